From an optimization exercise on the open Yosys and OpenROAD flow, aimed at small area; shortcuts taken in it are not production practice.
In this exercise RTL edits were held to simulation tests only and were not proved equivalent to the original.
Order is by start time. A run may have started before the one above it ended, and the first run may already hold edits.
The series may have gaps, and a smaller design here may also do less where the tests do not look.
Power figures rest on the tool's default switching activity, not on a simulated workload.

**flow/run.sh**
```bash
#!/bin/bash
# synth_recipe.tcl (not shown) runs the flow's synth.tcl, then flattens the netlist and writes it again
# the make line also repeats each setting of config.mk as NAME=value (left out here)
make -C /OpenROAD-flow-scripts/flow DESIGN_CONFIG=/design/flow/config.mk WORK_HOME=/design/flow/orfs CLKGATE_MAP_FILE= SYNTH_SCRIPT=/design/flow/synth_recipe.tcl finish
```
**flow/config.mk**
```make
export PLATFORM = sky130hd
export DESIGN_NAME = fgtc
export DESIGN_NICKNAME = fgtc
export VERILOG_FILES = /design/flow/design.v
export SDC_FILE = /design/flow/constraint.sdc
export NUM_CORES = 4
export LEC_CHECK = 0
export CAP_MARGIN = 20
export CORE_MARGIN = 2
export CORE_UTILIZATION = 40
export SLEW_MARGIN = 20
```
**flow/constraint.sdc**
```tcl
create_clock -name core_clock -period 10.0 [get_ports {clk}]
set_input_delay 2.0000 -clock core_clock [delete_from_list [all_inputs] [get_ports {clk}]]
set_output_delay 2.0000 -clock core_clock [all_outputs]
set_load 0.01 [all_outputs]
```
**flow/design.v**
```verilog
module fgtc #(
    parameter [6:0]  P_DEV_ADDR      = 7'h36,
    parameter [7:0]  P_RA_RCOMP0     = 8'h38,
    parameter [7:0]  P_RA_TEMPCO     = 8'h39,
    parameter [7:0]  P_RA_FULLCAPREP = 8'h10,
    parameter [7:0]  P_RA_CYCLES     = 8'h17,
    parameter [7:0]  P_RA_FULLCAPNOM = 8'h23,
    parameter [15:0] P_SETTLE_MS     = 16'd10,
    parameter [15:0] P_POLL_MS       = 16'd1
) (
    input             clk,
    input             rst,           
    input             host_we,
    input      [5:0]  host_addr,
    input      [15:0] host_wdata,
    output reg [15:0] host_rdata,
    output            irq,
    output            bus_req,
    output reg [2:0]  bus_kind,
    output reg [7:0]  bus_byte,
    input             bus_ack,
    input      [7:0]  bus_st,
    input      [7:0]  bus_d,
    output            nv_req,
    output reg        nv_we,
    output reg [15:0] nv_addr,
    output reg [15:0] nv_wdata,
    input             nv_ack,
    input      [15:0] nv_rdata,
    input             ms_tick
);
    localparam [15:0] NV_MAGIC = 16'hBEEF;
    localparam [2:0] K_START = 3'd0, K_ADDR = 3'd1, K_TX = 3'd2,
                     K_RXACK = 3'd3, K_RXNACK = 3'd4, K_STOP = 3'd5;
    localparam [3:0] E_NONE = 4'd0, E_BUS = 4'd1, E_VERIFY = 4'd2, E_TIMEOUT = 4'd3,
                     E_ILLEGAL = 4'd4, E_STATE = 4'd5, E_ARG = 4'd6;
    localparam [1:0] LP_UNCHECKED = 2'd0, LP_UNINIT = 2'd1, LP_VALID = 2'd2;
    localparam [3:0] OP_NOP = 4'h0, OP_START = 4'h1, OP_WRBYTE = 4'h2, OP_RDACK = 4'h3,
                     OP_RDNACK = 4'h4, OP_STOP = 4'h5, OP_XFER = 4'h6, OP_RDREG = 4'h7,
                     OP_WRREG = 4'h8, OP_WRVFY = 4'h9, OP_POLLCLR = 4'hA, OP_LP = 4'hB;
    localparam [2:0] S_IDLE = 3'd0, S_DECODE = 3'd1, S_EXEC = 3'd2,
                     S_PHASE = 3'd3, S_WAIT = 3'd4, S_NV = 3'd5;
    localparam [2:0] PH_START0 = 3'd0, PH_ADDR0 = 3'd1, PH_TX = 3'd2, PH_START1 = 3'd3,
                     PH_ADDR1 = 3'd4, PH_RXA = 3'd5, PH_RXN = 3'd6, PH_STOP = 3'd7;
    localparam [1:0] XM_TRANS = 2'd0,    
                     XM_PRIM  = 2'd1,    
                     XM_STOP  = 2'd2;    
    localparam [1:0] XD_RXBUF = 2'd0, XD_PRIV = 2'd1, XD_RXBYTE = 2'd2;
    localparam [3:0] PC_FIN = 4'd15;     
    reg         ctrl_ie, ctrl_autostop;
    reg         st_done, st_bus_held, st_match, st_toggled, st_overrun;
    reg  [1:0]  st_lpstate;
    reg  [3:0]  st_errcode;
    reg  [15:0] cmd;
    reg  [6:0]  target;
    reg  [6:0]  devaddr;
    reg  [15:0] wdata;
    reg  [15:0] rdata;
    reg  [7:0]  busstat;
    reg  [15:0] errinfo;
    reg  [1:0]  attempts;
    reg  [15:0] pmask;
    reg  [15:0] pollmax;
    reg  [15:0] pollcnt;
    reg  [15:0] settle;
    reg  [15:0] pollivl;
    reg  [7:0]  rxbyte;
    reg  [127:0] txbuf;
    reg  [127:0] rxbuf;
    reg  [15:0] designcap;
    reg  [39:0] ra;           
    reg  [15:0] nvbase;       
    reg  [79:0] cache;        
    reg  [2:0]  state;
    reg  [3:0]  pc;
    reg  [2:0]  k;            
    reg  [3:0]  steps;        
    reg         err;          
    reg  [3:0]  last;         
    reg  [15:0] wcnt;         
    reg  [15:0] wlen;         
    reg  [79:0] stage;        
    reg  [15:0] p;            
    reg  [15:0] nvd;          
    reg  [2:0]  ph;
    reg  [1:0]  x_mode;
    reg  [6:0]  x_t7;
    reg  [3:0]  x_n;          
    reg  [3:0]  x_m;          
    reg         x_keep;
    reg         x_src_tx;     
    reg  [1:0]  x_dst;
    reg  [3:0]  x_i;          
    reg  [7:0]  x_a;          
    reg  [15:0] x_v;          
    wire        busy = (state != S_IDLE);
    wire [3:0]  op   = cmd[15:12];
    wire [2:0]  sub  = cmd[2:0];
    assign irq     = ctrl_ie & st_done;
    assign bus_req = (state == S_PHASE);
    assign nv_req  = (state == S_NV);
    function legal_cmd(input [15:0] w);
        case (w[15:12])
            OP_NOP, OP_RDACK, OP_RDNACK, OP_STOP:
                legal_cmd = (w[11:0] == 12'd0);
            OP_START, OP_WRBYTE, OP_RDREG, OP_WRREG, OP_WRVFY, OP_POLLCLR:
                legal_cmd = (w[11:8] == 4'd0);
            OP_XFER:
                legal_cmd = (w[11:9] == 3'd0);
            OP_LP:
                legal_cmd = (w[11:3] == 9'd0) && (w[2:0] < 3'd6);
            default:
                legal_cmd = 1'b0;
        endcase
    endfunction
    reg lp_state_ok;
    always @(*) begin
        case (sub)
            3'd0:    lp_state_ok = 1'b1;                          
            3'd2:    lp_state_ok = (st_lpstate != LP_UNCHECKED);  
            default: lp_state_ok = (st_lpstate == LP_VALID);
        endcase
    end
    reg [7:0] tx_byte;
    always @(*) begin
        if (x_mode == XM_PRIM)
            tx_byte = cmd[7:0];
        else if (x_src_tx)
            tx_byte = txbuf[x_i*8 +: 8];
        else if (x_i == 4'd0)
            tx_byte = x_a;
        else if (x_i == 4'd1)
            tx_byte = x_v[7:0];
        else
            tx_byte = x_v[15:8];
    end
    always @(*) begin
        case (ph)
            PH_START0, PH_START1: bus_kind = K_START;
            PH_ADDR0, PH_ADDR1:   bus_kind = K_ADDR;
            PH_TX:                bus_kind = K_TX;
            PH_RXA:               bus_kind = K_RXACK;
            PH_RXN:               bus_kind = K_RXNACK;
            default:              bus_kind = K_STOP;
        endcase
        case (ph)
            PH_ADDR0: bus_byte = (x_mode == XM_PRIM) ? cmd[7:0]
                               : {x_t7, (x_n == 4'd0) && (x_m != 4'd0)};
            PH_ADDR1: bus_byte = {x_t7, 1'b1};
            PH_TX:    bus_byte = tx_byte;
            default:  bus_byte = 8'h00;
        endcase
    end
    reg       ph_ok;
    reg [2:0] ph_code;    
    reg [7:0] ph_idx;     
    always @(*) begin
        case (ph)
            PH_START0, PH_START1: ph_ok = (bus_st == 8'h08) || (bus_st == 8'h10);
            PH_ADDR0, PH_ADDR1:   ph_ok = (bus_st == (bus_byte[0] ? 8'h40 : 8'h18));
            PH_TX:                ph_ok = (bus_st == 8'h28);
            PH_RXA:               ph_ok = (bus_st == 8'h50);
            PH_RXN:               ph_ok = (bus_st == 8'h58);
            default:              ph_ok = 1'b1;
        endcase
        case (ph)
            PH_START0, PH_START1: ph_code = 3'd1;
            PH_ADDR0, PH_ADDR1:   ph_code = 3'd2;
            PH_TX:                ph_code = 3'd3;
            PH_RXA:               ph_code = 3'd4;
            PH_RXN:               ph_code = 3'd5;
            default:              ph_code = 3'd0;
        endcase
        case (ph)
            PH_START0, PH_ADDR0:  ph_idx = 8'd0;
            PH_START1, PH_ADDR1:  ph_idx = 8'd1;
            default:              ph_idx = {4'd0, x_i};
        endcase
    end
    wire [15:0] nva_k = nvbase + 16'd2 + {12'd0, k, 1'b0};
    wire [7:0]  ra_k    = ra[k*8 +: 8];
    wire [15:0] cache_k = cache[k*16 +: 16];
    always @(*) begin
        case (host_addr)
            6'h00: host_rdata = {14'd0, ctrl_autostop, ctrl_ie};
            6'h01: host_rdata = {4'd0, st_errcode, st_lpstate, st_overrun, st_toggled,
                                 st_match, st_bus_held, st_done, busy};
            6'h02: host_rdata = cmd;
            6'h03: host_rdata = {9'd0, target};
            6'h04: host_rdata = {9'd0, devaddr};
            6'h05: host_rdata = wdata;
            6'h06: host_rdata = rdata;
            6'h07: host_rdata = {8'd0, busstat};
            6'h08: host_rdata = errinfo;
            6'h09: host_rdata = {14'd0, attempts};
            6'h0A: host_rdata = pmask;
            6'h0B: host_rdata = pollmax;
            6'h0C: host_rdata = pollcnt;
            6'h0D: host_rdata = settle;
            6'h0E: host_rdata = pollivl;
            6'h0F: host_rdata = {8'd0, rxbyte};
            6'h10, 6'h11, 6'h12, 6'h13, 6'h14, 6'h15, 6'h16, 6'h17:
                   host_rdata = txbuf[host_addr[2:0]*16 +: 16];
            6'h18, 6'h19, 6'h1A, 6'h1B, 6'h1C, 6'h1D, 6'h1E, 6'h1F:
                   host_rdata = rxbuf[host_addr[2:0]*16 +: 16];
            6'h20: host_rdata = designcap;
            6'h21: host_rdata = {8'd0, ra[7:0]};
            6'h22: host_rdata = {8'd0, ra[15:8]};
            6'h23: host_rdata = {8'd0, ra[23:16]};
            6'h24: host_rdata = {8'd0, ra[31:24]};
            6'h25: host_rdata = {8'd0, ra[39:32]};
            6'h26: host_rdata = nvbase;
            6'h27: host_rdata = NV_MAGIC;
            6'h28: host_rdata = cache[15:0];
            6'h29: host_rdata = cache[31:16];
            6'h2A: host_rdata = cache[47:32];
            6'h2B: host_rdata = cache[63:48];
            6'h2C: host_rdata = cache[79:64];
            default: host_rdata = 16'd0;
        endcase
    end
    wire soft_reset = host_we && !busy && (host_addr == 6'h00) && host_wdata[2];
    always @(posedge clk) begin
        if (rst || soft_reset) begin
            ctrl_ie       <= 1'b0;
            ctrl_autostop <= 1'b0;
            st_done       <= 1'b0;
            st_bus_held   <= 1'b0;
            st_match      <= 1'b0;
            st_toggled    <= 1'b0;
            st_overrun    <= 1'b0;
            st_lpstate    <= LP_UNCHECKED;
            st_errcode    <= E_NONE;
            cmd           <= 16'd0;
            target        <= 7'd0;
            devaddr       <= P_DEV_ADDR;
            wdata         <= 16'd0;
            rdata         <= 16'd0;
            busstat       <= 8'd0;
            errinfo       <= 16'd0;
            attempts      <= 2'd0;
            pmask         <= 16'd0;
            pollmax       <= 16'hFFFF;
            pollcnt       <= 16'd0;
            settle        <= P_SETTLE_MS;
            pollivl       <= P_POLL_MS;
            rxbyte        <= 8'd0;
            txbuf         <= 128'd0;
            rxbuf         <= 128'd0;
            designcap     <= 16'd0;
            ra            <= {P_RA_FULLCAPNOM, P_RA_CYCLES, P_RA_FULLCAPREP,
                              P_RA_TEMPCO, P_RA_RCOMP0};
            nvbase        <= 16'd0;
            cache         <= 80'd0;
            state    <= S_IDLE;
            pc       <= 4'd0;
            k        <= 3'd0;
            steps    <= 4'd0;
            err      <= 1'b0;
            last     <= E_NONE;
            wcnt     <= 16'd0;
            wlen     <= 16'd0;
            stage    <= 80'd0;
            p        <= 16'd0;
            nvd      <= 16'd0;
            ph       <= PH_START0;
            x_mode   <= XM_TRANS;
            x_t7     <= 7'd0;
            x_n      <= 4'd0;
            x_m      <= 4'd0;
            x_keep   <= 1'b0;
            x_src_tx <= 1'b0;
            x_dst    <= XD_RXBUF;
            x_i      <= 4'd0;
            x_a      <= 8'd0;
            x_v      <= 16'd0;
            nv_we    <= 1'b0;
            nv_addr  <= 16'd0;
            nv_wdata <= 16'd0;
        end else begin
            if (host_we) begin
                if (host_addr == 6'h01) begin
                    if (host_wdata[1]) st_done    <= 1'b0;
                    if (host_wdata[5]) st_overrun <= 1'b0;
                end else if (busy) begin
                    st_overrun <= 1'b1;
                end else begin
                    case (host_addr)
                        6'h00: begin
                            ctrl_ie       <= host_wdata[0];
                            ctrl_autostop <= host_wdata[1];
                        end
                        6'h02: begin
                            cmd        <= host_wdata;
                            st_done    <= 1'b0;
                            st_match   <= 1'b0;
                            st_toggled <= 1'b0;
                            st_errcode <= E_NONE;
                            errinfo    <= 16'd0;
                            attempts   <= 2'd0;
                            pollcnt    <= 16'd0;
                            steps      <= 4'd0;
                            err        <= 1'b0;
                            state      <= S_DECODE;
                        end
                        6'h03: target  <= host_wdata[6:0];
                        6'h04: devaddr <= host_wdata[6:0];
                        6'h05: wdata   <= host_wdata;
                        6'h0A: pmask   <= host_wdata;
                        6'h0B: pollmax <= host_wdata;
                        6'h0D: settle  <= host_wdata;
                        6'h0E: pollivl <= host_wdata;
                        6'h10, 6'h11, 6'h12, 6'h13, 6'h14, 6'h15, 6'h16, 6'h17:
                            txbuf[host_addr[2:0]*16 +: 16] <= host_wdata;
                        6'h20: designcap   <= host_wdata;
                        6'h21: ra[7:0]     <= host_wdata[7:0];
                        6'h22: ra[15:8]    <= host_wdata[7:0];
                        6'h23: ra[23:16]   <= host_wdata[7:0];
                        6'h24: ra[31:24]   <= host_wdata[7:0];
                        6'h25: ra[39:32]   <= host_wdata[7:0];
                        6'h26: nvbase      <= {host_wdata[15:1], 1'b0};
                        default: ;
                    endcase
                end
            end
            case (state)
            S_IDLE: ;
            S_DECODE: begin
                if (!legal_cmd(cmd)) begin
                    st_errcode <= E_ILLEGAL;
                    pc    <= PC_FIN;
                    state <= S_EXEC;
                end else if (op == OP_POLLCLR && pollmax == 16'd0) begin
                    st_errcode <= E_ARG;
                    pc    <= PC_FIN;
                    state <= S_EXEC;
                end else if (((op == OP_WRBYTE || op == OP_RDACK || op == OP_RDNACK) && !st_bus_held)
                             || (op == OP_LP && !lp_state_ok)) begin
                    st_errcode <= E_STATE;
                    pc    <= PC_FIN;
                    state <= S_EXEC;
                end else begin
                    pc    <= 4'd0;
                    k     <= 3'd0;
                    state <= S_EXEC;
                end
            end
            S_EXEC: begin
                if (err) begin
                    err <= 1'b0;
                    if (op == OP_WRVFY && pc != PC_FIN) begin
                        last <= E_BUS;
                        pc   <= 4'd4;
                        if (st_bus_held) begin
                            x_mode <= XM_STOP;
                            ph     <= PH_STOP;
                            state  <= S_PHASE;
                        end
                    end else begin
                        st_errcode <= E_BUS;
                        pc <= PC_FIN;
                        if (ctrl_autostop && st_bus_held) begin
                            x_mode <= XM_STOP;
                            ph     <= PH_STOP;
                            state  <= S_PHASE;
                        end
                    end
                end else if (pc == PC_FIN) begin
                    st_done <= 1'b1;
                    state   <= S_IDLE;
                end else begin
                    case (op)
                    OP_NOP: pc <= PC_FIN;
                    OP_START: begin
                        x_mode <= XM_PRIM;
                        ph     <= PH_START0;
                        state  <= S_PHASE;
                        pc     <= PC_FIN;
                    end
                    OP_WRBYTE: begin
                        x_mode <= XM_PRIM;
                        x_i    <= 4'd0;
                        ph     <= PH_TX;
                        state  <= S_PHASE;
                        pc     <= PC_FIN;
                    end
                    OP_RDACK, OP_RDNACK: begin
                        x_mode <= XM_PRIM;
                        x_i    <= 4'd0;
                        x_dst  <= XD_RXBYTE;
                        ph     <= (op == OP_RDACK) ? PH_RXA : PH_RXN;
                        state  <= S_PHASE;
                        pc     <= PC_FIN;
                    end
                    OP_STOP: begin
                        x_mode <= XM_STOP;
                        ph     <= PH_STOP;
                        state  <= S_PHASE;
                        pc     <= PC_FIN;
                    end
                    OP_XFER: begin
                        x_mode   <= XM_TRANS;
                        x_t7     <= target;
                        x_n      <= cmd[3:0];
                        x_m      <= cmd[7:4];
                        x_keep   <= cmd[8];
                        x_src_tx <= 1'b1;
                        x_dst    <= XD_RXBUF;
                        x_i      <= 4'd0;
                        ph       <= PH_START0;
                        state    <= S_PHASE;
                        pc       <= PC_FIN;
                    end
                    OP_RDREG: begin
                        case (pc)
                        4'd0: begin
                            x_mode <= XM_TRANS; x_t7 <= devaddr; x_n <= 4'd1; x_m <= 4'd2;
                            x_keep <= 1'b0; x_src_tx <= 1'b0; x_dst <= XD_PRIV; x_i <= 4'd0;
                            x_a    <= cmd[7:0];
                            ph     <= PH_START0;
                            state  <= S_PHASE;
                            pc     <= 4'd1;
                        end
                        default: begin
                            rdata <= p;
                            pc    <= PC_FIN;
                        end
                        endcase
                    end
                    OP_WRREG: begin
                        x_mode <= XM_TRANS; x_t7 <= devaddr; x_n <= 4'd3; x_m <= 4'd0;
                        x_keep <= 1'b0; x_src_tx <= 1'b0; x_dst <= XD_PRIV; x_i <= 4'd0;
                        x_a    <= cmd[7:0];
                        x_v    <= wdata;
                        ph     <= PH_START0;
                        state  <= S_PHASE;
                        pc     <= PC_FIN;
                    end
                    OP_WRVFY: begin
                        case (pc)
                        4'd0: begin
                            attempts <= attempts + 2'd1;
                            x_mode <= XM_TRANS; x_t7 <= devaddr; x_n <= 4'd3; x_m <= 4'd0;
                            x_keep <= 1'b0; x_src_tx <= 1'b0; x_dst <= XD_PRIV; x_i <= 4'd0;
                            x_a    <= cmd[7:0];
                            x_v    <= wdata;
                            ph     <= PH_START0;
                            state  <= S_PHASE;
                            pc     <= 4'd1;
                        end
                        4'd1: begin
                            pc <= 4'd2;
                            if (settle != 16'd0) begin
                                wcnt  <= 16'd0;
                                wlen  <= settle;
                                state <= S_WAIT;
                            end
                        end
                        4'd2: begin
                            x_mode <= XM_TRANS; x_t7 <= devaddr; x_n <= 4'd1; x_m <= 4'd2;
                            x_keep <= 1'b0; x_src_tx <= 1'b0; x_dst <= XD_PRIV; x_i <= 4'd0;
                            x_a    <= cmd[7:0];
                            ph     <= PH_START0;
                            state  <= S_PHASE;
                            pc     <= 4'd3;
                        end
                        4'd3: begin
                            rdata <= p;
                            if (p == wdata) begin
                                st_match <= 1'b1;
                                pc       <= PC_FIN;
                            end else begin
                                last <= E_VERIFY;
                                pc   <= 4'd4;
                            end
                        end
                        default: begin
                            if (attempts == 2'd3) begin
                                st_errcode <= last;
                                pc <= PC_FIN;
                            end else begin
                                pc <= 4'd0;
                            end
                        end
                        endcase
                    end
                    OP_POLLCLR: begin
                        case (pc)
                        4'd0: begin
                            x_mode <= XM_TRANS; x_t7 <= devaddr; x_n <= 4'd1; x_m <= 4'd2;
                            x_keep <= 1'b0; x_src_tx <= 1'b0; x_dst <= XD_PRIV; x_i <= 4'd0;
                            x_a    <= cmd[7:0];
                            ph     <= PH_START0;
                            state  <= S_PHASE;
                            pc     <= 4'd1;
                        end
                        4'd1: begin
                            rdata   <= p;
                            pollcnt <= pollcnt + 16'd1;
                            if ((p & pmask) == 16'd0) begin
                                pc <= PC_FIN;
                            end else if (pollcnt + 16'd1 == pollmax) begin
                                st_errcode <= E_TIMEOUT;
                                pc <= PC_FIN;
                            end else begin
                                pc <= 4'd2;
                            end
                        end
                        default: begin
                            pc <= 4'd0;
                            if (pollivl != 16'd0) begin
                                wcnt  <= 16'd0;
                                wlen  <= pollivl;
                                state <= S_WAIT;
                            end
                        end
                        endcase
                    end
                    OP_LP: begin
                        if (pc >= 4'd8) begin
                            case (pc)
                            4'd8: begin
                                x_mode <= XM_TRANS; x_t7 <= devaddr; x_n <= 4'd1; x_m <= 4'd2;
                                x_keep <= 1'b0; x_src_tx <= 1'b0; x_dst <= XD_PRIV; x_i <= 4'd0;
                                x_a    <= ra_k;
                                ph     <= PH_START0;
                                state  <= S_PHASE;
                                pc     <= 4'd9;
                            end
                            4'd9: begin
                                stage[k*16 +: 16] <= p;
                                if (k == 3'd4) begin
                                    pc <= 4'd10;
                                end else begin
                                    k  <= k + 3'd1;
                                    pc <= 4'd8;
                                end
                            end
                            4'd10: begin
                                cache <= stage;
                                k     <= 3'd0;
                                pc    <= 4'd11;
                            end
                            4'd11: begin
                                nv_we    <= 1'b1;
                                nv_addr  <= nva_k;
                                nv_wdata <= cache_k;
                                state    <= S_NV;
                                pc       <= 4'd12;
                            end
                            default: begin
                                if (k == 3'd4) begin
                                    pc <= PC_FIN;
                                end else begin
                                    k  <= k + 3'd1;
                                    pc <= 4'd11;
                                end
                            end
                            endcase
                        end else begin
                            case (sub)
                            3'd0: begin
                                if (pc == 4'd0) begin
                                    nv_we   <= 1'b0;
                                    nv_addr <= nvbase;
                                    state   <= S_NV;
                                    pc      <= 4'd1;
                                end else begin
                                    st_lpstate <= (nvd == NV_MAGIC) ? LP_VALID : LP_UNINIT;
                                    pc <= PC_FIN;
                                end
                            end
                            3'd1: begin
                                if (pc == 4'd0) begin
                                    nv_we   <= 1'b0;
                                    nv_addr <= nva_k;
                                    state   <= S_NV;
                                    pc      <= 4'd1;
                                end else begin
                                    cache[k*16 +: 16] <= nvd;
                                    if (k == 3'd4) begin
                                        pc <= PC_FIN;
                                    end else begin
                                        k  <= k + 3'd1;
                                        pc <= 4'd0;
                                    end
                                end
                            end
                            3'd2: begin
                                case (pc)
                                4'd0, 4'd1: begin
                                    if (pc == 4'd1)
                                        stage[15:0] <= p;
                                    x_mode <= XM_TRANS; x_t7 <= devaddr; x_n <= 4'd1; x_m <= 4'd2;
                                    x_keep <= 1'b0; x_src_tx <= 1'b0; x_dst <= XD_PRIV; x_i <= 4'd0;
                                    x_a    <= (pc == 4'd0) ? ra[7:0] : ra[15:8];
                                    ph     <= PH_START0;
                                    state  <= S_PHASE;
                                    pc     <= pc + 4'd1;
                                end
                                4'd2: begin
                                    stage[31:16] <= p;
                                    cache <= {designcap, 16'd0, designcap, p, stage[15:0]};
                                    k     <= 3'd0;
                                    pc    <= 4'd3;
                                end
                                4'd3: begin
                                    nv_we    <= 1'b1;
                                    nv_addr  <= nva_k;
                                    nv_wdata <= cache_k;
                                    state    <= S_NV;
                                    pc       <= 4'd4;
                                end
                                4'd4: begin
                                    if (k == 3'd4) begin
                                        pc <= 4'd5;
                                    end else begin
                                        k  <= k + 3'd1;
                                        pc <= 4'd3;
                                    end
                                end
                                4'd5: begin
                                    nv_we    <= 1'b1;
                                    nv_addr  <= nvbase;
                                    nv_wdata <= NV_MAGIC;
                                    state    <= S_NV;
                                    pc       <= 4'd6;
                                end
                                default: begin
                                    st_lpstate <= LP_VALID;
                                    pc <= PC_FIN;
                                end
                                endcase
                            end
                            3'd3: begin
                                k  <= 3'd0;
                                pc <= 4'd8;
                            end
                            3'd4: begin
                                if (pc == 4'd0) begin
                                    x_mode <= XM_TRANS; x_t7 <= devaddr; x_n <= 4'd3; x_m <= 4'd0;
                                    x_keep <= 1'b0; x_src_tx <= 1'b0; x_dst <= XD_PRIV; x_i <= 4'd0;
                                    x_a    <= ra_k;
                                    x_v    <= cache_k;
                                    ph     <= PH_START0;
                                    state  <= S_PHASE;
                                    pc     <= 4'd1;
                                end else begin
                                    if (k == 3'd4) begin
                                        pc <= PC_FIN;
                                    end else begin
                                        k  <= k + 3'd1;
                                        pc <= 4'd0;
                                    end
                                end
                            end
                            default: begin
                                if (pc == 4'd0) begin
                                    x_mode <= XM_TRANS; x_t7 <= devaddr; x_n <= 4'd1; x_m <= 4'd2;
                                    x_keep <= 1'b0; x_src_tx <= 1'b0; x_dst <= XD_PRIV; x_i <= 4'd0;
                                    x_a    <= ra[31:24];
                                    ph     <= PH_START0;
                                    state  <= S_PHASE;
                                    pc     <= 4'd1;
                                end else begin
                                    cache[63:48] <= p;
                                    if (p[6] != cache[54]) begin
                                        st_toggled <= 1'b1;
                                        k  <= 3'd0;
                                        pc <= 4'd8;
                                    end else begin
                                        pc <= PC_FIN;
                                    end
                                end
                            end
                            endcase
                        end
                    end
                    default: pc <= PC_FIN;
                    endcase
                end
            end
            S_WAIT: begin
                if (ms_tick) begin
                    wcnt <= wcnt + 16'd1;
                    if (wcnt + 16'd1 == wlen)
                        state <= S_EXEC;
                end
            end
            S_NV: begin
                if (nv_ack) begin
                    nvd   <= nv_rdata;
                    state <= S_EXEC;
                end
            end
            S_PHASE: begin
                if (bus_ack) begin
                    if (ph != PH_STOP)
                        busstat <= bus_st;
                    if (!ph_ok) begin
                        errinfo <= {ph_idx, steps, 1'b0, ph_code};
                        err     <= 1'b1;
                        state   <= S_EXEC;
                    end else begin
                        case (ph)
                        PH_START0: begin
                            st_bus_held <= 1'b1;
                            ph <= PH_ADDR0;
                        end
                        PH_ADDR0: begin
                            x_i <= 4'd0;
                            if (x_mode == XM_PRIM)
                                state <= S_EXEC;
                            else if (x_n != 4'd0)
                                ph <= PH_TX;
                            else if (x_m > 4'd1)
                                ph <= PH_RXA;
                            else if (x_m == 4'd1)
                                ph <= PH_RXN;
                            else if (x_keep) begin
                                steps <= steps + 4'd1;
                                state <= S_EXEC;
                            end else
                                ph <= PH_STOP;
                        end
                        PH_TX: begin
                            if (x_mode == XM_PRIM)
                                state <= S_EXEC;
                            else if (x_i != x_n - 4'd1)
                                x_i <= x_i + 4'd1;
                            else if (x_m != 4'd0)
                                ph <= PH_START1;
                            else if (x_keep) begin
                                steps <= steps + 4'd1;
                                state <= S_EXEC;
                            end else
                                ph <= PH_STOP;
                        end
                        PH_START1: begin
                            st_bus_held <= 1'b1;
                            ph <= PH_ADDR1;
                        end
                        PH_ADDR1: begin
                            x_i <= 4'd0;
                            ph  <= (x_m > 4'd1) ? PH_RXA : PH_RXN;
                        end
                        PH_RXA, PH_RXN: begin
                            case (x_dst)
                                XD_RXBUF:  rxbuf[x_i*8 +: 8] <= bus_d;
                                XD_PRIV:   if (x_i[0]) p[15:8] <= bus_d; else p[7:0] <= bus_d;
                                default:   rxbyte <= bus_d;
                            endcase
                            if (x_mode == XM_PRIM)
                                state <= S_EXEC;
                            else if (ph == PH_RXA) begin
                                x_i <= x_i + 4'd1;
                                if (x_i == x_m - 4'd2)
                                    ph <= PH_RXN;
                            end else if (x_keep) begin
                                steps <= steps + 4'd1;
                                state <= S_EXEC;
                            end else
                                ph <= PH_STOP;
                        end
                        default: begin
                            st_bus_held <= 1'b0;
                            if (x_mode == XM_TRANS)
                                steps <= steps + 4'd1;
                            state <= S_EXEC;
                        end
                        endcase
                    end
                end
            end
            default: state <= S_IDLE;
            endcase
        end
    end
endmodule
```
==> results.toml, run 1 <==
[finish]
num-nets-final = 5235
syn2layout_area_growth_pct = 13.0
seq_area_um2 = 16800
layout-drive-gt1-share_pct = 10.2
multi_input_area_um2 = 25300
stdcell_count = 6632
fill_cells = 10700
fin_util_pct = 45.6

[yosys]
syn_area_per_cell_um2 = 8.41
synth_top_flop_cell = "sky130_fd_sc_hd__dfxtp_1"
area_fraction_of_the_dominant_cell_type_after_synthesis_pct = 38.3
post-synth-top-area-cell = "sky130_fd_sc_hd__dfxtp_1"
synth_comb_area_leader = "compound AO/OA/AOI/OAI gates"
netlist-cell-type-count = 109
netlist_area_um2 = 44000
synth_sequential_area_ratio_pct = 38.3
synthesis.yosys.warnings = 1
synth_compound_area_share_pct = 23.9
ys_async_sr_fraction_pct = 0
synth-edff-count = 0
post_synthesis_share_of_cell_area_spent_on_xor_and_xnor_gates_pct = 1.86
share_of_synthesized_area_spent_on_multiplexers_pct = 9.88
adder_cell_share_of_the_synthesized_area_pct = 1.15
synthSimpleGateAreaFrac_pct = 20.4
postSynthRegisterBits = 841
postSynthCellCount = 5229
yosys-top-cells-area = "sky130_fd_sc_hd__dfxtp_1 38%, sky130_fd_sc_hd__a22oi_1 6.1%, sky130_fd_sc_hd__nor2_1 5.9%"

[power_and_ir_drop]
max-vdd-ir-drop_uv = 125
pwr_density_cell_nw_per_um2 = 148
combPwrFrac_pct = 4.6
p_sw_share_pct = 24.3
p_switching_uw = 1780
p_leak_uw = 0.0170
p_int_uw = 5550
p_clk_share_pct = 49.5
power.sequential.fraction_pct = 45.9
totalPowerFinal_uw = 7330

[critical_path]
setup.worst_path.class = "input pin to output port"
worst-endpoint-arrival_ns = 6.98
required_time_of_the_critical_path_ns = 8.00
worstPathCellList = "clkdlybuf4s50_1 -> buf_4 -> inv_1 -> ha_1 -> or4_1 -> nand3_2 -> buf_4 -> mux4_2 -> mux2i_1 -> a21oi_1 -> nand3_1 -> nand3_1 -> clkdlybuf4s50_1"
endpoint_kind = "output port"
cp-start-kind = "input pin"
crit_slowest_cell = "sky130_fd_sc_hd__clkdlybuf4s50_1"
crit_path_max_incr_delay_ns = 0.60
path_max_fanout = 46

[timing]
timing.final.setup_violations = 0
final_period_minus_worst_setup_slack_ns = 8.98
finalHoldViolCount = 0
slew_headroom_pct = 11.9
max_clock_freq_mhz = 111
setup_tns_ns = 0
final.setup.worst_slack_ns = 1.02
layout_worst_path_cycle_share_pct = 89.8
finalMaxSlewViolations = 0
fin_skew_ns = 0.0375
max_slew.worst_pin.slew_ns = 1.32
grt_setup_unrepaired = "false"

[clocking]
cts_stage_hold_buffer_count = 0
tritoncts_clock_tree = "built"
h_tree_lvl_count = 3
ctsResizeCount = 0
cts_num_sinks = 841
root_buffer = "sky130_fd_sc_hd__clkbuf_16"
clockBufferDepth = 3
post_cts_setup_buffers = 0
clkLatencyLatePin_ns = 0.71
clk_pin_slew_ns = 0.05
numCtsBuffers = 95

[global_routing]
largest_net_degree_at_the_start_of_global_routing = 204
first_pass_grt_wire_length_mm = 303
global_route.usage.total_pct = 37.1
grt_antenna_before_repair = 14
grt_overflow_total = 0
grt_pass1_vias = 39800

[placement]
dpl.hpwl_mm = 155
dpl_worst_slack_ns = 1.24
globalplace.congestion = 1.06
numPortBuffers = 121
post_placement_cell_count = 6450

[floorplanning]
fp.dieW_um = 336
design.die.area_um2 = 113000
i_o_pin_cnt = 123
initial_core_util_pct = 40.4
dieHeight_um = 336
core_region_area_um2 = 109000
fp-row-count = 121

[status]
run_status = "finished clean"

[routing]
drt-pass1-iter-count = 6
detail_route.iter0.violations = 6902
route.detailed.drc = 0
route.detailed.wl_per_inst_um = 32.6
vias = 44200
route.detailed.vias_per_inst = 6.67
postRouteAntennaNets = 0
drt-total-wl_mm = 216

[worst_hold_path]
hold_path_class = "flip-flop to flip-flop"

[run]
maxCapViolCount = 0
==> final timing paths <==
path,startpoint,to,slack (ns),cells past startpoint
worst max register to register,cmd[2],x_a[6],5.59,10
worst min-delay path,x_v[3],x_v[3],0.45,2
worst min register to register,x_v[3],x_v[3],0.45,2
worst max-delay path,host_addr[1],host_rdata[6],1.02,13
==> kinds of logic (layout without fill, tap and decap cells) <==
| group | after synthesis | after routing |
|---|---|---|
| mux | 319 | 319 |
| fa+ha+maj | 40 | 40 |
| other cells | 1 | 7 |
| xor+xnor | 90 | 90 |
| flops | 841 | 841 |
| compound gates | 1493 | 1493 |
| buf+inv | 502 | 485 |
| simple gates | 1943 | 1943 |
==> per-stage QoR <==
stage / cell area, µm² / hold WS [ns]
floorplan: 44000 / 0.422
global placement: 46400 / 0.439
detailed placement: 46400 / 0.445
CTS: 49600 / 0.452
global route: 49700 / 0.469
finish: 49700 / 0.452
==> synthesized netlist by cell type (30+ instances only) <==
cell type	n
sky130_fd_sc_hd__or3_1	43
sky130_fd_sc_hd__o21ai_0	109
sky130_fd_sc_hd__mux2i_1	225
sky130_fd_sc_hd__a21oi_1	434
sky130_fd_sc_hd__a22o_1	43
sky130_fd_sc_hd__nand4_1	45
sky130_fd_sc_hd__xor2_1	31
sky130_fd_sc_hd__nor2_1	697
sky130_fd_sc_hd__a221oi_1	69
sky130_fd_sc_hd__dfxtp_1	841
sky130_fd_sc_hd__o2bb2ai_1	96
sky130_fd_sc_hd__and3_1	30
sky130_fd_sc_hd__nand3_1	128
sky130_fd_sc_hd__xnor2_1	57
sky130_fd_sc_hd__a211oi_1	80
sky130_fd_sc_hd__mux4_2	92
sky130_fd_sc_hd__ha_1	39
sky130_fd_sc_hd__clkbuf_1	359
sky130_fd_sc_hd__o22ai_1	36
sky130_fd_sc_hd__nand2_1	637
sky130_fd_sc_hd__nor2b_1	39
sky130_fd_sc_hd__nor3_1	103
sky130_fd_sc_hd__a22oi_1	357
sky130_fd_sc_hd__and2_1	40
sky130_fd_sc_hd__inv_1	41
sky130_fd_sc_hd__buf_1	55
sky130_fd_sc_hd__buf_2	33
==> area by class of cell <==
class | count | area share (%)
Tap cell | 1414 | 3.56
Antenna cell | 6 | 0.0302
Timing Repair Buffer | 266 | 4.73
Clock buffer | 145 | 5.79
Inverter | 45 | 0.342
Sequential cell | 841 | 33.9
Clock inverter | 29 | 0.619
Multi-Input combinational cell | 3886 | 51.0
==> cells in the final DEF (no fill, tap or decap), types with 79 or more instances in the layout <==
| cell type | count |
|---|---|
| sky130_fd_sc_hd__a211oi_1 | 79 |
| sky130_fd_sc_hd__a21oi_1 | 431 |
| sky130_fd_sc_hd__a22oi_1 | 357 |
| sky130_fd_sc_hd__buf_4 | 140 |
| sky130_fd_sc_hd__clkbuf_16 | 98 |
| sky130_fd_sc_hd__clkdlybuf4s50_1 | 119 |
| sky130_fd_sc_hd__dfxtp_1 | 836 |
| sky130_fd_sc_hd__mux2i_1 | 225 |
| sky130_fd_sc_hd__mux4_2 | 92 |
| sky130_fd_sc_hd__nand2_1 | 637 |
| sky130_fd_sc_hd__nand3_1 | 127 |
| sky130_fd_sc_hd__nor2_1 | 695 |
| sky130_fd_sc_hd__nor3_1 | 95 |
| sky130_fd_sc_hd__o21ai_0 | 108 |
| sky130_fd_sc_hd__o2bb2ai_1 | 96 |
==> metal layers <==
metal	track usage (%)	vias to the layer above	part of all wire, %	wire length, µm
met3	8.65	670	10	22300
met2	54.8	2821	42	91300
met4	25.2	8	8.1	17600
li1	-	19100	-	-
met5	0	-	0.025	55
met1	48.0	21700	39	84800
==> power by group through the flow <==
stage          clock network, µW  registers, µW  logic, µW
2_1_floorplan                  0           3430        165
3_3_place_gp                   0           3440        322
3_5_place_dp                   0           3440        322
4_1_cts                     3650           3360        323
5_1_grt                     3790           3360        342
6_report                    3630           3360        337
==> worst max-delay path, delay by kind of cell <==
kind | cells | cell delay, ns
AO/OA/AOI/OAI | 1 | 0.37
adder cells (fa/ha/maj) | 1 | 0.44
buffers and inverters | 5 | 2.15
multiplexers | 2 | 0.42
AND/OR/NAND/NOR | 4 | 1.54
==> state kept, by name (all words and copies together) (netlist names), 15 cells and up <==
signal     cells
ra            40
pmask         16
settle        16
errinfo       16
nv_wdata      16
rxbuf        128
p             16
x_v           16
nvbase        15
nvd           16
wdata         16
designcap     16
pollcnt       16
wcnt          16
wlen          16
pollmax       16
cmd           16
pollivl       16
stage         80
txbuf        128
nv_addr       15
cache         80
rdata         16
==> run 2: changes to the inputs <==
==> flow/design.v (replaced) <==
module fgtc #(
    parameter [6:0]  P_DEV_ADDR      = 7'h36,
    parameter [7:0]  P_RA_RCOMP0     = 8'h38,
    parameter [7:0]  P_RA_TEMPCO     = 8'h39,
    parameter [7:0]  P_RA_FULLCAPREP = 8'h10,
    parameter [7:0]  P_RA_CYCLES     = 8'h17,
    parameter [7:0]  P_RA_FULLCAPNOM = 8'h23,
    parameter [15:0] P_SETTLE_MS     = 16'd10,
    parameter [15:0] P_POLL_MS       = 16'd1
) (
    input             clk,
    input             rst,           
    input             host_we,
    input      [5:0]  host_addr,
    input      [15:0] host_wdata,
    output     [15:0] host_rdata,
    output            irq,
    output            bus_req,
    output     [2:0]  bus_kind,
    output     [7:0]  bus_byte,
    input             bus_ack,
    input      [7:0]  bus_st,
    input      [7:0]  bus_d,
    output            nv_req,
    output            nv_we,
    output     [15:0] nv_addr,
    output     [15:0] nv_wdata,
    input             nv_ack,
    input      [15:0] nv_rdata,
    input             ms_tick
);
    localparam [15:0] NV_MAGIC = 16'hBEEF;
    localparam [2:0] K_START = 3'd0, K_ADDR = 3'd1, K_TX = 3'd2,
                     K_RXACK = 3'd3, K_RXNACK = 3'd4, K_STOP = 3'd5;
    localparam [2:0] S_IDLE = 3'd0, S_SEQ = 3'd1, S_PH = 3'd2, S_NV = 3'd3, S_WAIT = 3'd4;
    localparam [4:0] P_DEC  = 5'd0,    
                     P_FIN  = 5'd1,    
                     P_VA   = 5'd2,    
                     P_VB   = 5'd3,    
                     P_VC   = 5'd4,    
                     P_VD   = 5'd5,    
                     P_PA   = 5'd6,    
                     P_PB   = 5'd7,    
                     P_IN   = 5'd8,    
                     P_IND  = 5'd9,    
                     P_RN   = 5'd10,   
                     P_RD   = 5'd11,   
                     P_SPIN = 5'd12,   
                     P_SR   = 5'd13,   
                     P_SD   = 5'd14,   
                     P_E1   = 5'd15,   
                     P_E2   = 5'd16,   
                     P_E3   = 5'd17,   
                     P_CW   = 5'd18,   
                     P_CN   = 5'd19,   
                     P_MK   = 5'd20,   
                     P_MKD  = 5'd21,   
                     P_LA   = 5'd22,   
                     P_LB   = 5'd23,   
                     P_UA   = 5'd24,   
                     P_UB   = 5'd25;   
    reg         ctrl_ie, ctrl_as;
    reg         st_done, st_held, st_match, st_toggled, st_overrun;
    reg  [1:0]  st_lp;
    reg  [3:0]  st_err;
    reg  [15:0] cmd;
    reg  [6:0]  target;
    reg  [6:0]  devaddr;
    reg  [15:0] wdata;
    reg  [15:0] rdata;
    reg  [7:0]  busstat;
    reg  [10:0] errinfo;      
    reg  [1:0]  attempts;
    reg  [15:0] pmask;
    reg  [15:0] pollmax;
    reg  [15:0] pollcnt;
    reg  [15:0] settle;
    reg  [15:0] pollivl;
    reg  [7:0]  rxbyte;
    reg  [127:0] txbuf;
    reg  [127:0] rxbuf;
    reg  [15:0] dcap;
    reg  [39:0] ra;
    reg  [15:1] nvbase;
    reg  [79:0] cache;
    reg  [2:0]  state;
    reg  [4:0]  pc;
    reg  [2:0]  ph;
    reg  [3:0]  xi;           
    reg  [2:0]  kk;           
    reg  [3:0]  steps;
    reg         err;
    reg  [7:0]  p_lo;
    reg  [63:0] stage;        
    wire busy = (state != S_IDLE);
    wire [3:0] op  = cmd[15:12];
    wire [2:0] sub = cmd[2:0];
    wire op_start = (op == 4'h1);
    wire op_stopc = (op == 4'h5);
    wire op_xfer  = (op == 4'h6);
    wire op_wrreg = (op == 4'h8);
    wire op_wrvfy = (op == 4'h9);
    wire op_poll  = (op == 4'hA);
    wire op_lp    = (op == 4'hB);
    wire prim     = (op == 4'h1) || (op == 4'h2) || (op == 4'h3) || (op == 4'h4);
    wire lp_seed  = op_lp && (sub == 3'd2);
    wire lp_push  = op_lp && (sub == 3'd4);
    wire rst_all = rst || (host_we && !busy && (host_addr == 6'h00) && host_wdata[2]);
    wire nrst    = !rst_all;
    assign irq      = ctrl_ie & st_done;
    assign bus_req  = (state == S_PH);
    assign nv_req   = (state == S_NV);
    assign bus_kind = ph;
    wire       t_wr   = op_wrreg || (op_wrvfy && pc == P_VB) || lp_push;
    wire [3:0] t_n    = op_xfer ? cmd[3:0] : (t_wr ? 4'd3 : 4'd1);
    wire [3:0] t_m    = op_xfer ? cmd[7:4] : (t_wr ? 4'd0 : 4'd2);
    wire       t_keep = op_xfer & cmd[8];
    reg [5:0] iaddr;          
    always @(*) begin
        case (state)
            S_PH: begin
                if (prim)
                    iaddr = 6'h02;                                   
                else if (ph == K_ADDR)
                    iaddr = op_xfer ? 6'h03 : 6'h04;                 
                else if (op_xfer)
                    iaddr = {3'b010, xi[3:1]};                       
                else if (xi[1:0] == 2'd0)
                    iaddr = op_lp ? {3'b100, kk} : 6'h02;            
                else
                    iaddr = op_lp ? 6'h28 : 6'h05;                   
            end
            S_NV:    iaddr = (kk == 3'd0) ? 6'h27 : 6'h2C;           
            default: begin
                case (pc)
                    P_VB:    iaddr = 6'h0D;                          
                    P_PB:    iaddr = 6'h0E;                          
                    P_E2:    iaddr = 6'h2D;                          
                    P_DEC:   iaddr = 6'h0B;                          
                    default: iaddr = 6'h20;                          
                endcase
            end
        endcase
    end
    wire [5:0] raddr = busy ? iaddr : host_addr;
    reg [63:0] rsel;          
    always @(*) begin
        rsel = 64'd0;
        rsel[raddr] = 1'b1;
    end
    wire [15:0] rmux;
    aomux #(42) u_rm0 (.sel({rsel[0], rsel[2], rsel[3], rsel[4], rsel[5], rsel[6], rsel[7], rsel[8], rsel[9], rsel[10], rsel[11], rsel[12], rsel[13], rsel[14], rsel[15], rsel[16], rsel[17], rsel[18], rsel[19], rsel[20], rsel[21], rsel[22], rsel[23], rsel[24], rsel[25], rsel[26], rsel[27], rsel[28], rsel[29], rsel[30], rsel[31], rsel[32], rsel[33], rsel[34], rsel[35], rsel[36], rsel[37], rsel[40], rsel[41], rsel[42], rsel[43], rsel[44]}),
        .d({ctrl_ie, cmd[0], target[0], devaddr[0], wdata[0], rdata[0], busstat[0], errinfo[0], attempts[0], pmask[0], pollmax[0], pollcnt[0], settle[0], pollivl[0], rxbyte[0], txbuf[0], txbuf[16], txbuf[32], txbuf[48], txbuf[64], txbuf[80], txbuf[96], txbuf[112], rxbuf[0], rxbuf[16], rxbuf[32], rxbuf[48], rxbuf[64], rxbuf[80], rxbuf[96], rxbuf[112], dcap[0], ra[0], ra[8], ra[16], ra[24], ra[32], cache[0], cache[16], cache[32], cache[48], cache[64]}),
        .x(rsel[39]), .o(rmux[0]));
    aomux #(44) u_rm1 (.sel({rsel[0], rsel[1], rsel[2], rsel[3], rsel[4], rsel[5], rsel[6], rsel[7], rsel[8], rsel[9], rsel[10], rsel[11], rsel[12], rsel[13], rsel[14], rsel[15], rsel[16], rsel[17], rsel[18], rsel[19], rsel[20], rsel[21], rsel[22], rsel[23], rsel[24], rsel[25], rsel[26], rsel[27], rsel[28], rsel[29], rsel[30], rsel[31], rsel[32], rsel[33], rsel[34], rsel[35], rsel[36], rsel[37], rsel[38], rsel[40], rsel[41], rsel[42], rsel[43], rsel[44]}),
        .d({ctrl_as, st_done, cmd[1], target[1], devaddr[1], wdata[1], rdata[1], busstat[1], errinfo[1], attempts[1], pmask[1], pollmax[1], pollcnt[1], settle[1], pollivl[1], rxbyte[1], txbuf[1], txbuf[17], txbuf[33], txbuf[49], txbuf[65], txbuf[81], txbuf[97], txbuf[113], rxbuf[1], rxbuf[17], rxbuf[33], rxbuf[49], rxbuf[65], rxbuf[81], rxbuf[97], rxbuf[113], dcap[1], ra[1], ra[9], ra[17], ra[25], ra[33], nvbase[1], cache[1], cache[17], cache[33], cache[49], cache[65]}),
        .x(rsel[39]), .o(rmux[1]));
    aomux #(42) u_rm2 (.sel({rsel[1], rsel[2], rsel[3], rsel[4], rsel[5], rsel[6], rsel[7], rsel[8], rsel[10], rsel[11], rsel[12], rsel[13], rsel[14], rsel[15], rsel[16], rsel[17], rsel[18], rsel[19], rsel[20], rsel[21], rsel[22], rsel[23], rsel[24], rsel[25], rsel[26], rsel[27], rsel[28], rsel[29], rsel[30], rsel[31], rsel[32], rsel[33], rsel[34], rsel[35], rsel[36], rsel[37], rsel[38], rsel[40], rsel[41], rsel[42], rsel[43], rsel[44]}),
        .d({st_held, cmd[2], target[2], devaddr[2], wdata[2], rdata[2], busstat[2], errinfo[2], pmask[2], pollmax[2], pollcnt[2], settle[2], pollivl[2], rxbyte[2], txbuf[2], txbuf[18], txbuf[34], txbuf[50], txbuf[66], txbuf[82], txbuf[98], txbuf[114], rxbuf[2], rxbuf[18], rxbuf[34], rxbuf[50], rxbuf[66], rxbuf[82], rxbuf[98], rxbuf[114], dcap[2], ra[2], ra[10], ra[18], ra[26], ra[34], nvbase[2], cache[2], cache[18], cache[34], cache[50], cache[66]}),
        .x(rsel[39]), .o(rmux[2]));
    aomux #(41) u_rm3 (.sel({rsel[1], rsel[2], rsel[3], rsel[4], rsel[5], rsel[6], rsel[7], rsel[10], rsel[11], rsel[12], rsel[13], rsel[14], rsel[15], rsel[16], rsel[17], rsel[18], rsel[19], rsel[20], rsel[21], rsel[22], rsel[23], rsel[24], rsel[25], rsel[26], rsel[27], rsel[28], rsel[29], rsel[30], rsel[31], rsel[32], rsel[33], rsel[34], rsel[35], rsel[36], rsel[37], rsel[38], rsel[40], rsel[41], rsel[42], rsel[43], rsel[44]}),
        .d({st_match, cmd[3], target[3], devaddr[3], wdata[3], rdata[3], busstat[3], pmask[3], pollmax[3], pollcnt[3], settle[3], pollivl[3], rxbyte[3], txbuf[3], txbuf[19], txbuf[35], txbuf[51], txbuf[67], txbuf[83], txbuf[99], txbuf[115], rxbuf[3], rxbuf[19], rxbuf[35], rxbuf[51], rxbuf[67], rxbuf[83], rxbuf[99], rxbuf[115], dcap[3], ra[3], ra[11], ra[19], ra[27], ra[35], nvbase[3], cache[3], cache[19], cache[35], cache[51], cache[67]}),
        .x(rsel[39]), .o(rmux[3]));
    aomux #(42) u_rm4 (.sel({rsel[1], rsel[2], rsel[3], rsel[4], rsel[5], rsel[6], rsel[7], rsel[8], rsel[10], rsel[11], rsel[12], rsel[13], rsel[14], rsel[15], rsel[16], rsel[17], rsel[18], rsel[19], rsel[20], rsel[21], rsel[22], rsel[23], rsel[24], rsel[25], rsel[26], rsel[27], rsel[28], rsel[29], rsel[30], rsel[31], rsel[32], rsel[33], rsel[34], rsel[35], rsel[36], rsel[37], rsel[38], rsel[40], rsel[41], rsel[42], rsel[43], rsel[44]}),
        .d({st_toggled, cmd[4], target[4], devaddr[4], wdata[4], rdata[4], busstat[4], errinfo[3], pmask[4], pollmax[4], pollcnt[4], settle[4], pollivl[4], rxbyte[4], txbuf[4], txbuf[20], txbuf[36], txbuf[52], txbuf[68], txbuf[84], txbuf[100], txbuf[116], rxbuf[4], rxbuf[20], rxbuf[36], rxbuf[52], rxbuf[68], rxbuf[84], rxbuf[100], rxbuf[116], dcap[4], ra[4], ra[12], ra[20], ra[28], ra[36], nvbase[4], cache[4], cache[20], cache[36], cache[52], cache[68]}),
        .x(1'b0), .o(rmux[4]));
    aomux #(42) u_rm5 (.sel({rsel[1], rsel[2], rsel[3], rsel[4], rsel[5], rsel[6], rsel[7], rsel[8], rsel[10], rsel[11], rsel[12], rsel[13], rsel[14], rsel[15], rsel[16], rsel[17], rsel[18], rsel[19], rsel[20], rsel[21], rsel[22], rsel[23], rsel[24], rsel[25], rsel[26], rsel[27], rsel[28], rsel[29], rsel[30], rsel[31], rsel[32], rsel[33], rsel[34], rsel[35], rsel[36], rsel[37], rsel[38], rsel[40], rsel[41], rsel[42], rsel[43], rsel[44]}),
        .d({st_overrun, cmd[5], target[5], devaddr[5], wdata[5], rdata[5], busstat[5], errinfo[4], pmask[5], pollmax[5], pollcnt[5], settle[5], pollivl[5], rxbyte[5], txbuf[5], txbuf[21], txbuf[37], txbuf[53], txbuf[69], txbuf[85], txbuf[101], txbuf[117], rxbuf[5], rxbuf[21], rxbuf[37], rxbuf[53], rxbuf[69], rxbuf[85], rxbuf[101], rxbuf[117], dcap[5], ra[5], ra[13], ra[21], ra[29], ra[37], nvbase[5], cache[5], cache[21], cache[37], cache[53], cache[69]}),
        .x(rsel[39]), .o(rmux[5]));
    aomux #(42) u_rm6 (.sel({rsel[1], rsel[2], rsel[3], rsel[4], rsel[5], rsel[6], rsel[7], rsel[8], rsel[10], rsel[11], rsel[12], rsel[13], rsel[14], rsel[15], rsel[16], rsel[17], rsel[18], rsel[19], rsel[20], rsel[21], rsel[22], rsel[23], rsel[24], rsel[25], rsel[26], rsel[27], rsel[28], rsel[29], rsel[30], rsel[31], rsel[32], rsel[33], rsel[34], rsel[35], rsel[36], rsel[37], rsel[38], rsel[40], rsel[41], rsel[42], rsel[43], rsel[44]}),
        .d({st_lp[0], cmd[6], target[6], devaddr[6], wdata[6], rdata[6], busstat[6], errinfo[5], pmask[6], pollmax[6], pollcnt[6], settle[6], pollivl[6], rxbyte[6], txbuf[6], txbuf[22], txbuf[38], txbuf[54], txbuf[70], txbuf[86], txbuf[102], txbuf[118], rxbuf[6], rxbuf[22], rxbuf[38], rxbuf[54], rxbuf[70], rxbuf[86], rxbuf[102], rxbuf[118], dcap[6], ra[6], ra[14], ra[22], ra[30], ra[38], nvbase[6], cache[6], cache[22], cache[38], cache[54], cache[70]}),
        .x(rsel[39]), .o(rmux[6]));
    aomux #(40) u_rm7 (.sel({rsel[1], rsel[2], rsel[5], rsel[6], rsel[7], rsel[8], rsel[10], rsel[11], rsel[12], rsel[13], rsel[14], rsel[15], rsel[16], rsel[17], rsel[18], rsel[19], rsel[20], rsel[21], rsel[22], rsel[23], rsel[24], rsel[25], rsel[26], rsel[27], rsel[28], rsel[29], rsel[30], rsel[31], rsel[32], rsel[33], rsel[34], rsel[35], rsel[36], rsel[37], rsel[38], rsel[40], rsel[41], rsel[42], rsel[43], rsel[44]}),
        .d({st_lp[1], cmd[7], wdata[7], rdata[7], busstat[7], errinfo[6], pmask[7], pollmax[7], pollcnt[7], settle[7], pollivl[7], rxbyte[7], txbuf[7], txbuf[23], txbuf[39], txbuf[55], txbuf[71], txbuf[87], txbuf[103], txbuf[119], rxbuf[7], rxbuf[23], rxbuf[39], rxbuf[55], rxbuf[71], rxbuf[87], rxbuf[103], rxbuf[119], dcap[7], ra[7], ra[15], ra[23], ra[31], ra[39], nvbase[7], cache[7], cache[23], cache[39], cache[55], cache[71]}),
        .x(rsel[39]), .o(rmux[7]));
    aomux #(33) u_rm8 (.sel({rsel[1], rsel[2], rsel[5], rsel[6], rsel[8], rsel[10], rsel[11], rsel[12], rsel[13], rsel[14], rsel[16], rsel[17], rsel[18], rsel[19], rsel[20], rsel[21], rsel[22], rsel[23], rsel[24], rsel[25], rsel[26], rsel[27], rsel[28], rsel[29], rsel[30], rsel[31], rsel[32], rsel[38], rsel[40], rsel[41], rsel[42], rsel[43], rsel[44]}),
        .d({st_err[0], cmd[8], wdata[8], rdata[8], errinfo[7], pmask[8], pollmax[8], pollcnt[8], settle[8], pollivl[8], txbuf[8], txbuf[24], txbuf[40], txbuf[56], txbuf[72], txbuf[88], txbuf[104], txbuf[120], rxbuf[8], rxbuf[24], rxbuf[40], rxbuf[56], rxbuf[72], rxbuf[88], rxbuf[104], rxbuf[120], dcap[8], nvbase[8], cache[8], cache[24], cache[40], cache[56], cache[72]}),
        .x(1'b0), .o(rmux[8]));
    aomux #(33) u_rm9 (.sel({rsel[1], rsel[2], rsel[5], rsel[6], rsel[8], rsel[10], rsel[11], rsel[12], rsel[13], rsel[14], rsel[16], rsel[17], rsel[18], rsel[19], rsel[20], rsel[21], rsel[22], rsel[23], rsel[24], rsel[25], rsel[26], rsel[27], rsel[28], rsel[29], rsel[30], rsel[31], rsel[32], rsel[38], rsel[40], rsel[41], rsel[42], rsel[43], rsel[44]}),
        .d({st_err[1], cmd[9], wdata[9], rdata[9], errinfo[8], pmask[9], pollmax[9], pollcnt[9], settle[9], pollivl[9], txbuf[9], txbuf[25], txbuf[41], txbuf[57], txbuf[73], txbuf[89], txbuf[105], txbuf[121], rxbuf[9], rxbuf[25], rxbuf[41], rxbuf[57], rxbuf[73], rxbuf[89], rxbuf[105], rxbuf[121], dcap[9], nvbase[9], cache[9], cache[25], cache[41], cache[57], cache[73]}),
        .x(rsel[39]), .o(rmux[9]));
    aomux #(33) u_rm10 (.sel({rsel[1], rsel[2], rsel[5], rsel[6], rsel[8], rsel[10], rsel[11], rsel[12], rsel[13], rsel[14], rsel[16], rsel[17], rsel[18], rsel[19], rsel[20], rsel[21], rsel[22], rsel[23], rsel[24], rsel[25], rsel[26], rsel[27], rsel[28], rsel[29], rsel[30], rsel[31], rsel[32], rsel[38], rsel[40], rsel[41], rsel[42], rsel[43], rsel[44]}),
        .d({st_err[2], cmd[10], wdata[10], rdata[10], errinfo[9], pmask[10], pollmax[10], pollcnt[10], settle[10], pollivl[10], txbuf[10], txbuf[26], txbuf[42], txbuf[58], txbuf[74], txbuf[90], txbuf[106], txbuf[122], rxbuf[10], rxbuf[26], rxbuf[42], rxbuf[58], rxbuf[74], rxbuf[90], rxbuf[106], rxbuf[122], dcap[10], nvbase[10], cache[10], cache[26], cache[42], cache[58], cache[74]}),
        .x(rsel[39]), .o(rmux[10]));
    aomux #(33) u_rm11 (.sel({rsel[1], rsel[2], rsel[5], rsel[6], rsel[8], rsel[10], rsel[11], rsel[12], rsel[13], rsel[14], rsel[16], rsel[17], rsel[18], rsel[19], rsel[20], rsel[21], rsel[22], rsel[23], rsel[24], rsel[25], rsel[26], rsel[27], rsel[28], rsel[29], rsel[30], rsel[31], rsel[32], rsel[38], rsel[40], rsel[41], rsel[42], rsel[43], rsel[44]}),
        .d({st_err[3], cmd[11], wdata[11], rdata[11], errinfo[10], pmask[11], pollmax[11], pollcnt[11], settle[11], pollivl[11], txbuf[11], txbuf[27], txbuf[43], txbuf[59], txbuf[75], txbuf[91], txbuf[107], txbuf[123], rxbuf[11], rxbuf[27], rxbuf[43], rxbuf[59], rxbuf[75], rxbuf[91], rxbuf[107], rxbuf[123], dcap[11], nvbase[11], cache[11], cache[27], cache[43], cache[59], cache[75]}),
        .x(rsel[39]), .o(rmux[11]));
    aomux #(31) u_rm12 (.sel({rsel[2], rsel[5], rsel[6], rsel[10], rsel[11], rsel[12], rsel[13], rsel[14], rsel[16], rsel[17], rsel[18], rsel[19], rsel[20], rsel[21], rsel[22], rsel[23], rsel[24], rsel[25], rsel[26], rsel[27], rsel[28], rsel[29], rsel[30], rsel[31], rsel[32], rsel[38], rsel[40], rsel[41], rsel[42], rsel[43], rsel[44]}),
        .d({cmd[12], wdata[12], rdata[12], pmask[12], pollmax[12], pollcnt[12], settle[12], pollivl[12], txbuf[12], txbuf[28], txbuf[44], txbuf[60], txbuf[76], txbuf[92], txbuf[108], txbuf[124], rxbuf[12], rxbuf[28], rxbuf[44], rxbuf[60], rxbuf[76], rxbuf[92], rxbuf[108], rxbuf[124], dcap[12], nvbase[12], cache[12], cache[28], cache[44], cache[60], cache[76]}),
        .x(rsel[39]), .o(rmux[12]));
    aomux #(31) u_rm13 (.sel({rsel[2], rsel[5], rsel[6], rsel[10], rsel[11], rsel[12], rsel[13], rsel[14], rsel[16], rsel[17], rsel[18], rsel[19], rsel[20], rsel[21], rsel[22], rsel[23], rsel[24], rsel[25], rsel[26], rsel[27], rsel[28], rsel[29], rsel[30], rsel[31], rsel[32], rsel[38], rsel[40], rsel[41], rsel[42], rsel[43], rsel[44]}),
        .d({cmd[13], wdata[13], rdata[13], pmask[13], pollmax[13], pollcnt[13], settle[13], pollivl[13], txbuf[13], txbuf[29], txbuf[45], txbuf[61], txbuf[77], txbuf[93], txbuf[109], txbuf[125], rxbuf[13], rxbuf[29], rxbuf[45], rxbuf[61], rxbuf[77], rxbuf[93], rxbuf[109], rxbuf[125], dcap[13], nvbase[13], cache[13], cache[29], cache[45], cache[61], cache[77]}),
        .x(rsel[39]), .o(rmux[13]));
    aomux #(31) u_rm14 (.sel({rsel[2], rsel[5], rsel[6], rsel[10], rsel[11], rsel[12], rsel[13], rsel[14], rsel[16], rsel[17], rsel[18], rsel[19], rsel[20], rsel[21], rsel[22], rsel[23], rsel[24], rsel[25], rsel[26], rsel[27], rsel[28], rsel[29], rsel[30], rsel[31], rsel[32], rsel[38], rsel[40], rsel[41], rsel[42], rsel[43], rsel[44]}),
        .d({cmd[14], wdata[14], rdata[14], pmask[14], pollmax[14], pollcnt[14], settle[14], pollivl[14], txbuf[14], txbuf[30], txbuf[46], txbuf[62], txbuf[78], txbuf[94], txbuf[110], txbuf[126], rxbuf[14], rxbuf[30], rxbuf[46], rxbuf[62], rxbuf[78], rxbuf[94], rxbuf[110], rxbuf[126], dcap[14], nvbase[14], cache[14], cache[30], cache[46], cache[62], cache[78]}),
        .x(1'b0), .o(rmux[14]));
    aomux #(31) u_rm15 (.sel({rsel[2], rsel[5], rsel[6], rsel[10], rsel[11], rsel[12], rsel[13], rsel[14], rsel[16], rsel[17], rsel[18], rsel[19], rsel[20], rsel[21], rsel[22], rsel[23], rsel[24], rsel[25], rsel[26], rsel[27], rsel[28], rsel[29], rsel[30], rsel[31], rsel[32], rsel[38], rsel[40], rsel[41], rsel[42], rsel[43], rsel[44]}),
        .d({cmd[15], wdata[15], rdata[15], pmask[15], pollmax[15], pollcnt[15], settle[15], pollivl[15], txbuf[15], txbuf[31], txbuf[47], txbuf[63], txbuf[79], txbuf[95], txbuf[111], txbuf[127], rxbuf[15], rxbuf[31], rxbuf[47], rxbuf[63], rxbuf[79], rxbuf[95], rxbuf[111], rxbuf[127], dcap[15], nvbase[15], cache[15], cache[31], cache[47], cache[63], cache[79]}),
        .x(rsel[39]), .o(rmux[15]));
    assign host_rdata = {rmux[15:1], rmux[0] | busy};
    wire addr_dir = xi[0] | ((t_n == 4'd0) & (t_m != 4'd0));
    wire tx_hi    = op_xfer ? xi[0] : xi[1];
    assign bus_byte = (ph == K_ADDR && !prim) ? {rmux[6:0], addr_dir}
                    : (tx_hi && !prim) ? rmux[15:8] : rmux[7:0];
    assign nv_we    = (pc == P_CN) || (pc == P_MKD);
    assign nv_addr  = {nvbase + {12'd0, kk}, 1'b0};
    assign nv_wdata = rmux;
    reg ph_ok;
    always @(*) begin
        case (ph)
            K_START:  ph_ok = (bus_st == 8'h08) || (bus_st == 8'h10);
            K_ADDR:   ph_ok = (bus_st == (bus_byte[0] ? 8'h40 : 8'h18));
            K_TX:     ph_ok = (bus_st == 8'h28);
            K_RXACK:  ph_ok = (bus_st == 8'h50);
            K_RXNACK: ph_ok = (bus_st == 8'h58);
            default:  ph_ok = 1'b1;
        endcase
    end
    reg legal;
    always @(*) begin
        case (op)
            4'h0, 4'h3, 4'h4, 4'h5:                legal = (cmd[11:0] == 12'd0);
            4'h1, 4'h2, 4'h7, 4'h8, 4'h9, 4'hA:    legal = (cmd[11:8] == 4'd0);
            4'h6:                                  legal = (cmd[11:9] == 3'd0);
            4'hB:                                  legal = (cmd[11:3] == 9'd0) && (sub < 3'd6);
            default:                               legal = 1'b0;
        endcase
    end
    reg lp_ok;
    always @(*) begin
        case (sub)
            3'd0:    lp_ok = 1'b1;
            3'd2:    lp_ok = (st_lp != 2'd0);
            default: lp_ok = (st_lp == 2'd2);
        endcase
    end
    wire hw       = host_we && !busy && (host_addr != 6'h01);
    wire accept   = hw && (host_addr == 6'h02);
    wire ph_ack   = (state == S_PH) && bus_ack;
    wire ph_good  = ph_ack && ph_ok;
    wire ph_fail  = ph_ack && !ph_ok;
    wire rx_good  = ph_good && (ph == K_RXACK || ph == K_RXNACK);
    wire priv     = !prim && !op_xfer;
    wire rxn_priv = rx_good && (ph == K_RXNACK) && priv;
    wire nv_done  = (state == S_NV) && nv_ack;
    wire seq      = (state == S_SEQ) && !err;
    wire [15:0] rx_word     = {bus_d, p_lo};
    wire [15:0] pollcnt_inc = pollcnt + 16'd1;
    reg         sh_stage;    
    reg         sh_cache;    
    reg         rot;         
    reg         ld_w;        
    reg         ld_c3;       
    reg  [1:0]  in_sel;      
    always @(*) begin
        sh_stage = 1'b0;
        sh_cache = 1'b0;
        rot      = 1'b0;
        ld_w     = 1'b0;
        ld_c3    = 1'b0;
        in_sel   = 2'd2;
        case (state)
            S_PH: begin
                in_sel = 2'd0;
                if (rxn_priv && op_lp) begin
                    if (pc == P_LB)
                        ld_c3 = 1'b1;
                    else begin
                        sh_stage = 1'b1;
                        sh_cache = (kk == 3'd5);
                    end
                end
            end
            S_NV: begin
                in_sel = 2'd1;
                if (nv_ack && pc == P_RD) begin
                    sh_stage = 1'b1;
                    sh_cache = (kk == 3'd5);
                end
            end
            S_WAIT: begin
                in_sel = 2'd3;
                ld_w   = ms_tick && (stage[63:48] != 16'd0);
            end
            S_SEQ: begin
                if (err) begin
                    if (lp_push && kk != 3'd6) begin
                        sh_cache = 1'b1;
                        rot      = 1'b1;
                    end
                end else begin
                    case (pc)
                        P_SPIN: begin sh_stage = 1'b1; sh_cache = 1'b1; end
                        P_E1:   sh_stage = 1'b1;
                        P_E2:   sh_stage = 1'b1;
                        P_E3:   begin sh_stage = 1'b1; sh_cache = 1'b1; end
                        P_CN:   if (kk != 3'd5) begin sh_stage = 1'b1; sh_cache = 1'b1; end
                        P_UB:   begin sh_cache = 1'b1; rot = 1'b1; end
                        P_VB:   ld_w = 1'b1;
                        P_PB:   ld_w = 1'b1;
                        default: ;
                    endcase
                end
            end
            default: ;
        endcase
    end
    reg [15:0] st_in;
    always @(*) begin
        case (in_sel)
            2'd0:    st_in = rx_word;
            2'd1:    st_in = nv_rdata;
            2'd2:    st_in = rmux;
            default: st_in = stage[63:48] - 16'd1;
        endcase
    end
    reg  [63:0] hsel;
    always @(*) begin
        hsel = 64'd0;
        hsel[host_addr] = hw;
    end
    wire [15:0] hwd = host_wdata;
    wire [1:0]   ctrl_d;
    wire [15:0]  cmd_d, wdata_d, pmask_d, pollmax_d, settle_d, pollivl_d, dcap_d;
    wire [6:0]   target_d, devaddr_d;
    wire [127:0] txbuf_d, rxbuf_d;
    wire [39:0]  ra_d;
    wire [15:1]  nvbase_d;
    wire [7:0]   rxbyte_d, busstat_d, p_lo_d;
    wire [15:0]  rdata_d, pollcnt_d;
    wire [10:0]  errinfo_d;
    wire [63:0]  stage_d;
    wire [79:0]  cache_d;
    rg #(2)  u_ctrl    (.e(hsel[6'h00] & nrst), .h(!hsel[6'h00] & nrst), .c(1'b0),
                        .s(hwd[1:0]),  .q({ctrl_as, ctrl_ie}), .d(ctrl_d));
    rg #(16) u_cmd     (.e(accept & nrst), .h(!accept & nrst), .c(1'b0),
                        .s(hwd),       .q(cmd),     .d(cmd_d));
    rg #(7)  u_target  (.e(hsel[6'h03] & nrst), .h(!hsel[6'h03] & nrst), .c(1'b0),
                        .s(hwd[6:0]),  .q(target),  .d(target_d));
    rg #(7, P_DEV_ADDR) u_devaddr (.e(hsel[6'h04] & nrst), .h(!hsel[6'h04] & nrst), .c(rst_all),
                        .s(hwd[6:0]),  .q(devaddr), .d(devaddr_d));
    rg #(16) u_wdata   (.e(hsel[6'h05] & nrst), .h(!hsel[6'h05] & nrst), .c(1'b0),
                        .s(hwd),       .q(wdata),   .d(wdata_d));
    rg #(16) u_pmask   (.e(hsel[6'h0A] & nrst), .h(!hsel[6'h0A] & nrst), .c(1'b0),
                        .s(hwd),       .q(pmask),   .d(pmask_d));
    rg #(16, 16'hFFFF) u_pollmax (.e(hsel[6'h0B] & nrst), .h(!hsel[6'h0B] & nrst), .c(rst_all),
                        .s(hwd),       .q(pollmax), .d(pollmax_d));
    rg #(16, P_SETTLE_MS) u_settle (.e(hsel[6'h0D] & nrst), .h(!hsel[6'h0D] & nrst), .c(rst_all),
                        .s(hwd),       .q(settle),  .d(settle_d));
    rg #(16, P_POLL_MS) u_pollivl (.e(hsel[6'h0E] & nrst), .h(!hsel[6'h0E] & nrst), .c(rst_all),
                        .s(hwd),       .q(pollivl), .d(pollivl_d));
    rg #(16) u_dcap    (.e(hsel[6'h20] & nrst), .h(!hsel[6'h20] & nrst), .c(1'b0),
                        .s(hwd),       .q(dcap),    .d(dcap_d));
    rg #(15) u_nvbase  (.e(hsel[6'h26] & nrst), .h(!hsel[6'h26] & nrst), .c(1'b0),
                        .s(hwd[15:1]), .q(nvbase),  .d(nvbase_d));
    rg #(8, P_RA_RCOMP0)     u_ra0 (.e(hsel[6'h21] & nrst), .h(!hsel[6'h21] & nrst), .c(rst_all),
                        .s(hwd[7:0]), .q(ra[7:0]),   .d(ra_d[7:0]));
    rg #(8, P_RA_TEMPCO)     u_ra1 (.e(hsel[6'h22] & nrst), .h(!hsel[6'h22] & nrst), .c(rst_all),
                        .s(hwd[7:0]), .q(ra[15:8]),  .d(ra_d[15:8]));
    rg #(8, P_RA_FULLCAPREP) u_ra2 (.e(hsel[6'h23] & nrst), .h(!hsel[6'h23] & nrst), .c(rst_all),
                        .s(hwd[7:0]), .q(ra[23:16]), .d(ra_d[23:16]));
    rg #(8, P_RA_CYCLES)     u_ra3 (.e(hsel[6'h24] & nrst), .h(!hsel[6'h24] & nrst), .c(rst_all),
                        .s(hwd[7:0]), .q(ra[31:24]), .d(ra_d[31:24]));
    rg #(8, P_RA_FULLCAPNOM) u_ra4 (.e(hsel[6'h25] & nrst), .h(!hsel[6'h25] & nrst), .c(rst_all),
                        .s(hwd[7:0]), .q(ra[39:32]), .d(ra_d[39:32]));
    genvar gi;
    generate
        for (gi = 0; gi < 8; gi = gi + 1) begin : g_tx
            rg #(16) u_tx (.e(hsel[6'h10 + gi] & nrst), .h(!hsel[6'h10 + gi] & nrst), .c(1'b0),
                           .s(hwd), .q(txbuf[gi*16 +: 16]), .d(txbuf_d[gi*16 +: 16]));
        end
        for (gi = 0; gi < 16; gi = gi + 1) begin : g_rx
            wire l = rx_good && op_xfer && (xi == gi);
            rg #(8) u_rx (.e(l & nrst), .h(!l & nrst), .c(1'b0),
                          .s(bus_d), .q(rxbuf[gi*8 +: 8]), .d(rxbuf_d[gi*8 +: 8]));
        end
    endgenerate
    wire l_rxbyte = rx_good && prim;
    wire l_bstat  = ph_ack && (ph != K_STOP);
    wire l_rdata  = rxn_priv && !op_lp;
    wire l_plo    = rx_good && (ph == K_RXACK) && priv;
    wire l_einfo  = accept || ph_fail;
    wire l_pcnt   = accept || (seq && pc == P_PB);
    wire l_st3    = sh_stage || ld_w;
    wire l_c3     = sh_cache || ld_c3;
    rg #(8)  u_rxbyte  (.e(l_rxbyte & nrst), .h(!l_rxbyte & nrst), .c(1'b0),
                        .s(bus_d), .q(rxbyte), .d(rxbyte_d));
    rg #(8)  u_busstat (.e(l_bstat & nrst), .h(!l_bstat & nrst), .c(1'b0),
                        .s(bus_st), .q(busstat), .d(busstat_d));
    rg #(16) u_rdata   (.e(l_rdata & nrst), .h(!l_rdata & nrst), .c(1'b0),
                        .s(rx_word), .q(rdata), .d(rdata_d));
    rg #(8)  u_plo     (.e(l_plo & nrst), .h(!l_plo & nrst), .c(1'b0),
                        .s(bus_d), .q(p_lo), .d(p_lo_d));
    rg #(11) u_einfo   (.e(l_einfo & !accept & nrst), .h(!l_einfo & nrst), .c(1'b0),
                        .s({xi, steps, ph + 3'd1}), .q(errinfo), .d(errinfo_d));
    rg #(16) u_pcnt    (.e(l_pcnt & !accept & nrst), .h(!l_pcnt & nrst), .c(1'b0),
                        .s(pollcnt_inc), .q(pollcnt), .d(pollcnt_d));
    rg #(48) u_stage   (.e(sh_stage & nrst), .h(!sh_stage & nrst), .c(1'b0),
                        .s(stage[63:16]), .q(stage[47:0]), .d(stage_d[47:0]));
    rg #(16) u_stage3  (.e(l_st3 & nrst), .h(!l_st3 & nrst), .c(1'b0),
                        .s(st_in), .q(stage[63:48]), .d(stage_d[63:48]));
    rg #(48) u_cache   (.e(sh_cache & nrst), .h(!sh_cache & nrst), .c(1'b0),
                        .s(cache[63:16]), .q(cache[47:0]), .d(cache_d[47:0]));
    rg2 #(16) u_cache3 (.e1(sh_cache & nrst), .s1(cache[79:64]),
                        .e2(ld_c3 & !sh_cache & nrst), .s2(rx_word),
                        .h(!l_c3 & nrst), .q(cache[63:48]), .d(cache_d[63:48]));
    rg2 #(16) u_cache4 (.e1(sh_cache & !rot & nrst), .s1(stage[15:0]),
                        .e2(sh_cache & rot & nrst), .s2(cache[15:0]),
                        .h(!sh_cache & nrst), .q(cache[79:64]), .d(cache_d[79:64]));
    always @(posedge clk) begin
        {ctrl_as, ctrl_ie} <= ctrl_d;
        cmd     <= cmd_d;
        target  <= target_d;
        devaddr <= devaddr_d;
        wdata   <= wdata_d;
        pmask   <= pmask_d;
        pollmax <= pollmax_d;
        settle  <= settle_d;
        pollivl <= pollivl_d;
        dcap    <= dcap_d;
        nvbase  <= nvbase_d;
        ra      <= ra_d;
        txbuf   <= txbuf_d;
        rxbuf   <= rxbuf_d;
        rxbyte  <= rxbyte_d;
        busstat <= busstat_d;
        rdata   <= rdata_d;
        p_lo    <= p_lo_d;
        errinfo <= errinfo_d;
        pollcnt <= pollcnt_d;
        stage   <= stage_d;
        cache   <= cache_d;
    end
    always @(posedge clk) begin
        if (rst_all) begin
            st_done    <= 1'b0;
            st_held    <= 1'b0;
            st_match   <= 1'b0;
            st_toggled <= 1'b0;
            st_overrun <= 1'b0;
            st_lp      <= 2'd0;
            st_err     <= 4'd0;
            attempts   <= 2'd0;
            state      <= S_IDLE;
            pc         <= P_DEC;
            ph         <= K_START;
            xi         <= 4'd0;
            kk         <= 3'd0;
            steps      <= 4'd0;
            err        <= 1'b0;
        end else begin
            if (host_we) begin
                if (host_addr == 6'h01) begin
                    if (host_wdata[1]) st_done    <= 1'b0;
                    if (host_wdata[5]) st_overrun <= 1'b0;
                end else if (busy) begin
                    st_overrun <= 1'b1;
                end else if (host_addr == 6'h02) begin
                    st_done    <= 1'b0;
                    st_match   <= 1'b0;
                    st_toggled <= 1'b0;
                    st_err     <= 4'd0;
                    attempts   <= 2'd0;
                    steps      <= 4'd0;
                    err        <= 1'b0;
                    pc         <= P_DEC;
                    state      <= S_SEQ;
                end
            end
            case (state)
            S_IDLE: ;
            S_SEQ: begin
                if (err) begin
                    if (lp_push && kk != 3'd6) begin
                        kk <= kk + 3'd1;                   
                    end else if (st_held && (ctrl_as || op_wrvfy)) begin
                        ph    <= K_STOP;                   
                        state <= S_PH;
                    end else if (op_wrvfy && attempts != 2'd3) begin
                        err <= 1'b0;
                        pc  <= P_VA;
                    end else begin
                        err     <= 1'b0;
                        st_done <= 1'b1;
                        state   <= S_IDLE;
                    end
                end else begin
                    case (pc)
                    P_DEC: begin
                        xi <= 4'd0;
                        kk <= (sub == 3'd5) ? 3'd4 : 3'd1;
                        if (!legal) begin
                            st_err <= 4'd4;
                            pc     <= P_FIN;
                        end else if (op_poll && rmux == 16'd0) begin
                            st_err <= 4'd6;                    
                            pc     <= P_FIN;
                        end else if ((prim && !op_start && !st_held) || (op_lp && !lp_ok)) begin
                            st_err <= 4'd5;
                            pc     <= P_FIN;
                        end else begin
                            case (op)
                            4'h0: pc <= P_FIN;
                            4'h1: begin ph <= K_START;  state <= S_PH; pc <= P_FIN; end
                            4'h2: begin ph <= K_TX;     state <= S_PH; pc <= P_FIN; end
                            4'h3: begin ph <= K_RXACK;  state <= S_PH; pc <= P_FIN; end
                            4'h4: begin ph <= K_RXNACK; state <= S_PH; pc <= P_FIN; end
                            4'h5: begin ph <= K_STOP;   state <= S_PH; pc <= P_FIN; end
                            4'h6, 4'h7, 4'h8: begin
                                ph <= K_START; state <= S_PH; pc <= P_FIN;
                            end
                            4'h9: pc <= P_VA;
                            4'hA: pc <= P_PA;
                            default: begin
                                case (sub)
                                3'd0:    begin pc <= P_IN; kk <= 3'd0; end
                                3'd1:    pc <= P_RN;
                                3'd2:    pc <= P_SR;
                                3'd3:    pc <= P_SR;
                                3'd4:    pc <= P_UA;
                                default: pc <= P_LA;
                                endcase
                            end
                            endcase
                        end
                    end
                    P_FIN, P_IND, P_MKD: begin
                        st_done <= 1'b1;
                        state   <= S_IDLE;
                    end
                    P_VA: begin
                        attempts <= attempts + 2'd1;
                        xi <= 4'd0; ph <= K_START; state <= S_PH; pc <= P_VB;
                    end
                    P_VB: begin
                        state <= S_WAIT;        
                        pc    <= P_VC;
                    end
                    P_VC: begin
                        xi <= 4'd0; ph <= K_START; state <= S_PH; pc <= P_VD;
                    end
                    P_VD: begin
                        if (rdata == wdata) begin
                            st_match <= 1'b1;
                            st_err   <= 4'd0;
                            st_done  <= 1'b1;
                            state    <= S_IDLE;
                        end else begin
                            st_err <= 4'd2;
                            if (attempts == 2'd3) begin
                                st_done <= 1'b1;
                                state   <= S_IDLE;
                            end else
                                pc <= P_VA;
                        end
                    end
                    P_PA: begin
                        xi <= 4'd0; ph <= K_START; state <= S_PH; pc <= P_PB;
                    end
                    P_PB: begin
                        if ((rdata & pmask) == 16'd0) begin
                            st_done <= 1'b1;
                            state   <= S_IDLE;
                        end else if (pollcnt_inc == pollmax) begin
                            st_err  <= 4'd3;
                            st_done <= 1'b1;
                            state   <= S_IDLE;
                        end else begin
                            state <= S_WAIT;
                            pc    <= P_PA;
                        end
                    end
                    P_IN: begin
                        state <= S_NV; pc <= P_IND;
                    end
                    P_RN: begin
                        state <= S_NV; pc <= P_RD;
                    end
                    P_RD: begin
                        kk <= kk + 3'd1;
                        pc <= (kk == 3'd5) ? P_SPIN : P_RN;
                    end
                    P_SPIN: begin
                        kk <= kk + 3'd1;
                        if (kk == 3'd1) pc <= P_FIN;
                    end
                    P_SR: begin
                        xi <= 4'd0; ph <= K_START; state <= S_PH; pc <= P_SD;
                    end
                    P_SD: begin
                        if (lp_seed && kk == 3'd2) begin
                            pc <= P_E1;
                        end else if (kk == 3'd5) begin
                            kk <= 3'd1;
                            pc <= P_CW;
                        end else begin
                            kk <= kk + 3'd1;
                            pc <= P_SR;
                        end
                    end
                    P_E1: pc <= P_E2;
                    P_E2: pc <= P_E3;
                    P_E3: begin
                        kk <= 3'd1;
                        pc <= P_CW;
                    end
                    P_CW: begin
                        state <= S_NV; pc <= P_CN;
                    end
                    P_CN: begin
                        if (kk == 3'd5) begin
                            kk <= 3'd0;
                            pc <= lp_seed ? P_MK : P_FIN;
                        end else begin
                            kk <= kk + 3'd1;
                            pc <= P_CW;
                        end
                    end
                    P_MK: begin
                        st_lp <= 2'd2;
                        state <= S_NV; pc <= P_MKD;
                    end
                    P_LA: begin
                        xi <= 4'd0; ph <= K_START; state <= S_PH; pc <= P_LB;
                    end
                    P_LB: begin
                        if (st_toggled) begin
                            kk <= 3'd1;
                            pc <= P_SR;
                        end else begin
                            st_done <= 1'b1;
                            state   <= S_IDLE;
                        end
                    end
                    P_UA: begin
                        xi <= 4'd0; ph <= K_START; state <= S_PH; pc <= P_UB;
                    end
                    P_UB: begin
                        kk <= kk + 3'd1;
                        if (kk == 3'd5) begin
                            st_done <= 1'b1;
                            state   <= S_IDLE;
                        end else
                            pc <= P_UA;
                    end
                    default: pc <= P_FIN;
                    endcase
                end
            end
            S_WAIT: begin
                if (stage[63:48] == 16'd0)
                    state <= S_SEQ;
            end
            S_NV: begin
                if (nv_ack) begin
                    if (pc == P_IND)
                        st_lp <= (nv_rdata == NV_MAGIC) ? 2'd2 : 2'd1;
                    state <= S_SEQ;
                end
            end
            S_PH: begin
                if (bus_ack) begin
                    if (!ph_ok) begin
                        st_err <= 4'd1;
                        err    <= 1'b1;
                        state  <= S_SEQ;
                    end else begin
                        case (ph)
                        K_START: begin
                            st_held <= 1'b1;
                            ph <= K_ADDR;
                        end
                        K_ADDR: begin
                            if (prim)
                                state <= S_SEQ;
                            else if (t_n != 4'd0 && !xi[0])
                                ph <= K_TX;
                            else begin
                                xi <= 4'd0;
                                if (t_m > 4'd1)
                                    ph <= K_RXACK;
                                else if (t_m == 4'd1)
                                    ph <= K_RXNACK;
                                else if (t_keep) begin
                                    steps <= steps + 4'd1;
                                    state <= S_SEQ;
                                end else
                                    ph <= K_STOP;
                            end
                        end
                        K_TX: begin
                            if (prim)
                                state <= S_SEQ;
                            else if (xi != t_n - 4'd1)
                                xi <= xi + 4'd1;
                            else if (t_m != 4'd0) begin
                                xi <= 4'd1;
                                ph <= K_START;
                            end else if (t_keep) begin
                                steps <= steps + 4'd1;
                                state <= S_SEQ;
                            end else
                                ph <= K_STOP;
                        end
                        K_RXACK, K_RXNACK: begin
                            if (op_lp && pc == P_LB && ph == K_RXNACK)
                                st_toggled <= p_lo[6] ^ cache[54];
                            if (prim)
                                state <= S_SEQ;
                            else if (ph == K_RXACK) begin
                                xi <= xi + 4'd1;
                                if (xi == t_m - 4'd2)
                                    ph <= K_RXNACK;
                            end else if (t_keep) begin
                                steps <= steps + 4'd1;
                                state <= S_SEQ;
                            end else
                                ph <= K_STOP;
                        end
                        default: begin
                            st_held <= 1'b0;
                            if (!(op_stopc || err))
                                steps <= steps + 4'd1;
                            state <= S_SEQ;
                        end
                        endcase
                    end
                end
            end
            default: state <= S_IDLE;
            endcase
        end
    end
endmodule
module rg #(
    parameter integer W = 16,
    parameter [W-1:0] RV = {W{1'b0}}
) (
    input          e,
    input          h,
    input          c,
    input  [W-1:0] s,
    input  [W-1:0] q,
    output [W-1:0] d
);
    assign d = ({W{e}} & s) | ({W{h}} & q) | ({W{c}} & RV);
endmodule
module rg2 #(
    parameter integer W = 16
) (
    input          e1,
    input  [W-1:0] s1,
    input          e2,
    input  [W-1:0] s2,
    input          h,
    input  [W-1:0] q,
    output [W-1:0] d
);
    assign d = ({W{e1}} & s1) | ({W{e2}} & s2) | ({W{h}} & q);
endmodule
module aomux #(
    parameter integer N = 8
) (
    input  [N-1:0] sel,
    input  [N-1:0] d,
    input          x,
    output         o
);
    assign o = |(sel & d) | x;
endmodule
--- a/flow/config.mk
+++ b/flow/config.mk
@@ -9,3 +9,4 @@
 export CORE_MARGIN = 2
 export CORE_UTILIZATION = 40
 export SLEW_MARGIN = 20
+export SYNTH_HIERARCHICAL = 1
==> run 2 against run 1 <==
Compared with the run above: sequential share of layout area rose by 2.5 points; first-iteration DRC count fell by 21%; power fell by 16%; cell count fell by 31%; combinational power rose by 12%; utilization rose by 0.28 points; clock-buffer cell count fell by 39; largest power group unchanged; highest routed layer unchanged.
==> results.toml, run 2 <==
[power_and_ir_drop]
p_leak_uw = 0.0143
pwr_density_cell_nw_per_um2 = 163
max-vdd-ir-drop_uv = 116

[critical_path]
setup.worst_path.class = "flip-flop to output port"
path_max_fanout = 19
reg2reg_from = "cmd[14]"
worst-endpoint-arrival_ns = 7.84
required_time_of_the_critical_path_ns = 8.00
worstRegToRegCells = 23
endpoint_kind = "output port"
worstReg2RegEnd = "rxbuf[121]"
reg2reg_setup_slack_ns = 1.09
cp-start-kind = "flip-flop"

[status]
run_status = "finished clean"

[yosys]
synth.cells.most_frequent = "686 x sky130_fd_sc_hd__dfxtp_1, 518 x sky130_fd_sc_hd__a22o_1, 174 x sky130_fd_sc_hd__nor2_1"
ys_async_sr_fraction_pct = 0
synth_top_flop_cell = "sky130_fd_sc_hd__dfxtp_1"
post-synth-top-area-cell = "sky130_fd_sc_hd__dfxtp_1"
netlist-cell-type-count = 119
synth-edff-count = 0
yosys-top-cells-area = "sky130_fd_sc_hd__dfxtp_1 41%, sky130_fd_sc_hd__a22o_1 14%, sky130_fd_sc_hd__a22oi_1 3.8%"
area_fraction_of_the_dominant_cell_type_after_synthesis_pct = 41.1
postSynthCellCount = 3362
syn_area_per_cell_um2 = 9.93
yosysMostFrequentCell = "sky130_fd_sc_hd__dfxtp_1"
netlist_area_um2 = 33400
postSynthRegisterBits = 686
synth_sequential_area_ratio_pct = 41.1
synthesis.yosys.warnings = 7

[floorplanning]
dieHeight_um = 293
design.die.area_um2 = 85800
i_o_pin_cnt = 123
fp-row-count = 105
core_region_area_um2 = 82400
fp.dieW_um = 293
initial_core_util_pct = 40.5

[timing]
slew_headroom_pct = 18.1
timing.final.setup_violations = 0
hold_ws_ns = 0.469
final_period_minus_worst_setup_slack_ns = 9.84
setup_tns_ns = 0
grt_setup_unrepaired = "false"
layout_worst_path_cycle_share_pct = 98.4
finalHoldViolCount = 0
finalMaxSlewViolations = 0
max_clock_freq_mhz = 102
fin_skew_ns = 0.0263
max_slew.worst_pin.slew_ns = 1.23

[finish]
layout-drive-gt1-share_pct = 15.4
fin_area_um2 = 37800
fill_cells = 7833
antenna_cells = 0
syn2layout_area_growth_pct = 13.1
final_common_cell = "sky130_fd_sc_hd__dfxtp_1"
layout_top_registers = "rxbuf (128), txbuf (128), cache (80)"
leading_cell_types_in_the_layout_fill_and_taps_excluded = "686 x sky130_fd_sc_hd__dfxtp_1, 518 x sky130_fd_sc_hd__a22o_1, 170 x sky130_fd_sc_hd__a21oi_1"
num-nets-final = 3539

[routing]
drt-pass1-iter-count = 9
route.detailed.wl_per_inst_um = 35.6
drt-total-wl_mm = 163
route.detailed.drc = 0
route.detailed.vias_per_inst = 6.98
vias = 31900
detail_route.iter0.violations = 5473
postRouteAntennaNets = 0

[global_routing]
grt_pass1_vias = 28600
global_route.usage.total_pct = 36.6
grt_antenna_before_repair = 4
first_pass_grt_wire_length_mm = 226
grt_overflow_total = 0
largest_net_degree_at_the_start_of_global_routing = 72

[clocking]
numCtsBuffers = 77
clkLatencyLatePin_ns = 0.65
post_cts_setup_buffers = 0
tritoncts_clock_tree = "built"
root_buffer = "sky130_fd_sc_hd__clkbuf_16"
h_tree_lvl_count = 3
cts_stage_hold_buffer_count = 0
ctsResizeCount = 0
clockBufferDepth = 3
clk_pin_slew_ns = 0.06
cts_num_sinks = 686

[run]
maxCapViolCount = 0

[worst_hold_path]
min_to = "dcap[6]"
hold_path_class = "flip-flop to flip-flop"
holdPathStages = 1
hold_path.startpoint = "dcap[6]"

[placement]
dpl-instance-area_um2 = 35100
dpl.hpwl_mm = 120
numPortBuffers = 121
globalplace.congestion = 1.09
-- run 2: power breakdown --
part / leakage, µW / total [µW] / switching, µW / internal, µW
Sequential: 0.00554 / 2770 / 25.4 / 2750
Combinational: 0.00746 / 377 / 271 / 106
Clock: 0.00129 / 2990 / 1230 / 1760
Total: 0.0143 / 6140 / 1530 / 4610
-- run 2: metal layers --
metal / global-route usage, % / up-vias / share of wire, %
met4: 16.4 / 6 / 5.2
met1: 52.1 / 15800 / 42
met5: 0 / - / 0.024
met2: 51.3 / 2359 / 40
li1: - / 13400 / -
met3: 9.70 / 382 / 13
-- run 2: layout make-up --
type | instances | area, µm² | share of cell area [%]
clock buffer | 106 | 2250 | 5.95
sequential | 686 | 13700 | 36.4
clock inverter | 28 | 365 | 0.967
tap | 1070 | 1340 | 3.54
timing repair buffer | 280 | 2410 | 6.39
inverter | 81 | 307 | 0.811
multi-input combinational | 2323 | 17400 | 46.0
-- run 2: how the worst max path moves through the flow --
stage	startpoint	to	slack [ns]
floorplan	host_addr[2]	bus_byte[0]	2.49
global placement	host_addr[0]	bus_byte[4]	0.74
detailed placement	host_addr[0]	bus_byte[4]	0.76
CTS	cmd[14]	bus_byte[4]	0.57
global route	cmd[14]	bus_byte[4]	0.10
finish	cmd[14]	bus_byte[4]	0.16
-- run 2: critical path: stages, from the launching register on --
cell and delay [ns]:
sky130_fd_sc_hd__dfxtp_1 0.97, sky130_fd_sc_hd__nand4bb_1 0.56, sky130_fd_sc_hd__o31ai_1 0.56, sky130_fd_sc_hd__a21oi_1 0.19, sky130_fd_sc_hd__nor2_1 0.12, sky130_fd_sc_hd__o21ai_0 0.12, sky130_fd_sc_hd__inv_1 0.10, sky130_fd_sc_hd__ha_1 0.40
sky130_fd_sc_hd__nand3_1 0.20, sky130_fd_sc_hd__or3_1 0.37, sky130_fd_sc_hd__nand2_1 0.28, sky130_fd_sc_hd__nor2_1 0.10, sky130_fd_sc_hd__buf_4 0.23, sky130_fd_sc_hd__a22oi_1 0.77, sky130_fd_sc_hd__nand4_1 0.26, sky130_fd_sc_hd__nor4_1 0.47
sky130_fd_sc_hd__nand3_1 0.36, sky130_fd_sc_hd__buf_4 0.29, sky130_fd_sc_hd__mux2i_1 0.14, sky130_fd_sc_hd__a21oi_1 0.13, sky130_fd_sc_hd__clkdlybuf4s50_1 0.53
-- run 2: logic make-up (layout without fill, tap and decap cells) --
kind of cell | after synthesis | after routing | synth area share [%]
xor+xnor | 85 | 85 | 2.40
compound gates | 1405 | 1405 | 34.6
other cells | 1 | 4 | 0.0112
flops | 686 | 686 | 41.1
buf+inv | 356 | 495 | 7.44
mux | 42 | 42 | 1.29
simple gates | 757 | 757 | 12.0
fa+ha+maj | 30 | 30 | 1.15
-- run 2: metrics by stage --
step	utilization, %	power, µW	setup slack [ns]	std cells
3_3_place_gp	42.6	3200	0.737	4438
6_report	45.9	6140	0.158	4574
4_1_cts	45.8	6130	0.569	4573
3_5_place_dp	42.6	3190	0.761	4439
2_1_floorplan	-	3000	2.49	3365
5_1_grt	45.9	6260	0.103	4574
==> run 3: changes to the inputs <==
--- a/flow/design.v
+++ b/flow/design.v
@@ -58,7 +58,8 @@
                      P_LA   = 5'd22,   
                      P_LB   = 5'd23,   
                      P_UA   = 5'd24,   
-                     P_UB   = 5'd25;   
+                     P_UB   = 5'd25,   
+                     P_PC   = 5'd26;   
     reg         ctrl_ie, ctrl_as;
     reg         st_done, st_held, st_match, st_toggled, st_overrun;
     reg  [1:0]  st_lp;
@@ -134,7 +135,9 @@
             default: begin
                 case (pc)
                     P_VB:    iaddr = 6'h0D;                          
-                    P_PB:    iaddr = 6'h0E;                          
+                    P_PC:    iaddr = 6'h0E;                          
+                    P_PB:    iaddr = 6'h0B;                          
+                    P_VD:    iaddr = 6'h05;                          
                     P_E2:    iaddr = 6'h2D;                          
                     P_DEC:   iaddr = 6'h0B;                          
                     default: iaddr = 6'h20;                          
@@ -149,54 +152,239 @@
         rsel[raddr] = 1'b1;
     end
     wire [15:0] rmux;
-    aomux #(42) u_rm0 (.sel({rsel[0], rsel[2], rsel[3], rsel[4], rsel[5], rsel[6], rsel[7], rsel[8], rsel[9], rsel[10], rsel[11], rsel[12], rsel[13], rsel[14], rsel[15], rsel[16], rsel[17], rsel[18], rsel[19], rsel[20], rsel[21], rsel[22], rsel[23], rsel[24], rsel[25], rsel[26], rsel[27], rsel[28], rsel[29], rsel[30], rsel[31], rsel[32], rsel[33], rsel[34], rsel[35], rsel[36], rsel[37], rsel[40], rsel[41], rsel[42], rsel[43], rsel[44]}),
-        .d({ctrl_ie, cmd[0], target[0], devaddr[0], wdata[0], rdata[0], busstat[0], errinfo[0], attempts[0], pmask[0], pollmax[0], pollcnt[0], settle[0], pollivl[0], rxbyte[0], txbuf[0], txbuf[16], txbuf[32], txbuf[48], txbuf[64], txbuf[80], txbuf[96], txbuf[112], rxbuf[0], rxbuf[16], rxbuf[32], rxbuf[48], rxbuf[64], rxbuf[80], rxbuf[96], rxbuf[112], dcap[0], ra[0], ra[8], ra[16], ra[24], ra[32], cache[0], cache[16], cache[32], cache[48], cache[64]}),
-        .x(rsel[39]), .o(rmux[0]));
-    aomux #(44) u_rm1 (.sel({rsel[0], rsel[1], rsel[2], rsel[3], rsel[4], rsel[5], rsel[6], rsel[7], rsel[8], rsel[9], rsel[10], rsel[11], rsel[12], rsel[13], rsel[14], rsel[15], rsel[16], rsel[17], rsel[18], rsel[19], rsel[20], rsel[21], rsel[22], rsel[23], rsel[24], rsel[25], rsel[26], rsel[27], rsel[28], rsel[29], rsel[30], rsel[31], rsel[32], rsel[33], rsel[34], rsel[35], rsel[36], rsel[37], rsel[38], rsel[40], rsel[41], rsel[42], rsel[43], rsel[44]}),
-        .d({ctrl_as, st_done, cmd[1], target[1], devaddr[1], wdata[1], rdata[1], busstat[1], errinfo[1], attempts[1], pmask[1], pollmax[1], pollcnt[1], settle[1], pollivl[1], rxbyte[1], txbuf[1], txbuf[17], txbuf[33], txbuf[49], txbuf[65], txbuf[81], txbuf[97], txbuf[113], rxbuf[1], rxbuf[17], rxbuf[33], rxbuf[49], rxbuf[65], rxbuf[81], rxbuf[97], rxbuf[113], dcap[1], ra[1], ra[9], ra[17], ra[25], ra[33], nvbase[1], cache[1], cache[17], cache[33], cache[49], cache[65]}),
-        .x(rsel[39]), .o(rmux[1]));
-    aomux #(42) u_rm2 (.sel({rsel[1], rsel[2], rsel[3], rsel[4], rsel[5], rsel[6], rsel[7], rsel[8], rsel[10], rsel[11], rsel[12], rsel[13], rsel[14], rsel[15], rsel[16], rsel[17], rsel[18], rsel[19], rsel[20], rsel[21], rsel[22], rsel[23], rsel[24], rsel[25], rsel[26], rsel[27], rsel[28], rsel[29], rsel[30], rsel[31], rsel[32], rsel[33], rsel[34], rsel[35], rsel[36], rsel[37], rsel[38], rsel[40], rsel[41], rsel[42], rsel[43], rsel[44]}),
-        .d({st_held, cmd[2], target[2], devaddr[2], wdata[2], rdata[2], busstat[2], errinfo[2], pmask[2], pollmax[2], pollcnt[2], settle[2], pollivl[2], rxbyte[2], txbuf[2], txbuf[18], txbuf[34], txbuf[50], txbuf[66], txbuf[82], txbuf[98], txbuf[114], rxbuf[2], rxbuf[18], rxbuf[34], rxbuf[50], rxbuf[66], rxbuf[82], rxbuf[98], rxbuf[114], dcap[2], ra[2], ra[10], ra[18], ra[26], ra[34], nvbase[2], cache[2], cache[18], cache[34], cache[50], cache[66]}),
-        .x(rsel[39]), .o(rmux[2]));
-    aomux #(41) u_rm3 (.sel({rsel[1], rsel[2], rsel[3], rsel[4], rsel[5], rsel[6], rsel[7], rsel[10], rsel[11], rsel[12], rsel[13], rsel[14], rsel[15], rsel[16], rsel[17], rsel[18], rsel[19], rsel[20], rsel[21], rsel[22], rsel[23], rsel[24], rsel[25], rsel[26], rsel[27], rsel[28], rsel[29], rsel[30], rsel[31], rsel[32], rsel[33], rsel[34], rsel[35], rsel[36], rsel[37], rsel[38], rsel[40], rsel[41], rsel[42], rsel[43], rsel[44]}),
-        .d({st_match, cmd[3], target[3], devaddr[3], wdata[3], rdata[3], busstat[3], pmask[3], pollmax[3], pollcnt[3], settle[3], pollivl[3], rxbyte[3], txbuf[3], txbuf[19], txbuf[35], txbuf[51], txbuf[67], txbuf[83], txbuf[99], txbuf[115], rxbuf[3], rxbuf[19], rxbuf[35], rxbuf[51], rxbuf[67], rxbuf[83], rxbuf[99], rxbuf[115], dcap[3], ra[3], ra[11], ra[19], ra[27], ra[35], nvbase[3], cache[3], cache[19], cache[35], cache[51], cache[67]}),
-        .x(rsel[39]), .o(rmux[3]));
-    aomux #(42) u_rm4 (.sel({rsel[1], rsel[2], rsel[3], rsel[4], rsel[5], rsel[6], rsel[7], rsel[8], rsel[10], rsel[11], rsel[12], rsel[13], rsel[14], rsel[15], rsel[16], rsel[17], rsel[18], rsel[19], rsel[20], rsel[21], rsel[22], rsel[23], rsel[24], rsel[25], rsel[26], rsel[27], rsel[28], rsel[29], rsel[30], rsel[31], rsel[32], rsel[33], rsel[34], rsel[35], rsel[36], rsel[37], rsel[38], rsel[40], rsel[41], rsel[42], rsel[43], rsel[44]}),
-        .d({st_toggled, cmd[4], target[4], devaddr[4], wdata[4], rdata[4], busstat[4], errinfo[3], pmask[4], pollmax[4], pollcnt[4], settle[4], pollivl[4], rxbyte[4], txbuf[4], txbuf[20], txbuf[36], txbuf[52], txbuf[68], txbuf[84], txbuf[100], txbuf[116], rxbuf[4], rxbuf[20], rxbuf[36], rxbuf[52], rxbuf[68], rxbuf[84], rxbuf[100], rxbuf[116], dcap[4], ra[4], ra[12], ra[20], ra[28], ra[36], nvbase[4], cache[4], cache[20], cache[36], cache[52], cache[68]}),
-        .x(1'b0), .o(rmux[4]));
-    aomux #(42) u_rm5 (.sel({rsel[1], rsel[2], rsel[3], rsel[4], rsel[5], rsel[6], rsel[7], rsel[8], rsel[10], rsel[11], rsel[12], rsel[13], rsel[14], rsel[15], rsel[16], rsel[17], rsel[18], rsel[19], rsel[20], rsel[21], rsel[22], rsel[23], rsel[24], rsel[25], rsel[26], rsel[27], rsel[28], rsel[29], rsel[30], rsel[31], rsel[32], rsel[33], rsel[34], rsel[35], rsel[36], rsel[37], rsel[38], rsel[40], rsel[41], rsel[42], rsel[43], rsel[44]}),
-        .d({st_overrun, cmd[5], target[5], devaddr[5], wdata[5], rdata[5], busstat[5], errinfo[4], pmask[5], pollmax[5], pollcnt[5], settle[5], pollivl[5], rxbyte[5], txbuf[5], txbuf[21], txbuf[37], txbuf[53], txbuf[69], txbuf[85], txbuf[101], txbuf[117], rxbuf[5], rxbuf[21], rxbuf[37], rxbuf[53], rxbuf[69], rxbuf[85], rxbuf[101], rxbuf[117], dcap[5], ra[5], ra[13], ra[21], ra[29], ra[37], nvbase[5], cache[5], cache[21], cache[37], cache[53], cache[69]}),
-        .x(rsel[39]), .o(rmux[5]));
-    aomux #(42) u_rm6 (.sel({rsel[1], rsel[2], rsel[3], rsel[4], rsel[5], rsel[6], rsel[7], rsel[8], rsel[10], rsel[11], rsel[12], rsel[13], rsel[14], rsel[15], rsel[16], rsel[17], rsel[18], rsel[19], rsel[20], rsel[21], rsel[22], rsel[23], rsel[24], rsel[25], rsel[26], rsel[27], rsel[28], rsel[29], rsel[30], rsel[31], rsel[32], rsel[33], rsel[34], rsel[35], rsel[36], rsel[37], rsel[38], rsel[40], rsel[41], rsel[42], rsel[43], rsel[44]}),
-        .d({st_lp[0], cmd[6], target[6], devaddr[6], wdata[6], rdata[6], busstat[6], errinfo[5], pmask[6], pollmax[6], pollcnt[6], settle[6], pollivl[6], rxbyte[6], txbuf[6], txbuf[22], txbuf[38], txbuf[54], txbuf[70], txbuf[86], txbuf[102], txbuf[118], rxbuf[6], rxbuf[22], rxbuf[38], rxbuf[54], rxbuf[70], rxbuf[86], rxbuf[102], rxbuf[118], dcap[6], ra[6], ra[14], ra[22], ra[30], ra[38], nvbase[6], cache[6], cache[22], cache[38], cache[54], cache[70]}),
-        .x(rsel[39]), .o(rmux[6]));
-    aomux #(40) u_rm7 (.sel({rsel[1], rsel[2], rsel[5], rsel[6], rsel[7], rsel[8], rsel[10], rsel[11], rsel[12], rsel[13], rsel[14], rsel[15], rsel[16], rsel[17], rsel[18], rsel[19], rsel[20], rsel[21], rsel[22], rsel[23], rsel[24], rsel[25], rsel[26], rsel[27], rsel[28], rsel[29], rsel[30], rsel[31], rsel[32], rsel[33], rsel[34], rsel[35], rsel[36], rsel[37], rsel[38], rsel[40], rsel[41], rsel[42], rsel[43], rsel[44]}),
-        .d({st_lp[1], cmd[7], wdata[7], rdata[7], busstat[7], errinfo[6], pmask[7], pollmax[7], pollcnt[7], settle[7], pollivl[7], rxbyte[7], txbuf[7], txbuf[23], txbuf[39], txbuf[55], txbuf[71], txbuf[87], txbuf[103], txbuf[119], rxbuf[7], rxbuf[23], rxbuf[39], rxbuf[55], rxbuf[71], rxbuf[87], rxbuf[103], rxbuf[119], dcap[7], ra[7], ra[15], ra[23], ra[31], ra[39], nvbase[7], cache[7], cache[23], cache[39], cache[55], cache[71]}),
-        .x(rsel[39]), .o(rmux[7]));
-    aomux #(33) u_rm8 (.sel({rsel[1], rsel[2], rsel[5], rsel[6], rsel[8], rsel[10], rsel[11], rsel[12], rsel[13], rsel[14], rsel[16], rsel[17], rsel[18], rsel[19], rsel[20], rsel[21], rsel[22], rsel[23], rsel[24], rsel[25], rsel[26], rsel[27], rsel[28], rsel[29], rsel[30], rsel[31], rsel[32], rsel[38], rsel[40], rsel[41], rsel[42], rsel[43], rsel[44]}),
-        .d({st_err[0], cmd[8], wdata[8], rdata[8], errinfo[7], pmask[8], pollmax[8], pollcnt[8], settle[8], pollivl[8], txbuf[8], txbuf[24], txbuf[40], txbuf[56], txbuf[72], txbuf[88], txbuf[104], txbuf[120], rxbuf[8], rxbuf[24], rxbuf[40], rxbuf[56], rxbuf[72], rxbuf[88], rxbuf[104], rxbuf[120], dcap[8], nvbase[8], cache[8], cache[24], cache[40], cache[56], cache[72]}),
-        .x(1'b0), .o(rmux[8]));
-    aomux #(33) u_rm9 (.sel({rsel[1], rsel[2], rsel[5], rsel[6], rsel[8], rsel[10], rsel[11], rsel[12], rsel[13], rsel[14], rsel[16], rsel[17], rsel[18], rsel[19], rsel[20], rsel[21], rsel[22], rsel[23], rsel[24], rsel[25], rsel[26], rsel[27], rsel[28], rsel[29], rsel[30], rsel[31], rsel[32], rsel[38], rsel[40], rsel[41], rsel[42], rsel[43], rsel[44]}),
-        .d({st_err[1], cmd[9], wdata[9], rdata[9], errinfo[8], pmask[9], pollmax[9], pollcnt[9], settle[9], pollivl[9], txbuf[9], txbuf[25], txbuf[41], txbuf[57], txbuf[73], txbuf[89], txbuf[105], txbuf[121], rxbuf[9], rxbuf[25], rxbuf[41], rxbuf[57], rxbuf[73], rxbuf[89], rxbuf[105], rxbuf[121], dcap[9], nvbase[9], cache[9], cache[25], cache[41], cache[57], cache[73]}),
-        .x(rsel[39]), .o(rmux[9]));
-    aomux #(33) u_rm10 (.sel({rsel[1], rsel[2], rsel[5], rsel[6], rsel[8], rsel[10], rsel[11], rsel[12], rsel[13], rsel[14], rsel[16], rsel[17], rsel[18], rsel[19], rsel[20], rsel[21], rsel[22], rsel[23], rsel[24], rsel[25], rsel[26], rsel[27], rsel[28], rsel[29], rsel[30], rsel[31], rsel[32], rsel[38], rsel[40], rsel[41], rsel[42], rsel[43], rsel[44]}),
-        .d({st_err[2], cmd[10], wdata[10], rdata[10], errinfo[9], pmask[10], pollmax[10], pollcnt[10], settle[10], pollivl[10], txbuf[10], txbuf[26], txbuf[42], txbuf[58], txbuf[74], txbuf[90], txbuf[106], txbuf[122], rxbuf[10], rxbuf[26], rxbuf[42], rxbuf[58], rxbuf[74], rxbuf[90], rxbuf[106], rxbuf[122], dcap[10], nvbase[10], cache[10], cache[26], cache[42], cache[58], cache[74]}),
-        .x(rsel[39]), .o(rmux[10]));
-    aomux #(33) u_rm11 (.sel({rsel[1], rsel[2], rsel[5], rsel[6], rsel[8], rsel[10], rsel[11], rsel[12], rsel[13], rsel[14], rsel[16], rsel[17], rsel[18], rsel[19], rsel[20], rsel[21], rsel[22], rsel[23], rsel[24], rsel[25], rsel[26], rsel[27], rsel[28], rsel[29], rsel[30], rsel[31], rsel[32], rsel[38], rsel[40], rsel[41], rsel[42], rsel[43], rsel[44]}),
-        .d({st_err[3], cmd[11], wdata[11], rdata[11], errinfo[10], pmask[11], pollmax[11], pollcnt[11], settle[11], pollivl[11], txbuf[11], txbuf[27], txbuf[43], txbuf[59], txbuf[75], txbuf[91], txbuf[107], txbuf[123], rxbuf[11], rxbuf[27], rxbuf[43], rxbuf[59], rxbuf[75], rxbuf[91], rxbuf[107], rxbuf[123], dcap[11], nvbase[11], cache[11], cache[27], cache[43], cache[59], cache[75]}),
-        .x(rsel[39]), .o(rmux[11]));
-    aomux #(31) u_rm12 (.sel({rsel[2], rsel[5], rsel[6], rsel[10], rsel[11], rsel[12], rsel[13], rsel[14], rsel[16], rsel[17], rsel[18], rsel[19], rsel[20], rsel[21], rsel[22], rsel[23], rsel[24], rsel[25], rsel[26], rsel[27], rsel[28], rsel[29], rsel[30], rsel[31], rsel[32], rsel[38], rsel[40], rsel[41], rsel[42], rsel[43], rsel[44]}),
-        .d({cmd[12], wdata[12], rdata[12], pmask[12], pollmax[12], pollcnt[12], settle[12], pollivl[12], txbuf[12], txbuf[28], txbuf[44], txbuf[60], txbuf[76], txbuf[92], txbuf[108], txbuf[124], rxbuf[12], rxbuf[28], rxbuf[44], rxbuf[60], rxbuf[76], rxbuf[92], rxbuf[108], rxbuf[124], dcap[12], nvbase[12], cache[12], cache[28], cache[44], cache[60], cache[76]}),
-        .x(rsel[39]), .o(rmux[12]));
-    aomux #(31) u_rm13 (.sel({rsel[2], rsel[5], rsel[6], rsel[10], rsel[11], rsel[12], rsel[13], rsel[14], rsel[16], rsel[17], rsel[18], rsel[19], rsel[20], rsel[21], rsel[22], rsel[23], rsel[24], rsel[25], rsel[26], rsel[27], rsel[28], rsel[29], rsel[30], rsel[31], rsel[32], rsel[38], rsel[40], rsel[41], rsel[42], rsel[43], rsel[44]}),
-        .d({cmd[13], wdata[13], rdata[13], pmask[13], pollmax[13], pollcnt[13], settle[13], pollivl[13], txbuf[13], txbuf[29], txbuf[45], txbuf[61], txbuf[77], txbuf[93], txbuf[109], txbuf[125], rxbuf[13], rxbuf[29], rxbuf[45], rxbuf[61], rxbuf[77], rxbuf[93], rxbuf[109], rxbuf[125], dcap[13], nvbase[13], cache[13], cache[29], cache[45], cache[61], cache[77]}),
-        .x(rsel[39]), .o(rmux[13]));
-    aomux #(31) u_rm14 (.sel({rsel[2], rsel[5], rsel[6], rsel[10], rsel[11], rsel[12], rsel[13], rsel[14], rsel[16], rsel[17], rsel[18], rsel[19], rsel[20], rsel[21], rsel[22], rsel[23], rsel[24], rsel[25], rsel[26], rsel[27], rsel[28], rsel[29], rsel[30], rsel[31], rsel[32], rsel[38], rsel[40], rsel[41], rsel[42], rsel[43], rsel[44]}),
-        .d({cmd[14], wdata[14], rdata[14], pmask[14], pollmax[14], pollcnt[14], settle[14], pollivl[14], txbuf[14], txbuf[30], txbuf[46], txbuf[62], txbuf[78], txbuf[94], txbuf[110], txbuf[126], rxbuf[14], rxbuf[30], rxbuf[46], rxbuf[62], rxbuf[78], rxbuf[94], rxbuf[110], rxbuf[126], dcap[14], nvbase[14], cache[14], cache[30], cache[46], cache[62], cache[78]}),
-        .x(1'b0), .o(rmux[14]));
-    aomux #(31) u_rm15 (.sel({rsel[2], rsel[5], rsel[6], rsel[10], rsel[11], rsel[12], rsel[13], rsel[14], rsel[16], rsel[17], rsel[18], rsel[19], rsel[20], rsel[21], rsel[22], rsel[23], rsel[24], rsel[25], rsel[26], rsel[27], rsel[28], rsel[29], rsel[30], rsel[31], rsel[32], rsel[38], rsel[40], rsel[41], rsel[42], rsel[43], rsel[44]}),
-        .d({cmd[15], wdata[15], rdata[15], pmask[15], pollmax[15], pollcnt[15], settle[15], pollivl[15], txbuf[15], txbuf[31], txbuf[47], txbuf[63], txbuf[79], txbuf[95], txbuf[111], txbuf[127], rxbuf[15], rxbuf[31], rxbuf[47], rxbuf[63], rxbuf[79], rxbuf[95], rxbuf[111], rxbuf[127], dcap[15], nvbase[15], cache[15], cache[31], cache[47], cache[63], cache[79]}),
-        .x(rsel[39]), .o(rmux[15]));
+    wire rm0_0, rm0_1, rm0_2, rm0_3, rm0_4, rm0_5, rm0_6, rm0_7, rm0_8, rm0_9, rm0_10, rm0_11, rm0_12, rm0_13;
+    wire rm1_0, rm1_1, rm1_2, rm1_3, rm1_4, rm1_5, rm1_6, rm1_7, rm1_8, rm1_9, rm1_10, rm1_11, rm1_12, rm1_13, rm1_14;
+    wire rm2_0, rm2_1, rm2_2, rm2_3, rm2_4, rm2_5, rm2_6, rm2_7, rm2_8, rm2_9, rm2_10, rm2_11, rm2_12, rm2_13;
+    wire rm3_0, rm3_1, rm3_2, rm3_3, rm3_4, rm3_5, rm3_6, rm3_7, rm3_8, rm3_9, rm3_10, rm3_11, rm3_12, rm3_13;
+    wire rm4_0, rm4_1, rm4_2, rm4_3, rm4_4, rm4_5, rm4_6, rm4_7, rm4_8, rm4_9, rm4_10, rm4_11, rm4_12, rm4_13;
+    wire rm5_0, rm5_1, rm5_2, rm5_3, rm5_4, rm5_5, rm5_6, rm5_7, rm5_8, rm5_9, rm5_10, rm5_11, rm5_12, rm5_13;
+    wire rm6_0, rm6_1, rm6_2, rm6_3, rm6_4, rm6_5, rm6_6, rm6_7, rm6_8, rm6_9, rm6_10, rm6_11, rm6_12, rm6_13;
+    wire rm7_0, rm7_1, rm7_2, rm7_3, rm7_4, rm7_5, rm7_6, rm7_7, rm7_8, rm7_9, rm7_10, rm7_11, rm7_12, rm7_13;
+    wire rm8_0, rm8_1, rm8_2, rm8_3, rm8_4, rm8_5, rm8_6, rm8_7, rm8_8, rm8_9, rm8_10;
+    wire rm9_0, rm9_1, rm9_2, rm9_3, rm9_4, rm9_5, rm9_6, rm9_7, rm9_8, rm9_9, rm9_10;
+    wire rm10_0, rm10_1, rm10_2, rm10_3, rm10_4, rm10_5, rm10_6, rm10_7, rm10_8, rm10_9, rm10_10;
+    wire rm11_0, rm11_1, rm11_2, rm11_3, rm11_4, rm11_5, rm11_6, rm11_7, rm11_8, rm11_9, rm11_10;
+    wire rm12_0, rm12_1, rm12_2, rm12_3, rm12_4, rm12_5, rm12_6, rm12_7, rm12_8, rm12_9, rm12_10;
+    wire rm13_0, rm13_1, rm13_2, rm13_3, rm13_4, rm13_5, rm13_6, rm13_7, rm13_8, rm13_9, rm13_10;
+    wire rm14_0, rm14_1, rm14_2, rm14_3, rm14_4, rm14_5, rm14_6, rm14_7, rm14_8, rm14_9, rm14_10;
+    wire rm15_0, rm15_1, rm15_2, rm15_3, rm15_4, rm15_5, rm15_6, rm15_7, rm15_8, rm15_9, rm15_10;
+    aoi222 u_rm0_0 (.a1(rsel[0]), .b1(ctrl_ie), .a2(rsel[2]), .b2(cmd[0]), .a3(rsel[3]), .b3(target[0]), .y(rm0_0));
+    aoi222 u_rm0_1 (.a1(rsel[4]), .b1(devaddr[0]), .a2(rsel[5]), .b2(wdata[0]), .a3(rsel[6]), .b3(rdata[0]), .y(rm0_1));
+    aoi222 u_rm0_2 (.a1(rsel[7]), .b1(busstat[0]), .a2(rsel[8]), .b2(errinfo[0]), .a3(rsel[9]), .b3(attempts[0]), .y(rm0_2));
+    aoi222 u_rm0_3 (.a1(rsel[10]), .b1(pmask[0]), .a2(rsel[11]), .b2(pollmax[0]), .a3(rsel[12]), .b3(pollcnt[0]), .y(rm0_3));
+    aoi222 u_rm0_4 (.a1(rsel[13]), .b1(settle[0]), .a2(rsel[14]), .b2(pollivl[0]), .a3(rsel[15]), .b3(rxbyte[0]), .y(rm0_4));
+    aoi222 u_rm0_5 (.a1(rsel[16]), .b1(txbuf[0]), .a2(rsel[17]), .b2(txbuf[16]), .a3(rsel[18]), .b3(txbuf[32]), .y(rm0_5));
+    aoi222 u_rm0_6 (.a1(rsel[19]), .b1(txbuf[48]), .a2(rsel[20]), .b2(txbuf[64]), .a3(rsel[21]), .b3(txbuf[80]), .y(rm0_6));
+    aoi222 u_rm0_7 (.a1(rsel[22]), .b1(txbuf[96]), .a2(rsel[23]), .b2(txbuf[112]), .a3(rsel[24]), .b3(rxbuf[0]), .y(rm0_7));
+    aoi222 u_rm0_8 (.a1(rsel[25]), .b1(rxbuf[16]), .a2(rsel[26]), .b2(rxbuf[32]), .a3(rsel[27]), .b3(rxbuf[48]), .y(rm0_8));
+    aoi222 u_rm0_9 (.a1(rsel[28]), .b1(rxbuf[64]), .a2(rsel[29]), .b2(rxbuf[80]), .a3(rsel[30]), .b3(rxbuf[96]), .y(rm0_9));
+    aoi222 u_rm0_10 (.a1(rsel[31]), .b1(rxbuf[112]), .a2(rsel[32]), .b2(dcap[0]), .a3(rsel[33]), .b3(ra[0]), .y(rm0_10));
+    aoi222 u_rm0_11 (.a1(rsel[34]), .b1(ra[8]), .a2(rsel[35]), .b2(ra[16]), .a3(rsel[36]), .b3(ra[24]), .y(rm0_11));
+    aoi222 u_rm0_12 (.a1(rsel[37]), .b1(ra[32]), .a2(rsel[40]), .b2(cache[0]), .a3(rsel[41]), .b3(cache[16]), .y(rm0_12));
+    aoi222 u_rm0_13 (.a1(rsel[42]), .b1(cache[32]), .a2(rsel[43]), .b2(cache[48]), .a3(rsel[44]), .b3(cache[64]), .y(rm0_13));
+    aoi222 u_rm1_0 (.a1(rsel[0]), .b1(ctrl_as), .a2(rsel[1]), .b2(st_done), .a3(rsel[2]), .b3(cmd[1]), .y(rm1_0));
+    aoi222 u_rm1_1 (.a1(rsel[3]), .b1(target[1]), .a2(rsel[4]), .b2(devaddr[1]), .a3(rsel[5]), .b3(wdata[1]), .y(rm1_1));
+    aoi222 u_rm1_2 (.a1(rsel[6]), .b1(rdata[1]), .a2(rsel[7]), .b2(busstat[1]), .a3(rsel[8]), .b3(errinfo[1]), .y(rm1_2));
+    aoi222 u_rm1_3 (.a1(rsel[9]), .b1(attempts[1]), .a2(rsel[10]), .b2(pmask[1]), .a3(rsel[11]), .b3(pollmax[1]), .y(rm1_3));
+    aoi222 u_rm1_4 (.a1(rsel[12]), .b1(pollcnt[1]), .a2(rsel[13]), .b2(settle[1]), .a3(rsel[14]), .b3(pollivl[1]), .y(rm1_4));
+    aoi222 u_rm1_5 (.a1(rsel[15]), .b1(rxbyte[1]), .a2(rsel[16]), .b2(txbuf[1]), .a3(rsel[17]), .b3(txbuf[17]), .y(rm1_5));
+    aoi222 u_rm1_6 (.a1(rsel[18]), .b1(txbuf[33]), .a2(rsel[19]), .b2(txbuf[49]), .a3(rsel[20]), .b3(txbuf[65]), .y(rm1_6));
+    aoi222 u_rm1_7 (.a1(rsel[21]), .b1(txbuf[81]), .a2(rsel[22]), .b2(txbuf[97]), .a3(rsel[23]), .b3(txbuf[113]), .y(rm1_7));
+    aoi222 u_rm1_8 (.a1(rsel[24]), .b1(rxbuf[1]), .a2(rsel[25]), .b2(rxbuf[17]), .a3(rsel[26]), .b3(rxbuf[33]), .y(rm1_8));
+    aoi222 u_rm1_9 (.a1(rsel[27]), .b1(rxbuf[49]), .a2(rsel[28]), .b2(rxbuf[65]), .a3(rsel[29]), .b3(rxbuf[81]), .y(rm1_9));
+    aoi222 u_rm1_10 (.a1(rsel[30]), .b1(rxbuf[97]), .a2(rsel[31]), .b2(rxbuf[113]), .a3(rsel[32]), .b3(dcap[1]), .y(rm1_10));
+    aoi222 u_rm1_11 (.a1(rsel[33]), .b1(ra[1]), .a2(rsel[34]), .b2(ra[9]), .a3(rsel[35]), .b3(ra[17]), .y(rm1_11));
+    aoi222 u_rm1_12 (.a1(rsel[36]), .b1(ra[25]), .a2(rsel[37]), .b2(ra[33]), .a3(rsel[38]), .b3(nvbase[1]), .y(rm1_12));
+    aoi222 u_rm1_13 (.a1(rsel[40]), .b1(cache[1]), .a2(rsel[41]), .b2(cache[17]), .a3(rsel[42]), .b3(cache[33]), .y(rm1_13));
+    aoi221 u_rm1_14 (.a1(rsel[43]), .b1(cache[49]), .a2(rsel[44]), .b2(cache[65]), .c(rsel[39]), .y(rm1_14));
+    aoi222 u_rm2_0 (.a1(rsel[1]), .b1(st_held), .a2(rsel[2]), .b2(cmd[2]), .a3(rsel[3]), .b3(target[2]), .y(rm2_0));
+    aoi222 u_rm2_1 (.a1(rsel[4]), .b1(devaddr[2]), .a2(rsel[5]), .b2(wdata[2]), .a3(rsel[6]), .b3(rdata[2]), .y(rm2_1));
+    aoi222 u_rm2_2 (.a1(rsel[7]), .b1(busstat[2]), .a2(rsel[8]), .b2(errinfo[2]), .a3(rsel[10]), .b3(pmask[2]), .y(rm2_2));
+    aoi222 u_rm2_3 (.a1(rsel[11]), .b1(pollmax[2]), .a2(rsel[12]), .b2(pollcnt[2]), .a3(rsel[13]), .b3(settle[2]), .y(rm2_3));
+    aoi222 u_rm2_4 (.a1(rsel[14]), .b1(pollivl[2]), .a2(rsel[15]), .b2(rxbyte[2]), .a3(rsel[16]), .b3(txbuf[2]), .y(rm2_4));
+    aoi222 u_rm2_5 (.a1(rsel[17]), .b1(txbuf[18]), .a2(rsel[18]), .b2(txbuf[34]), .a3(rsel[19]), .b3(txbuf[50]), .y(rm2_5));
+    aoi222 u_rm2_6 (.a1(rsel[20]), .b1(txbuf[66]), .a2(rsel[21]), .b2(txbuf[82]), .a3(rsel[22]), .b3(txbuf[98]), .y(rm2_6));
+    aoi222 u_rm2_7 (.a1(rsel[23]), .b1(txbuf[114]), .a2(rsel[24]), .b2(rxbuf[2]), .a3(rsel[25]), .b3(rxbuf[18]), .y(rm2_7));
+    aoi222 u_rm2_8 (.a1(rsel[26]), .b1(rxbuf[34]), .a2(rsel[27]), .b2(rxbuf[50]), .a3(rsel[28]), .b3(rxbuf[66]), .y(rm2_8));
+    aoi222 u_rm2_9 (.a1(rsel[29]), .b1(rxbuf[82]), .a2(rsel[30]), .b2(rxbuf[98]), .a3(rsel[31]), .b3(rxbuf[114]), .y(rm2_9));
+    aoi222 u_rm2_10 (.a1(rsel[32]), .b1(dcap[2]), .a2(rsel[33]), .b2(ra[2]), .a3(rsel[34]), .b3(ra[10]), .y(rm2_10));
+    aoi222 u_rm2_11 (.a1(rsel[35]), .b1(ra[18]), .a2(rsel[36]), .b2(ra[26]), .a3(rsel[37]), .b3(ra[34]), .y(rm2_11));
+    aoi222 u_rm2_12 (.a1(rsel[38]), .b1(nvbase[2]), .a2(rsel[40]), .b2(cache[2]), .a3(rsel[41]), .b3(cache[18]), .y(rm2_12));
+    aoi222 u_rm2_13 (.a1(rsel[42]), .b1(cache[34]), .a2(rsel[43]), .b2(cache[50]), .a3(rsel[44]), .b3(cache[66]), .y(rm2_13));
+    aoi222 u_rm3_0 (.a1(rsel[1]), .b1(st_match), .a2(rsel[2]), .b2(cmd[3]), .a3(rsel[3]), .b3(target[3]), .y(rm3_0));
+    aoi222 u_rm3_1 (.a1(rsel[4]), .b1(devaddr[3]), .a2(rsel[5]), .b2(wdata[3]), .a3(rsel[6]), .b3(rdata[3]), .y(rm3_1));
+    aoi222 u_rm3_2 (.a1(rsel[7]), .b1(busstat[3]), .a2(rsel[10]), .b2(pmask[3]), .a3(rsel[11]), .b3(pollmax[3]), .y(rm3_2));
+    aoi222 u_rm3_3 (.a1(rsel[12]), .b1(pollcnt[3]), .a2(rsel[13]), .b2(settle[3]), .a3(rsel[14]), .b3(pollivl[3]), .y(rm3_3));
+    aoi222 u_rm3_4 (.a1(rsel[15]), .b1(rxbyte[3]), .a2(rsel[16]), .b2(txbuf[3]), .a3(rsel[17]), .b3(txbuf[19]), .y(rm3_4));
+    aoi222 u_rm3_5 (.a1(rsel[18]), .b1(txbuf[35]), .a2(rsel[19]), .b2(txbuf[51]), .a3(rsel[20]), .b3(txbuf[67]), .y(rm3_5));
+    aoi222 u_rm3_6 (.a1(rsel[21]), .b1(txbuf[83]), .a2(rsel[22]), .b2(txbuf[99]), .a3(rsel[23]), .b3(txbuf[115]), .y(rm3_6));
+    aoi222 u_rm3_7 (.a1(rsel[24]), .b1(rxbuf[3]), .a2(rsel[25]), .b2(rxbuf[19]), .a3(rsel[26]), .b3(rxbuf[35]), .y(rm3_7));
+    aoi222 u_rm3_8 (.a1(rsel[27]), .b1(rxbuf[51]), .a2(rsel[28]), .b2(rxbuf[67]), .a3(rsel[29]), .b3(rxbuf[83]), .y(rm3_8));
+    aoi222 u_rm3_9 (.a1(rsel[30]), .b1(rxbuf[99]), .a2(rsel[31]), .b2(rxbuf[115]), .a3(rsel[32]), .b3(dcap[3]), .y(rm3_9));
+    aoi222 u_rm3_10 (.a1(rsel[33]), .b1(ra[3]), .a2(rsel[34]), .b2(ra[11]), .a3(rsel[35]), .b3(ra[19]), .y(rm3_10));
+    aoi222 u_rm3_11 (.a1(rsel[36]), .b1(ra[27]), .a2(rsel[37]), .b2(ra[35]), .a3(rsel[38]), .b3(nvbase[3]), .y(rm3_11));
+    aoi222 u_rm3_12 (.a1(rsel[40]), .b1(cache[3]), .a2(rsel[41]), .b2(cache[19]), .a3(rsel[42]), .b3(cache[35]), .y(rm3_12));
+    aoi221 u_rm3_13 (.a1(rsel[43]), .b1(cache[51]), .a2(rsel[44]), .b2(cache[67]), .c(rsel[39]), .y(rm3_13));
+    aoi222 u_rm4_0 (.a1(rsel[1]), .b1(st_toggled), .a2(rsel[2]), .b2(cmd[4]), .a3(rsel[3]), .b3(target[4]), .y(rm4_0));
+    aoi222 u_rm4_1 (.a1(rsel[4]), .b1(devaddr[4]), .a2(rsel[5]), .b2(wdata[4]), .a3(rsel[6]), .b3(rdata[4]), .y(rm4_1));
+    aoi222 u_rm4_2 (.a1(rsel[7]), .b1(busstat[4]), .a2(rsel[8]), .b2(errinfo[3]), .a3(rsel[10]), .b3(pmask[4]), .y(rm4_2));
+    aoi222 u_rm4_3 (.a1(rsel[11]), .b1(pollmax[4]), .a2(rsel[12]), .b2(pollcnt[4]), .a3(rsel[13]), .b3(settle[4]), .y(rm4_3));
+    aoi222 u_rm4_4 (.a1(rsel[14]), .b1(pollivl[4]), .a2(rsel[15]), .b2(rxbyte[4]), .a3(rsel[16]), .b3(txbuf[4]), .y(rm4_4));
+    aoi222 u_rm4_5 (.a1(rsel[17]), .b1(txbuf[20]), .a2(rsel[18]), .b2(txbuf[36]), .a3(rsel[19]), .b3(txbuf[52]), .y(rm4_5));
+    aoi222 u_rm4_6 (.a1(rsel[20]), .b1(txbuf[68]), .a2(rsel[21]), .b2(txbuf[84]), .a3(rsel[22]), .b3(txbuf[100]), .y(rm4_6));
+    aoi222 u_rm4_7 (.a1(rsel[23]), .b1(txbuf[116]), .a2(rsel[24]), .b2(rxbuf[4]), .a3(rsel[25]), .b3(rxbuf[20]), .y(rm4_7));
+    aoi222 u_rm4_8 (.a1(rsel[26]), .b1(rxbuf[36]), .a2(rsel[27]), .b2(rxbuf[52]), .a3(rsel[28]), .b3(rxbuf[68]), .y(rm4_8));
+    aoi222 u_rm4_9 (.a1(rsel[29]), .b1(rxbuf[84]), .a2(rsel[30]), .b2(rxbuf[100]), .a3(rsel[31]), .b3(rxbuf[116]), .y(rm4_9));
+    aoi222 u_rm4_10 (.a1(rsel[32]), .b1(dcap[4]), .a2(rsel[33]), .b2(ra[4]), .a3(rsel[34]), .b3(ra[12]), .y(rm4_10));
+    aoi222 u_rm4_11 (.a1(rsel[35]), .b1(ra[20]), .a2(rsel[36]), .b2(ra[28]), .a3(rsel[37]), .b3(ra[36]), .y(rm4_11));
+    aoi222 u_rm4_12 (.a1(rsel[38]), .b1(nvbase[4]), .a2(rsel[40]), .b2(cache[4]), .a3(rsel[41]), .b3(cache[20]), .y(rm4_12));
+    aoi222 u_rm4_13 (.a1(rsel[42]), .b1(cache[36]), .a2(rsel[43]), .b2(cache[52]), .a3(rsel[44]), .b3(cache[68]), .y(rm4_13));
+    aoi222 u_rm5_0 (.a1(rsel[1]), .b1(st_overrun), .a2(rsel[2]), .b2(cmd[5]), .a3(rsel[3]), .b3(target[5]), .y(rm5_0));
+    aoi222 u_rm5_1 (.a1(rsel[4]), .b1(devaddr[5]), .a2(rsel[5]), .b2(wdata[5]), .a3(rsel[6]), .b3(rdata[5]), .y(rm5_1));
+    aoi222 u_rm5_2 (.a1(rsel[7]), .b1(busstat[5]), .a2(rsel[8]), .b2(errinfo[4]), .a3(rsel[10]), .b3(pmask[5]), .y(rm5_2));
+    aoi222 u_rm5_3 (.a1(rsel[11]), .b1(pollmax[5]), .a2(rsel[12]), .b2(pollcnt[5]), .a3(rsel[13]), .b3(settle[5]), .y(rm5_3));
+    aoi222 u_rm5_4 (.a1(rsel[14]), .b1(pollivl[5]), .a2(rsel[15]), .b2(rxbyte[5]), .a3(rsel[16]), .b3(txbuf[5]), .y(rm5_4));
+    aoi222 u_rm5_5 (.a1(rsel[17]), .b1(txbuf[21]), .a2(rsel[18]), .b2(txbuf[37]), .a3(rsel[19]), .b3(txbuf[53]), .y(rm5_5));
+    aoi222 u_rm5_6 (.a1(rsel[20]), .b1(txbuf[69]), .a2(rsel[21]), .b2(txbuf[85]), .a3(rsel[22]), .b3(txbuf[101]), .y(rm5_6));
+    aoi222 u_rm5_7 (.a1(rsel[23]), .b1(txbuf[117]), .a2(rsel[24]), .b2(rxbuf[5]), .a3(rsel[25]), .b3(rxbuf[21]), .y(rm5_7));
+    aoi222 u_rm5_8 (.a1(rsel[26]), .b1(rxbuf[37]), .a2(rsel[27]), .b2(rxbuf[53]), .a3(rsel[28]), .b3(rxbuf[69]), .y(rm5_8));
+    aoi222 u_rm5_9 (.a1(rsel[29]), .b1(rxbuf[85]), .a2(rsel[30]), .b2(rxbuf[101]), .a3(rsel[31]), .b3(rxbuf[117]), .y(rm5_9));
+    aoi222 u_rm5_10 (.a1(rsel[32]), .b1(dcap[5]), .a2(rsel[33]), .b2(ra[5]), .a3(rsel[34]), .b3(ra[13]), .y(rm5_10));
+    aoi222 u_rm5_11 (.a1(rsel[35]), .b1(ra[21]), .a2(rsel[36]), .b2(ra[29]), .a3(rsel[37]), .b3(ra[37]), .y(rm5_11));
+    aoi222 u_rm5_12 (.a1(rsel[38]), .b1(nvbase[5]), .a2(rsel[40]), .b2(cache[5]), .a3(rsel[41]), .b3(cache[21]), .y(rm5_12));
+    aoi222 u_rm5_13 (.a1(rsel[42]), .b1(cache[37]), .a2(rsel[43]), .b2(cache[53]), .a3(rsel[44]), .b3(cache[69]), .y(rm5_13));
+    aoi222 u_rm6_0 (.a1(rsel[1]), .b1(st_lp[0]), .a2(rsel[2]), .b2(cmd[6]), .a3(rsel[3]), .b3(target[6]), .y(rm6_0));
+    aoi222 u_rm6_1 (.a1(rsel[4]), .b1(devaddr[6]), .a2(rsel[5]), .b2(wdata[6]), .a3(rsel[6]), .b3(rdata[6]), .y(rm6_1));
+    aoi222 u_rm6_2 (.a1(rsel[7]), .b1(busstat[6]), .a2(rsel[8]), .b2(errinfo[5]), .a3(rsel[10]), .b3(pmask[6]), .y(rm6_2));
+    aoi222 u_rm6_3 (.a1(rsel[11]), .b1(pollmax[6]), .a2(rsel[12]), .b2(pollcnt[6]), .a3(rsel[13]), .b3(settle[6]), .y(rm6_3));
+    aoi222 u_rm6_4 (.a1(rsel[14]), .b1(pollivl[6]), .a2(rsel[15]), .b2(rxbyte[6]), .a3(rsel[16]), .b3(txbuf[6]), .y(rm6_4));
+    aoi222 u_rm6_5 (.a1(rsel[17]), .b1(txbuf[22]), .a2(rsel[18]), .b2(txbuf[38]), .a3(rsel[19]), .b3(txbuf[54]), .y(rm6_5));
+    aoi222 u_rm6_6 (.a1(rsel[20]), .b1(txbuf[70]), .a2(rsel[21]), .b2(txbuf[86]), .a3(rsel[22]), .b3(txbuf[102]), .y(rm6_6));
+    aoi222 u_rm6_7 (.a1(rsel[23]), .b1(txbuf[118]), .a2(rsel[24]), .b2(rxbuf[6]), .a3(rsel[25]), .b3(rxbuf[22]), .y(rm6_7));
+    aoi222 u_rm6_8 (.a1(rsel[26]), .b1(rxbuf[38]), .a2(rsel[27]), .b2(rxbuf[54]), .a3(rsel[28]), .b3(rxbuf[70]), .y(rm6_8));
+    aoi222 u_rm6_9 (.a1(rsel[29]), .b1(rxbuf[86]), .a2(rsel[30]), .b2(rxbuf[102]), .a3(rsel[31]), .b3(rxbuf[118]), .y(rm6_9));
+    aoi222 u_rm6_10 (.a1(rsel[32]), .b1(dcap[6]), .a2(rsel[33]), .b2(ra[6]), .a3(rsel[34]), .b3(ra[14]), .y(rm6_10));
+    aoi222 u_rm6_11 (.a1(rsel[35]), .b1(ra[22]), .a2(rsel[36]), .b2(ra[30]), .a3(rsel[37]), .b3(ra[38]), .y(rm6_11));
+    aoi222 u_rm6_12 (.a1(rsel[38]), .b1(nvbase[6]), .a2(rsel[40]), .b2(cache[6]), .a3(rsel[41]), .b3(cache[22]), .y(rm6_12));
+    aoi222 u_rm6_13 (.a1(rsel[42]), .b1(cache[38]), .a2(rsel[43]), .b2(cache[54]), .a3(rsel[44]), .b3(cache[70]), .y(rm6_13));
+    aoi222 u_rm7_0 (.a1(rsel[1]), .b1(st_lp[1]), .a2(rsel[2]), .b2(cmd[7]), .a3(rsel[5]), .b3(wdata[7]), .y(rm7_0));
+    aoi222 u_rm7_1 (.a1(rsel[6]), .b1(rdata[7]), .a2(rsel[7]), .b2(busstat[7]), .a3(rsel[8]), .b3(errinfo[6]), .y(rm7_1));
+    aoi222 u_rm7_2 (.a1(rsel[10]), .b1(pmask[7]), .a2(rsel[11]), .b2(pollmax[7]), .a3(rsel[12]), .b3(pollcnt[7]), .y(rm7_2));
+    aoi222 u_rm7_3 (.a1(rsel[13]), .b1(settle[7]), .a2(rsel[14]), .b2(pollivl[7]), .a3(rsel[15]), .b3(rxbyte[7]), .y(rm7_3));
+    aoi222 u_rm7_4 (.a1(rsel[16]), .b1(txbuf[7]), .a2(rsel[17]), .b2(txbuf[23]), .a3(rsel[18]), .b3(txbuf[39]), .y(rm7_4));
+    aoi222 u_rm7_5 (.a1(rsel[19]), .b1(txbuf[55]), .a2(rsel[20]), .b2(txbuf[71]), .a3(rsel[21]), .b3(txbuf[87]), .y(rm7_5));
+    aoi222 u_rm7_6 (.a1(rsel[22]), .b1(txbuf[103]), .a2(rsel[23]), .b2(txbuf[119]), .a3(rsel[24]), .b3(rxbuf[7]), .y(rm7_6));
+    aoi222 u_rm7_7 (.a1(rsel[25]), .b1(rxbuf[23]), .a2(rsel[26]), .b2(rxbuf[39]), .a3(rsel[27]), .b3(rxbuf[55]), .y(rm7_7));
+    aoi222 u_rm7_8 (.a1(rsel[28]), .b1(rxbuf[71]), .a2(rsel[29]), .b2(rxbuf[87]), .a3(rsel[30]), .b3(rxbuf[103]), .y(rm7_8));
+    aoi222 u_rm7_9 (.a1(rsel[31]), .b1(rxbuf[119]), .a2(rsel[32]), .b2(dcap[7]), .a3(rsel[33]), .b3(ra[7]), .y(rm7_9));
+    aoi222 u_rm7_10 (.a1(rsel[34]), .b1(ra[15]), .a2(rsel[35]), .b2(ra[23]), .a3(rsel[36]), .b3(ra[31]), .y(rm7_10));
+    aoi222 u_rm7_11 (.a1(rsel[37]), .b1(ra[39]), .a2(rsel[38]), .b2(nvbase[7]), .a3(rsel[40]), .b3(cache[7]), .y(rm7_11));
+    aoi222 u_rm7_12 (.a1(rsel[41]), .b1(cache[23]), .a2(rsel[42]), .b2(cache[39]), .a3(rsel[43]), .b3(cache[55]), .y(rm7_12));
+    aoi21 u_rm7_13 (.a1(rsel[44]), .b1(cache[71]), .c(rsel[39]), .y(rm7_13));
+    aoi222 u_rm8_0 (.a1(rsel[1]), .b1(st_err[0]), .a2(rsel[2]), .b2(cmd[8]), .a3(rsel[5]), .b3(wdata[8]), .y(rm8_0));
+    aoi222 u_rm8_1 (.a1(rsel[6]), .b1(rdata[8]), .a2(rsel[8]), .b2(errinfo[7]), .a3(rsel[10]), .b3(pmask[8]), .y(rm8_1));
+    aoi222 u_rm8_2 (.a1(rsel[11]), .b1(pollmax[8]), .a2(rsel[12]), .b2(pollcnt[8]), .a3(rsel[13]), .b3(settle[8]), .y(rm8_2));
+    aoi222 u_rm8_3 (.a1(rsel[14]), .b1(pollivl[8]), .a2(rsel[16]), .b2(txbuf[8]), .a3(rsel[17]), .b3(txbuf[24]), .y(rm8_3));
+    aoi222 u_rm8_4 (.a1(rsel[18]), .b1(txbuf[40]), .a2(rsel[19]), .b2(txbuf[56]), .a3(rsel[20]), .b3(txbuf[72]), .y(rm8_4));
+    aoi222 u_rm8_5 (.a1(rsel[21]), .b1(txbuf[88]), .a2(rsel[22]), .b2(txbuf[104]), .a3(rsel[23]), .b3(txbuf[120]), .y(rm8_5));
+    aoi222 u_rm8_6 (.a1(rsel[24]), .b1(rxbuf[8]), .a2(rsel[25]), .b2(rxbuf[24]), .a3(rsel[26]), .b3(rxbuf[40]), .y(rm8_6));
+    aoi222 u_rm8_7 (.a1(rsel[27]), .b1(rxbuf[56]), .a2(rsel[28]), .b2(rxbuf[72]), .a3(rsel[29]), .b3(rxbuf[88]), .y(rm8_7));
+    aoi222 u_rm8_8 (.a1(rsel[30]), .b1(rxbuf[104]), .a2(rsel[31]), .b2(rxbuf[120]), .a3(rsel[32]), .b3(dcap[8]), .y(rm8_8));
+    aoi222 u_rm8_9 (.a1(rsel[38]), .b1(nvbase[8]), .a2(rsel[40]), .b2(cache[8]), .a3(rsel[41]), .b3(cache[24]), .y(rm8_9));
+    aoi222 u_rm8_10 (.a1(rsel[42]), .b1(cache[40]), .a2(rsel[43]), .b2(cache[56]), .a3(rsel[44]), .b3(cache[72]), .y(rm8_10));
+    aoi222 u_rm9_0 (.a1(rsel[1]), .b1(st_err[1]), .a2(rsel[2]), .b2(cmd[9]), .a3(rsel[5]), .b3(wdata[9]), .y(rm9_0));
+    aoi222 u_rm9_1 (.a1(rsel[6]), .b1(rdata[9]), .a2(rsel[8]), .b2(errinfo[8]), .a3(rsel[10]), .b3(pmask[9]), .y(rm9_1));
+    aoi222 u_rm9_2 (.a1(rsel[11]), .b1(pollmax[9]), .a2(rsel[12]), .b2(pollcnt[9]), .a3(rsel[13]), .b3(settle[9]), .y(rm9_2));
+    aoi222 u_rm9_3 (.a1(rsel[14]), .b1(pollivl[9]), .a2(rsel[16]), .b2(txbuf[9]), .a3(rsel[17]), .b3(txbuf[25]), .y(rm9_3));
+    aoi222 u_rm9_4 (.a1(rsel[18]), .b1(txbuf[41]), .a2(rsel[19]), .b2(txbuf[57]), .a3(rsel[20]), .b3(txbuf[73]), .y(rm9_4));
+    aoi222 u_rm9_5 (.a1(rsel[21]), .b1(txbuf[89]), .a2(rsel[22]), .b2(txbuf[105]), .a3(rsel[23]), .b3(txbuf[121]), .y(rm9_5));
+    aoi222 u_rm9_6 (.a1(rsel[24]), .b1(rxbuf[9]), .a2(rsel[25]), .b2(rxbuf[25]), .a3(rsel[26]), .b3(rxbuf[41]), .y(rm9_6));
+    aoi222 u_rm9_7 (.a1(rsel[27]), .b1(rxbuf[57]), .a2(rsel[28]), .b2(rxbuf[73]), .a3(rsel[29]), .b3(rxbuf[89]), .y(rm9_7));
+    aoi222 u_rm9_8 (.a1(rsel[30]), .b1(rxbuf[105]), .a2(rsel[31]), .b2(rxbuf[121]), .a3(rsel[32]), .b3(dcap[9]), .y(rm9_8));
+    aoi222 u_rm9_9 (.a1(rsel[38]), .b1(nvbase[9]), .a2(rsel[40]), .b2(cache[9]), .a3(rsel[41]), .b3(cache[25]), .y(rm9_9));
+    aoi222 u_rm9_10 (.a1(rsel[42]), .b1(cache[41]), .a2(rsel[43]), .b2(cache[57]), .a3(rsel[44]), .b3(cache[73]), .y(rm9_10));
+    aoi222 u_rm10_0 (.a1(rsel[1]), .b1(st_err[2]), .a2(rsel[2]), .b2(cmd[10]), .a3(rsel[5]), .b3(wdata[10]), .y(rm10_0));
+    aoi222 u_rm10_1 (.a1(rsel[6]), .b1(rdata[10]), .a2(rsel[8]), .b2(errinfo[9]), .a3(rsel[10]), .b3(pmask[10]), .y(rm10_1));
+    aoi222 u_rm10_2 (.a1(rsel[11]), .b1(pollmax[10]), .a2(rsel[12]), .b2(pollcnt[10]), .a3(rsel[13]), .b3(settle[10]), .y(rm10_2));
+    aoi222 u_rm10_3 (.a1(rsel[14]), .b1(pollivl[10]), .a2(rsel[16]), .b2(txbuf[10]), .a3(rsel[17]), .b3(txbuf[26]), .y(rm10_3));
+    aoi222 u_rm10_4 (.a1(rsel[18]), .b1(txbuf[42]), .a2(rsel[19]), .b2(txbuf[58]), .a3(rsel[20]), .b3(txbuf[74]), .y(rm10_4));
+    aoi222 u_rm10_5 (.a1(rsel[21]), .b1(txbuf[90]), .a2(rsel[22]), .b2(txbuf[106]), .a3(rsel[23]), .b3(txbuf[122]), .y(rm10_5));
+    aoi222 u_rm10_6 (.a1(rsel[24]), .b1(rxbuf[10]), .a2(rsel[25]), .b2(rxbuf[26]), .a3(rsel[26]), .b3(rxbuf[42]), .y(rm10_6));
+    aoi222 u_rm10_7 (.a1(rsel[27]), .b1(rxbuf[58]), .a2(rsel[28]), .b2(rxbuf[74]), .a3(rsel[29]), .b3(rxbuf[90]), .y(rm10_7));
+    aoi222 u_rm10_8 (.a1(rsel[30]), .b1(rxbuf[106]), .a2(rsel[31]), .b2(rxbuf[122]), .a3(rsel[32]), .b3(dcap[10]), .y(rm10_8));
+    aoi222 u_rm10_9 (.a1(rsel[38]), .b1(nvbase[10]), .a2(rsel[40]), .b2(cache[10]), .a3(rsel[41]), .b3(cache[26]), .y(rm10_9));
+    aoi222 u_rm10_10 (.a1(rsel[42]), .b1(cache[42]), .a2(rsel[43]), .b2(cache[58]), .a3(rsel[44]), .b3(cache[74]), .y(rm10_10));
+    aoi222 u_rm11_0 (.a1(rsel[1]), .b1(st_err[3]), .a2(rsel[2]), .b2(cmd[11]), .a3(rsel[5]), .b3(wdata[11]), .y(rm11_0));
+    aoi222 u_rm11_1 (.a1(rsel[6]), .b1(rdata[11]), .a2(rsel[8]), .b2(errinfo[10]), .a3(rsel[10]), .b3(pmask[11]), .y(rm11_1));
+    aoi222 u_rm11_2 (.a1(rsel[11]), .b1(pollmax[11]), .a2(rsel[12]), .b2(pollcnt[11]), .a3(rsel[13]), .b3(settle[11]), .y(rm11_2));
+    aoi222 u_rm11_3 (.a1(rsel[14]), .b1(pollivl[11]), .a2(rsel[16]), .b2(txbuf[11]), .a3(rsel[17]), .b3(txbuf[27]), .y(rm11_3));
+    aoi222 u_rm11_4 (.a1(rsel[18]), .b1(txbuf[43]), .a2(rsel[19]), .b2(txbuf[59]), .a3(rsel[20]), .b3(txbuf[75]), .y(rm11_4));
+    aoi222 u_rm11_5 (.a1(rsel[21]), .b1(txbuf[91]), .a2(rsel[22]), .b2(txbuf[107]), .a3(rsel[23]), .b3(txbuf[123]), .y(rm11_5));
+    aoi222 u_rm11_6 (.a1(rsel[24]), .b1(rxbuf[11]), .a2(rsel[25]), .b2(rxbuf[27]), .a3(rsel[26]), .b3(rxbuf[43]), .y(rm11_6));
+    aoi222 u_rm11_7 (.a1(rsel[27]), .b1(rxbuf[59]), .a2(rsel[28]), .b2(rxbuf[75]), .a3(rsel[29]), .b3(rxbuf[91]), .y(rm11_7));
+    aoi222 u_rm11_8 (.a1(rsel[30]), .b1(rxbuf[107]), .a2(rsel[31]), .b2(rxbuf[123]), .a3(rsel[32]), .b3(dcap[11]), .y(rm11_8));
+    aoi222 u_rm11_9 (.a1(rsel[38]), .b1(nvbase[11]), .a2(rsel[40]), .b2(cache[11]), .a3(rsel[41]), .b3(cache[27]), .y(rm11_9));
+    aoi222 u_rm11_10 (.a1(rsel[42]), .b1(cache[43]), .a2(rsel[43]), .b2(cache[59]), .a3(rsel[44]), .b3(cache[75]), .y(rm11_10));
+    aoi222 u_rm12_0 (.a1(rsel[2]), .b1(cmd[12]), .a2(rsel[5]), .b2(wdata[12]), .a3(rsel[6]), .b3(rdata[12]), .y(rm12_0));
+    aoi222 u_rm12_1 (.a1(rsel[10]), .b1(pmask[12]), .a2(rsel[11]), .b2(pollmax[12]), .a3(rsel[12]), .b3(pollcnt[12]), .y(rm12_1));
+    aoi222 u_rm12_2 (.a1(rsel[13]), .b1(settle[12]), .a2(rsel[14]), .b2(pollivl[12]), .a3(rsel[16]), .b3(txbuf[12]), .y(rm12_2));
+    aoi222 u_rm12_3 (.a1(rsel[17]), .b1(txbuf[28]), .a2(rsel[18]), .b2(txbuf[44]), .a3(rsel[19]), .b3(txbuf[60]), .y(rm12_3));
+    aoi222 u_rm12_4 (.a1(rsel[20]), .b1(txbuf[76]), .a2(rsel[21]), .b2(txbuf[92]), .a3(rsel[22]), .b3(txbuf[108]), .y(rm12_4));
+    aoi222 u_rm12_5 (.a1(rsel[23]), .b1(txbuf[124]), .a2(rsel[24]), .b2(rxbuf[12]), .a3(rsel[25]), .b3(rxbuf[28]), .y(rm12_5));
+    aoi222 u_rm12_6 (.a1(rsel[26]), .b1(rxbuf[44]), .a2(rsel[27]), .b2(rxbuf[60]), .a3(rsel[28]), .b3(rxbuf[76]), .y(rm12_6));
+    aoi222 u_rm12_7 (.a1(rsel[29]), .b1(rxbuf[92]), .a2(rsel[30]), .b2(rxbuf[108]), .a3(rsel[31]), .b3(rxbuf[124]), .y(rm12_7));
+    aoi222 u_rm12_8 (.a1(rsel[32]), .b1(dcap[12]), .a2(rsel[38]), .b2(nvbase[12]), .a3(rsel[40]), .b3(cache[12]), .y(rm12_8));
+    aoi222 u_rm12_9 (.a1(rsel[41]), .b1(cache[28]), .a2(rsel[42]), .b2(cache[44]), .a3(rsel[43]), .b3(cache[60]), .y(rm12_9));
+    aoi21 u_rm12_10 (.a1(rsel[44]), .b1(cache[76]), .c(rsel[39]), .y(rm12_10));
+    aoi222 u_rm13_0 (.a1(rsel[2]), .b1(cmd[13]), .a2(rsel[5]), .b2(wdata[13]), .a3(rsel[6]), .b3(rdata[13]), .y(rm13_0));
+    aoi222 u_rm13_1 (.a1(rsel[10]), .b1(pmask[13]), .a2(rsel[11]), .b2(pollmax[13]), .a3(rsel[12]), .b3(pollcnt[13]), .y(rm13_1));
+    aoi222 u_rm13_2 (.a1(rsel[13]), .b1(settle[13]), .a2(rsel[14]), .b2(pollivl[13]), .a3(rsel[16]), .b3(txbuf[13]), .y(rm13_2));
+    aoi222 u_rm13_3 (.a1(rsel[17]), .b1(txbuf[29]), .a2(rsel[18]), .b2(txbuf[45]), .a3(rsel[19]), .b3(txbuf[61]), .y(rm13_3));
+    aoi222 u_rm13_4 (.a1(rsel[20]), .b1(txbuf[77]), .a2(rsel[21]), .b2(txbuf[93]), .a3(rsel[22]), .b3(txbuf[109]), .y(rm13_4));
+    aoi222 u_rm13_5 (.a1(rsel[23]), .b1(txbuf[125]), .a2(rsel[24]), .b2(rxbuf[13]), .a3(rsel[25]), .b3(rxbuf[29]), .y(rm13_5));
+    aoi222 u_rm13_6 (.a1(rsel[26]), .b1(rxbuf[45]), .a2(rsel[27]), .b2(rxbuf[61]), .a3(rsel[28]), .b3(rxbuf[77]), .y(rm13_6));
+    aoi222 u_rm13_7 (.a1(rsel[29]), .b1(rxbuf[93]), .a2(rsel[30]), .b2(rxbuf[109]), .a3(rsel[31]), .b3(rxbuf[125]), .y(rm13_7));
+    aoi222 u_rm13_8 (.a1(rsel[32]), .b1(dcap[13]), .a2(rsel[38]), .b2(nvbase[13]), .a3(rsel[40]), .b3(cache[13]), .y(rm13_8));
+    aoi222 u_rm13_9 (.a1(rsel[41]), .b1(cache[29]), .a2(rsel[42]), .b2(cache[45]), .a3(rsel[43]), .b3(cache[61]), .y(rm13_9));
+    aoi21 u_rm13_10 (.a1(rsel[44]), .b1(cache[77]), .c(rsel[39]), .y(rm13_10));
+    aoi222 u_rm14_0 (.a1(rsel[2]), .b1(cmd[14]), .a2(rsel[5]), .b2(wdata[14]), .a3(rsel[6]), .b3(rdata[14]), .y(rm14_0));
+    aoi222 u_rm14_1 (.a1(rsel[10]), .b1(pmask[14]), .a2(rsel[11]), .b2(pollmax[14]), .a3(rsel[12]), .b3(pollcnt[14]), .y(rm14_1));
+    aoi222 u_rm14_2 (.a1(rsel[13]), .b1(settle[14]), .a2(rsel[14]), .b2(pollivl[14]), .a3(rsel[16]), .b3(txbuf[14]), .y(rm14_2));
+    aoi222 u_rm14_3 (.a1(rsel[17]), .b1(txbuf[30]), .a2(rsel[18]), .b2(txbuf[46]), .a3(rsel[19]), .b3(txbuf[62]), .y(rm14_3));
+    aoi222 u_rm14_4 (.a1(rsel[20]), .b1(txbuf[78]), .a2(rsel[21]), .b2(txbuf[94]), .a3(rsel[22]), .b3(txbuf[110]), .y(rm14_4));
+    aoi222 u_rm14_5 (.a1(rsel[23]), .b1(txbuf[126]), .a2(rsel[24]), .b2(rxbuf[14]), .a3(rsel[25]), .b3(rxbuf[30]), .y(rm14_5));
+    aoi222 u_rm14_6 (.a1(rsel[26]), .b1(rxbuf[46]), .a2(rsel[27]), .b2(rxbuf[62]), .a3(rsel[28]), .b3(rxbuf[78]), .y(rm14_6));
+    aoi222 u_rm14_7 (.a1(rsel[29]), .b1(rxbuf[94]), .a2(rsel[30]), .b2(rxbuf[110]), .a3(rsel[31]), .b3(rxbuf[126]), .y(rm14_7));
+    aoi222 u_rm14_8 (.a1(rsel[32]), .b1(dcap[14]), .a2(rsel[38]), .b2(nvbase[14]), .a3(rsel[40]), .b3(cache[14]), .y(rm14_8));
+    aoi222 u_rm14_9 (.a1(rsel[41]), .b1(cache[30]), .a2(rsel[42]), .b2(cache[46]), .a3(rsel[43]), .b3(cache[62]), .y(rm14_9));
+    nd2 u_rm14_10 (.a(rsel[44]), .b(cache[78]), .y(rm14_10));
+    aoi222 u_rm15_0 (.a1(rsel[2]), .b1(cmd[15]), .a2(rsel[5]), .b2(wdata[15]), .a3(rsel[6]), .b3(rdata[15]), .y(rm15_0));
+    aoi222 u_rm15_1 (.a1(rsel[10]), .b1(pmask[15]), .a2(rsel[11]), .b2(pollmax[15]), .a3(rsel[12]), .b3(pollcnt[15]), .y(rm15_1));
+    aoi222 u_rm15_2 (.a1(rsel[13]), .b1(settle[15]), .a2(rsel[14]), .b2(pollivl[15]), .a3(rsel[16]), .b3(txbuf[15]), .y(rm15_2));
+    aoi222 u_rm15_3 (.a1(rsel[17]), .b1(txbuf[31]), .a2(rsel[18]), .b2(txbuf[47]), .a3(rsel[19]), .b3(txbuf[63]), .y(rm15_3));
+    aoi222 u_rm15_4 (.a1(rsel[20]), .b1(txbuf[79]), .a2(rsel[21]), .b2(txbuf[95]), .a3(rsel[22]), .b3(txbuf[111]), .y(rm15_4));
+    aoi222 u_rm15_5 (.a1(rsel[23]), .b1(txbuf[127]), .a2(rsel[24]), .b2(rxbuf[15]), .a3(rsel[25]), .b3(rxbuf[31]), .y(rm15_5));
+    aoi222 u_rm15_6 (.a1(rsel[26]), .b1(rxbuf[47]), .a2(rsel[27]), .b2(rxbuf[63]), .a3(rsel[28]), .b3(rxbuf[79]), .y(rm15_6));
+    aoi222 u_rm15_7 (.a1(rsel[29]), .b1(rxbuf[95]), .a2(rsel[30]), .b2(rxbuf[111]), .a3(rsel[31]), .b3(rxbuf[127]), .y(rm15_7));
+    aoi222 u_rm15_8 (.a1(rsel[32]), .b1(dcap[15]), .a2(rsel[38]), .b2(nvbase[15]), .a3(rsel[40]), .b3(cache[15]), .y(rm15_8));
+    aoi222 u_rm15_9 (.a1(rsel[41]), .b1(cache[31]), .a2(rsel[42]), .b2(cache[47]), .a3(rsel[43]), .b3(cache[63]), .y(rm15_9));
+    aoi21 u_rm15_10 (.a1(rsel[44]), .b1(cache[79]), .c(rsel[39]), .y(rm15_10));
+    assign rmux[0] = ~&{rm0_0, rm0_1, rm0_2, rm0_3, rm0_4, rm0_5, rm0_6, rm0_7, rm0_8, rm0_9, rm0_10, rm0_11, rm0_12, rm0_13} | rsel[39];
+    assign rmux[1] = ~&{rm1_0, rm1_1, rm1_2, rm1_3, rm1_4, rm1_5, rm1_6, rm1_7, rm1_8, rm1_9, rm1_10, rm1_11, rm1_12, rm1_13, rm1_14};
+    assign rmux[2] = ~&{rm2_0, rm2_1, rm2_2, rm2_3, rm2_4, rm2_5, rm2_6, rm2_7, rm2_8, rm2_9, rm2_10, rm2_11, rm2_12, rm2_13} | rsel[39];
+    assign rmux[3] = ~&{rm3_0, rm3_1, rm3_2, rm3_3, rm3_4, rm3_5, rm3_6, rm3_7, rm3_8, rm3_9, rm3_10, rm3_11, rm3_12, rm3_13};
+    assign rmux[4] = ~&{rm4_0, rm4_1, rm4_2, rm4_3, rm4_4, rm4_5, rm4_6, rm4_7, rm4_8, rm4_9, rm4_10, rm4_11, rm4_12, rm4_13};
+    assign rmux[5] = ~&{rm5_0, rm5_1, rm5_2, rm5_3, rm5_4, rm5_5, rm5_6, rm5_7, rm5_8, rm5_9, rm5_10, rm5_11, rm5_12, rm5_13} | rsel[39];
+    assign rmux[6] = ~&{rm6_0, rm6_1, rm6_2, rm6_3, rm6_4, rm6_5, rm6_6, rm6_7, rm6_8, rm6_9, rm6_10, rm6_11, rm6_12, rm6_13} | rsel[39];
+    assign rmux[7] = ~&{rm7_0, rm7_1, rm7_2, rm7_3, rm7_4, rm7_5, rm7_6, rm7_7, rm7_8, rm7_9, rm7_10, rm7_11, rm7_12, rm7_13};
+    assign rmux[8] = ~&{rm8_0, rm8_1, rm8_2, rm8_3, rm8_4, rm8_5, rm8_6, rm8_7, rm8_8, rm8_9, rm8_10};
+    assign rmux[9] = ~&{rm9_0, rm9_1, rm9_2, rm9_3, rm9_4, rm9_5, rm9_6, rm9_7, rm9_8, rm9_9, rm9_10} | rsel[39];
+    assign rmux[10] = ~&{rm10_0, rm10_1, rm10_2, rm10_3, rm10_4, rm10_5, rm10_6, rm10_7, rm10_8, rm10_9, rm10_10} | rsel[39];
+    assign rmux[11] = ~&{rm11_0, rm11_1, rm11_2, rm11_3, rm11_4, rm11_5, rm11_6, rm11_7, rm11_8, rm11_9, rm11_10} | rsel[39];
+    assign rmux[12] = ~&{rm12_0, rm12_1, rm12_2, rm12_3, rm12_4, rm12_5, rm12_6, rm12_7, rm12_8, rm12_9, rm12_10};
+    assign rmux[13] = ~&{rm13_0, rm13_1, rm13_2, rm13_3, rm13_4, rm13_5, rm13_6, rm13_7, rm13_8, rm13_9, rm13_10};
+    assign rmux[14] = ~&{rm14_0, rm14_1, rm14_2, rm14_3, rm14_4, rm14_5, rm14_6, rm14_7, rm14_8, rm14_9, rm14_10};
+    assign rmux[15] = ~&{rm15_0, rm15_1, rm15_2, rm15_3, rm15_4, rm15_5, rm15_6, rm15_7, rm15_8, rm15_9, rm15_10};
     assign host_rdata = {rmux[15:1], rmux[0] | busy};
     wire addr_dir = xi[0] | ((t_n == 4'd0) & (t_m != 4'd0));
     wire tx_hi    = op_xfer ? xi[0] : xi[1];
@@ -209,7 +397,7 @@
     always @(*) begin
         case (ph)
             K_START:  ph_ok = (bus_st == 8'h08) || (bus_st == 8'h10);
-            K_ADDR:   ph_ok = (bus_st == (bus_byte[0] ? 8'h40 : 8'h18));
+            K_ADDR:   ph_ok = (bus_st == ((prim ? cmd[0] : addr_dir) ? 8'h40 : 8'h18));
             K_TX:     ph_ok = (bus_st == 8'h28);
             K_RXACK:  ph_ok = (bus_st == 8'h50);
             K_RXNACK: ph_ok = (bus_st == 8'h58);
@@ -246,6 +434,7 @@
     wire seq      = (state == S_SEQ) && !err;
     wire [15:0] rx_word     = {bus_d, p_lo};
     wire [15:0] pollcnt_inc = pollcnt + 16'd1;
+    wire        cmp_eq      = (rmux == (op_poll ? pollcnt_inc : rdata));
     reg         sh_stage;    
     reg         sh_cache;    
     reg         rot;         
@@ -297,7 +486,7 @@
                         P_CN:   if (kk != 3'd5) begin sh_stage = 1'b1; sh_cache = 1'b1; end
                         P_UB:   begin sh_cache = 1'b1; rot = 1'b1; end
                         P_VB:   ld_w = 1'b1;
-                        P_PB:   ld_w = 1'b1;
+                        P_PC:   ld_w = 1'b1;
                         default: ;
                     endcase
                 end
@@ -540,7 +729,7 @@
                         xi <= 4'd0; ph <= K_START; state <= S_PH; pc <= P_VD;
                     end
                     P_VD: begin
-                        if (rdata == wdata) begin
+                        if (cmp_eq) begin                      
                             st_match <= 1'b1;
                             st_err   <= 4'd0;
                             st_done  <= 1'b1;
@@ -561,14 +750,16 @@
                         if ((rdata & pmask) == 16'd0) begin
                             st_done <= 1'b1;
                             state   <= S_IDLE;
-                        end else if (pollcnt_inc == pollmax) begin
+                        end else if (cmp_eq) begin             
                             st_err  <= 4'd3;
                             st_done <= 1'b1;
                             state   <= S_IDLE;
-                        end else begin
-                            state <= S_WAIT;
-                            pc    <= P_PA;
-                        end
+                        end else
+                            pc <= P_PC;
+                    end
+                    P_PC: begin
+                        state <= S_WAIT;                       
+                        pc    <= P_PA;
                     end
                     P_IN: begin
                         state <= S_NV; pc <= P_IND;
@@ -758,13 +949,18 @@
 );
     assign d = ({W{e1}} & s1) | ({W{e2}} & s2) | ({W{h}} & q);
 endmodule
-module aomux #(
-    parameter integer N = 8
-) (
-    input  [N-1:0] sel,
-    input  [N-1:0] d,
-    input          x,
-    output         o
-);
-    assign o = |(sel & d) | x;
+module aoi222 (input a1, input b1, input a2, input b2, input a3, input b3, output y);
+    assign y = ~((a1 & b1) | (a2 & b2) | (a3 & b3));
+endmodule
+module aoi221 (input a1, input b1, input a2, input b2, input c, output y);
+    assign y = ~((a1 & b1) | (a2 & b2) | c);
+endmodule
+module aoi22 (input a1, input b1, input a2, input b2, output y);
+    assign y = ~((a1 & b1) | (a2 & b2));
+endmodule
+module aoi21 (input a1, input b1, input c, output y);
+    assign y = ~((a1 & b1) | c);
+endmodule
+module nd2 (input a, input b, output y);
+    assign y = ~(a & b);
 endmodule
--- a/flow/config.mk
+++ b/flow/config.mk
@@ -8,5 +8,8 @@
 export CAP_MARGIN = 20
 export CORE_MARGIN = 2
 export CORE_UTILIZATION = 40
+export CTS_BUF_LIST = sky130_fd_sc_hd__clkbuf_16
+export CTS_CLUSTER_DIAMETER = 80
+export CTS_CLUSTER_SIZE = 24
 export SLEW_MARGIN = 20
 export SYNTH_HIERARCHICAL = 1
==> run 3 against run 2 <==
Compared with the run above: still clean on timing, DRC and antenna; cell count fell by 4.1%; global-route usage fell by 4.3 points; power fell by 18%; die area fell by 4.1%; combinational power fell by 5%; wire length fell by 15%; clock power fell by 36%; sequential power barely moved; critical endpoint is now nv_wdata[15]; largest cell class unchanged; largest power group is now sequential cells; highest routed layer unchanged.
==> results.toml, run 3 <==
[finish]
layout_top_registers = "rxbuf (128), txbuf (128), cache (80)"
stdcell_count = 4387
fill_cells = 7700
multi_input_area_um2 = 16000
layout-drive-gt1-share_pct = 12.4
syn2layout_area_growth_pct = 10.1
fin_area_um2 = 35200
seq_area_um2 = 13700
leading_cell_types_in_the_layout_fill_and_taps_excluded = "686 x sky130_fd_sc_hd__dfxtp_1, 464 x sky130_fd_sc_hd__a22o_1, 226 x sky130_fd_sc_hd__a222oi_1"
num-nets-final = 3404
final_common_cell = "sky130_fd_sc_hd__dfxtp_1"

[global_routing]
grt_pass1_vias = 27000
first_pass_grt_wire_length_mm = 197
global_route.usage.total_pct = 32.3
grt_overflow_total = 0
grt_antenna_before_repair = 2
largest_net_degree_at_the_start_of_global_routing = 65

[placement]
dpl-instance-area_um2 = 33900
dpl.hpwl_mm = 101
globalplace.congestion = 1.02
post_placement_cell_count = 4321
numPortBuffers = 121
dpl_worst_slack_ns = 0.343

[critical_path]
reg2reg_setup_slack_ns = 1.40
crit_path_max_incr_delay_ns = 0.84
worstReg2RegEnd = "st_match"
crit_slowest_cell = "sky130_fd_sc_hd__nor3_1"
worstPathCellList = "clkdlybuf4s50_1 -> a2bb2oi_1 -> o32ai_1 -> or2_2 -> nor2_1 -> nand2_1 -> or3_1 -> and3_1 -> nand2_1 -> nor2_1 -> buf_4 -> a222oi_1 -> nand4_1 -> nor3_1 -> inv_1 -> clkdlybuf4s50_1"
path_max_fanout = 9
worstRegToRegCells = 23
cp-start-kind = "input pin"
setup.worst_path.class = "input pin to output port"
endpoint_kind = "output port"
reg2reg_from = "pc[0]"
beginning_of_the_critical_path = "host_addr[3]"
worst-endpoint-arrival_ns = 7.80
required_time_of_the_critical_path_ns = 8.00
critPathCapture = "nv_wdata[15]"

[clocking]
post_cts_setup_buffers = 0
numCtsBuffers = 41
tritoncts_clock_tree = "built"
clockBufferDepth = 3
clk_pin_slew_ns = 0.09
h_tree_lvl_count = 2
cts_stage_hold_buffer_count = 0
clkLatencyLatePin_ns = 0.62
root_buffer = "sky130_fd_sc_hd__clkbuf_16"
cts_num_sinks = 686

[yosys]
netlist-cell-type-count = 95
yosys-top-cells-area = "sky130_fd_sc_hd__dfxtp_1 43%, sky130_fd_sc_hd__a22o_1 13%, sky130_fd_sc_hd__a222oi_1 7.1%"
area_fraction_of_the_dominant_cell_type_after_synthesis_pct = 42.9
ys_async_sr_fraction_pct = 0
synth_sequential_area_ratio_pct = 42.9
synth_top_flop_cell = "sky130_fd_sc_hd__dfxtp_1"
netlist_area_um2 = 32000
yosysMostFrequentCell = "sky130_fd_sc_hd__dfxtp_1"
postSynthRegisterBits = 686
synthesis.yosys.warnings = 7
synth.cells.most_frequent = "686 x sky130_fd_sc_hd__dfxtp_1, 464 x sky130_fd_sc_hd__a22o_1, 226 x sky130_fd_sc_hd__a222oi_1"
postSynthCellCount = 3238
syn_area_per_cell_um2 = 9.88
synth-edff-count = 0
post-synth-top-area-cell = "sky130_fd_sc_hd__dfxtp_1"

[timing]
grt_setup_unrepaired = "false"
final.setup.worst_slack_ns = 0.202
slew_headroom_pct = 20.2
max_clock_freq_mhz = 102
finalHoldViolCount = 0
timing.final.setup_violations = 0
final_period_minus_worst_setup_slack_ns = 9.80
layout_worst_path_cycle_share_pct = 98.0
setup_tns_ns = 0
fin_skew_ns = 0.0283
max_slew.worst_pin.slew_ns = 1.17
finalMaxSlewViolations = 0

[floorplanning]
fp.dieW_um = 287
dieHeight_um = 287
design.die.area_um2 = 82300
initial_core_util_pct = 40.4
i_o_pin_cnt = 123
core_region_area_um2 = 79100
fp-row-count = 103

[worst_hold_path]
hold_path_class = "flip-flop to flip-flop"
hold_path.startpoint = "stage[30]"
holdPathStages = 1

[power_and_ir_drop]
totalPowerFinal_uw = 5030
p_leak_uw = 0.0132
pwr_density_cell_nw_per_um2 = 143
max-vdd-ir-drop_uv = 111

[routing]
postRouteAntennaNets = 0
route.detailed.vias_per_inst = 6.85
drt-total-wl_mm = 139
route.detailed.drc = 0
vias = 30100
route.detailed.wl_per_inst_um = 31.6
detail_route.iter0.violations = 5615
drt-pass1-iter-count = 14

[status]
run_status = "finished clean"

[run]
maxCapViolCount = 0
## run 3: critical path, delay by kind of cell
kind	cells	cell delay (ns)
simple gates	9	2.97
buf+inv	4	1.89
compound gates	3	0.93
## run 3: final cells by class
type | count | area share, %
antenna | 1 | 0.00711
clock buffer | 43 | 3.06
clock inverter | 22 | 0.742
inverter | 101 | 1.09
multi-input combinational | 2194 | 45.4
sequential | 686 | 39.0
tap | 1050 | 3.73
timing repair buffer | 290 | 7.03
## run 3: per-module statistics from Yosys (local to each module, per instance), a selection
module,cells,times used,area (µm²),flops+latches
nd2,1,1,3.75,0
fgtc,2204,1,22300,686
aoi222,1,194,10.0,0
aoi21,1,4,8.76,0
aoi221,1,2,15.0,0
## run 3: through the flow
step | utilization [%] | hold slack [ns]
final | 44.5 | 0.474
after global routing | 44.5 | 0.490
after CTS | 44.5 | 0.477
after detailed placement | 42.8 | 0.453
after global placement | 42.8 | 0.451
after floorplan | - | 0.412
## run 3: worst min-delay path by stage
stage	slack, ns	endpoint
finish	0.47	stage[14]
global route	0.49	txbuf[22]
CTS	0.48	stage[14]
detailed placement	0.45	pollivl[10]
global placement	0.45	txbuf[123]
floorplan	0.41	st_err[3]
## run 3: logic make-up (layout without fill, tap and decap cells)
group / after synthesis / in the layout / synth area share [%]
xor gates and xnor gates: 64 / 64 / 1.75
AOI/OAI and AO/OA: 1280 / 1280 / 33.6
buffers and inverters: 358 / 456 / 7.65
adders and majority gates: 30 / 30 / 1.20
DFF: 686 / 686 / 42.9
muxes: 31 / 31 / 0.978
other: 1 / 2 / 0.0117
and+or+nand+nor: 788 / 788 / 11.9
## run 3: routing by layer
layer	vias up	wire length [µm]	global-route usage, %	share of wire (%)
met5	-	16	0	0.012
met4	2	6570	13.8	4.7
met2	2123	56600	45.9	41
li1	13000	-	-	-
met1	14700	58600	46.9	42
met3	283	16900	6.73	12
## run 3: power breakdown
part | internal, µW | total (µW) | leakage (µW) | switching [µW]
combinational | 101 | 360 | 0.00696 | 259
sequential | 2750 | 2760 | 0.00554 | 15.1
clock | 849 | 1910 | 0.000665 | 1060
total | 3700 | 5030 | 0.0132 | 1330
## run 3: what timing repair did
item	CTS	global route
hold endpoints to repair	0	0
resized for setup	0	1
setup endpoints to repair	0	1
==> run 4: changes to the inputs <==
==> flow/flow/run.sh (new file) <==
#!/bin/bash
# Own layout flow: the standard ORFS flow (standard.sh) with two changes,
# passed to the ORFS scripts through the environment variables they read:
#   - port buffering (global_place.tcl, buffer_ports) uses sky130_fd_sc_hd__buf_1;
#   - clock tree synthesis (cts.tcl) clusters at most 14 sinks within 60 um per
#     sky130_fd_sc_hd__clkbuf_8 leaf buffer and inserts no dummy loads.
# Synthesis, floorplan, power grid, tap cells, placement, timing repair and
# routing are the standard flow's.  make's full output goes to standard.log in
# this folder; ORFS keeps each step's own log under orfs/logs/.
set -euo pipefail
export BUFFER_PORTS_ARGS="-buffer_cell sky130_fd_sc_hd__buf_1"
export CTS_ARGS="-sink_clustering_enable -repair_clock_nets -dont_use_dummy_load -buf_list sky130_fd_sc_hd__clkbuf_8 -sink_clustering_size 14 -sink_clustering_max_diameter 60"
bash standard.sh > standard.log 2>&1
==> flow/standard.sh (new file) <==
#!/bin/bash
# synth_recipe.tcl (not shown) runs the flow's synth.tcl, then flattens the netlist and writes it again
# the make line also repeats each setting of config.mk as NAME=value (left out here)
make -C /OpenROAD-flow-scripts/flow DESIGN_CONFIG=/design/flow/config.mk WORK_HOME=/design/flow/orfs CLKGATE_MAP_FILE= SYNTH_SCRIPT=/design/flow/synth_recipe.tcl "${@:-finish}"
--- a/flow/config.mk
+++ b/flow/config.mk
@@ -8,8 +8,5 @@
 export CAP_MARGIN = 20
 export CORE_MARGIN = 2
 export CORE_UTILIZATION = 40
-export CTS_BUF_LIST = sky130_fd_sc_hd__clkbuf_16
-export CTS_CLUSTER_DIAMETER = 80
-export CTS_CLUSTER_SIZE = 24
 export SLEW_MARGIN = 20
 export SYNTH_HIERARCHICAL = 1
removed: flow/run.sh
==> run 4 against run 3 <==
Compared with the run above: sequential cell count unchanged; now fails the layout checks on setup timing; final area down 3.9%; clock-buffer cell count up 23.
==> results.toml, run 4 <==
[timing]
layout_worst_path_cycle_share_pct = 100
hold_ws_ns = 0.472
final.setup.worst_slack_ns = -0.0378
finalMaxSlewViolations = 0
final_period_minus_worst_setup_slack_ns = 10.04
slew_headroom_pct = 14.4
max_slew.worst_pin.slew_ns = 1.28
max_clock_freq_mhz = 99.6
finalHoldViolCount = 0
fin_skew_ns = 0.102
grt_setup_unrepaired = "false"
timing.final.setup_violations = 1

[yosys]
yosys-top-cells-area = "sky130_fd_sc_hd__dfxtp_1 43%, sky130_fd_sc_hd__a22o_1 13%, sky130_fd_sc_hd__a222oi_1 7.1%"
post_synthesis_share_of_cell_area_spent_on_xor_and_xnor_gates_pct = 1.75
netlist-cell-type-count = 95
synth_comb_area_leader = "compound AO/OA/AOI/OAI gates"
postSynthCellCount = 3238
ys_async_sr_fraction_pct = 0
synth_compound_area_share_pct = 33.6
syn_area_per_cell_um2 = 9.88
share_of_synthesized_area_spent_on_multiplexers_pct = 0.978
area_fraction_of_the_dominant_cell_type_after_synthesis_pct = 42.9
adder_cell_share_of_the_synthesized_area_pct = 1.20
synthSimpleGateAreaFrac_pct = 11.9
synth-edff-count = 0
synthesis.yosys.warnings = 7
synth_top_flop_cell = "sky130_fd_sc_hd__dfxtp_1"
netlist_area_um2 = 32000
synth.cells.most_frequent = "686 x sky130_fd_sc_hd__dfxtp_1, 464 x sky130_fd_sc_hd__a22o_1, 226 x sky130_fd_sc_hd__a222oi_1"
yosysMostFrequentCell = "sky130_fd_sc_hd__dfxtp_1"
synth_sequential_area_ratio_pct = 42.9
postSynthRegisterBits = 686
post-synth-top-area-cell = "sky130_fd_sc_hd__dfxtp_1"

[placement]
dpl.hpwl_mm = 100
globalplace.congestion = 1.05
dpl-instance-area_um2 = 32900
numPortBuffers = 121
post_placement_cell_count = 4288
dpl_worst_slack_ns = 0.759

[routing]
route.detailed.vias_per_inst = 6.93
drt-total-wl_mm = 140
route.detailed.wl_per_inst_um = 32.1
route.detailed.drc = 0
drt-pass1-iter-count = 13
detail_route.iter0.violations = 5984
postRouteAntennaNets = 0
vias = 30200

[floorplanning]
fp-row-count = 103
i_o_pin_cnt = 123
design.die.area_um2 = 82300
fp.dieW_um = 287
core_region_area_um2 = 79100
dieHeight_um = 287
initial_core_util_pct = 40.4

[critical_path]
reg2reg_setup_slack_ns = 1.41
worst-endpoint-arrival_ns = 8.04
worstReg2RegEnd = "ph[1]"
worstRegToRegCells = 22
endpoint_kind = "output port"
reg2reg_from = "cmd[12]"
cp-start-kind = "flip-flop"
path_max_fanout = 17
required_time_of_the_critical_path_ns = 8.00
setup.worst_path.class = "flip-flop to output port"

[clocking]
tritoncts_clock_tree = "built"
post_cts_setup_buffers = 0
clkLatencyLatePin_ns = 0.73
root_buffer = "sky130_fd_sc_hd__clkbuf_8"
clockBufferDepth = 3
cts_num_sinks = 686
h_tree_lvl_count = 3
ctsResizeCount = 0
numCtsBuffers = 66
cts_stage_hold_buffer_count = 0
clk_pin_slew_ns = 0.09

[finish]
num-nets-final = 3396
fin_area_um2 = 33900
syn2layout_area_growth_pct = 5.82
layout-drive-gt1-share_pct = 12.4
fill_cells = 7843
final_common_cell = "sky130_fd_sc_hd__dfxtp_1"
layout_top_registers = "rxbuf (128), txbuf (128), cache (80)"
leading_cell_types_in_the_layout_fill_and_taps_excluded = "683 x sky130_fd_sc_hd__dfxtp_1, 464 x sky130_fd_sc_hd__a22o_1, 226 x sky130_fd_sc_hd__a222oi_1"
stdcell_count = 4360

[global_routing]
global_route.usage.total_pct = 32.7
grt_antenna_before_repair = 8
first_pass_grt_wire_length_mm = 198
largest_net_degree_at_the_start_of_global_routing = 65
grt_overflow_total = 0
grt_pass1_vias = 27000

[power_and_ir_drop]
totalPowerFinal_uw = 4640
pwr_density_cell_nw_per_um2 = 137
p_leak_uw = 0.0125
max-vdd-ir-drop_uv = 115

[status]
check-failures = "setup timing"
run_status = "finished with violations"

[worst_hold_path]
hold_path_class = "flip-flop to flip-flop"
min_to = "stage[3]"
holdPathStages = 1
hold_path.startpoint = "stage[19]"

[run]
maxCapViolCount = 0
==> run 4: layout make-up <==
| type | count | area [µm²] | area share (%) |
|---|---|---|---|
| Antenna cell | 6 | 15.0 | 0.0444 |
| Clock buffer | 66 | 908 | 2.68 |
| Inverter | 101 | 384 | 1.13 |
| Multi-Input combinational cell | 2194 | 16000 | 47.3 |
| Sequential cell | 686 | 13700 | 40.6 |
| Tap cell | 1050 | 1310 | 3.88 |
| Timing Repair Buffer | 257 | 1490 | 4.40 |
==> run 4: metal layers <==
metal	wire, µm	GRT usage (%)	vias up
li1	-	-	12900
met3	17200	6.65	331
met2	56600	45.7	2198
met5	15	0	-
met4	7150	15.1	2
met1	59000	47.8	14700
==> run 4: how the worst max path moves through the flow <==
stage                             from          end  slack [ns]  depth (start not counted)
after floorplan           host_addr[1]  bus_byte[0]        2.36                         17
after global placement    host_addr[0]  bus_byte[5]        0.69                         17
after detailed placement  host_addr[0]  bus_byte[5]        0.76                         17
after CTS                      cmd[13]  bus_byte[5]        0.29                         18
after global routing             xi[0]  bus_byte[5]        0.12                         22
final                          cmd[12]  bus_byte[5]       -0.04                         18
==> run 4: report_power, final <==
part / internal (µW) / switching [µW]
clock network: 591 / 944
registers: 2750 / 16.2
logic: 73.6 / 267
total: 3410 / 1230
==> run 4: cells by family (layout without fill, tap and decap cells) <==
kind of cell    after synthesis  count (layout)
buf+inv                     358             424
fa+ha+maj                    30              30
mux                          31              31
compound gates             1280            1280
flops                       686             686
other cells                   1               7
xor+xnor                     64              64
simple gates                788             788
==> run 4: worst max-delay path, stage by stage, from the launching register on <==
cell and delay (ns):
sky130_fd_sc_hd__dfxtp_1 0.95, sky130_fd_sc_hd__nand4bb_1 0.52, sky130_fd_sc_hd__nor3_1 0.13, sky130_fd_sc_hd__a2111o_1 0.43
sky130_fd_sc_hd__a211oi_4 0.57, sky130_fd_sc_hd__inv_4 0.12, sky130_fd_sc_hd__ha_1 0.39, sky130_fd_sc_hd__nand4_1 0.29
sky130_fd_sc_hd__and2_1 0.44, sky130_fd_sc_hd__nor2_1 0.16, sky130_fd_sc_hd__buf_4 0.23, sky130_fd_sc_hd__a222oi_1 0.93
sky130_fd_sc_hd__nand4_1 0.30, sky130_fd_sc_hd__nor4_1 0.67, sky130_fd_sc_hd__buf_4 0.27, sky130_fd_sc_hd__nand2_1 0.22
sky130_fd_sc_hd__o21ai_0 0.28, sky130_fd_sc_hd__mux2i_1 0.21, sky130_fd_sc_hd__buf_1 0.20
==> run 4: metrics by stage <==
| stage | utilization [%] | setup TNS [ns] |
|---|---|---|
| final | 42.8 | -0.0378 |
| after global routing | 42.8 | 0 |
| after CTS | 42.7 | 0 |
| after detailed placement | 41.6 | 0 |
| after global placement | 41.5 | 0 |
| after floorplan | - | 0 |
==> run 4: modules after synthesis (local to each module, per instance), a selection <==
module  times used  cell area (µm²)
fgtc             1            22300
aoi222         194             10.0
nd2              1             3.75
aoi221           2             15.0
aoi21            4             8.76
==> run 5: changes to the inputs <==
--- a/flow/design.v
+++ b/flow/design.v
@@ -93,6 +93,8 @@
     reg         err;
     reg  [7:0]  p_lo;
     reg  [63:0] stage;        
+    reg         rdy;          
+    reg  [5:0]  iaddr_q;      
     wire busy = (state != S_IDLE);
     wire [3:0] op  = cmd[15:12];
     wire [2:0] sub = cmd[2:0];
@@ -109,8 +111,8 @@
     wire rst_all = rst || (host_we && !busy && (host_addr == 6'h00) && host_wdata[2]);
     wire nrst    = !rst_all;
     assign irq      = ctrl_ie & st_done;
-    assign bus_req  = (state == S_PH);
-    assign nv_req   = (state == S_NV);
+    assign bus_req  = (state == S_PH) && rdy;
+    assign nv_req   = (state == S_NV) && rdy;
     assign bus_kind = ph;
     wire       t_wr   = op_wrreg || (op_wrvfy && pc == P_VB) || lp_push;
     wire [3:0] t_n    = op_xfer ? cmd[3:0] : (t_wr ? 4'd3 : 4'd1);
@@ -145,7 +147,13 @@
             end
         endcase
     end
-    wire [5:0] raddr = busy ? iaddr : host_addr;
+    wire [5:0] raddr = !busy ? host_addr
+                     : (state == S_PH || state == S_NV) ? iaddr_q : iaddr;
+    always @(posedge clk) begin
+        iaddr_q <= iaddr;
+        rdy     <= !rst_all && ((state == S_PH && !(bus_ack && rdy)) ||
+                                (state == S_NV && !(nv_ack && rdy)));
+    end
     reg [63:0] rsel;          
     always @(*) begin
         rsel = 64'd0;
@@ -424,13 +432,13 @@
     end
     wire hw       = host_we && !busy && (host_addr != 6'h01);
     wire accept   = hw && (host_addr == 6'h02);
-    wire ph_ack   = (state == S_PH) && bus_ack;
+    wire ph_ack   = bus_req && bus_ack;
     wire ph_good  = ph_ack && ph_ok;
     wire ph_fail  = ph_ack && !ph_ok;
     wire rx_good  = ph_good && (ph == K_RXACK || ph == K_RXNACK);
     wire priv     = !prim && !op_xfer;
     wire rxn_priv = rx_good && (ph == K_RXNACK) && priv;
-    wire nv_done  = (state == S_NV) && nv_ack;
+    wire nv_done  = nv_req && nv_ack;
     wire seq      = (state == S_SEQ) && !err;
     wire [15:0] rx_word     = {bus_d, p_lo};
     wire [15:0] pollcnt_inc = pollcnt + 16'd1;
@@ -462,7 +470,7 @@
             end
             S_NV: begin
                 in_sel = 2'd1;
-                if (nv_ack && pc == P_RD) begin
+                if (nv_done && pc == P_RD) begin
                     sh_stage = 1'b1;
                     sh_cache = (kk == 3'd5);
                 end
@@ -843,14 +851,14 @@
                     state <= S_SEQ;
             end
             S_NV: begin
-                if (nv_ack) begin
+                if (nv_done) begin
                     if (pc == P_IND)
                         st_lp <= (nv_rdata == NV_MAGIC) ? 2'd2 : 2'd1;
                     state <= S_SEQ;
                 end
             end
             S_PH: begin
-                if (bus_ack) begin
+                if (ph_ack) begin
                     if (!ph_ok) begin
                         st_err <= 4'd1;
                         err    <= 1'b1;
==> run 5 against run 4 <==
Compared with the run above: the run now finishes clean; largest cell class unchanged; critical path type is now input pin to output port; die area rose by 2.4%; highest routed layer unchanged; area after synthesis increased by 2.5%; final area is 2.5% higher; fmax grew 4.9%; cell count rose by 2.0%; first-iteration DRC count is 9.3% higher; clock-buffer cell count is 5 higher; non-clock buffer count rose by 11; clock skew up 0.0059 ns.
==> results.toml, run 5 <==
[yosys]
share_of_synthesized_area_spent_on_multiplexers_pct = 1.05
adder_cell_share_of_the_synthesized_area_pct = 1.09
synthSimpleGateAreaFrac_pct = 12.7
synth_top_flop_cell = "sky130_fd_sc_hd__dfxtp_1"
syn_area_per_cell_um2 = 9.90
synthesis.yosys.warnings = 7
synth.cells.most_frequent = "693 x sky130_fd_sc_hd__dfxtp_1, 472 x sky130_fd_sc_hd__a22o_1, 226 x sky130_fd_sc_hd__a222oi_1"
post_synthesis_share_of_cell_area_spent_on_xor_and_xnor_gates_pct = 1.83
synth_compound_area_share_pct = 33.5
postSynthRegisterBits = 693
netlist_area_um2 = 32800
yosysMostFrequentCell = "sky130_fd_sc_hd__dfxtp_1"
synth_sequential_area_ratio_pct = 42.3
post-synth-top-area-cell = "sky130_fd_sc_hd__dfxtp_1"
synth-edff-count = 0
yosys-top-cells-area = "sky130_fd_sc_hd__dfxtp_1 42%, sky130_fd_sc_hd__a22o_1 13%, sky130_fd_sc_hd__a222oi_1 6.9%"
postSynthCellCount = 3311
area_fraction_of_the_dominant_cell_type_after_synthesis_pct = 42.3
netlist-cell-type-count = 99
ys_async_sr_fraction_pct = 0
synth_comb_area_leader = "compound AO/OA/AOI/OAI gates"

[power_and_ir_drop]
totalPowerFinal_uw = 4760
pwr_density_cell_nw_per_um2 = 137
p_leak_uw = 0.0128
max-vdd-ir-drop_uv = 94.1

[clocking]
numCtsBuffers = 71
post_cts_setup_buffers = 0
ctsResizeCount = 0
clkLatencyLatePin_ns = 0.73
cts_stage_hold_buffer_count = 0
tritoncts_clock_tree = "built"
h_tree_lvl_count = 3
clk_pin_slew_ns = 0.09
root_buffer = "sky130_fd_sc_hd__clkbuf_8"
cts_num_sinks = 693
clockBufferDepth = 3

[critical_path]
path_max_fanout = 13
critical_path_s_top_delay_family = "simple AND/OR/NAND/NOR gates"
critical-path-top-cell-by-count = "sky130_fd_sc_hd__nor2_1"
reg2reg_setup_slack_ns = 1.68
required_time_of_the_critical_path_ns = 8.00
worst-path-buf-inv = 5
crit_slowest_cell = "sky130_fd_sc_hd__nor4_1"
crit_path_max_incr_delay_ns = 0.79
worstRegToRegCells = 24
reg2reg_from = "state[1]"
setup.worst_path.class = "input pin to output port"
endpoint_kind = "output port"
worst-endpoint-arrival_ns = 7.57
cp-start-kind = "input pin"
worstReg2RegEnd = "ph[1]"
worstPathCellList = "buf_1 -> nor2_1 -> o21a_1 -> nor3_1 -> o32ai_4 -> and2_1 -> mux2i_1 -> nor2_1 -> a31oi_1 -> buf_4 -> or2_2 -> nor2_1 -> buf_4 -> a222oi_1 -> nand4_1 -> nor4_1 -> inv_1 -> mux2i_1 -> a21oi_1 -> buf_1"

[floorplanning]
fp.dieW_um = 290
fp-row-count = 104
dieHeight_um = 290
design.die.area_um2 = 84300
i_o_pin_cnt = 123
initial_core_util_pct = 40.6
core_region_area_um2 = 80800

[finish]
fill_cells = 7850
stdcell_count = 4447
leading_cell_types_in_the_layout_fill_and_taps_excluded = "692 x sky130_fd_sc_hd__dfxtp_1, 472 x sky130_fd_sc_hd__a22o_1, 226 x sky130_fd_sc_hd__a222oi_1"
layout_top_registers = "rxbuf (128), txbuf (128), cache (80)"
fin_area_um2 = 34700
seq_area_um2 = 13900
layout-drive-gt1-share_pct = 12.9
num-nets-final = 3473
final_common_cell = "sky130_fd_sc_hd__dfxtp_1"
multi_input_area_um2 = 16600
syn2layout_area_growth_pct = 5.86

[routing]
drt-pass1-iter-count = 15
route.detailed.wl_per_inst_um = 32.9
postRouteAntennaNets = 0
vias = 31100
drt-total-wl_mm = 146
detail_route.iter0.violations = 6540
route.detailed.drc = 0
route.detailed.vias_per_inst = 7.00

[placement]
globalplace.congestion = 1.11
dpl-instance-area_um2 = 33700
dpl.hpwl_mm = 105
post_placement_cell_count = 4368
numPortBuffers = 121

[global_routing]
grtUsageMet2_pct = 46.0
grt_util_met3_pct = 7.59
first_pass_grt_wire_length_mm = 207
grt_pass1_vias = 27900
grt_antenna_before_repair = 5
largest_net_degree_at_the_start_of_global_routing = 66
global_route.usage.total_pct = 33.0
grt_overflow_total = 0
most_used_layer_global_route = "met1"
grt_use_met1_pct = 48.0

[worst_hold_path]
hold_path.startpoint = "stage[45]"
min_to = "stage[29]"
hold_path_class = "flip-flop to flip-flop"
holdPathStages = 1

[timing]
layout_worst_path_cycle_share_pct = 95.7
max_clock_freq_mhz = 104
final_period_minus_worst_setup_slack_ns = 9.57
grt_setup_unrepaired = "false"
timing.final.setup_violations = 0
fin_skew_ns = 0.108
finalHoldViolCount = 0
slew_headroom_pct = 16.6
setup_tns_ns = 0
finalMaxSlewViolations = 0
max_slew.worst_pin.slew_ns = 1.25

[status]
run_status = "finished clean"

[run]
maxCapViolCount = 0
==> run 5: cell count changes after synthesis, sizes merged, moves of 9 or more <==
cell,delta
nand2b,+11
nor2,+9
a31oi,-9
nor3,+27
a21oi,+16
nand2,-58
or2,+9
inv,-13
or3,-9
nand4,+17
==> run 5: modules after synthesis, one instance, submodules excluded, excerpt <==
module | cells | copies in the design
fgtc | 2277 | 1
aoi221 | 1 | 2
aoi222 | 1 | 194
aoi21 | 1 | 4
nd2 | 1 | 1
==> run 5: how the worst max path moves through the flow <==
stage | startpoint | end | slack, ns | cells after the start
6_report | host_addr[2] | bus_byte[1] | 0.43 | 20
5_1_grt | host_addr[0] | bus_byte[2] | 0.24 | 21
4_1_cts | host_addr[2] | bus_byte[1] | 0.66 | 20
3_5_place_dp | host_addr[2] | bus_byte[1] | 0.67 | 20
3_3_place_gp | host_addr[2] | bus_byte[1] | 0.61 | 20
2_1_floorplan | host_addr[2] | bus_byte[2] | 1.97 | 18
==> run 5: where the power goes <==
part	total [µW]	switching, µW	leakage, µW	internal, µW
registers	2790	16.4	0.00559	2770
clock network	1600	963	0.000511	633
logic	377	290	0.00670	87.0
==> run 5: cells by family after synthesis <==
logic type | Yosys count
XOR/XNOR | 66
other | 1
AO/OA/AOI/OAI | 1309
buffers and inverters | 354
flip-flops | 693
AND/OR/NAND/NOR | 826
multiplexers | 34
adder cells (fa/ha/maj) | 28
==> run 5: per-layer routing <==
layer | up-vias | wire length (µm) | share of wire (%)
met1 | 15200 | 61700 | 42
met2 | 2290 | 58900 | 40
li1 | 13300 | - | -
met3 | 326 | 18500 | 13
met4 | 6 | 7190 | 4.9
met5 | - | 131 | 0.089
==> run 5: worst register-to-register path, stage by stage, from the launching register on <==
cell,delay (ns)
sky130_fd_sc_hd__dfxtp_1,0.83
sky130_fd_sc_hd__nor2b_1,0.24
sky130_fd_sc_hd__nor2_1,0.46
sky130_fd_sc_hd__o32a_1,0.47
sky130_fd_sc_hd__ha_1,0.41
sky130_fd_sc_hd__and2_1,0.23
sky130_fd_sc_hd__mux2i_1,0.20
sky130_fd_sc_hd__nor2_1,0.05
sky130_fd_sc_hd__a31oi_1,0.21
sky130_fd_sc_hd__buf_4,0.25
sky130_fd_sc_hd__or2_2,0.18
sky130_fd_sc_hd__nor2_1,0.22
sky130_fd_sc_hd__buf_4,0.28
sky130_fd_sc_hd__a222oi_1,0.49
sky130_fd_sc_hd__nand4_1,0.31
sky130_fd_sc_hd__nor4_1,0.79
sky130_fd_sc_hd__buf_4,0.32
sky130_fd_sc_hd__nand4_1,0.13
sky130_fd_sc_hd__or4_1,0.68
sky130_fd_sc_hd__a21oi_1,0.20
sky130_fd_sc_hd__and4_1,0.37
sky130_fd_sc_hd__nor2_1,0.13
sky130_fd_sc_hd__o311ai_2,0.44
sky130_fd_sc_hd__nor2_1,0.10
sky130_fd_sc_hd__a211oi_1,0.26
==> run 5: area by class of cell <==
type                            count  area share [%]
Multi-Input combinational cell   2264            47.9
Sequential cell                   693            40.0
Timing Repair Buffer              268            4.51
Tap cell                         1060            3.82
Clock buffer                       71            2.82
Inverter                           87           0.948
Antenna cell                        4          0.0288
==> run 5: per-stage QoR <==
stage	hold WS (ns)	utilization, %	worst slack (ns)
floorplan	0.432	-	1.97
global placement	0.452	41.6	0.612
detailed placement	0.453	41.7	0.674
CTS	0.435	42.9	0.660
global route	0.451	42.9	0.239
finish	0.437	42.9	0.429
==> run 6: changes to the inputs <==
--- a/flow/design.v
+++ b/flow/design.v
@@ -92,7 +92,7 @@
     reg  [3:0]  steps;
     reg         err;
     reg  [7:0]  p_lo;
-    reg  [63:0] stage;        
+    reg  [63:16] stage;       
     reg         rdy;          
     reg  [5:0]  iaddr_q;      
     wire busy = (state != S_IDLE);
@@ -142,7 +142,9 @@
                     P_VD:    iaddr = 6'h05;                          
                     P_E2:    iaddr = 6'h2D;                          
                     P_DEC:   iaddr = 6'h0B;                          
-                    default: iaddr = 6'h20;                          
+                    P_E1:    iaddr = 6'h20;                          
+                    P_E3:    iaddr = 6'h20;                          
+                    default: iaddr = 6'h2D;                          
                 endcase
             end
         endcase
@@ -526,7 +528,7 @@
     wire [7:0]   rxbyte_d, busstat_d, p_lo_d;
     wire [15:0]  rdata_d, pollcnt_d;
     wire [10:0]  errinfo_d;
-    wire [63:0]  stage_d;
+    wire [63:16] stage_d;
     wire [79:0]  cache_d;
     rg #(2)  u_ctrl    (.e(hsel[6'h00] & nrst), .h(!hsel[6'h00] & nrst), .c(1'b0),
                         .s(hwd[1:0]),  .q({ctrl_as, ctrl_ie}), .d(ctrl_d));
@@ -577,7 +579,9 @@
     wire l_rdata  = rxn_priv && !op_lp;
     wire l_plo    = rx_good && (ph == K_RXACK) && priv;
     wire l_einfo  = accept || ph_fail;
-    wire l_pcnt   = accept || (seq && pc == P_PB);
+    wire l_pinc   = seq && pc == P_PB;
+    wire l_pclr   = accept || ((state == S_SEQ) && err && op_lp);
+    wire l_pcnt   = l_pclr || l_pinc || sh_stage;
     wire l_st3    = sh_stage || ld_w;
     wire l_c3     = sh_cache || ld_c3;
     rg #(8)  u_rxbyte  (.e(l_rxbyte & nrst), .h(!l_rxbyte & nrst), .c(1'b0),
@@ -590,10 +594,11 @@
                         .s(bus_d), .q(p_lo), .d(p_lo_d));
     rg #(11) u_einfo   (.e(l_einfo & !accept & nrst), .h(!l_einfo & nrst), .c(1'b0),
                         .s({xi, steps, ph + 3'd1}), .q(errinfo), .d(errinfo_d));
-    rg #(16) u_pcnt    (.e(l_pcnt & !accept & nrst), .h(!l_pcnt & nrst), .c(1'b0),
-                        .s(pollcnt_inc), .q(pollcnt), .d(pollcnt_d));
-    rg #(48) u_stage   (.e(sh_stage & nrst), .h(!sh_stage & nrst), .c(1'b0),
-                        .s(stage[63:16]), .q(stage[47:0]), .d(stage_d[47:0]));
+    rg2 #(16) u_pcnt   (.e1(l_pinc & !l_pclr & nrst), .s1(pollcnt_inc),
+                        .e2(sh_stage & !l_pclr & nrst), .s2(stage[31:16]),
+                        .h(!l_pcnt & nrst), .q(pollcnt), .d(pollcnt_d));
+    rg #(32) u_stage   (.e(sh_stage & nrst), .h(!sh_stage & nrst), .c(1'b0),
+                        .s(stage[63:32]), .q(stage[47:16]), .d(stage_d[47:16]));
     rg #(16) u_stage3  (.e(l_st3 & nrst), .h(!l_st3 & nrst), .c(1'b0),
                         .s(st_in), .q(stage[63:48]), .d(stage_d[63:48]));
     rg #(48) u_cache   (.e(sh_cache & nrst), .h(!sh_cache & nrst), .c(1'b0),
@@ -601,7 +606,7 @@
     rg2 #(16) u_cache3 (.e1(sh_cache & nrst), .s1(cache[79:64]),
                         .e2(ld_c3 & !sh_cache & nrst), .s2(rx_word),
                         .h(!l_c3 & nrst), .q(cache[63:48]), .d(cache_d[63:48]));
-    rg2 #(16) u_cache4 (.e1(sh_cache & !rot & nrst), .s1(stage[15:0]),
+    rg2 #(16) u_cache4 (.e1(sh_cache & !rot & nrst), .s1(pollcnt),
                         .e2(sh_cache & rot & nrst), .s2(cache[15:0]),
                         .h(!sh_cache & nrst), .q(cache[79:64]), .d(cache_d[79:64]));
     always @(posedge clk) begin
==> run 6 against run 5 <==
Compared with the run above: still clean on timing, DRC and antenna; via count is 2.5% lower; first-iteration DRC count is 8.5% lower; utilization is 0.47 points lower; power is 4.8% lower; synthesized cell count is 1.9% lower; cell count is 1.5% lower; area after synthesis is 1.6% lower; critical path type unchanged; largest cell class unchanged.
==> results.toml, run 6 <==
[timing]
finalHoldViolCount = 0
finalMaxSlewViolations = 0
setup_tns_ns = 0
slew_headroom_pct = 17.5
fin_skew_ns = 0.0679
timing.final.setup_violations = 0
grt_setup_unrepaired = "false"
max_clock_freq_mhz = 109
final.setup.worst_slack_ns = 0.829
final_period_minus_worst_setup_slack_ns = 9.17
max_slew.worst_pin.slew_ns = 1.24
layout_worst_path_cycle_share_pct = 91.7

[placement]
post_placement_cell_count = 4319
globalplace.congestion = 0.993
dpl.hpwl_mm = 98.8
numPortBuffers = 121
dpl_worst_slack_ns = 0.619
dpl-instance-area_um2 = 33200

[finish]
leading_cell_types_in_the_layout_fill_and_taps_excluded = "681 x sky130_fd_sc_hd__dfxtp_1, 440 x sky130_fd_sc_hd__a22o_1, 242 x sky130_fd_sc_hd__a222oi_1"
final_common_cell = "sky130_fd_sc_hd__dfxtp_1"
layout_top_registers = "rxbuf (128), txbuf (128), cache (80)"
syn2layout_area_growth_pct = 5.53
stdcell_count = 4380
num-nets-final = 3415
layout-drive-gt1-share_pct = 12.4
fin_area_um2 = 34000
fill_cells = 7946
fin_util_pct = 42.5

[yosys]
area_fraction_of_the_dominant_cell_type_after_synthesis_pct = 42.3
synth_sequential_area_ratio_pct = 42.3
synth-edff-count = 0
syn_area_per_cell_um2 = 9.93
yosys-top-cells-area = "sky130_fd_sc_hd__dfxtp_1 42%, sky130_fd_sc_hd__a22o_1 12%, sky130_fd_sc_hd__a222oi_1 7.5%"
yosysMostFrequentCell = "sky130_fd_sc_hd__dfxtp_1"
netlist_area_um2 = 32300
synth.cells.most_frequent = "682 x sky130_fd_sc_hd__dfxtp_1, 440 x sky130_fd_sc_hd__a22o_1, 242 x sky130_fd_sc_hd__a222oi_1"
netlist-cell-type-count = 113
postSynthRegisterBits = 682
ys_async_sr_fraction_pct = 0
synth_top_flop_cell = "sky130_fd_sc_hd__dfxtp_1"
post-synth-top-area-cell = "sky130_fd_sc_hd__dfxtp_1"
postSynthCellCount = 3248
synthesis.yosys.warnings = 7

[power_and_ir_drop]
max-vdd-ir-drop_uv = 97.6
p_int_uw = 3340
p_sw_share_pct = 26.5
p_leak_uw = 0.0127
p_switching_uw = 1200
combPwrFrac_pct = 7.5
power.sequential.fraction_pct = 60.5
pwr_density_cell_nw_per_um2 = 133
p_clk_share_pct = 32.0

[clocking]
ctsResizeCount = 0
cts_num_sinks = 682
clkLatencyLatePin_ns = 0.73
clockBufferDepth = 3
h_tree_lvl_count = 2
numCtsBuffers = 59
tritoncts_clock_tree = "built"
post_cts_setup_buffers = 0
root_buffer = "sky130_fd_sc_hd__clkbuf_8"
clk_pin_slew_ns = 0.07
cts_stage_hold_buffer_count = 0

[global_routing]
grt_antenna_before_repair = 2
global_route.usage.total_pct = 32.2
grt_overflow_total = 0
first_pass_grt_wire_length_mm = 198
largest_net_degree_at_the_start_of_global_routing = 67
grt_pass1_vias = 27700

[critical_path]
setup.worst_path.class = "input pin to output port"
endpoint_kind = "output port"
worstPathCellList = "buf_1 -> inv_1 -> a31oi_1 -> and2_1 -> inv_1 -> ha_1 -> inv_1 -> and4_1 -> a31oi_1 -> nor2_1 -> buf_4 -> a222oi_1 -> nand4_1 -> nor3_1 -> nand2_1 -> buf_4 -> mux2i_1 -> a21oi_1 -> buf_1"
worstRegToRegCells = 28
critical-path-top-cell-by-count = "sky130_fd_sc_hd__inv_1"
cp-start-kind = "input pin"
worst-path-buf-inv = 7
crit_path_max_incr_delay_ns = 1.05
required_time_of_the_critical_path_ns = 8.00
crit_slowest_cell = "sky130_fd_sc_hd__a222oi_1"
path_max_fanout = 16
reg2reg_from = "state[2]"
critical_path_s_top_delay_family = "compound AO/OA/AOI/OAI gates"
reg2reg_setup_slack_ns = 1.38
worst-endpoint-arrival_ns = 7.17

[routing]
drt-total-wl_mm = 138
route.detailed.wl_per_inst_um = 31.6
route.detailed.drc = 0
route.detailed.vias_per_inst = 6.93
drt-pass1-iter-count = 12
postRouteAntennaNets = 0
detail_route.iter0.violations = 5983
vias = 30400

[worst_hold_path]
holdPathStages = 1
min_to = "rxbyte[5]"
hold_path.startpoint = "rxbyte[5]"
hold_path_class = "flip-flop to flip-flop"

[floorplanning]
design.die.area_um2 = 82900
i_o_pin_cnt = 123
fp-row-count = 104
fp.dieW_um = 288
dieHeight_um = 288
initial_core_util_pct = 40.3
core_region_area_um2 = 80200

[status]
run_status = "finished clean"

[run]
maxCapViolCount = 0
## run 6: changes by cell type in the layout (fill, tap and decap cells not counted), sizes merged, moves of 19 or more
cell,before,now
a22o,591,555
nand2,150,176
inv,86,110
clkbuf,83,64
nand2b,34,15
## run 6: worst register-to-register path: cells and delay by family (launching register included)
kind,cells,cell delay (ns)
AND/OR/NAND/NOR,11,3.95
buffers and inverters,6,1.14
adder cells (fa/ha/maj),2,0.58
AO/OA/AOI/OAI,9,2.05
flip-flops,1,0.78
## run 6: final cells by class
class,count,area (µm²),share of cell area [%]
inverters,112,423,1.24
repair buffers,264,1530,4.51
well taps,1060,1330,3.90
clock buffers,59,812,2.38
flip-flops and latches,682,13700,40.1
multi-input cells,2201,16300,47.9
diodes,2,5.00,0.0147
## run 6: worst max-delay path by stage
stage / start / to / slack [ns] / depth (start not counted)
after floorplan: host_addr[2] / flip-flop / 1.67 / 25
after global placement: host_addr[0] / flip-flop / 0.60 / 28
after detailed placement: host_addr[0] / flip-flop / 0.62 / 28
after CTS: host_addr[0] / bus_byte[3] / 1.06 / 19
after global routing: host_addr[0] / flip-flop / 0.55 / 28
final: host_addr[1] / bus_byte[2] / 0.83 / 19
## run 6: per-stage QoR
step,hold WS [ns],total power [µW]
finish,0.475,4540
global route,0.488,4650
CTS,0.475,4530
detailed placement,0.453,3130
global placement,0.451,3130
floorplan,0.426,2980
## run 6: modules after synthesis (local to each module, per instance), a selection
| module | copies in the design | flip-flops and latches |
|---|---|---|
| nd2 | 1 | 0 |
| fgtc | 1 | 682 |
| aoi21 | 4 | 0 |
| aoi222 | 194 | 0 |
| aoi221 | 2 | 0 |
## run 6: cell families after synthesis
kind of cell,synth area share (%)
other cells,0.0116
xor+xnor,1.90
buf+inv,7.69
flops,42.3
mux,1.07
simple gates,12.2
compound gates,33.4
fa+ha+maj,1.38
## run 6: power groups by stage
stage | clock (µW) | combinational [µW] | sequential (µW)
after global placement | 0 | 327 | 2810
final | 1450 | 342 | 2740
after CTS | 1460 | 328 | 2740
after global routing | 1550 | 353 | 2750
after floorplan | 0 | 182 | 2800
after detailed placement | 0 | 327 | 2810
## run 6: routing by layer
metal  GRT usage, %  up-vias  wire length (µm)
met5              0        -                12
met4           17.0        2              8360
met3           6.77      392             16500
met2           47.1     2256             57600
met1           44.3    14600             55900
li1               -    13100                 -
==> run 7: changes to the inputs <==
==> flow/flow/run.sh (replaced) <==
#!/bin/bash
# Own layout flow: the standard ORFS flow (standard.sh) with two changes,
# passed to the ORFS scripts through the environment variables they read:
#   - port buffering (global_place.tcl, buffer_ports) uses sky130_fd_sc_hd__buf_1;
#   - clock tree synthesis (cts.tcl) clusters at most 14 sinks within 80 um per
#     sky130_fd_sc_hd__clkbuf_8 leaf buffer and inserts no dummy loads.
# Synthesis, floorplan, power grid, tap cells, placement, timing repair and
# routing are the standard flow's.  make's full output goes to standard.log in
# this folder; ORFS keeps each step's own log under orfs/logs/.
set -euo pipefail
export BUFFER_PORTS_ARGS="-buffer_cell sky130_fd_sc_hd__buf_1"
export CTS_ARGS="-sink_clustering_enable -repair_clock_nets -dont_use_dummy_load -buf_list sky130_fd_sc_hd__clkbuf_8 -sink_clustering_size 14 -sink_clustering_max_diameter 80"
bash standard.sh > standard.log 2>&1
==> run 7 against run 6 <==
Compared with the run above: critical endpoint is now bus_byte[1]; critical path depth down 1; synthesized cell count unchanged; sequential share of layout area about the same; sequential power about the same; via count about the same; critical path type unchanged; hold slack better by 0.0015 ns; area after synthesis unchanged; sequential cell count unchanged; die area unchanged.
==> results.toml, run 7 <==
[timing]
max_clock_freq_mhz = 108
fin_skew_ns = 0.0737
hold_ws_ns = 0.476
slew_headroom_pct = 19.5
final_period_minus_worst_setup_slack_ns = 9.22
finalMaxSlewViolations = 0
setup_tns_ns = 0
grt_setup_unrepaired = "false"
timing.final.setup_violations = 0
max_slew.worst_pin.slew_ns = 1.19
layout_worst_path_cycle_share_pct = 92.2
finalHoldViolCount = 0

[clocking]
tritoncts_clock_tree = "built"
cts_num_sinks = 682
root_buffer = "sky130_fd_sc_hd__clkbuf_8"
ctsResizeCount = 0
post_cts_setup_buffers = 0
h_tree_lvl_count = 2
clockBufferDepth = 3
clk_pin_slew_ns = 0.09
clkLatencyLatePin_ns = 0.73
cts_stage_hold_buffer_count = 0
numCtsBuffers = 56

[routing]
route.detailed.wl_per_inst_um = 31.6
vias = 30400
postRouteAntennaNets = 0
drt-total-wl_mm = 139
drt-pass1-iter-count = 13
route.detailed.drc = 0
route.detailed.vias_per_inst = 6.93
detail_route.iter0.violations = 6014

[critical_path]
setup.worst_path.class = "input pin to output port"
worstPathCellList = "buf_1 -> inv_1 -> a31oi_1 -> and2_1 -> inv_1 -> ha_1 -> inv_1 -> and4_1 -> a31oi_1 -> nor2_1 -> buf_4 -> a222oi_1 -> nand4_1 -> nor3_1 -> nand2_1 -> mux2i_1 -> a21oi_1 -> buf_1"
worst-path-buf-inv = 6
path_max_fanout = 16
beginning_of_the_critical_path = "host_addr[1]"
required_time_of_the_critical_path_ns = 8.00
endpoint_kind = "output port"
worst-endpoint-arrival_ns = 7.22
crit_path_max_incr_delay_ns = 0.94
cp-start-kind = "input pin"
reg2reg_from = "state[2]"
critical_path_s_top_delay_family = "simple AND/OR/NAND/NOR gates"
critical-path-top-cell-by-count = "sky130_fd_sc_hd__inv_1"
crit_slowest_cell = "sky130_fd_sc_hd__a222oi_1"

[finish]
final_common_cell = "sky130_fd_sc_hd__dfxtp_1"
fin_util_pct = 42.4
layout_top_registers = "rxbuf (128), txbuf (128), cache (80)"
leading_cell_types_in_the_layout_fill_and_taps_excluded = "681 x sky130_fd_sc_hd__dfxtp_1, 440 x sky130_fd_sc_hd__a22o_1, 242 x sky130_fd_sc_hd__a222oi_1"
layout-drive-gt1-share_pct = 12.3
syn2layout_area_growth_pct = 5.41
num-nets-final = 3413
stdcell_count = 4377

[yosys]
postSynthRegisterBits = 682
netlist_area_um2 = 32300
yosysMostFrequentCell = "sky130_fd_sc_hd__dfxtp_1"
syn_area_per_cell_um2 = 9.93
synth.cells.most_frequent = "682 x sky130_fd_sc_hd__dfxtp_1, 440 x sky130_fd_sc_hd__a22o_1, 242 x sky130_fd_sc_hd__a222oi_1"
synth_compound_area_share_pct = 33.4
synthesis.yosys.warnings = 7
share_of_synthesized_area_spent_on_multiplexers_pct = 1.07
area_fraction_of_the_dominant_cell_type_after_synthesis_pct = 42.3
synth_comb_area_leader = "compound AO/OA/AOI/OAI gates"
post-synth-top-area-cell = "sky130_fd_sc_hd__dfxtp_1"
yosys-top-cells-area = "sky130_fd_sc_hd__dfxtp_1 42%, sky130_fd_sc_hd__a22o_1 12%, sky130_fd_sc_hd__a222oi_1 7.5%"
post_synthesis_share_of_cell_area_spent_on_xor_and_xnor_gates_pct = 1.90
synth-edff-count = 0
ys_async_sr_fraction_pct = 0
synth_sequential_area_ratio_pct = 42.3
synthSimpleGateAreaFrac_pct = 12.2
adder_cell_share_of_the_synthesized_area_pct = 1.38
synth_top_flop_cell = "sky130_fd_sc_hd__dfxtp_1"
postSynthCellCount = 3248
netlist-cell-type-count = 113

[power_and_ir_drop]
pwr_density_cell_nw_per_um2 = 132
max-vdd-ir-drop_uv = 91.0
p_leak_uw = 0.0127

[global_routing]
global_route.usage.total_pct = 32.1
largest_net_degree_at_the_start_of_global_routing = 67
grt_antenna_before_repair = 2
grt_overflow_total = 0
grt_pass1_vias = 27700
first_pass_grt_wire_length_mm = 198

[placement]
numPortBuffers = 121
globalplace.congestion = 0.993
post_placement_cell_count = 4319
dpl.hpwl_mm = 98.8

[floorplanning]
design.die.area_um2 = 82900
i_o_pin_cnt = 123
core_region_area_um2 = 80200
fp.dieW_um = 288
initial_core_util_pct = 40.3
dieHeight_um = 288
fp-row-count = 104

[worst_hold_path]
hold_path.startpoint = "stage[31]"
hold_path_class = "flip-flop to flip-flop"

[status]
run_status = "finished clean"

[run]
maxCapViolCount = 0
-- run 7: layout make-up --
cell class,instances,area [µm²]
diodes,1,2.50
clock buffers,56,771
fillers,7950,46100
inverters,112,423
multi-input cells,2201,16300
flip-flops and latches,682,13700
well taps,1060,1330
repair buffers,265,1540
-- run 7: power by group --
part | internal (µW) | leakage, µW | switching (µW)
Clock | 498 | 0.000403 | 912
Sequential | 2730 | 0.00551 | 12.5
Combinational | 81.0 | 0.00678 | 261
-- run 7: worst paths after layout --
| kind | cells past startpoint | endpoint | slack [ns] |
|---|---|---|---|
| min reg2reg | 1 | stage[31] | 0.48 |
| max | 18 | bus_byte[1] | 0.78 |
| max reg2reg | 28 | flip-flop | 1.32 |
| min | 1 | stage[31] | 0.48 |
-- run 7: metrics by stage --
step                power (µW)  instance area, µm²  setup WS, ns
CTS                       4490               34000          1.06
global route              4610               34000         0.550
global placement          3130               33200         0.598
detailed placement        3130               33200         0.619
finish                    4500               34000         0.781
floorplan                 2980               32300          1.67
-- run 7: per-module statistics from Yosys, one instance, submodules excluded, a selection --
| module | area [µm²] | flops+latches |
|---|---|---|
| fgtc | 22700 | 682 |
| aoi221 | 15.0 | 0 |
| aoi222 | 10.0 | 0 |
| aoi21 | 8.76 | 0 |
| nd2 | 3.75 | 0 |
-- run 7: routing by layer --
layer | up-vias | wire [µm] | track usage, %
met4 | 2 | 8790 | 17.7
met2 | 2128 | 57100 | 46.7
li1 | 13100 | - | -
met5 | - | 12 | 0.233
met3 | 402 | 15800 | 6.63
met1 | 14800 | 56800 | 44.2
-- run 7: kinds of logic after synthesis --
group / Yosys count
AO/OA/AOI/OAI: 1285
AND/OR/NAND/NOR: 780
flip-flops: 682
buffers and inverters: 365
XOR/XNOR: 66
adder cells (fa/ha/maj): 35
multiplexers: 34
other: 1

[afterwards: timing with drivers on the ports]
No port has a modelled driver above. Below, the same layouts with a new extraction and two added sets of constraints. Step 1, drivers: a clkbuf_16 drives clk and a buf_2 each remaining input, both assumed. Step 2 adds t to the input delays and takes it off the output delays; t is the mean of the earliest and latest rising clock arrival at the registers after step 1. Input paths then give back, and output paths get back, about the clock's delay inside the block. Slacks: ideal / step 1 / step 2; pairs: ideal / step 1.
run	t, ns	slack for setup (ns)	hold slack, ns
run 1	0.770	1.021 / 0.987 / 0.987	0.452 / 0.452 / 0.452
run 2	0.702	0.158 / 0.094 / 0.394	0.469 / 0.469 / 0.469
run 3	0.676	0.202 / 0.131 / 0.131	0.474 / 0.474 / 0.474
run 4	0.744	-0.038 / -0.104 / 0.184	0.472 / 0.472 / 0.472
run 5	0.738	0.429 / 0.367 / 0.367	0.437 / 0.437 / 0.437
run 6	0.770	0.829 / 0.793 / 0.224	0.475 / 0.475 / 0.475
run 7	0.765	0.781 / 0.745 / 0.214	0.476 / 0.476 / 0.476
The setup slack of run 6, which loses most, moves by -0.036 ns with the drivers and by -0.605 ns with both steps.
